What follows belongs to an exercise in optimizing a design on an open flow for small area, a short achievable clock period and few clock cycles; a production flow would make more cautious choices. The RTL was checked by simulation tests, not by an equivalence proof against the original design. Runs are listed by start time; runs that overlapped did not see each other's results, and the first one shown may already differ from the original design. Some runs may be left out. An edit can pass the tests and still lose a function that they never use. Power is estimated from default activity; no workload was simulated.

===== flow/run.sh =====
#!/bin/bash
# synth_recipe.tcl (not shown) runs the flow's synth.tcl, then flattens the netlist and writes it again
# the make line also repeats each setting of config.mk as NAME=value (left out here)
make -C /OpenROAD-flow-scripts/flow DESIGN_CONFIG=/design/flow/config.mk WORK_HOME=/design/flow/orfs CLKGATE_MAP_FILE= SYNTH_SCRIPT=/design/flow/synth_recipe.tcl finish

===== flow/config.mk =====
export PLATFORM = sky130hd
export DESIGN_NAME = slida_codec
export DESIGN_NICKNAME = slida_codec
export VERILOG_FILES = /design/flow/design.v
export SDC_FILE = /design/flow/constraint.sdc
export NUM_CORES = 4
export LEC_CHECK = 0
export CAP_MARGIN = 20
export CORE_MARGIN = 2
export CORE_UTILIZATION = 40
export PLACE_DENSITY = 0.6
export SLEW_MARGIN = 20

===== flow/constraint.sdc =====
create_clock -name core_clock -period 10.0 [get_ports {clk}]
set_input_delay 2.0000 -clock core_clock [delete_from_list [all_inputs] [get_ports {clk}]]
set_output_delay 2.0000 -clock core_clock [all_outputs]
set_load 0.01 [all_outputs]

===== flow/design.v =====
module slida_codec (
    input  wire        clk,
    input  wire        rst,
    input  wire        req_valid,
    output wire        req_ready,
    input  wire [31:0] req_word,
    output reg         resp_valid,
    output reg  [3:0]  resp_status,
    output reg  [7:0]  resp_r0,
    output reg  [7:0]  resp_r1,
    output reg  [7:0]  resp_r2,
    output reg  [8:0]  resp_r3
);
    localparam integer RX_CAP     = 80;
    localparam integer MAX_PACKET = 64;
    localparam integer MAX_DATA   = MAX_PACKET - 4;
    localparam integer MAX_WIRE   = 2 * MAX_PACKET - 1;
    localparam [7:0] OP_ENC_BYTE     = 8'h01;
    localparam [7:0] OP_DEC_BYTE     = 8'h02;
    localparam [7:0] OP_RX_WRITE     = 8'h03;
    localparam [7:0] OP_RX_PENDING   = 8'h04;
    localparam [7:0] OP_RX_PEEK      = 8'h05;
    localparam [7:0] OP_RX_READ_AT   = 8'h06;
    localparam [7:0] OP_RX_ADVANCE   = 8'h07;
    localparam [7:0] OP_DECODE_NEXT  = 8'h08;
    localparam [7:0] OP_SCRATCH_READ = 8'h09;
    localparam [7:0] OP_TX_LOAD      = 8'h0A;
    localparam [7:0] OP_ENCODE       = 8'h0B;
    localparam [7:0] OP_TX_READ      = 8'h0C;
    localparam [3:0] ST_OK      = 4'd0;
    localparam [3:0] ST_FULL    = 4'd1;
    localparam [3:0] ST_RANGE   = 4'd2;
    localparam [3:0] ST_ENC_LEN = 4'd3;
    localparam [3:0] ST_ENC_CMD = 4'd4;
    localparam [3:0] ST_ILLEGAL = 4'd5;
    localparam [2:0] CODE_EMPTY        = 3'd0;
    localparam [2:0] CODE_INCOMPLETE   = 3'd1;
    localparam [2:0] CODE_HELD_INVALID = 3'd2;
    localparam [2:0] CODE_VALID        = 3'd3;
    localparam [2:0] CODE_RESYNC       = 3'd4;
    localparam [7:0] START  = 8'hFF;
    localparam [7:0] ESCAPE = 8'hFD;
    localparam [2:0] S_IDLE     = 3'd0;
    localparam [2:0] S_DEC_SCAN = 3'd1;
    localparam [2:0] S_DEC_FIN  = 3'd2;
    localparam [2:0] S_ENC_SUM  = 3'd3;
    localparam [2:0] S_ENC_EMIT = 3'd4;
    reg [7:0] rxbuf   [0:RX_CAP-1];
    reg [7:0] scratch [0:MAX_PACKET-1];
    reg [7:0] txdata  [0:MAX_DATA-1];
    reg [7:0] txwire  [0:MAX_WIRE-1];
    reg [7:0] head;
    reg [7:0] tail;
    reg [8:0] tx_len;
    reg [2:0] state;
    wire [7:0] op    = req_word[7:0];
    wire [7:0] opa   = req_word[15:8];
    wire [7:0] opb   = req_word[23:16];
    wire [7:0] opc   = req_word[31:24];
    wire       accept = req_valid && req_ready;
    assign req_ready = (state == S_IDLE);
    function [7:0] add_mod;
        input [7:0] a;
        input [7:0] b;
        reg [8:0] s;
        begin
            s = {1'b0, a} + {1'b0, b};
            if (s >= RX_CAP)
                add_mod = s - RX_CAP;
            else
                add_mod = s[7:0];
        end
    endfunction
    function [7:0] sub_mod;
        input [7:0] a;
        input [7:0] b;
        begin
            if (a >= b)
                sub_mod = a - b;
            else
                sub_mod = a + RX_CAP - b;
        end
    endfunction
    wire [7:0] pending   = sub_mod(head, tail);
    wire [7:0] head_next = add_mod(head, 8'd1);
    wire       rx_full   = (head_next == tail);
    wire       enc_esc  = (opa == START) || (opa == ESCAPE);
    wire       dec_esc_in = opb[0];
    wire       dec_has  = dec_esc_in || (opa != ESCAPE);
    wire [7:0] dec_raw  = dec_esc_in ? opa + 8'd1 : (opa == ESCAPE ? 8'h00 : opa);
    wire       dec_escout = !dec_esc_in && (opa == ESCAPE);
    wire       dec_start  = (opa == START);
    reg [7:0] d_t;         
    reg [7:0] d_n;         
    reg [7:0] d_i;         
    reg [7:0] d_p;         
    reg       d_found_s;
    reg [7:0] d_s;
    reg       d_found_e;
    reg [7:0] d_e;
    reg       d_esc;
    reg [6:0] d_k;         
    reg       d_ovf;
    reg [7:0] d_sum;       
    reg [7:0] d_cmd;
    reg [7:0] d_len;
    wire [7:0] d_w = rxbuf[d_p];
    wire       d_has = d_esc || (d_w != ESCAPE);
    wire [7:0] d_raw = d_esc ? d_w + 8'd1 : d_w;
    wire [9:0] d_sum_lim = {2'b00, (d_k == 7'd2) ? d_raw : d_len} + 10'd3;
    wire       d_in_sum  = ({3'b000, d_k} <= d_sum_lim);
    reg [7:0] e_cmd;
    reg [7:0] e_len;
    reg [7:0] e_delta;
    reg [7:0] e_j;         
    reg [7:0] e_sum;       
    reg [7:0] e_c0;
    reg [7:0] e_c;
    reg [6:0] e_wp;        
    reg       e_second;    
    reg [7:0] e_byte;
    always @(*) begin
        if (e_j == 8'd0)
            e_byte = e_cmd;
        else if (e_j == 8'd1)
            e_byte = e_len;
        else if (e_j == e_len + 8'd2)
            e_byte = e_c;
        else
            e_byte = txdata[e_j - 8'd2];
    end
    wire e_byte_esc = (e_byte == START) || (e_byte == ESCAPE);
    wire e_last     = (e_j == e_len + 8'd2);
    reg       fin_complete;
    reg       fin_ok;
    reg       fin_cz;
    reg       fin_valid;
    reg       fin_full;
    reg [2:0] fin_code;
    reg       fin_rec;
    reg [7:0] fin_cmd;
    reg [7:0] fin_len;
    reg [7:0] rd_idx;
    reg [7:0] adv_dist;
    always @(posedge clk) begin
        if (rst) begin
            state       <= S_IDLE;
            head        <= 8'd0;
            tail        <= 8'd0;
            tx_len      <= 9'd0;
            resp_valid  <= 1'b0;
            resp_status <= 4'd0;
            resp_r0     <= 8'd0;
            resp_r1     <= 8'd0;
            resp_r2     <= 8'd0;
            resp_r3     <= 9'd0;
        end else begin
            resp_valid <= 1'b0;
            case (state)
            S_IDLE: begin
                if (accept) begin
                    resp_status <= ST_OK;
                    resp_r0     <= 8'd0;
                    resp_r1     <= 8'd0;
                    resp_r2     <= 8'd0;
                    resp_r3     <= 9'd0;
                    case (op)
                    OP_ENC_BYTE: begin
                        resp_valid <= 1'b1;
                        resp_r0    <= enc_esc ? ESCAPE : opa;
                        resp_r1    <= enc_esc ? opa - 8'd1 : 8'h00;
                        resp_r3    <= enc_esc ? 9'd2 : 9'd1;
                    end
                    OP_DEC_BYTE: begin
                        resp_valid <= 1'b1;
                        resp_r0    <= dec_raw;
                        resp_r1    <= {5'd0, dec_start, dec_escout, dec_has};
                    end
                    OP_RX_WRITE: begin
                        resp_valid <= 1'b1;
                        if (rx_full) begin
                            resp_status <= ST_FULL;
                        end else begin
                            rxbuf[head] <= opa;
                            head        <= head_next;
                            resp_r3     <= {1'b0, sub_mod(head_next, tail)};
                        end
                    end
                    OP_RX_PENDING: begin
                        resp_valid <= 1'b1;
                        resp_r0    <= head;
                        resp_r1    <= tail;
                        resp_r3    <= {1'b0, pending};
                    end
                    OP_RX_PEEK: begin
                        resp_valid <= 1'b1;
                        if (opa >= pending)
                            resp_status <= ST_RANGE;
                        else
                            resp_r0 <= rxbuf[add_mod(tail, opa)];
                    end
                    OP_RX_READ_AT: begin
                        resp_valid <= 1'b1;
                        rd_idx      = opa % RX_CAP;
                        resp_r0    <= rxbuf[rd_idx];
                    end
                    OP_RX_ADVANCE: begin
                        resp_valid <= 1'b1;
                        adv_dist        = sub_mod(opa, tail);
                        if (opa >= RX_CAP || adv_dist > pending) begin
                            resp_status <= ST_RANGE;
                        end else begin
                            tail    <= opa;
                            resp_r3 <= {1'b0, sub_mod(head, opa)};
                        end
                    end
                    OP_DECODE_NEXT: begin
                        d_t       <= tail;
                        d_n       <= pending;
                        d_i       <= 8'd0;
                        d_p       <= tail;
                        d_found_s <= 1'b0;
                        d_s       <= 8'd0;
                        d_found_e <= 1'b0;
                        d_e       <= 8'd0;
                        d_esc     <= 1'b0;
                        d_k       <= 7'd0;
                        d_ovf     <= 1'b0;
                        d_sum     <= 8'd0;
                        d_cmd     <= 8'd0;
                        d_len     <= 8'd0;
                        state     <= S_DEC_SCAN;
                    end
                    OP_SCRATCH_READ: begin
                        resp_valid <= 1'b1;
                        if (opa >= MAX_PACKET)
                            resp_status <= ST_RANGE;
                        else
                            resp_r0 <= scratch[opa[5:0]];
                    end
                    OP_TX_LOAD: begin
                        resp_valid <= 1'b1;
                        if (opa >= MAX_DATA)
                            resp_status <= ST_RANGE;
                        else
                            txdata[opa] <= opb;
                    end
                    OP_ENCODE: begin
                        if (opa == 8'h00) begin
                            resp_valid  <= 1'b1;
                            resp_status <= ST_ENC_CMD;
                        end else if (opb > MAX_DATA) begin
                            resp_valid  <= 1'b1;
                            resp_status <= ST_ENC_LEN;
                        end else begin
                            e_cmd   <= opa;
                            e_len   <= opb;
                            e_delta <= opc;
                            e_j     <= 8'd0;
                            e_sum   <= 8'd0;
                            state   <= S_ENC_SUM;
                        end
                    end
                    OP_TX_READ: begin
                        resp_valid <= 1'b1;
                        if ({opb[0], opa} >= tx_len)
                            resp_status <= ST_RANGE;
                        else
                            resp_r0 <= txwire[opa[6:0]];
                    end
                    default: begin
                        resp_valid  <= 1'b1;
                        resp_status <= ST_ILLEGAL;
                    end
                    endcase
                end
            end
            S_DEC_SCAN: begin
                if (d_i == d_n) begin
                    state <= S_DEC_FIN;
                end else begin
                    d_i <= d_i + 8'd1;
                    d_p <= add_mod(d_p, 8'd1);
                    if (!d_found_s) begin
                        if (d_w == START) begin
                            d_found_s  <= 1'b1;
                            d_s        <= d_i;
                            scratch[0] <= START;
                            d_k        <= 7'd1;
                            d_esc      <= 1'b0;
                            d_sum      <= START;
                        end
                    end else if (d_w == START) begin
                        d_found_e <= 1'b1;
                        d_e       <= d_i;
                        state     <= S_DEC_FIN;
                    end else begin
                        d_esc <= !d_esc && (d_w == ESCAPE);
                        if (d_has) begin
                            if (d_k < MAX_PACKET) begin
                                scratch[d_k[5:0]] <= d_raw;
                                d_k <= d_k + 7'd1;
                                if (d_k == 7'd1)
                                    d_cmd <= d_raw;
                                if (d_k == 7'd2)
                                    d_len <= d_raw;
                                if (d_in_sum)
                                    d_sum <= d_sum + d_raw;
                            end else begin
                                d_ovf <= 1'b1;
                            end
                        end
                    end
                end
            end
            S_DEC_FIN: begin
                fin_complete = d_found_s && (d_k >= 7'd3) &&
                               ({3'b000, d_k} >= {2'b00, d_len} + 10'd4);
                fin_ok    = fin_complete && (d_sum == 8'd0);
                fin_cz    = fin_ok && (d_cmd == 8'h00);
                fin_valid = fin_ok && !fin_cz;
                fin_full  = (d_n == RX_CAP - 1);
                fin_rec   = 1'b0;
                fin_cmd   = 8'h00;
                fin_len   = 8'h00;
                if (!d_found_s) begin
                    fin_code = CODE_EMPTY;
                    if (fin_full) begin
                        tail    <= add_mod(d_t, d_n);
                        fin_rec  = 1'b1;
                    end
                end else if (d_found_e) begin
                    tail     <= add_mod(d_t, d_e);
                    fin_code  = fin_valid ? CODE_VALID : CODE_RESYNC;
                    fin_cmd   = (d_k >= 7'd2) ? d_cmd : 8'h00;
                    fin_len   = (d_k >= 7'd3) ? d_len : 8'h00;
                end else if (fin_valid) begin
                    tail     <= add_mod(d_t, d_n);
                    fin_code  = CODE_VALID;
                    fin_cmd   = d_cmd;
                    fin_len   = d_len;
                end else begin
                    fin_code = fin_complete ? CODE_HELD_INVALID : CODE_INCOMPLETE;
                    if (fin_full) begin
                        fin_rec = 1'b1;
                        if (d_s != 8'd0)
                            tail <= add_mod(d_t, d_s);
                        else
                            tail <= add_mod(d_t, 8'd1);
                    end
                end
                resp_valid  <= 1'b1;
                resp_status <= ST_OK;
                resp_r0     <= fin_cmd;
                resp_r1     <= fin_len;
                resp_r2     <= {1'b0, fin_cz, fin_rec, d_ovf, d_found_e, fin_code};
                resp_r3     <= {2'b00, d_k};
                state       <= S_IDLE;
            end
            S_ENC_SUM: begin
                if (e_j == e_len) begin
                    e_c0      <= 8'h01 - e_cmd - e_len - e_sum;
                    e_c       <= 8'h01 - e_cmd - e_len - e_sum + e_delta;
                    e_j       <= 8'd0;
                    txwire[0] <= START;
                    e_wp      <= 7'd1;
                    e_second  <= 1'b0;
                    state     <= S_ENC_EMIT;
                end else begin
                    e_sum <= e_sum + txdata[e_j];
                    e_j   <= e_j + 8'd1;
                end
            end
            S_ENC_EMIT: begin
                if (e_byte_esc && !e_second) begin
                    txwire[e_wp] <= ESCAPE;
                    e_wp         <= e_wp + 7'd1;
                    e_second     <= 1'b1;
                end else begin
                    txwire[e_wp] <= e_second ? e_byte - 8'd1 : e_byte;
                    e_wp         <= e_wp + 7'd1;
                    e_second     <= 1'b0;
                    e_j          <= e_j + 8'd1;
                    if (e_last) begin
                        tx_len      <= {2'b00, e_wp} + 9'd1;
                        resp_valid  <= 1'b1;
                        resp_status <= ST_OK;
                        resp_r0     <= e_c;
                        resp_r1     <= e_c0;
                        resp_r2     <= 8'd0;
                        resp_r3     <= {2'b00, e_wp} + 9'd1;
                        state       <= S_IDLE;
                    end
                end
            end
            default: state <= S_IDLE;
            endcase
        end
    end
endmodule

==> reports/qor.yml, run 1 <==
status: "timing/DRC/antenna clean"
cts_setup_buffers: 0
clk_pin_slew_ns: 0.06
rr_startpoint: "head[1]$_SDFFE_PP0P_"
grt_pass1_vias: 86700
hold_depth: 2
setup_ws_ns: 1.94
setup_viol: 0
synth_area_um2: 133000
worstMarginPinSlew_ns: 1.24
die-width_um: 581
drc: 0
r2r-end: "rxbuf[10][7]$_DFFE_PP_"
cts_max_level: 5
die_area_um2: 338000
wire_per_inst_um: 36.9
crit_path_end_kind: "flip-flop"
groute.usage.overall: 0.285
peakVddDrop_uv: 139
grt_max_degree: 108
timing.final.crit_share: 0.806
crit_slowest_cell: "nand3_1"
p_total_uw: 27000
switching_power_uw: 6730
ys_ff_latch: 2870
finClkSkew_ns: 0.0945
hold_path_end: "tx_len[7]$_SDFFE_PP0P_"
ctsRootBufferMaster: "clkbuf_16"
route.vias.total: 91300
ios: 74
post-route-min-period_ns: 8.06
yosysTopAreaCell: "edfxtp_1"
drt_iter0_drc: 15200
worst-setup-path-type: "reg2reg"
clock-sinks: 2870
path_cells: "ha_1, nand3_1, xnor2_1, inv_1, ha_1, nand3_1, nor2_1, mux2_2, a22o_1, nor2b_1, nor2_1, xnor2_1, inv_1, ha_1, nand4_1, nor2_1, nor3_1, nand3_1, nor3_1, nand3_1, nor2_1"
internal-power_uw: 20300
synth_common_cells: "edfxtp_1, nor2_1, mux4_2, o22ai_1, nand2_1"
fp-row-count: 212
p_leak_uw: 0.0513
overflow: 0
cts_resized: 0
cts.path.max_buffers: 4
switching_share: 0.249
final-max-slew-violation-count: 0
critical_path_required_ns: 10.56
dp_slack_ns: 2.34
ys_types: 105
core_region_area_um2: 333000
yosys-top-cells-area: "edfxtp_1, mux4_2, o22ai_1"
wl_um: 496000
grt_pass1_wl_um: 686000
hp-class: "reg2reg"
rsz0062_at_grt: "false"
hpwl_um: 319000
die_h_um: 581
cp_num_buf_inv: 2
seq_power_share: 0.489
antenna_found_initial: 28
p_clk_frac: 0.419
initial_core_util: 0.401
ys_warn_count: 1
startpoint: "head[1]$_SDFFE_PP0P_"
syn_to_final_growth_pct: 12.3
synth.most_common_cell: "edfxtp_1"
gp_congestion: 1.01
maxClockFrequency_mhz: 124
viasPerCell: 6.79
synthFlopType: "edfxtp_1"
syn_inst: 8715
hold_viol_final: 0
cts_buffers: 304
max_stage_delay_ns: 1.07
rrSetupSlack_ns: 1.94
cellPowerDensity_nw_per_um2: 181
path_max_fanout: 16
drt_pass1_iterations: 9
cp.arrival_ns: 8.62
start_kind: "flip-flop"
synth_edf_count: 2795
seq_area_frac_synth: 0.641
place_area_um2: 140000
cts_tree: "built"
synth_top_area_frac: 0.629
synthArstFlopShare: 0
worstHoldStart: "tx_len[7]$_SDFFE_PP0P_"
r2r_cells: 21
max_cap_violations: 0
crit_family: "simple AND/OR/NAND/NOR gates"
cts_hold_buf: 0
fin_util: 0.450
drive_gt1_frac: 0.181
synth.avg_cell_area_um2: 15.3
clkLatencyLatePin_ns: 0.95
combPwrFrac: 0.092
nNetsFinal: 9067
ant_nets: 0
port-buffer-count: 70
finalInstanceArea_um2: 150000
fin_tns_setup_ns: 0
timing.slew.headroom: 0.172
==> through the flow <==
stage,hold WS [ns],instances
final,0.465,13400
after global routing,0.480,13400
after CTS,0.463,13400
after detailed placement,0.455,12900
after global placement,0.449,12900
after floorplan,0.436,8717
==> worst max-delay path by stage <==
stage,to,slack (ns),depth (start not counted)
floorplan,tail[5]$_SDFFE_PP0P_,1.02,27
global placement,tail[4]$_SDFFE_PP0P_,2.31,19
detailed placement,rxbuf[10][0]$_DFFE_PP_,2.34,21
CTS,rxbuf[10][5]$_DFFE_PP_,2.29,21
global route,rxbuf[58][0]$_DFFE_PP_,1.70,21
finish,rxbuf[10][7]$_DFFE_PP_,1.94,21
==> layout make-up <==
class                           instances  area, um^2
Fill cell                           28700      183000
Sequential cell                      2870       85400
Multi-Input combinational cell       5103       45200
Clock buffer                          371        7910
Tap cell                             4387        5490
Timing Repair Buffer                  364        3150
Clock inverter                        179        1870
Inverter                              160         606
Antenna cell                           13        32.5
==> metal layers <==
metal  GRT usage  vias up  routed length, um
met4       0.132       16              27300
met5           0        -                104
met3      0.0882     1419              68200
met1       0.387    46600             186000
met2       0.418     7388             214000
li1            -    35800                  -
==> worst reg2reg max path, stage by stage (launching register included) <==
cell and delay [ns]:
dfxtp_1 0.79, ha_1 0.36, nand3_1 0.12, xnor2_1 0.41, inv_1 0.09, ha_1 0.19, nand3_1 0.07, nor2_1 0.06
mux2_2 0.27, a22o_1 0.25, nor2b_1 0.25, nor2_1 0.10, xnor2_1 0.33, inv_1 0.14, ha_1 0.36, nand4_1 0.15
nor2_1 0.09, nor3_1 0.46, nand3_1 0.34, nor3_1 0.71, nand3_1 1.07, nor2_1 1.06
==> flip-flops by register name, summed over array words and instances (netlist names), 480 cells and up, named ones only <==
signal and cells:
scratch 512, rxbuf 640, txdata 480, txwire 1016
==> power groups by stage <==
| stage | sequential (uW) | clock [uW] | combinational (uW) |
|---|---|---|---|
| finish | 13200 | 11300 | 2490 |
| detailed placement | 13500 | 0 | 2390 |
| global placement | 13500 | 0 | 2380 |
| CTS | 13200 | 11400 | 2400 |
| floorplan | 13400 | 0 | 1370 |
| global route | 13200 | 11800 | 2550 |
==> cell usage in the layout, fill, tap and decap left out, types with 198 or more instances in the layout <==
cell type	synthesis	layout
mux4_2	596	596
ha_1	200	198
nor2_1	724	712
edfxtp_1	2795	2795
o22ai_1	470	470
a21oi_1	301	299
clkbuf_16	0	306
mux2i_1	244	244
o21ai_0	199	198
nand2_1	362	341
a22oi_1	235	235
buf_4	20	274
==> kinds of logic (layout without fill, tap and decap cells) <==
kind of cell	after synthesis	after routing	synth area share
and+or+nand+nor	1690	1690	0.0580
DFF	2870	2870	0.641
AOI/OAI and AO/OA	1945	1945	0.100
buffers and inverters	744	1074	0.0237
other	1	16	0.0000281
adders and majority gates	230	230	0.0232
muxes	1045	1045	0.142
xor gates and xnor gates	190	190	0.0125
Testbench counts, summed over its fixed seeds: cycles 50,736.
==> run 2: changes to the inputs <==
==> flow/design.v (replaced) <==
module slida_codec (
    input  wire        clk,
    input  wire        rst,
    input  wire        req_valid,
    output wire        req_ready,
    input  wire [31:0] req_word,
    output reg         resp_valid,
    output reg  [3:0]  resp_status,
    output reg  [7:0]  resp_r0,
    output reg  [7:0]  resp_r1,
    output reg  [7:0]  resp_r2,
    output reg  [8:0]  resp_r3
);
    localparam integer RX_CAP     = 80;
    localparam integer MAX_PACKET = 64;
    localparam integer MAX_DATA   = MAX_PACKET - 4;
    localparam [3:0] ST_OK      = 4'd0;
    localparam [3:0] ST_FULL    = 4'd1;
    localparam [3:0] ST_RANGE   = 4'd2;
    localparam [3:0] ST_ENC_LEN = 4'd3;
    localparam [3:0] ST_ENC_CMD = 4'd4;
    localparam [3:0] ST_ILLEGAL = 4'd5;
    localparam [2:0] CODE_EMPTY        = 3'd0;
    localparam [2:0] CODE_INCOMPLETE   = 3'd1;
    localparam [2:0] CODE_HELD_INVALID = 3'd2;
    localparam [2:0] CODE_VALID        = 3'd3;
    localparam [2:0] CODE_RESYNC       = 3'd4;
    localparam [7:0] START  = 8'hFF;
    localparam [7:0] ESCAPE = 8'hFD;
    localparam integer O_ENC_BYTE = 0;
    localparam integer O_DEC_BYTE = 1;
    localparam integer O_RX_WRITE = 2;
    localparam integer O_RX_PEND  = 3;
    localparam integer O_RX_PEEK  = 4;
    localparam integer O_RX_RDAT  = 5;
    localparam integer O_RX_ADV   = 6;
    localparam integer O_DECODE   = 7;
    localparam integer O_SCR_READ = 8;
    localparam integer O_TX_LOAD  = 9;
    localparam integer O_ENCODE   = 10;
    localparam integer O_TX_READ  = 11;
    localparam integer O_ILLEGAL  = 12;
    function [6:0] inc80;
        input [6:0] a;
        inc80 = (a == 7'd79) ? 7'd0 : a + 7'd1;
    endfunction
    function [5:0] inc40;
        input [5:0] a;
        inc40 = (a == 6'd39) ? 6'd0 : a + 6'd1;
    endfunction
    function [6:0] sub80;
        input [6:0] a;
        input [6:0] b;
        sub80 = (a >= b) ? a - b : a + 7'd80 - b;
    endfunction
    function is_esc;
        input [7:0] x;
        is_esc = (x == START) || (x == ESCAPE);
    endfunction
    function [12:0] op_decode;
        input [7:0] o;
        begin
            op_decode = 13'd0;
            case (o)
            8'h01: op_decode[O_ENC_BYTE] = 1'b1;
            8'h02: op_decode[O_DEC_BYTE] = 1'b1;
            8'h03: op_decode[O_RX_WRITE] = 1'b1;
            8'h04: op_decode[O_RX_PEND]  = 1'b1;
            8'h05: op_decode[O_RX_PEEK]  = 1'b1;
            8'h06: op_decode[O_RX_RDAT]  = 1'b1;
            8'h07: op_decode[O_RX_ADV]   = 1'b1;
            8'h08: op_decode[O_DECODE]   = 1'b1;
            8'h09: op_decode[O_SCR_READ] = 1'b1;
            8'h0A: op_decode[O_TX_LOAD]  = 1'b1;
            8'h0B: op_decode[O_ENCODE]   = 1'b1;
            8'h0C: op_decode[O_TX_READ]  = 1'b1;
            default: op_decode[O_ILLEGAL] = 1'b1;
            endcase
        end
    endfunction
    reg  [7:0] rxe     [0:RX_CAP/2-1];    
    reg  [7:0] rxo     [0:RX_CAP/2-1];    
    reg  [7:0] scratch [0:MAX_PACKET-1];
    reg  [7:0] txdata  [0:MAX_DATA-1];
    reg  [7:0] frame   [0:MAX_DATA-1];
    reg  [6:0] head, tail, pend;
    reg  [8:0] tx_len;
    reg  [7:0] f_cmd, f_len, f_c;
    reg  [6:0] f_end;                     
    reg        q0v, q1v;
    reg [31:0] q0, q1;
    reg [12:0] oh;
    assign req_ready = !q1v;
    wire accept = req_valid && !q1v;
    wire [7:0] qa = q0[15:8];
    wire [7:0] qb = q0[23:16];
    wire [7:0] qc = q0[31:24];
    reg        m_ph;        
    reg        m_rng;       
    reg  [6:0] m_pn;        
    reg  [7:0] m_c0, m_c;   
    reg  [6:0] pf_pos;      
    reg  [6:0] pf_off;      
    reg        pb_v;        
    reg  [7:0] pb;
    reg  [6:0] pb_pos;
    reg  [6:0] p_off;       
    reg        p_fs, p_fe, p_esc, p_ovf;
    reg  [6:0] p_k;
    reg  [7:0] p_sum, p_cmd, p_len, p_b3;
    reg  [6:0] p_rect;      
    reg  [6:0] p_roff;      
    reg  [6:0] p_epos;      
    reg  [6:0] p_eoff;      
    reg  [6:0] p_d4pos;     
    wire p_done = p_fe || (p_off == pend);
    reg        e_busy;
    reg        e_par;       
    reg  [5:0] e_ie;        
    reg  [5:0] e_io;        
    reg  [6:0] e_j;
    reg  [6:0] e_k;
    wire [7:0] rx_b_e = rxe[e_ie];
    wire [7:0] rx_b_o = rxo[e_io];
    wire [7:0] e_b0   = e_par ? rx_b_o : rx_b_e;
    wire [7:0] e_b1   = e_par ? rx_b_e : rx_b_o;
    wire       e_pair = (e_b0 == ESCAPE);
    wire [7:0] e_raw  = e_pair ? e_b1 + 8'd1 : e_b0;
    reg        pvalid;      
    reg  [5:0] pm;
    reg  [7:0] psum;
    reg  [5:0] pesc;
    reg        copy_q;      
    reg        w_arm;       
    reg        w_busy;      
    reg  [7:0] w_sum;
    reg  [7:0] w_rd;        
    reg        w_last;
    reg  [5:0] w_esc;
    reg  [6:0] c_j;         
    reg  [5:0] c_fa;        
    reg        c_sec;       
    reg  [6:0] c_w;         
    reg  [7:0] c_cur;       
    wire [7:0] fr_rd = frame[c_fa];
    wire       c_isesc = (c_j != 7'd0) && is_esc(c_cur);
    wire [7:0] c_wire  = !c_isesc ? c_cur : (c_sec ? c_cur - 8'd1 : ESCAPE);
    wire [7:0] c_next  = (c_j == 7'd0) ? f_cmd :
                         (c_j == 7'd1) ? f_len :
                         (c_j == f_end) ? f_c : fr_rd;
    reg        x_retire;
    reg  [3:0] x_st;
    reg  [7:0] x_r0, x_r1, x_r2;
    reg  [8:0] x_r3;
    reg        x_rxw;           
    reg        x_tail_we;       
    reg  [6:0] x_tail;
    reg  [6:0] x_pend;
    reg        x_forced;        
    reg        x_dec;           
    reg        x_txl;           
    reg        x_enc;           
    reg        x_wstart;        
    reg        x_cadv;          
    reg        x_crst;          
    reg        x_m0;            
    wire       d_complete = p_fs && (p_k >= 7'd3) && ({1'b0, p_k} >= {1'b0, p_len} + 8'd4);
    wire       d_ok       = d_complete && (p_sum == 8'd0);
    wire       d_cz       = d_ok && (p_cmd == 8'd0);
    wire       d_valid    = d_ok && !d_cz;
    wire       d_full     = (pend == RX_CAP - 1);
    wire       en_fast = (qb == 8'd0) || (pvalid && (qb == {2'b00, pm}));
    wire [7:0] en_c0   = 8'h01 - qa - qb - ((qb == 8'd0) ? 8'd0 : psum);
    wire [5:0] en_escn = (qb == 8'd0) ? 6'd0 : pesc;
    wire [8:0] en_len  = 9'd4 + {1'b0, qb} + {3'b000, en_escn} +
                         {8'd0, is_esc(qa)} + {8'd0, is_esc(qb)} + {8'd0, is_esc(m_c)};
    wire [8:0] tr_i = {qb[0], qa};
    wire [7:0] rdat = qa % RX_CAP;
    wire [7:0] pk_s = {1'b0, tail} + qa;
    wire [7:0] pk_i = (pk_s >= RX_CAP) ? pk_s - RX_CAP : pk_s;
    wire [6:0] m_idx = oh[O_RX_PEEK] ? pk_i[6:0] : rdat[6:0];
    reg        dec_rec;
    reg  [2:0] dec_code;
    reg  [7:0] dec_cmd, dec_len;
    always @(*) begin
        x_retire  = 1'b0;
        x_st      = ST_OK;
        x_r0      = 8'd0;
        x_r1      = 8'd0;
        x_r2      = 8'd0;
        x_r3      = 9'd0;
        x_rxw     = 1'b0;
        x_tail_we = 1'b0;
        x_tail    = head;
        x_pend    = 7'd0;
        x_forced  = 1'b0;
        x_dec     = 1'b0;
        x_txl     = 1'b0;
        x_enc     = 1'b0;
        x_wstart  = 1'b0;
        x_cadv    = 1'b0;
        x_crst    = 1'b0;
        x_m0      = 1'b0;
        dec_rec   = 1'b0;
        dec_code  = CODE_EMPTY;
        dec_cmd   = 8'd0;
        dec_len   = 8'd0;
        if (q0v) begin
            if (oh[O_ENC_BYTE]) begin
                x_retire = 1'b1;
                x_r0 = is_esc(qa) ? ESCAPE : qa;
                x_r1 = is_esc(qa) ? qa - 8'd1 : 8'h00;
                x_r3 = is_esc(qa) ? 9'd2 : 9'd1;
            end
            if (oh[O_DEC_BYTE]) begin
                x_retire = 1'b1;
                x_r0 = qb[0] ? qa + 8'd1 : (qa == ESCAPE ? 8'h00 : qa);
                x_r1 = {5'd0, qa == START, !qb[0] && (qa == ESCAPE),
                        qb[0] || (qa != ESCAPE)};
            end
            if (oh[O_RX_WRITE]) begin
                if (d_full) begin
                    x_retire = 1'b1;
                    x_st     = ST_FULL;
                end else begin
                    x_retire = 1'b1;
                    x_rxw    = 1'b1;
                    x_r3     = {2'b00, pend} + 9'd1;
                end
            end
            if (oh[O_RX_PEND]) begin
                x_retire = 1'b1;
                x_r0 = {1'b0, head};
                x_r1 = {1'b0, tail};
                x_r3 = {2'b00, pend};
            end
            if (oh[O_RX_PEEK] || oh[O_RX_RDAT]) begin
                if (m_ph) begin
                    x_retire = 1'b1;
                    if (m_rng)
                        x_st = ST_RANGE;
                    else
                        x_r0 = e_b0;
                end else if (!e_busy) begin
                    x_m0 = 1'b1;
                end
            end
            if (oh[O_RX_ADV]) begin
                if (m_ph) begin
                    x_retire = 1'b1;
                    if (m_rng) begin
                        x_st = ST_RANGE;
                    end else begin
                        x_tail_we = 1'b1;
                        x_tail    = qa[6:0];
                        x_pend    = m_pn;
                        x_r3      = {2'b00, m_pn};
                    end
                end else begin
                    x_m0 = 1'b1;
                end
            end
            if (oh[O_DECODE]) begin
                if (p_done && (!e_busy || !p_fs || p_k <= 7'd4 || p_k >= e_k)) begin
                    x_retire = 1'b1;
                    x_dec    = 1'b1;
                    if (!p_fs) begin
                        dec_code = CODE_EMPTY;
                        if (d_full) begin
                            x_tail_we = 1'b1;
                            x_tail    = head;
                            x_pend    = 7'd0;
                            dec_rec   = 1'b1;
                        end
                    end else if (p_fe) begin
                        x_tail_we = 1'b1;
                        x_tail    = p_epos;
                        x_pend    = pend - p_eoff;
                        x_forced  = 1'b1;
                        dec_code  = d_valid ? CODE_VALID : CODE_RESYNC;
                        dec_cmd   = (p_k >= 7'd2) ? p_cmd : 8'h00;
                        dec_len   = (p_k >= 7'd3) ? p_len : 8'h00;
                    end else if (d_valid) begin
                        x_tail_we = 1'b1;
                        x_tail    = head;
                        x_pend    = 7'd0;
                        dec_code  = CODE_VALID;
                        dec_cmd   = p_cmd;
                        dec_len   = p_len;
                    end else begin
                        dec_code = d_complete ? CODE_HELD_INVALID : CODE_INCOMPLETE;
                        if (d_full) begin
                            dec_rec   = 1'b1;
                            x_tail_we = 1'b1;
                            x_tail    = p_rect;
                            x_pend    = pend - p_roff;
                        end
                    end
                    x_r0 = dec_cmd;
                    x_r1 = dec_len;
                    x_r2 = {1'b0, d_cz, dec_rec, p_ovf, p_fe, dec_code};
                    x_r3 = {2'b00, p_k};
                end
            end
            if (oh[O_SCR_READ]) begin
                if (qa >= MAX_PACKET) begin
                    x_retire = 1'b1;
                    x_st     = ST_RANGE;
                end else if (!e_busy || {1'b0, qa[5:0]} < e_j || {1'b0, qa[5:0]} >= e_k) begin
                    x_retire = 1'b1;
                    x_r0     = scratch[qa[5:0]];
                end
            end
            if (oh[O_TX_LOAD]) begin
                x_retire = 1'b1;
                if (qa >= MAX_DATA)
                    x_st = ST_RANGE;
                else
                    x_txl = 1'b1;
            end
            if (oh[O_ENCODE]) begin
                if (qa == 8'h00) begin
                    x_retire = 1'b1;
                    x_st     = ST_ENC_CMD;
                end else if (qb > MAX_DATA) begin
                    x_retire = 1'b1;
                    x_st     = ST_ENC_LEN;
                end else if (m_ph) begin
                    x_retire = 1'b1;
                    x_enc    = 1'b1;
                    x_r0     = m_c;
                    x_r1     = m_c0;
                    x_r3     = en_len;
                end else if (en_fast) begin
                    x_m0 = 1'b1;
                end else if (!w_arm && !w_busy) begin
                    x_wstart = 1'b1;
                end
            end
            if (oh[O_TX_READ]) begin
                if (tr_i >= tx_len) begin
                    x_retire = 1'b1;
                    x_st     = ST_RANGE;
                end else if (tr_i == {2'b00, c_w}) begin
                    x_retire = 1'b1;
                    x_r0     = c_wire;
                    x_cadv   = 1'b1;
                end else if (tr_i < {2'b00, c_w}) begin
                    x_crst = 1'b1;
                end else begin
                    x_cadv = 1'b1;
                end
            end
            if (oh[O_ILLEGAL]) begin
                x_retire = 1'b1;
                x_st     = ST_ILLEGAL;
            end
        end
    end
    integer i;
    always @(posedge clk) begin
        if (x_rxw && !head[0])
            rxe[head[6:1]] <= qa;
        if (x_rxw && head[0])
            rxo[head[6:1]] <= qa;
        if (x_txl)
            txdata[qa[5:0]] <= qb;
        if (copy_q)
            for (i = 0; i < MAX_DATA; i = i + 1)
                frame[i] <= txdata[i];
    end
    genvar g;
    generate
        for (g = 0; g < MAX_PACKET; g = g + 1) begin : SCR
            always @(posedge clk) begin
                if (g == 0 && x_dec && p_fs)
                    scratch[g] <= START;
                else if (g == 1 && x_dec && p_k >= 7'd2)
                    scratch[g] <= p_cmd;
                else if (g == 2 && x_dec && p_k >= 7'd3)
                    scratch[g] <= p_len;
                else if (g == 3 && x_dec && p_k >= 7'd4)
                    scratch[g] <= p_b3;
                else if (g >= 4 && e_busy && e_j == g)
                    scratch[g] <= e_raw;
            end
        end
    endgenerate
    wire x_fire = q0v && x_retire;
    wire       p_byp  = x_rxw && !pb_v && !p_fe && (pf_off == pend);
    wire [7:0] px     = p_byp ? qa : pb;
    wire [6:0] ppos   = p_byp ? head : pb_pos;
    wire       pv     = p_byp || pb_v;
    wire       p_has  = p_esc || (px != ESCAPE);
    wire [7:0] p_raw  = p_esc ? px + 8'd1 : px;
    wire       p_insum = (p_k <= 7'd3) || ({1'b0, p_k} <= {1'b0, p_len} + 8'd3);
    always @(posedge clk) begin
        if (rst) begin
            q0v        <= 1'b0;
            q1v        <= 1'b0;
            resp_valid <= 1'b0;
            head       <= 7'd0;
            tail       <= 7'd0;
            pend       <= 7'd0;
            tx_len     <= 9'd0;
            pf_pos     <= 7'd0;
            pf_off     <= 7'd0;
            pb_v       <= 1'b0;
            p_off      <= 7'd0;
            p_fs       <= 1'b0;
            p_fe       <= 1'b0;
            p_esc      <= 1'b0;
            p_ovf      <= 1'b0;
            p_k        <= 7'd0;
            p_sum      <= 8'd0;
            e_busy     <= 1'b0;
            pvalid     <= 1'b0;
            copy_q     <= 1'b0;
            w_arm      <= 1'b0;
            w_busy     <= 1'b0;
            c_j        <= 7'd0;
            c_fa       <= 6'd62;
            c_sec      <= 1'b0;
            c_w        <= 7'd0;
            c_cur      <= START;
            m_ph       <= 1'b0;
        end else begin
            if (!q0v || x_fire) begin
                if (q1v) begin
                    q0  <= q1;
                    oh  <= op_decode(q1[7:0]);
                    q0v <= 1'b1;
                    q1v <= 1'b0;
                end else begin
                    q0  <= req_word;
                    oh  <= op_decode(req_word[7:0]);
                    q0v <= accept;
                end
            end else if (accept) begin
                q1  <= req_word;
                q1v <= 1'b1;
            end
            resp_valid  <= x_fire;
            resp_status <= x_st;
            resp_r0     <= x_r0;
            resp_r1     <= x_r1;
            resp_r2     <= x_r2;
            resp_r3     <= x_r3;
            if (x_m0) begin
                m_ph  <= 1'b1;
                m_rng <= oh[O_RX_PEEK] ? (qa >= {1'b0, pend}) :
                         oh[O_RX_ADV]  ? (qa >= RX_CAP || {1'b0, sub80(qa[6:0], tail)} > {1'b0, pend}) :
                         1'b0;
                m_pn  <= sub80(head, qa[6:0]);
                m_c0  <= en_c0;
                m_c   <= en_c0 + qc;
            end else if (x_fire) begin
                m_ph <= 1'b0;
            end
            if (x_rxw) begin
                head <= inc80(head);
                pend <= pend + 7'd1;
            end
            if (x_tail_we) begin
                tail <= x_tail;
                pend <= x_pend;
            end
            if (x_tail_we) begin
                pb_v  <= 1'b0;
                p_fe  <= 1'b0;
                p_esc <= 1'b0;
                p_ovf <= 1'b0;
                if (x_forced) begin
                    pf_pos <= inc80(x_tail);
                    pf_off <= 7'd1;
                    p_off  <= 7'd1;
                    p_fs   <= 1'b1;
                    p_k    <= 7'd1;
                    p_sum  <= START;
                    p_rect <= inc80(x_tail);
                    p_roff <= 7'd1;
                end else begin
                    pf_pos <= x_tail;
                    pf_off <= 7'd0;
                    p_off  <= 7'd0;
                    p_fs   <= 1'b0;
                    p_k    <= 7'd0;
                    p_sum  <= 8'd0;
                end
            end else begin
                if (p_byp) begin
                    pf_pos <= inc80(pf_pos);
                    pf_off <= pf_off + 7'd1;
                    pb_v   <= 1'b0;
                end else if (!p_fe && pf_off != pend) begin
                    pb     <= pf_pos[0] ? rxo[pf_pos[6:1]] : rxe[pf_pos[6:1]];
                    pb_pos <= pf_pos;
                    pf_pos <= inc80(pf_pos);
                    pf_off <= pf_off + 7'd1;
                    pb_v   <= 1'b1;
                end else begin
                    pb_v   <= 1'b0;
                end
                if (pv && !p_fe) begin
                    p_off <= p_off + 7'd1;
                    if (!p_fs) begin
                        if (px == START) begin
                            p_fs   <= 1'b1;
                            p_k    <= 7'd1;
                            p_esc  <= 1'b0;
                            p_sum  <= START;
                            p_rect <= (p_off == 7'd0) ? inc80(ppos) : ppos;
                            p_roff <= (p_off == 7'd0) ? 7'd1 : p_off;
                        end
                    end else if (px == START) begin
                        p_fe   <= 1'b1;
                        p_epos <= ppos;
                        p_eoff <= p_off;
                    end else begin
                        p_esc <= !p_esc && (px == ESCAPE);
                        if (p_has) begin
                            if (p_k < MAX_PACKET) begin
                                p_k <= p_k + 7'd1;
                                if (p_k == 7'd1)
                                    p_cmd <= p_raw;
                                if (p_k == 7'd2)
                                    p_len <= p_raw;
                                if (p_k == 7'd3) begin
                                    p_b3    <= p_raw;
                                    p_d4pos <= inc80(ppos);
                                end
                                if (p_insum)
                                    p_sum <= p_sum + p_raw;
                            end else begin
                                p_ovf <= 1'b1;
                            end
                        end
                    end
                end
            end
            if (x_dec && p_k > 7'd4) begin
                e_busy <= 1'b1;
                e_par  <= p_d4pos[0];
                e_io   <= p_d4pos[6:1];
                e_ie   <= p_d4pos[0] ? inc40(p_d4pos[6:1]) : p_d4pos[6:1];
                e_j    <= 7'd4;
                e_k    <= p_k;
            end else if (x_m0 && (oh[O_RX_PEEK] || oh[O_RX_RDAT])) begin
                e_par  <= m_idx[0];
                e_io   <= m_idx[6:1];
                e_ie   <= m_idx[0] ? inc40(m_idx[6:1]) : m_idx[6:1];
            end else if (e_busy) begin
                if (e_pair) begin
                    e_ie <= inc40(e_ie);
                    e_io <= inc40(e_io);
                end else begin
                    e_par <= !e_par;
                    if (e_par)
                        e_io <= inc40(e_io);
                    else
                        e_ie <= inc40(e_ie);
                end
                e_j <= e_j + 7'd1;
                if (e_j + 7'd1 == e_k)
                    e_busy <= 1'b0;
            end
            if (x_txl) begin
                if (qa == 8'd0) begin
                    pvalid <= 1'b1;
                    pm     <= 6'd1;
                    psum   <= qb;
                    pesc   <= {5'd0, is_esc(qb)};
                end else if (pvalid && qa[5:0] == pm) begin
                    pm   <= pm + 6'd1;
                    psum <= psum + qb;
                    pesc <= pesc + {5'd0, is_esc(qb)};
                end else if (qa[5:0] < pm) begin
                    pvalid <= 1'b0;
                end
            end
            copy_q <= x_enc || x_wstart;
            if (x_wstart) begin
                w_arm <= 1'b1;
            end else if (w_arm) begin
                w_arm  <= 1'b0;
                w_busy <= 1'b1;
                w_sum  <= 8'd0;
                w_esc  <= 6'd0;
                w_rd   <= 8'd0;
                w_last <= 1'b0;
            end else if (w_busy) begin
                w_rd   <= fr_rd;
                w_last <= ({2'b00, c_fa} + 8'd1 == qb);
                w_sum  <= w_sum + w_rd;
                w_esc  <= w_esc + {5'd0, is_esc(w_rd)};
                if (w_last) begin
                    w_busy <= 1'b0;
                    pvalid <= 1'b1;
                    pm     <= qb[5:0];
                    psum   <= w_sum + w_rd;
                    pesc   <= w_esc + {5'd0, is_esc(w_rd)};
                end
            end
            if (x_enc) begin
                f_cmd  <= qa;
                f_len  <= qb;
                f_c    <= m_c;
                f_end  <= qb[6:0] + 7'd2;
                tx_len <= en_len;
            end
            if (x_wstart) begin
                c_fa <= 6'd0;
            end else if (w_busy) begin
                c_fa <= c_fa + 6'd1;
            end else if (x_enc || x_crst) begin
                c_j   <= 7'd0;
                c_fa  <= 6'd62;
                c_sec <= 1'b0;
                c_w   <= 7'd0;
                c_cur <= START;
            end else if (x_cadv) begin
                c_w <= c_w + 7'd1;
                if (c_isesc && !c_sec) begin
                    c_sec <= 1'b1;
                end else begin
                    c_sec <= 1'b0;
                    c_j   <= c_j + 7'd1;
                    c_fa  <= c_fa + 6'd1;
                    c_cur <= c_next;
                end
            end
        end
    end
endmodule
--- a/flow/config.mk
+++ b/flow/config.mk
@@ -5,8 +5,9 @@
 export SDC_FILE = /design/flow/constraint.sdc
 export NUM_CORES = 4
 export LEC_CHECK = 0
-export CAP_MARGIN = 20
+export CAP_MARGIN = 30
 export CORE_MARGIN = 2
 export CORE_UTILIZATION = 40
 export PLACE_DENSITY = 0.6
-export SLEW_MARGIN = 20
+export SETUP_SLACK_MARGIN = 5
+export SLEW_MARGIN = 30
==> run 2 against run 1 <==
Net effect: wire length down 26%; via count down 21%; register-to-register slack better by 3.0 ns; worst hold slack worse by 0.098 ns; highest routed layer unchanged; die area down 16%; sequential power down 9%; critical path depth down 10; final area down 15%.
==> reports/qor.yml, run 2 <==
synthArstFlopShare: 0  # unchanged
port-buffer-count: 71  # was 70
peakVddDrop_uv: 139  # about the same
cts_buffers: 279  # was 304
path_depth: 11  # was 21
groute.usage.overall: 0.252  # was 0.285
overflow: 0  # unchanged
gp_congestion: 0.963  # was 1.01
crit_path_end_kind: "flip-flop"  # unchanged
max_stage_delay_ns: 0.78  # was 1.07 ns
cts_max_level: 5  # unchanged
largest_register_ffs: 504  # was 1016
cp_num_buf_inv: 1  # was 2
ys_types: 98  # was 105
synth_edf_count: 2406  # was 2795
yosys-top-cells-area: "edfxtp_1, mux4_2, nand3_1"  # was edfxtp_1, mux4_2, o22ai_1
hold_path_end: "frame[23][4]$_DFFE_PP_"  # was tx_len[7]$_SDFFE_PP0P_
grt_pass1_wl_um: 516000  # was 686000 um
top_register: "scratch"  # was txwire
setup_viol: 0  # unchanged
r2r_cells: 11  # was 21
synth_top_area_frac: 0.650  # was 0.629
drt_pass1_iterations: 6  # was 9
post-route-min-period_ns: 5.03  # was 8.06 ns
seq_area_frac_synth: 0.675  # was 0.641
synth.avg_cell_area_um2: 14.7  # was 15.3 um^2
timing.slew.headroom: 0.242  # was 0.172
drive_gt1_frac: 0.162  # was 0.181
die-width_um: 531  # was 581 um
worstHoldStart: "txdata[23][4]$_DFFE_PP_"  # was tx_len[7]$_SDFFE_PP0P_
final-max-slew-violation-count: 0  # unchanged
r2r-end: "scratch[26][7]$_DFFE_PP_"  # was rxbuf[10][7]$_DFFE_PP_
synth_area_um2: 111000  # was 133000 um^2
wire_per_inst_um: 31.5  # was 36.9 um
status: "timing/DRC/antenna clean"  # unchanged
initial_core_util: 0.402  # was 0.401
drt_iter0_drc: 10400  # was 15200
grt_pass1_vias: 69600  # was 86700
fin_tns_setup_ns: 0  # unchanged
clkLatencyLatePin_ns: 0.86  # was 0.95 ns
worstMarginPinSlew_ns: 1.13  # was 1.24 ns
die_h_um: 531  # was 581 um
cellPowerDensity_nw_per_um2: 193  # was 181 nW/um^2
syn_inst: 7550  # was 8715
rsz0062_at_grt: "true"  # was false
wl_um: 369000  # was 496000 um
fin_util: 0.460  # was 0.450
syn_to_final_growth_pct: 14.3  # was 12.3%
finalInstanceArea_um2: 127000  # was 150000 um^2
crit_family: "simple AND/OR/NAND/NOR gates"  # unchanged
mostFrequentLayoutCells: "edfxtp_1, nand3_1, nor2_1"  # was edfxtp_1, nor2_1, mux4_2
route.vias.total: 72200  # was 91300
hold-worst-slack_ns: 0.367  # was 0.465 ns
ys_ff_latch: 2546  # was 2870
yosysTopAreaCell: "edfxtp_1"  # unchanged
rrSetupSlack_ns: 4.97  # was 1.94 ns
cts.path.max_buffers: 4  # unchanged
viasPerCell: 6.17  # was 6.79
drc: 0  # unchanged
grt_max_degree: 191  # was 108
clock-sinks: 2546  # was 2870
synthFlopType: "edfxtp_1"  # unchanged
crit_slowest_cell: "nor2_1"  # was nand3_1
hold_viol_final: 0  # unchanged
fp-row-count: 193  # was 212
core_region_area_um2: 276000  # was 333000 um^2
hp-class: "reg2reg"  # unchanged
hpwl_um: 238000  # was 319000 um
antenna_found_initial: 11  # was 28
finClkSkew_ns: 0.0710  # was 0.0945 ns
hold_depth: 0  # was 2
worst-setup-path-type: "reg2reg"  # unchanged
place_area_um2: 118000  # was 140000 um^2
timing.final.crit_share: 0.503  # was 0.806
start_kind: "flip-flop"  # unchanged
mostFrequentLayoutCell: "edfxtp_1"  # unchanged
synth_common_cells: "edfxtp_1, nor2_1, nand3_1, nand2_1, mux4_2"  # was edfxtp_1, nor2_1, mux4_2, o22ai_1, nand2_1
ant_nets: 0  # unchanged
synth.most_common_cell: "edfxtp_1"  # unchanged
ios: 74  # unchanged
p_leak_uw: 0.0412  # was 0.0513 uW
nNetsFinal: 8064  # was 9067
critical_path_required_ns: 10.58  # was 10.56 ns
path_cells: "buf_16, mux4_2, nor2b_1, a211oi_1, a211oi_1, mux2i_1, nor4_1, o21ai_1, nor2_1, nor2_1, or4_4"  # was ha_1, nand3_1, xnor2_1, inv_1, ha_1, nand3_1, nor2_1, mux2_2, a22o_1, nor2b_1, nor2_1, xnor2_1, inv_1, ha_1, nand4_1, nor2_1, nor3_1, nand3_1, nor3_1, nand3_1, nor2_1
maxClockFrequency_mhz: 199  # was 124 MHz
die_area_um2: 282000  # was 338000 um^2
cts_tree: "built"  # unchanged
cp.arrival_ns: 5.61  # was 8.62 ns
max_cap_violations: 0  # unchanged
ys_warn_count: 3  # was 1
path_max_fanout: 47  # was 16
clk_pin_slew_ns: 0.06  # about the same
ctsRootBufferMaster: "clkbuf_16"  # unchanged
[run 2: cell types whose count changed after synthesis, sizes merged, moves of 74 or more]
cell	before	now
buf	222	106
nand4	49	191
a21oi	304	221
o22ai	471	40
edfxtp	2795	2406
nor2	725	612
mux2	156	73
mux4	645	322
nand3	145	596
mux2i	244	170
[run 2: worst max-delay path by stage]
| stage | startpoint | endpoint | slack (ns) |
|---|---|---|---|
| floorplan | q0[8]$_DFFE_PP_ | flip-flop | 4.99 |
| CTS | q0[15]$_DFFE_PP_ | txdata[11][4]$_DFFE_PP_ | 4.89 |
| global placement | flip-flop | scratch[26][7]$_DFFE_PP_ | 3.72 |
| finish | flip-flop | scratch[26][7]$_DFFE_PP_ | 4.97 |
| detailed placement | flip-flop | scratch[56][7]$_DFFE_PP_ | 4.35 |
| global route | q0v$_SDFFE_PP0P_ | p_sum[7]$_SDFFE_PP0P_ | 4.78 |
[run 2: timing repair]
action,in CTS,in global routing
pin swaps,3,8
hold endpoints to repair,0,0
resized for setup,31,55
endpoints found under the setup margin,612,526
gates cloned,3,3
setup buffers,9,11
hold buffers,0,0
[run 2: kinds of logic (layout without fill, tap and decap cells)]
kind of cell,count (synthesis),count (layout),synth area share
AOI/OAI and AO/OA,1157,1157,0.0715
xor gates and xnor gates,220,220,0.0173
adders and majority gates,245,245,0.0296
buffers and inverters,603,1043,0.0221
DFF,2546,2546,0.675
muxes,565,565,0.0884
other,1,9,0.0000337
and+or+nand+nor,2213,2216,0.0963
[run 2: metal layers]
layer | global-route usage | up-vias | routed length [um]
met3 | 0.0447 | 886 | 34400
met2 | 0.401 | 4183 | 172000
met4 | 0.109 | 8 | 18800
met1 | 0.340 | 36900 | 144000
li1 | - | 30200 | -
met5 | 0 | - | 57
[run 2: power breakdown]
part	leakage, uW	switching (uW)	internal, uW
clock network	0.00424	4270	5770
logic	0.0141	1500	974
registers	0.0229	170	11800
[run 2: area by class of cell]
| type | instances | area (um^2) |
|---|---|---|
| well taps | 3705 | 4640 |
| repair buffers | 348 | 3160 |
| multi-input cells | 4406 | 34700 |
| diodes | 6 | 15.0 |
| inverters | 202 | 767 |
| clock buffers | 357 | 7450 |
| fillers | 24100 | 149000 |
| flip-flops and latches | 2546 | 75100 |
| clock inverters | 135 | 1320 |
| repair inverters | 1 | 7.51 |
[run 2: metrics by stage]
| stage | worst slack (ns) | cells | total power (uW) |
|---|---|---|---|
| 5_1_grt | 4.78 | 11700 | 25200 |
| 3_3_place_gp | 3.72 | 11200 | 14600 |
| 4_1_cts | 4.89 | 11700 | 24500 |
| 6_report | 4.97 | 11700 | 24500 |
| 3_5_place_dp | 4.35 | 11200 | 14600 |
| 2_1_floorplan | 4.99 | 7552 | 13700 |
Testbench counts for the RTL of run 2, summed over its fixed seeds: cycles 26,120.
==> run 3: changes to the inputs <==
--- a/flow/design.v
+++ b/flow/design.v
@@ -95,31 +95,53 @@
     wire [7:0] qa = q0[15:8];
     wire [7:0] qb = q0[23:16];
     wire [7:0] qc = q0[31:24];
-    reg        m_ph;        
+    reg  [1:0] m_ph;        
     reg        m_rng;       
+    reg  [6:0] m_idx;       
     reg  [6:0] m_pn;        
+    reg        m_ecmd, m_elen, m_fast;
     reg  [7:0] m_c0, m_c;   
+    reg  [8:0] m_lenb;      
     reg  [6:0] pf_pos;      
-    reg  [6:0] pf_off;      
+    reg  [6:0] p_lag;       
+    reg  [6:0] p_rem;       
     reg        pb_v;        
     reg  [7:0] pb;
     reg  [6:0] pb_pos;
     reg  [6:0] p_off;       
-    reg        p_fs, p_fe, p_esc, p_ovf;
+    reg        p_fs, p_esc, p_ovf;
     reg  [6:0] p_k;
     reg  [7:0] p_sum, p_cmd, p_len, p_b3;
+    reg  [8:0] p_len3;      
+    reg        p_cmd0;      
+    reg        p_cpl;       
     reg  [6:0] p_rect;      
     reg  [6:0] p_roff;      
-    reg  [6:0] p_epos;      
-    reg  [6:0] p_eoff;      
     reg  [6:0] p_d4pos;     
-    wire p_done = p_fe || (p_off == pend);
+    reg        r_v;
+    reg  [6:0] r_k;
+    reg        r_ok;        
+    reg        r_ovf, r_cmd0;
+    reg  [7:0] r_cmd, r_len, r_b3;
+    reg  [6:0] r_d4pos;
+    reg  [6:0] r_epos;      
+    reg  [6:0] r_eoff;      
+    wire p_done = r_v || (p_rem == 7'd0);
+    wire       k_fs    = r_v || p_fs;
+    wire [6:0] k_k     = r_v ? r_k : p_k;
+    wire [7:0] k_cmd   = r_v ? r_cmd : p_cmd;
+    wire [7:0] k_len   = r_v ? r_len : p_len;
+    wire [7:0] k_b3    = r_v ? r_b3 : p_b3;
+    wire [6:0] k_d4pos = r_v ? r_d4pos : p_d4pos;
     reg        e_busy;
     reg        e_par;       
     reg  [5:0] e_ie;        
     reg  [5:0] e_io;        
-    reg  [6:0] e_j;
-    reg  [6:0] e_k;
+    reg  [6:0] e_j;         
+    reg  [6:0] e_k;         
+    reg        sc_we;       
+    reg  [5:0] sc_wi;
+    reg  [7:0] sc_wd;
     wire [7:0] rx_b_e = rxe[e_ie];
     wire [7:0] rx_b_o = rxo[e_io];
     wire [7:0] e_b0   = e_par ? rx_b_o : rx_b_e;
@@ -134,14 +156,16 @@
     reg        w_arm;       
     reg        w_busy;      
     reg  [7:0] w_sum;
+    reg  [5:0] w_esc;
     reg  [7:0] w_rd;        
     reg        w_last;
-    reg  [5:0] w_esc;
     reg  [6:0] c_j;         
     reg  [5:0] c_fa;        
     reg        c_sec;       
     reg  [6:0] c_w;         
     reg  [7:0] c_cur;       
+    reg        c_seek;      
+    reg        c_back;      
     wire [7:0] fr_rd = frame[c_fa];
     wire       c_isesc = (c_j != 7'd0) && is_esc(c_cur);
     wire [7:0] c_wire  = !c_isesc ? c_cur : (c_sec ? c_cur - 8'd1 : ESCAPE);
@@ -152,6 +176,7 @@
     reg  [3:0] x_st;
     reg  [7:0] x_r0, x_r1, x_r2;
     reg  [8:0] x_r3;
+    reg  [1:0] x_ph;            
     reg        x_rxw;           
     reg        x_tail_we;       
     reg  [6:0] x_tail;
@@ -163,22 +188,21 @@
     reg        x_wstart;        
     reg        x_cadv;          
     reg        x_crst;          
-    reg        x_m0;            
-    wire       d_complete = p_fs && (p_k >= 7'd3) && ({1'b0, p_k} >= {1'b0, p_len} + 8'd4);
-    wire       d_ok       = d_complete && (p_sum == 8'd0);
-    wire       d_cz       = d_ok && (p_cmd == 8'd0);
-    wire       d_valid    = d_ok && !d_cz;
-    wire       d_full     = (pend == RX_CAP - 1);
+    reg        x_seek;          
+    reg        x_eld;           
+    wire       d_ok    = p_cpl && (p_sum == 8'd0);
+    wire       d_cz    = d_ok && p_cmd0;
+    wire       d_valid = d_ok && !p_cmd0;
+    wire       d_full  = (pend == RX_CAP - 1);
     wire       en_fast = (qb == 8'd0) || (pvalid && (qb == {2'b00, pm}));
-    wire [7:0] en_c0   = 8'h01 - qa - qb - ((qb == 8'd0) ? 8'd0 : psum);
+    wire [7:0] en_sum  = (qb == 8'd0) ? 8'd0 : psum;
     wire [5:0] en_escn = (qb == 8'd0) ? 6'd0 : pesc;
-    wire [8:0] en_len  = 9'd4 + {1'b0, qb} + {3'b000, en_escn} +
-                         {8'd0, is_esc(qa)} + {8'd0, is_esc(qb)} + {8'd0, is_esc(m_c)};
+    wire [7:0] en_c0   = 8'h01 - qa - qb - en_sum;
     wire [8:0] tr_i = {qb[0], qa};
     wire [7:0] rdat = qa % RX_CAP;
     wire [7:0] pk_s = {1'b0, tail} + qa;
     wire [7:0] pk_i = (pk_s >= RX_CAP) ? pk_s - RX_CAP : pk_s;
-    wire [6:0] m_idx = oh[O_RX_PEEK] ? pk_i[6:0] : rdat[6:0];
+    wire       sc_hit = sc_we && (sc_wi == qa[5:0]);
     reg        dec_rec;
     reg  [2:0] dec_code;
     reg  [7:0] dec_cmd, dec_len;
@@ -189,6 +213,7 @@
         x_r1      = 8'd0;
         x_r2      = 8'd0;
         x_r3      = 9'd0;
+        x_ph      = 2'd0;
         x_rxw     = 1'b0;
         x_tail_we = 1'b0;
         x_tail    = head;
@@ -200,7 +225,8 @@
         x_wstart  = 1'b0;
         x_cadv    = 1'b0;
         x_crst    = 1'b0;
-        x_m0      = 1'b0;
+        x_seek    = 1'b0;
+        x_eld     = 1'b0;
         dec_rec   = 1'b0;
         dec_code  = CODE_EMPTY;
         dec_cmd   = 8'd0;
@@ -219,13 +245,12 @@
                         qb[0] || (qa != ESCAPE)};
             end
             if (oh[O_RX_WRITE]) begin
+                x_retire = 1'b1;
                 if (d_full) begin
-                    x_retire = 1'b1;
-                    x_st     = ST_FULL;
+                    x_st  = ST_FULL;
                 end else begin
-                    x_retire = 1'b1;
-                    x_rxw    = 1'b1;
-                    x_r3     = {2'b00, pend} + 9'd1;
+                    x_rxw = 1'b1;
+                    x_r3  = {2'b00, pend} + 9'd1;
                 end
             end
             if (oh[O_RX_PEND]) begin
@@ -235,36 +260,43 @@
                 x_r3 = {2'b00, pend};
             end
             if (oh[O_RX_PEEK] || oh[O_RX_RDAT]) begin
-                if (m_ph) begin
+                if (m_ph == 2'd0) begin
+                    x_ph = 2'd1;
+                end else if (m_ph == 2'd1) begin
+                    if (m_rng) begin
+                        x_retire = 1'b1;
+                        x_st     = ST_RANGE;
+                    end else if (!e_busy) begin
+                        x_eld = 1'b1;
+                        x_ph  = 2'd2;
+                    end else begin
+                        x_ph  = 2'd1;
+                    end
+                end else begin
                     x_retire = 1'b1;
-                    if (m_rng)
-                        x_st = ST_RANGE;
-                    else
-                        x_r0 = e_b0;
-                end else if (!e_busy) begin
-                    x_m0 = 1'b1;
+                    x_r0     = e_b0;
                 end
             end
             if (oh[O_RX_ADV]) begin
-                if (m_ph) begin
+                if (m_ph != 2'd0) begin
                     x_retire = 1'b1;
                     if (m_rng) begin
                         x_st = ST_RANGE;
                     end else begin
                         x_tail_we = 1'b1;
-                        x_tail    = qa[6:0];
+                        x_tail    = m_idx;
                         x_pend    = m_pn;
                         x_r3      = {2'b00, m_pn};
                     end
                 end else begin
-                    x_m0 = 1'b1;
+                    x_ph = 2'd1;
                 end
             end
             if (oh[O_DECODE]) begin
-                if (p_done && (!e_busy || !p_fs || p_k <= 7'd4 || p_k >= e_k)) begin
+                if (p_done && (!e_busy || !k_fs || k_k <= 7'd4 || k_k >= e_k)) begin
                     x_retire = 1'b1;
                     x_dec    = 1'b1;
-                    if (!p_fs) begin
+                    if (!k_fs) begin
                         dec_code = CODE_EMPTY;
                         if (d_full) begin
                             x_tail_we = 1'b1;
@@ -272,14 +304,13 @@
                             x_pend    = 7'd0;
                             dec_rec   = 1'b1;
                         end
-                    end else if (p_fe) begin
-                        x_tail_we = 1'b1;
-                        x_tail    = p_epos;
-                        x_pend    = pend - p_eoff;
+                    end else if (r_v) begin
+                        x_tail    = r_epos;
+                        x_pend    = pend - r_eoff;
                         x_forced  = 1'b1;
-                        dec_code  = d_valid ? CODE_VALID : CODE_RESYNC;
-                        dec_cmd   = (p_k >= 7'd2) ? p_cmd : 8'h00;
-                        dec_len   = (p_k >= 7'd3) ? p_len : 8'h00;
+                        dec_code  = (r_ok && !r_cmd0) ? CODE_VALID : CODE_RESYNC;
+                        dec_cmd   = (r_k >= 7'd2) ? r_cmd : 8'h00;
+                        dec_len   = (r_k >= 7'd3) ? r_len : 8'h00;
                     end else if (d_valid) begin
                         x_tail_we = 1'b1;
                         x_tail    = head;
@@ -288,7 +319,7 @@
                         dec_cmd   = p_cmd;
                         dec_len   = p_len;
                     end else begin
-                        dec_code = d_complete ? CODE_HELD_INVALID : CODE_INCOMPLETE;
+                        dec_code = p_cpl ? CODE_HELD_INVALID : CODE_INCOMPLETE;
                         if (d_full) begin
                             dec_rec   = 1'b1;
                             x_tail_we = 1'b1;
@@ -298,8 +329,9 @@
                     end
                     x_r0 = dec_cmd;
                     x_r1 = dec_len;
-                    x_r2 = {1'b0, d_cz, dec_rec, p_ovf, p_fe, dec_code};
-                    x_r3 = {2'b00, p_k};
+                    x_r2 = r_v ? {2'b00, r_ok && r_cmd0, 1'b0, r_ovf, 1'b1, dec_code}
+                               : {1'b0, d_cz, dec_rec, p_ovf, 1'b0, dec_code};
+                    x_r3 = {2'b00, k_k};
                 end
             end
             if (oh[O_SCR_READ]) begin
@@ -308,7 +340,7 @@
                     x_st     = ST_RANGE;
                 end else if (!e_busy || {1'b0, qa[5:0]} < e_j || {1'b0, qa[5:0]} >= e_k) begin
                     x_retire = 1'b1;
-                    x_r0     = scratch[qa[5:0]];
+                    x_r0     = sc_hit ? sc_wd : scratch[qa[5:0]];
                 end
             end
             if (oh[O_TX_LOAD]) begin
@@ -319,21 +351,22 @@
                     x_txl = 1'b1;
             end
             if (oh[O_ENCODE]) begin
-                if (qa == 8'h00) begin
+                if (m_ph == 2'd0) begin
+                    if (!w_arm && !w_busy)
+                        x_ph = 2'd1;
+                end else if (m_ecmd) begin
                     x_retire = 1'b1;
                     x_st     = ST_ENC_CMD;
-                end else if (qb > MAX_DATA) begin
+                end else if (m_elen) begin
                     x_retire = 1'b1;
                     x_st     = ST_ENC_LEN;
-                end else if (m_ph) begin
+                end else if (m_fast) begin
                     x_retire = 1'b1;
                     x_enc    = 1'b1;
                     x_r0     = m_c;
                     x_r1     = m_c0;
-                    x_r3     = en_len;
-                end else if (en_fast) begin
-                    x_m0 = 1'b1;
-                end else if (!w_arm && !w_busy) begin
+                    x_r3     = m_lenb + {8'd0, is_esc(m_c)};
+                end else begin
                     x_wstart = 1'b1;
                 end
             end
@@ -345,7 +378,9 @@
                     x_retire = 1'b1;
                     x_r0     = c_wire;
                     x_cadv   = 1'b1;
-                end else if (tr_i < {2'b00, c_w}) begin
+                end else if (!c_seek) begin
+                    x_seek = 1'b1;
+                end else if (c_back) begin
                     x_crst = 1'b1;
                 end else begin
                     x_cadv = 1'b1;
@@ -363,37 +398,46 @@
             rxe[head[6:1]] <= qa;
         if (x_rxw && head[0])
             rxo[head[6:1]] <= qa;
-        if (x_txl)
-            txdata[qa[5:0]] <= qb;
         if (copy_q)
             for (i = 0; i < MAX_DATA; i = i + 1)
                 frame[i] <= txdata[i];
     end
     genvar g;
     generate
+        for (g = 0; g < MAX_DATA; g = g + 1) begin : TXD
+            always @(posedge clk)
+                if (q0v && oh[O_TX_LOAD] && qa == g)
+                    txdata[g] <= qb;
+        end
         for (g = 0; g < MAX_PACKET; g = g + 1) begin : SCR
             always @(posedge clk) begin
-                if (g == 0 && x_dec && p_fs)
+                if (g == 0 && x_dec && k_fs)
                     scratch[g] <= START;
-                else if (g == 1 && x_dec && p_k >= 7'd2)
-                    scratch[g] <= p_cmd;
-                else if (g == 2 && x_dec && p_k >= 7'd3)
-                    scratch[g] <= p_len;
-                else if (g == 3 && x_dec && p_k >= 7'd4)
-                    scratch[g] <= p_b3;
-                else if (g >= 4 && e_busy && e_j == g)
-                    scratch[g] <= e_raw;
+                else if (g == 1 && x_dec && k_k >= 7'd2)
+                    scratch[g] <= k_cmd;
+                else if (g == 2 && x_dec && k_k >= 7'd3)
+                    scratch[g] <= k_len;
+                else if (g == 3 && x_dec && k_k >= 7'd4)
+                    scratch[g] <= k_b3;
+                else if (g >= 4 && sc_we && sc_wi == g)
+                    scratch[g] <= sc_wd;
             end
         end
     endgenerate
     wire x_fire = q0v && x_retire;
-    wire       p_byp  = x_rxw && !pb_v && !p_fe && (pf_off == pend);
-    wire [7:0] px     = p_byp ? qa : pb;
-    wire [6:0] ppos   = p_byp ? head : pb_pos;
-    wire       pv     = p_byp || pb_v;
-    wire       p_has  = p_esc || (px != ESCAPE);
-    wire [7:0] p_raw  = p_esc ? px + 8'd1 : px;
-    wire       p_insum = (p_k <= 7'd3) || ({1'b0, p_k} <= {1'b0, p_len} + 8'd3);
+    wire       p_byp   = x_rxw && !pb_v && (p_lag == 7'd0);
+    wire [7:0] px      = p_byp ? qa : pb;
+    wire [6:0] ppos    = p_byp ? head : pb_pos;
+    wire       p_stall = r_v && p_fs && (px == START);
+    wire       pv      = (p_byp || pb_v) && !p_stall;
+    wire       p_hold  = pb_v && p_stall;
+    wire       p_fetch = !p_byp && !p_hold && (p_lag != 7'd0);
+    wire       p_efind = pv && p_fs && (px == START);
+    wire       p_has   = p_esc || (px != ESCAPE);
+    wire [7:0] p_raw   = p_esc ? px + 8'd1 : px;
+    wire       p_insum = (p_k <= 7'd3) || ({2'b00, p_k} <= p_len3);
+    wire [8:0] p_sumc  = {p_sum, 1'b1} + {px, p_esc};    
+    wire       p_keep  = pv && p_fs && (px != START) && p_has && (p_k < MAX_PACKET);
     always @(posedge clk) begin
         if (rst) begin
             q0v        <= 1'b0;
@@ -404,16 +448,19 @@
             pend       <= 7'd0;
             tx_len     <= 9'd0;
             pf_pos     <= 7'd0;
-            pf_off     <= 7'd0;
+            p_lag      <= 7'd0;
+            p_rem      <= 7'd0;
             pb_v       <= 1'b0;
             p_off      <= 7'd0;
             p_fs       <= 1'b0;
-            p_fe       <= 1'b0;
+            r_v        <= 1'b0;
             p_esc      <= 1'b0;
             p_ovf      <= 1'b0;
+            p_cpl      <= 1'b0;
             p_k        <= 7'd0;
             p_sum      <= 8'd0;
             e_busy     <= 1'b0;
+            sc_we      <= 1'b0;
             pvalid     <= 1'b0;
             copy_q     <= 1'b0;
             w_arm      <= 1'b0;
@@ -423,7 +470,8 @@
             c_sec      <= 1'b0;
             c_w        <= 7'd0;
             c_cur      <= START;
-            m_ph       <= 1'b0;
+            c_seek     <= 1'b0;
+            m_ph       <= 2'd0;
         end else begin
             if (!q0v || x_fire) begin
                 if (q1v) begin
@@ -446,16 +494,20 @@
             resp_r1     <= x_r1;
             resp_r2     <= x_r2;
             resp_r3     <= x_r3;
-            if (x_m0) begin
-                m_ph  <= 1'b1;
-                m_rng <= oh[O_RX_PEEK] ? (qa >= {1'b0, pend}) :
-                         oh[O_RX_ADV]  ? (qa >= RX_CAP || {1'b0, sub80(qa[6:0], tail)} > {1'b0, pend}) :
-                         1'b0;
-                m_pn  <= sub80(head, qa[6:0]);
-                m_c0  <= en_c0;
-                m_c   <= en_c0 + qc;
-            end else if (x_fire) begin
-                m_ph <= 1'b0;
+            m_ph <= x_ph;
+            if (q0v && m_ph == 2'd0) begin
+                m_rng  <= oh[O_RX_PEEK] ? (qa >= {1'b0, pend}) :
+                          oh[O_RX_ADV]  ? (qa >= RX_CAP || {1'b0, sub80(qa[6:0], tail)} > {1'b0, pend}) :
+                          1'b0;
+                m_idx  <= oh[O_RX_PEEK] ? pk_i[6:0] : oh[O_RX_RDAT] ? rdat[6:0] : qa[6:0];
+                m_pn   <= sub80(head, qa[6:0]);
+                m_ecmd <= (qa == 8'h00);
+                m_elen <= (qb > MAX_DATA);
+                m_fast <= en_fast;
+                m_c0   <= en_c0;
+                m_c    <= en_c0 + qc;
+                m_lenb <= 9'd4 + {1'b0, qb} + {3'b000, en_escn} +
+                          {8'd0, is_esc(qa)} + {8'd0, is_esc(qb)};
             end
             if (x_rxw) begin
                 head <= inc80(head);
@@ -465,43 +517,44 @@
                 tail <= x_tail;
                 pend <= x_pend;
             end
+            if (x_forced) begin
+                tail <= x_tail;
+                pend <= x_pend;
+                r_v  <= 1'b0;
+            end
             if (x_tail_we) begin
-                pb_v  <= 1'b0;
-                p_fe  <= 1'b0;
-                p_esc <= 1'b0;
-                p_ovf <= 1'b0;
-                if (x_forced) begin
-                    pf_pos <= inc80(x_tail);
-                    pf_off <= 7'd1;
-                    p_off  <= 7'd1;
-                    p_fs   <= 1'b1;
-                    p_k    <= 7'd1;
-                    p_sum  <= START;
-                    p_rect <= inc80(x_tail);
-                    p_roff <= 7'd1;
-                end else begin
-                    pf_pos <= x_tail;
-                    pf_off <= 7'd0;
-                    p_off  <= 7'd0;
-                    p_fs   <= 1'b0;
-                    p_k    <= 7'd0;
-                    p_sum  <= 8'd0;
-                end
+                r_v    <= 1'b0;
+                pb_v   <= 1'b0;
+                p_esc  <= 1'b0;
+                p_ovf  <= 1'b0;
+                p_cpl  <= 1'b0;
+                pf_pos <= x_tail;
+                p_lag  <= x_pend;
+                p_rem  <= x_pend;
+                p_off  <= 7'd0;
+                p_fs   <= 1'b0;
+                p_k    <= 7'd0;
+                p_sum  <= 8'd0;
             end else begin
-                if (p_byp) begin
+                if (p_byp || p_fetch)
                     pf_pos <= inc80(pf_pos);
-                    pf_off <= pf_off + 7'd1;
-                    pb_v   <= 1'b0;
-                end else if (!p_fe && pf_off != pend) begin
+                if (x_rxw && !(p_byp || p_fetch))
+                    p_lag <= p_lag + 7'd1;
+                else if (!x_rxw && (p_byp || p_fetch))
+                    p_lag <= p_lag - 7'd1;
+                pb_v <= p_fetch || p_hold || (p_byp && p_stall);
+                if (p_fetch) begin
                     pb     <= pf_pos[0] ? rxo[pf_pos[6:1]] : rxe[pf_pos[6:1]];
                     pb_pos <= pf_pos;
-                    pf_pos <= inc80(pf_pos);
-                    pf_off <= pf_off + 7'd1;
-                    pb_v   <= 1'b1;
-                end else begin
-                    pb_v   <= 1'b0;
-                end
-                if (pv && !p_fe) begin
+                end else if (p_byp && p_stall) begin
+                    pb     <= qa;
+                    pb_pos <= head;
+                end
+                if (x_rxw && !pv)
+                    p_rem <= p_rem + 7'd1;
+                else if (!x_rxw && pv)
+                    p_rem <= p_rem - 7'd1;
+                if (pv) begin
                     p_off <= p_off + 7'd1;
                     if (!p_fs) begin
                         if (px == START) begin
@@ -513,42 +566,64 @@
                             p_roff <= (p_off == 7'd0) ? 7'd1 : p_off;
                         end
                     end else if (px == START) begin
-                        p_fe   <= 1'b1;
-                        p_epos <= ppos;
-                        p_eoff <= p_off;
+                        r_v     <= 1'b1;
+                        r_k     <= p_k;
+                        r_ok    <= p_cpl && (p_sum == 8'd0);
+                        r_ovf   <= p_ovf;
+                        r_cmd0  <= p_cmd0;
+                        r_cmd   <= p_cmd;
+                        r_len   <= p_len;
+                        r_b3    <= p_b3;
+                        r_d4pos <= p_d4pos;
+                        r_epos  <= ppos;
+                        r_eoff  <= p_off;
+                        p_off   <= 7'd1;
+                        p_k     <= 7'd1;
+                        p_esc   <= 1'b0;
+                        p_ovf   <= 1'b0;
+                        p_cpl   <= 1'b0;
+                        p_sum   <= START;
+                        p_rect  <= inc80(ppos);
+                        p_roff  <= 7'd1;
                     end else begin
                         p_esc <= !p_esc && (px == ESCAPE);
-                        if (p_has) begin
-                            if (p_k < MAX_PACKET) begin
-                                p_k <= p_k + 7'd1;
-                                if (p_k == 7'd1)
-                                    p_cmd <= p_raw;
-                                if (p_k == 7'd2)
-                                    p_len <= p_raw;
-                                if (p_k == 7'd3) begin
-                                    p_b3    <= p_raw;
-                                    p_d4pos <= inc80(ppos);
-                                end
-                                if (p_insum)
-                                    p_sum <= p_sum + p_raw;
-                            end else begin
-                                p_ovf <= 1'b1;
-                            end
-                        end
+                        if (p_has && !p_keep)
+                            p_ovf <= 1'b1;
                     end
                 end
+                if (p_keep) begin
+                    p_k <= p_k + 7'd1;
+                    if (p_k == 7'd1) begin
+                        p_cmd  <= p_raw;
+                        p_cmd0 <= (p_raw == 8'd0);
+                    end
+                    if (p_k == 7'd2) begin
+                        p_len  <= p_raw;
+                        p_len3 <= {1'b0, p_raw} + 9'd3;
+                    end
+                    if (p_k == 7'd3) begin
+                        p_b3    <= p_raw;
+                        p_d4pos <= inc80(ppos);
+                    end
+                    if (p_insum)
+                        p_sum <= p_sumc[8:1];
+                    if (p_k >= 7'd3 && {2'b00, p_k} == p_len3)
+                        p_cpl <= 1'b1;
+                end
             end
-            if (x_dec && p_k > 7'd4) begin
+            if (x_dec && k_k > 7'd4) begin
                 e_busy <= 1'b1;
-                e_par  <= p_d4pos[0];
-                e_io   <= p_d4pos[6:1];
-                e_ie   <= p_d4pos[0] ? inc40(p_d4pos[6:1]) : p_d4pos[6:1];
+                e_par  <= k_d4pos[0];
+                e_io   <= k_d4pos[6:1];
+                e_ie   <= k_d4pos[0] ? inc40(k_d4pos[6:1]) : k_d4pos[6:1];
                 e_j    <= 7'd4;
-                e_k    <= p_k;
-            end else if (x_m0 && (oh[O_RX_PEEK] || oh[O_RX_RDAT])) begin
+                e_k    <= k_k;
+                sc_we  <= 1'b0;
+            end else if (x_eld) begin
                 e_par  <= m_idx[0];
                 e_io   <= m_idx[6:1];
                 e_ie   <= m_idx[0] ? inc40(m_idx[6:1]) : m_idx[6:1];
+                sc_we  <= 1'b0;
             end else if (e_busy) begin
                 if (e_pair) begin
                     e_ie <= inc40(e_ie);
@@ -560,9 +635,14 @@
                     else
                         e_ie <= inc40(e_ie);
                 end
-                e_j <= e_j + 7'd1;
+                sc_we <= 1'b1;
+                sc_wi <= e_j[5:0];
+                sc_wd <= e_raw;
+                e_j   <= e_j + 7'd1;
                 if (e_j + 7'd1 == e_k)
                     e_busy <= 1'b0;
+            end else begin
+                sc_we <= 1'b0;
             end
             if (x_txl) begin
                 if (qa == 8'd0) begin
@@ -606,7 +686,13 @@
                 f_len  <= qb;
                 f_c    <= m_c;
                 f_end  <= qb[6:0] + 7'd2;
-                tx_len <= en_len;
+                tx_len <= m_lenb + {8'd0, is_esc(m_c)};
+            end
+            if (x_seek) begin
+                c_seek <= 1'b1;
+                c_back <= (tr_i < {2'b00, c_w});
+            end else if (x_cadv || x_crst) begin
+                c_seek <= 1'b0;
             end
             if (x_wstart) begin
                 c_fa <= 6'd0;
--- a/flow/config.mk
+++ b/flow/config.mk
@@ -7,7 +7,9 @@
 export LEC_CHECK = 0
 export CAP_MARGIN = 30
 export CORE_MARGIN = 2
-export CORE_UTILIZATION = 40
-export PLACE_DENSITY = 0.6
+export CORE_UTILIZATION = 50
+export CTS_CLUSTER_DIAMETER = 80
+export CTS_CLUSTER_SIZE = 24
+export PLACE_DENSITY = 0.62
 export SETUP_SLACK_MARGIN = 5
 export SLEW_MARGIN = 30
==> run 3 against run 2 <==
Net effect: still clean; area after synthesis up 3.8%; combinational power up 4%; worst hold slack better by 0.029 ns; register-to-register slack better by 0.08 ns; synthesized cell count up 2.1%; clock power down 32%; final cell count down 7.2%; sequential power about the same; sequential share of layout area up 2.8 points; worst setup slack better by 0.083 ns; critical path depth down 1; highest routed layer unchanged.
==> reports/qor.yml, run 3 <==
mostFrequentLayoutCells: "edfxtp_1, nand3_1, nor2_1"  # unchanged
clkLatencyLatePin_ns: 0.90  # was 0.86 ns
cp_num_buf_inv: 2  # was 1
internal-power_uw: 16200  # was 18600 uW
synth_top_area_frac: 0.648  # was 0.650
ys_types: 111  # was 98
synth_edf_count: 2491  # was 2406
critical_path_required_ns: 10.57  # was 10.58 ns
synth_area_um2: 116000  # was 111000 um^2
largest_register_ffs: 504  # unchanged
post-route-min-period_ns: 4.95  # was 5.03 ns
place_area_um2: 121000  # was 118000 um^2
crit_path_end_kind: "flip-flop"  # unchanged
overflow: 0  # unchanged
crit_slowest_cell: "nor4_1"  # was nor2_1
r2r-end: "resp_r0[2]$_SDFFCE_PN0N_"  # was scratch[26][7]$_DFFE_PP_
synthFlopType: "edfxtp_1"  # unchanged
die_h_um: 485  # was 531 um
clock-sinks: 2642  # was 2546
start_kind: "flip-flop"  # unchanged
cts_buffers: 147  # was 279
drc: 0  # unchanged
synth_common_cells: "edfxtp_1, nand3_1, nor2_1, nand2_1, mux4_2"  # was edfxtp_1, nor2_1, nand3_1, nand2_1, mux4_2
startpoint: "q0[13]$_DFFE_PP_"
switching_power_uw: 5520  # was 5950 uW
final-instance-count-excl-fill: 10900  # was 11700
ys_ff_latch: 2642  # was 2546
syn_to_final_growth_pct: 8.93  # was 14.3%
combPwrFrac: 0.119  # was 0.101
cts_max_level: 4  # was 5
hp-class: "reg2reg"  # unchanged
grt_pass1_vias: 70000  # was 69600
worstSetupEndpoint: "resp_r0[2]$_SDFFCE_PN0N_"  # was scratch[26][7]$_DFFE_PP_
cp_common_cell: "a221oi_1"
drt_pass1_iterations: 6  # unchanged
core_region_area_um2: 230000  # was 276000 um^2
viasPerCell: 6.79  # was 6.17
timing.slew.headroom: 0.202  # was 0.242
ctsRootBufferMaster: "clkbuf_16"  # unchanged
fin_tns_setup_ns: 0  # unchanged
wire_per_inst_um: 35.6  # was 31.5 um
cts.path.max_buffers: 3  # was 4
initial_core_util: 0.502  # was 0.402
hold_viol_final: 0  # unchanged
grt_pass1_wl_um: 538000  # was 516000 um
rsz0062_at_grt: "true"  # unchanged
rr_startpoint: "q0[13]$_DFFE_PP_"
status: "timing/DRC/antenna clean"  # unchanged
p_clk_frac: 0.314  # was 0.410
groute.usage.overall: 0.323  # was 0.252
cp.arrival_ns: 5.52  # was 5.61 ns
drt_iter0_drc: 11300  # was 10400
cts_hold_buf: 0  # unchanged
ios: 74  # unchanged
wl_um: 386000  # was 369000 um
p_leak_uw: 0.0401  # was 0.0412 uW
maxClockFrequency_mhz: 202  # was 199 MHz
final-max-slew-violation-count: 0  # unchanged
grt_max_degree: 174  # was 191
die_area_um2: 235000  # was 282000 um^2
finClkSkew_ns: 0.0413  # was 0.0710 ns
path_cells: "buf_4, buf_6, nand3b_1, nor2_1, a221oi_1, nand3_1, nor4_1, nand4b_1, mux2i_1, a221oi_1"  # was buf_16, mux4_2, nor2b_1, a211oi_1, a211oi_1, mux2i_1, nor4_1, o21ai_1, nor2_1, nor2_1, or4_4
route.vias.total: 73800  # was 72200
port-buffer-count: 71  # unchanged
mostFrequentLayoutCell: "edfxtp_1"  # unchanged
path_max_fanout: 71  # was 47
yosysTopAreaCell: "edfxtp_1"  # unchanged
peakVddDrop_uv: 197  # was 139 uV
antenna_found_initial: 11  # unchanged
cellPowerDensity_nw_per_um2: 173  # was 193 nW/um^2
synth.avg_cell_area_um2: 15.0  # was 14.7 um^2
ys_warn_count: 4  # was 3
syn_inst: 7709  # was 7550
gp_congestion: 0.991  # was 0.963
switching_share: 0.254  # was 0.243
cts_tree: "built"  # unchanged
worst-setup-path-type: "reg2reg"  # unchanged
die-width_um: 485  # was 531 um
seq_power_share: 0.567  # was 0.489
nFillCells: 18400  # was 24100
rrSetupSlack_ns: 5.05  # was 4.97 ns
finalInstanceArea_um2: 126000  # was 127000 um^2
r2r_cells: 10  # was 11
setup_viol: 0  # unchanged
max_stage_delay_ns: 0.84  # was 0.78 ns
top_register: "scratch"  # unchanged
fp-row-count: 176  # was 193
drive_gt1_frac: 0.147  # was 0.162
hpwl_um: 256000  # was 238000 um
seq_area_frac_synth: 0.674  # was 0.675
crit_family: "simple AND/OR/NAND/NOR gates"  # unchanged
synth.most_common_cell: "edfxtp_1"  # unchanged
ant_nets: 0  # unchanged
nNetsFinal: 8032  # was 8064
worstMarginPinSlew_ns: 1.16  # was 1.13 ns
path_depth: 10  # was 11
dp_cells: 10600  # was 11200
clk_pin_slew_ns: 0.09  # was 0.06 ns
timing.final.crit_share: 0.495  # was 0.503
max_cap_violations: 0  # unchanged
synthArstFlopShare: 0  # unchanged
yosys-top-cells-area: "edfxtp_1, mux4_2, dfxtp_1"  # was edfxtp_1, mux4_2, nand3_1
## run 3: cell types whose count changed after synthesis, moves of 19 or more
| cell | before | now |
|---|---|---|
| o22ai_1 | 40 | 79 |
| o211ai_1 | 26 | 45 |
| inv_1 | 195 | 220 |
| clkbuf_1 | 295 | 324 |
| mux2_2 | 67 | 105 |
| nor2_1 | 612 | 511 |
| nand2_1 | 360 | 333 |
| edfxtp_1 | 2406 | 2491 |
| nand3_1 | 596 | 561 |
| a21oi_1 | 221 | 242 |
| a32oi_1 | 7 | 57 |
| a32o_1 | 4 | 27 |
| a22oi_1 | 251 | 141 |
## run 3: layout make-up
cell class | count | area [um^2] | share of cell area
clock buffer | 159 | 3800 | 0.0302
clock inverter | 64 | 863 | 0.00686
antenna | 5 | 12.5 | 0.0000994
timing repair buffer | 342 | 3000 | 0.0238
inverter | 225 | 856 | 0.00680
tap | 3026 | 3790 | 0.0301
multi-input combinational | 4398 | 35700 | 0.283
sequential | 2642 | 77900 | 0.619
## run 3: worst register-to-register path, delay by kind of cell, from the launching register on
family	cells	cell delay [ns]
multiplexers	1	0.24
flip-flops	1	0.33
AND/OR/NAND/NOR	5	2.43
buffers and inverters	2	0.92
AO/OA/AOI/OAI	2	0.75
## run 3: per-layer routing
layer / GRT usage / up-vias / part of all wire
met2: 0.494 / 4750 / 0.45
met3: 0.0712 / 771 / 0.11
met5: 0 / - / 0.00012
met4: 0.137 / 6 / 0.051
li1: - / 30400 / -
met1: 0.449 / 37800 / 0.39
## run 3: stage by stage
step	total power (uW)	setup slack, ns	util	hold slack (ns)
final	21700	5.05	0.547	0.396
after CTS	21700	5.00	0.546	0.400
after detailed placement	15100	4.51	0.525	0.405
after global routing	22300	4.90	0.547	0.414
after global placement	15100	4.58	0.524	0.400
after floorplan	14200	5.02	-	0.400
## run 3: cell families after synthesis
kind of cell / count (synthesis) / synth area share
muxes: 615 / 0.0930
AOI/OAI and AO/OA: 1241 / 0.0749
DFF: 2642 / 0.674
adders and majority gates: 241 / 0.0281
other: 1 / 0.0000325
xor gates and xnor gates: 207 / 0.0159
buffers and inverters: 670 / 0.0242
and+or+nand+nor: 2092 / 0.0900
## run 3: timing repair
item / 4_1_cts / 5_1_grt
setup buffers: 1 / 10
setup endpoints to repair: 46 / 142
cloned: 0 / 0
resized for setup: 11 / 17
pin swaps: 1 / 2
## run 3: power groups by stage
stage	logic, uW	clock network, uW	registers (uW)
final	2590	6810	12300
after global routing	2760	7210	12300
after global placement	2460	0	12600
after detailed placement	2490	0	12600
after floorplan	1710	0	12500
after CTS	2500	6860	12300
## run 3: how the worst min path moves through the flow
stage | startpoint | endpoint | slack [ns] | cells past startpoint
after floorplan | txdata[0][0]$_DFFE_PP_ | frame[0][0]$_DFFE_PP_ | 0.40 | 0
after global placement | txdata[15][3]$_DFFE_PP_ | frame[15][3]$_DFFE_PP_ | 0.40 | 0
after detailed placement | txdata[11][7]$_DFFE_PP_ | frame[11][7]$_DFFE_PP_ | 0.40 | 0
after CTS | txdata[43][4]$_DFFE_PP_ | frame[43][4]$_DFFE_PP_ | 0.40 | 0
after global routing | txdata[43][4]$_DFFE_PP_ | frame[43][4]$_DFFE_PP_ | 0.41 | 0
final | txdata[43][4]$_DFFE_PP_ | frame[43][4]$_DFFE_PP_ | 0.40 | 0
Testbench counts for the RTL of run 3, summed over its fixed seeds: cycles 25,441.
==> run 4: changes to the inputs <==
--- a/flow/design.v
+++ b/flow/design.v
@@ -98,18 +98,16 @@
     reg  [1:0] m_ph;        
     reg        m_rng;       
     reg  [6:0] m_idx;       
-    reg  [6:0] m_pn;        
     reg        m_ecmd, m_elen, m_fast;
-    reg  [7:0] m_c0, m_c;   
+    reg  [7:0] m_c;         
     reg  [8:0] m_lenb;      
     reg  [6:0] pf_pos;      
     reg  [6:0] p_lag;       
     reg  [6:0] p_rem;       
     reg        pb_v;        
     reg  [7:0] pb;
-    reg  [6:0] pb_pos;
     reg  [6:0] p_off;       
-    reg        p_fs, p_esc, p_ovf;
+    reg        p_fs, p_fe, p_esc, p_ovf;
     reg  [6:0] p_k;
     reg  [7:0] p_sum, p_cmd, p_len, p_b3;
     reg  [8:0] p_len3;      
@@ -117,22 +115,10 @@
     reg        p_cpl;       
     reg  [6:0] p_rect;      
     reg  [6:0] p_roff;      
+    reg  [6:0] p_epos;      
+    reg  [6:0] p_eoff;      
     reg  [6:0] p_d4pos;     
-    reg        r_v;
-    reg  [6:0] r_k;
-    reg        r_ok;        
-    reg        r_ovf, r_cmd0;
-    reg  [7:0] r_cmd, r_len, r_b3;
-    reg  [6:0] r_d4pos;
-    reg  [6:0] r_epos;      
-    reg  [6:0] r_eoff;      
-    wire p_done = r_v || (p_rem == 7'd0);
-    wire       k_fs    = r_v || p_fs;
-    wire [6:0] k_k     = r_v ? r_k : p_k;
-    wire [7:0] k_cmd   = r_v ? r_cmd : p_cmd;
-    wire [7:0] k_len   = r_v ? r_len : p_len;
-    wire [7:0] k_b3    = r_v ? r_b3 : p_b3;
-    wire [6:0] k_d4pos = r_v ? r_d4pos : p_d4pos;
+    wire p_done = p_fe || (p_rem == 7'd0);
     reg        e_busy;
     reg        e_par;       
     reg  [5:0] e_ie;        
@@ -155,8 +141,6 @@
     reg        copy_q;      
     reg        w_arm;       
     reg        w_busy;      
-    reg  [7:0] w_sum;
-    reg  [5:0] w_esc;
     reg  [7:0] w_rd;        
     reg        w_last;
     reg  [6:0] c_j;         
@@ -285,18 +269,18 @@
                     end else begin
                         x_tail_we = 1'b1;
                         x_tail    = m_idx;
-                        x_pend    = m_pn;
-                        x_r3      = {2'b00, m_pn};
+                        x_pend    = sub80(head, m_idx);
+                        x_r3      = {2'b00, sub80(head, m_idx)};
                     end
                 end else begin
                     x_ph = 2'd1;
                 end
             end
             if (oh[O_DECODE]) begin
-                if (p_done && (!e_busy || !k_fs || k_k <= 7'd4 || k_k >= e_k)) begin
+                if (p_done && (!e_busy || !p_fs || p_k <= 7'd4 || p_k >= e_k)) begin
                     x_retire = 1'b1;
                     x_dec    = 1'b1;
-                    if (!k_fs) begin
+                    if (!p_fs) begin
                         dec_code = CODE_EMPTY;
                         if (d_full) begin
                             x_tail_we = 1'b1;
@@ -304,13 +288,14 @@
                             x_pend    = 7'd0;
                             dec_rec   = 1'b1;
                         end
-                    end else if (r_v) begin
-                        x_tail    = r_epos;
-                        x_pend    = pend - r_eoff;
+                    end else if (p_fe) begin
+                        x_tail_we = 1'b1;
+                        x_tail    = p_epos;
+                        x_pend    = pend - p_eoff;
                         x_forced  = 1'b1;
-                        dec_code  = (r_ok && !r_cmd0) ? CODE_VALID : CODE_RESYNC;
-                        dec_cmd   = (r_k >= 7'd2) ? r_cmd : 8'h00;
-                        dec_len   = (r_k >= 7'd3) ? r_len : 8'h00;
+                        dec_code  = d_valid ? CODE_VALID : CODE_RESYNC;
+                        dec_cmd   = (p_k >= 7'd2) ? p_cmd : 8'h00;
+                        dec_len   = (p_k >= 7'd3) ? p_len : 8'h00;
                     end else if (d_valid) begin
                         x_tail_we = 1'b1;
                         x_tail    = head;
@@ -329,9 +314,8 @@
                     end
                     x_r0 = dec_cmd;
                     x_r1 = dec_len;
-                    x_r2 = r_v ? {2'b00, r_ok && r_cmd0, 1'b0, r_ovf, 1'b1, dec_code}
-                               : {1'b0, d_cz, dec_rec, p_ovf, 1'b0, dec_code};
-                    x_r3 = {2'b00, k_k};
+                    x_r2 = {1'b0, d_cz, dec_rec, p_ovf, p_fe, dec_code};
+                    x_r3 = {2'b00, p_k};
                 end
             end
             if (oh[O_SCR_READ]) begin
@@ -364,7 +348,7 @@
                     x_retire = 1'b1;
                     x_enc    = 1'b1;
                     x_r0     = m_c;
-                    x_r1     = m_c0;
+                    x_r1     = m_c - qc;
                     x_r3     = m_lenb + {8'd0, is_esc(m_c)};
                 end else begin
                     x_wstart = 1'b1;
@@ -411,28 +395,26 @@
         end
         for (g = 0; g < MAX_PACKET; g = g + 1) begin : SCR
             always @(posedge clk) begin
-                if (g == 0 && x_dec && k_fs)
+                if (g == 0 && x_dec && p_fs)
                     scratch[g] <= START;
-                else if (g == 1 && x_dec && k_k >= 7'd2)
-                    scratch[g] <= k_cmd;
-                else if (g == 2 && x_dec && k_k >= 7'd3)
-                    scratch[g] <= k_len;
-                else if (g == 3 && x_dec && k_k >= 7'd4)
-                    scratch[g] <= k_b3;
+                else if (g == 1 && x_dec && p_k >= 7'd2)
+                    scratch[g] <= p_cmd;
+                else if (g == 2 && x_dec && p_k >= 7'd3)
+                    scratch[g] <= p_len;
+                else if (g == 3 && x_dec && p_k >= 7'd4)
+                    scratch[g] <= p_b3;
                 else if (g >= 4 && sc_we && sc_wi == g)
                     scratch[g] <= sc_wd;
             end
         end
     endgenerate
     wire x_fire = q0v && x_retire;
-    wire       p_byp   = x_rxw && !pb_v && (p_lag == 7'd0);
-    wire [7:0] px      = p_byp ? qa : pb;
-    wire [6:0] ppos    = p_byp ? head : pb_pos;
-    wire       p_stall = r_v && p_fs && (px == START);
-    wire       pv      = (p_byp || pb_v) && !p_stall;
-    wire       p_hold  = pb_v && p_stall;
-    wire       p_fetch = !p_byp && !p_hold && (p_lag != 7'd0);
-    wire       p_efind = pv && p_fs && (px == START);
+    wire       p_lag0  = (p_lag == 7'd0);
+    wire       p_byp   = x_rxw && !p_fe && p_lag0;
+    wire       p_fetch = !p_fe && !p_lag0;
+    wire [7:0] px      = pb;
+    wire [6:0] ppos    = (pf_pos == 7'd0) ? 7'd79 : pf_pos - 7'd1;    
+    wire       pv      = pb_v && !p_fe;
     wire       p_has   = p_esc || (px != ESCAPE);
     wire [7:0] p_raw   = p_esc ? px + 8'd1 : px;
     wire       p_insum = (p_k <= 7'd3) || ({2'b00, p_k} <= p_len3);
@@ -453,7 +435,7 @@
             pb_v       <= 1'b0;
             p_off      <= 7'd0;
             p_fs       <= 1'b0;
-            r_v        <= 1'b0;
+            p_fe       <= 1'b0;
             p_esc      <= 1'b0;
             p_ovf      <= 1'b0;
             p_cpl      <= 1'b0;
@@ -500,11 +482,9 @@
                           oh[O_RX_ADV]  ? (qa >= RX_CAP || {1'b0, sub80(qa[6:0], tail)} > {1'b0, pend}) :
                           1'b0;
                 m_idx  <= oh[O_RX_PEEK] ? pk_i[6:0] : oh[O_RX_RDAT] ? rdat[6:0] : qa[6:0];
-                m_pn   <= sub80(head, qa[6:0]);
                 m_ecmd <= (qa == 8'h00);
                 m_elen <= (qb > MAX_DATA);
                 m_fast <= en_fast;
-                m_c0   <= en_c0;
                 m_c    <= en_c0 + qc;
                 m_lenb <= 9'd4 + {1'b0, qb} + {3'b000, en_escn} +
                           {8'd0, is_esc(qa)} + {8'd0, is_esc(qb)};
@@ -517,24 +497,31 @@
                 tail <= x_tail;
                 pend <= x_pend;
             end
-            if (x_forced) begin
-                tail <= x_tail;
-                pend <= x_pend;
-                r_v  <= 1'b0;
-            end
             if (x_tail_we) begin
-                r_v    <= 1'b0;
-                pb_v   <= 1'b0;
-                p_esc  <= 1'b0;
-                p_ovf  <= 1'b0;
-                p_cpl  <= 1'b0;
-                pf_pos <= x_tail;
-                p_lag  <= x_pend;
-                p_rem  <= x_pend;
-                p_off  <= 7'd0;
-                p_fs   <= 1'b0;
-                p_k    <= 7'd0;
-                p_sum  <= 8'd0;
+                pb_v  <= 1'b0;
+                p_fe  <= 1'b0;
+                p_esc <= 1'b0;
+                p_ovf <= 1'b0;
+                p_cpl <= 1'b0;
+                if (x_forced) begin
+                    pf_pos <= inc80(x_tail);
+                    p_lag  <= x_pend - 7'd1;
+                    p_rem  <= x_pend - 7'd1;
+                    p_off  <= 7'd1;
+                    p_fs   <= 1'b1;
+                    p_k    <= 7'd1;
+                    p_sum  <= START;
+                    p_rect <= inc80(x_tail);
+                    p_roff <= 7'd1;
+                end else begin
+                    pf_pos <= x_tail;
+                    p_lag  <= x_pend;
+                    p_rem  <= x_pend;
+                    p_off  <= 7'd0;
+                    p_fs   <= 1'b0;
+                    p_k    <= 7'd0;
+                    p_sum  <= 8'd0;
+                end
             end else begin
                 if (p_byp || p_fetch)
                     pf_pos <= inc80(pf_pos);
@@ -542,14 +529,11 @@
                     p_lag <= p_lag + 7'd1;
                 else if (!x_rxw && (p_byp || p_fetch))
                     p_lag <= p_lag - 7'd1;
-                pb_v <= p_fetch || p_hold || (p_byp && p_stall);
-                if (p_fetch) begin
-                    pb     <= pf_pos[0] ? rxo[pf_pos[6:1]] : rxe[pf_pos[6:1]];
-                    pb_pos <= pf_pos;
-                end else if (p_byp && p_stall) begin
-                    pb     <= qa;
-                    pb_pos <= head;
-                end
+                pb_v <= p_fetch || p_byp;
+                if (p_fetch)
+                    pb <= pf_pos[0] ? rxo[pf_pos[6:1]] : rxe[pf_pos[6:1]];
+                else if (p_byp)
+                    pb <= qa;
                 if (x_rxw && !pv)
                     p_rem <= p_rem + 7'd1;
                 else if (!x_rxw && pv)
@@ -566,25 +550,9 @@
                             p_roff <= (p_off == 7'd0) ? 7'd1 : p_off;
                         end
                     end else if (px == START) begin
-                        r_v     <= 1'b1;
-                        r_k     <= p_k;
-                        r_ok    <= p_cpl && (p_sum == 8'd0);
-                        r_ovf   <= p_ovf;
-                        r_cmd0  <= p_cmd0;
-                        r_cmd   <= p_cmd;
-                        r_len   <= p_len;
-                        r_b3    <= p_b3;
-                        r_d4pos <= p_d4pos;
-                        r_epos  <= ppos;
-                        r_eoff  <= p_off;
-                        p_off   <= 7'd1;
-                        p_k     <= 7'd1;
-                        p_esc   <= 1'b0;
-                        p_ovf   <= 1'b0;
-                        p_cpl   <= 1'b0;
-                        p_sum   <= START;
-                        p_rect  <= inc80(ppos);
-                        p_roff  <= 7'd1;
+                        p_fe   <= 1'b1;
+                        p_epos <= ppos;
+                        p_eoff <= p_off;
                     end else begin
                         p_esc <= !p_esc && (px == ESCAPE);
                         if (p_has && !p_keep)
@@ -611,13 +579,13 @@
                         p_cpl <= 1'b1;
                 end
             end
-            if (x_dec && k_k > 7'd4) begin
+            if (x_dec && p_k > 7'd4) begin
                 e_busy <= 1'b1;
-                e_par  <= k_d4pos[0];
-                e_io   <= k_d4pos[6:1];
-                e_ie   <= k_d4pos[0] ? inc40(k_d4pos[6:1]) : k_d4pos[6:1];
+                e_par  <= p_d4pos[0];
+                e_io   <= p_d4pos[6:1];
+                e_ie   <= p_d4pos[0] ? inc40(p_d4pos[6:1]) : p_d4pos[6:1];
                 e_j    <= 7'd4;
-                e_k    <= k_k;
+                e_k    <= p_k;
                 sc_we  <= 1'b0;
             end else if (x_eld) begin
                 e_par  <= m_idx[0];
@@ -664,21 +632,19 @@
             end else if (w_arm) begin
                 w_arm  <= 1'b0;
                 w_busy <= 1'b1;
-                w_sum  <= 8'd0;
-                w_esc  <= 6'd0;
+                psum   <= 8'd0;
+                pesc   <= 6'd0;
                 w_rd   <= 8'd0;
                 w_last <= 1'b0;
             end else if (w_busy) begin
                 w_rd   <= fr_rd;
                 w_last <= ({2'b00, c_fa} + 8'd1 == qb);
-                w_sum  <= w_sum + w_rd;
-                w_esc  <= w_esc + {5'd0, is_esc(w_rd)};
+                psum   <= psum + w_rd;
+                pesc   <= pesc + {5'd0, is_esc(w_rd)};
                 if (w_last) begin
                     w_busy <= 1'b0;
                     pvalid <= 1'b1;
                     pm     <= qb[5:0];
-                    psum   <= w_sum + w_rd;
-                    pesc   <= w_esc + {5'd0, is_esc(w_rd)};
                 end
             end
             if (x_enc) begin
==> flow/flow/run.sh (new file) <==
#!/bin/bash
set -euo pipefail
bash standard.sh SETUP_SLACK_MARGIN=6.5 finish > standard.log 2>&1
==> flow/standard.sh (new file) <==
#!/bin/bash
# synth_recipe.tcl (not shown) runs the flow's synth.tcl, then flattens the netlist and writes it again
# the make line also repeats each setting of config.mk as NAME=value (left out here)
make -C /OpenROAD-flow-scripts/flow DESIGN_CONFIG=/design/flow/config.mk WORK_HOME=/design/flow/orfs CLKGATE_MAP_FILE= SYNTH_SCRIPT=/design/flow/synth_recipe.tcl "${@:-finish}"
--- a/flow/config.mk
+++ b/flow/config.mk
@@ -11,5 +11,4 @@
 export CTS_CLUSTER_DIAMETER = 80
 export CTS_CLUSTER_SIZE = 24
 export PLACE_DENSITY = 0.62
-export SETUP_SLACK_MARGIN = 5
 export SLEW_MARGIN = 30
removed: flow/run.sh
==> run 4 against run 3 <==
Net effect: register-to-register slack better by 1.2 ns; worst setup slack better by 1.2 ns; final cell count up 1.9%; sequential power about the same; clock skew up 0.0087 ns; area after synthesis down 3.0%; largest cell class unchanged; worst hold slack better by 0.0031 ns.
==> reports/qor.yml, run 4 <==
overflow: 0  # unchanged
cts_max_level: 4  # unchanged
grt_pass1_vias: 69500  # was 70000
hold_depth: 0  # unchanged
synthArstFlopShare: 0  # unchanged
syn_to_final_growth_pct: 15.4  # was 8.93%
yosys-top-cells-area: "edfxtp_1, mux4_2, dfxtp_1"  # unchanged
max_cap_violations: 0  # unchanged
antenna_found_initial: 15  # was 11
mostFrequentLayoutCell: "edfxtp_1"  # unchanged
cts_tree: "built"  # unchanged
hpwl_um: 248000  # was 256000 um
rsz0062_at_grt: "true"  # unchanged
dp_slack_ns: 4.77  # was 4.51 ns
cts.path.max_buffers: 3  # unchanged
cellPowerDensity_nw_per_um2: 165  # was 173 nW/um^2
drc: 0  # unchanged
place_area_um2: 118000  # was 121000 um^2
worstHoldStart: "txdata[55][3]$_DFFE_PP_"  # was txdata[43][4]$_DFFE_PP_
worstMarginPinSlew_ns: 1.17  # was 1.16 ns
port-buffer-count: 71  # unchanged
clkLatencyLatePin_ns: 0.87  # was 0.90 ns
wire_per_inst_um: 35.2  # was 35.6 um
setup_ws_ns: 6.23  # was 5.05 ns
ys_warn_count: 4  # unchanged
groute.usage.overall: 0.331  # was 0.323
die_area_um2: 228000  # was 235000 um^2
nFillCells: 17300  # was 18400
r2r_cells: 14  # was 10
rrSetupSlack_ns: 6.23  # was 5.05 ns
top_register: "scratch"  # unchanged
internal-power_uw: 15900  # was 16200 uW
start_kind: "flip-flop"  # unchanged
timing.final.crit_share: 0.377  # was 0.495
synth.avg_cell_area_um2: 14.8  # was 15.0 um^2
peakVddDrop_uv: 205  # was 197 uV
p_leak_uw: 0.0422  # was 0.0401 uW
yosysTopAreaCell: "edfxtp_1"  # unchanged
grt_max_degree: 101  # was 174
synth_area_um2: 112000  # was 116000 um^2
gp_congestion: 1.02  # was 0.991
mostFrequentLayoutCells: "edfxtp_1, nand3_1, nor2_1"  # unchanged
hold_path_end: "frame[55][3]$_DFFE_PP_"  # was frame[43][4]$_DFFE_PP_
drt_pass1_iterations: 8  # was 6
largest_register_ffs: 504  # unchanged
r2r-end: "m_c[6]$_DFFE_PP_"  # was resp_r0[2]$_SDFFCE_PN0N_
synth_edf_count: 2414  # was 2491
syn_inst: 7578  # was 7709
maxClockFrequency_mhz: 266  # was 202 MHz
finalInstanceArea_um2: 129000  # was 126000 um^2
ios: 74  # unchanged
cts_buffers: 140  # was 147
worst-setup-path-type: "reg2reg"  # unchanged
cp.arrival_ns: 4.35  # was 5.52 ns
path_max_fanout: 5  # was 71
switching_share: 0.257  # was 0.254
hp-class: "reg2reg"  # unchanged
crit_path_end_kind: "flip-flop"  # unchanged
synth_top_area_frac: 0.647  # was 0.648
synth_common_cells: "edfxtp_1, nor2_1, nand3_1, nand2_1, mux4_2"  # was edfxtp_1, nand3_1, nor2_1, nand2_1, mux4_2
final-max-slew-violation-count: 0  # unchanged
finClkSkew_ns: 0.0500  # was 0.0413 ns
rr_startpoint: "q0[20]$_DFFE_PP_"  # was q0[13]$_DFFE_PP_
drive_gt1_frac: 0.229  # was 0.147
nNetsFinal: 8297  # was 8032
fp-row-count: 173  # was 176
initial_core_util: 0.504  # was 0.502
seq_power_share: 0.560  # was 0.567
seq_area_frac_synth: 0.674  # about the same
ctsRootBufferMaster: "clkbuf_16"  # unchanged
fin_tns_setup_ns: 0  # unchanged
synthFlopType: "edfxtp_1"  # unchanged
synth.most_common_cell: "edfxtp_1"  # unchanged
viasPerCell: 6.68  # was 6.79
die-width_um: 477  # was 485 um
grt_pass1_wl_um: 535000  # was 538000 um
fin_util: 0.581  # was 0.547
clk_pin_slew_ns: 0.10  # was 0.09 ns
post-route-min-period_ns: 3.77  # was 4.95 ns
combPwrFrac: 0.136  # was 0.119
core_region_area_um2: 223000  # was 230000 um^2
critical_path_required_ns: 10.58  # was 10.57 ns
switching_power_uw: 5500  # was 5520 uW
ant_nets: 0  # unchanged
p_clk_frac: 0.304  # was 0.314
timing.slew.headroom: 0.215  # was 0.202
clock-sinks: 2565  # was 2642
setup_viol: 0  # unchanged
die_h_um: 477  # was 485 um
status: "timing/DRC/antenna clean"  # unchanged
ys_ff_latch: 2565  # was 2642
hold_viol_final: 0  # unchanged
route.vias.total: 73900  # was 73800
drt_iter0_drc: 11600  # was 11300
wl_um: 390000  # was 386000 um
ys_types: 89  # was 111
## run 4: cell types whose count changed in the layout (fill, tap and decap cells not counted), moves of 52 or more
| cell | change |
|---|---|
| a22oi_1 | +125 |
| buf_4 | +168 |
| buf_6 | +54 |
| edfxtp_1 | -77 |
| mux2_2 | -52 |
| nand3_1 | -97 |
## run 4: logic make-up (layout without fill, tap and decap cells)
group	after synthesis	count (layout)	synth area share
and+or+nand+nor	2125	2130	0.0912
xor gates and xnor gates	231	231	0.0181
DFF	2565	2565	0.674
adders and majority gates	252	252	0.0306
muxes	557	557	0.0874
other	1	8	0.0000335
AOI/OAI and AO/OA	1236	1236	0.0757
buffers and inverters	611	1116	0.0230
## run 4: stage by stage
step / instances / hold WS, ns / total power (uW)
5_1_grt: 11100 / 0.418 / 21900
3_3_place_gp: 10500 / 0.400 / 14800
4_1_cts: 10900 / 0.398 / 21300
6_report: 11100 / 0.399 / 21400
3_5_place_dp: 10500 / 0.405 / 14800
2_1_floorplan: 7579 / 0.400 / 13900
## run 4: power groups by stage
stage               logic, uW  registers [uW]  clock network [uW]
finish                   2900           12000                6500
global route             3060           12000                6880
CTS                      2770           12000                6540
detailed placement       2530           12200                   0
global placement         2500           12300                   0
floorplan                1740           12200                   0
## run 4: cell type report
| cell class | count | area (um^2) | share of cell area |
|---|---|---|---|
| multi-input cells | 4408 | 37400 | 0.289 |
| clock buffers | 164 | 3640 | 0.0281 |
| repair buffers | 670 | 7180 | 0.0555 |
| flip-flops and latches | 2565 | 75600 | 0.585 |
| clock inverters | 57 | 807 | 0.00624 |
| diodes | 6 | 15.0 | 0.000116 |
| well taps | 2975 | 3720 | 0.0288 |
| inverters | 225 | 891 | 0.00689 |
## run 4: worst max-delay path: stages, from the launching register on
cell	delay, ns
edfxtp_1	0.44
nor4_4	0.35
nand3_4	0.17
and2_4	0.20
fa_2	0.52
inv_2	0.04
fa_2	0.33
fa_2	0.56
ha_4	0.15
inv_2	0.04
fa_2	0.36
inv_2	0.06
a21o_1	0.12
a21oi_2	0.06
xnor2_1	0.11
## run 4: worst max path at each step
stage / startpoint / endpoint / slack, ns / cells past startpoint
5_1_grt: q0[11]$_DFFE_PP_ / m_rng$_DFFE_PP_ / 6.11 / 18
2_1_floorplan: q0[8]$_DFFE_PP_ / q1[0]$_DFFE_PP_ / 5.26 / 12
4_1_cts: q0[19]$_DFFE_PP_ / m_c[6]$_DFFE_PP_ / 6.23 / 14
3_3_place_gp: q0[11]$_DFFE_PP_ / resp_r0[4]$_SDFFCE_PN0N_ / 4.58 / 9
3_5_place_dp: flip-flop / flip-flop / 4.77 / 11
6_report: q0[20]$_DFFE_PP_ / m_c[6]$_DFFE_PP_ / 6.23 / 14
## run 4: what timing repair did
action | in CTS | in global routing
setup buffers | 184 | 125
resized for setup | 657 | 339
cloned | 26 | 12
hold buffers | 0 | 0
endpoints found under the setup margin | 1407 | 466
pin swaps | 90 | 155
## run 4: layer usage
layer  GRT usage  part of all wire
met4       0.166             0.062
met5           0           0.00030
met2       0.510              0.46
met1       0.454              0.37
met3      0.0633              0.11
Testbench counts for the RTL of run 4, summed over its fixed seeds: cycles 26,196.
==> run 5: changes to the inputs <==
--- a/flow/design.v
+++ b/flow/design.v
@@ -95,6 +95,7 @@
     wire [7:0] qa = q0[15:8];
     wire [7:0] qb = q0[23:16];
     wire [7:0] qc = q0[31:24];
+    reg  [5:0] sr_a;
     reg  [1:0] m_ph;        
     reg        m_rng;       
     reg  [6:0] m_idx;       
@@ -181,7 +182,12 @@
     wire       en_fast = (qb == 8'd0) || (pvalid && (qb == {2'b00, pm}));
     wire [7:0] en_sum  = (qb == 8'd0) ? 8'd0 : psum;
     wire [5:0] en_escn = (qb == 8'd0) ? 6'd0 : pesc;
-    wire [7:0] en_c0   = 8'h01 - qa - qb - en_sum;
+    wire [7:0] en_ns   = ~en_sum;
+    wire [7:0] en_s1   = qc ^ ~qa ^ ~qb;
+    wire [7:0] en_c1   = {(qc[6:0] & ~qa[6:0]) | (qc[6:0] & ~qb[6:0]) | (~qa[6:0] & ~qb[6:0]), 1'b0};
+    wire [7:0] en_s2   = en_s1 ^ en_c1 ^ en_ns;
+    wire [7:0] en_c2   = {(en_s1[6:0] & en_c1[6:0]) | (en_s1[6:0] & en_ns[6:0]) | (en_c1[6:0] & en_ns[6:0]), 1'b0};
+    wire [7:0] en_c    = en_s2 + en_c2 + 8'd4;
     wire [8:0] tr_i = {qb[0], qa};
     wire [7:0] rdat = qa % RX_CAP;
     wire [7:0] pk_s = {1'b0, tail} + qa;
@@ -262,18 +268,18 @@
                 end
             end
             if (oh[O_RX_ADV]) begin
-                if (m_ph != 2'd0) begin
+                if (m_ph == 2'd2) begin
                     x_retire = 1'b1;
                     if (m_rng) begin
                         x_st = ST_RANGE;
                     end else begin
                         x_tail_we = 1'b1;
                         x_tail    = m_idx;
-                        x_pend    = sub80(head, m_idx);
-                        x_r3      = {2'b00, sub80(head, m_idx)};
+                        x_pend    = m_lenb[6:0];
+                        x_r3      = {2'b00, m_lenb[6:0]};
                     end
                 end else begin
-                    x_ph = 2'd1;
+                    x_ph = m_ph + 2'd1;
                 end
             end
             if (oh[O_DECODE]) begin
@@ -324,7 +330,7 @@
                     x_st     = ST_RANGE;
                 end else if (!e_busy || {1'b0, qa[5:0]} < e_j || {1'b0, qa[5:0]} >= e_k) begin
                     x_retire = 1'b1;
-                    x_r0     = sc_hit ? sc_wd : scratch[qa[5:0]];
+                    x_r0     = sc_hit ? sc_wd : scratch[sr_a];
                 end
             end
             if (oh[O_TX_LOAD]) begin
@@ -467,9 +473,12 @@
                     q0v <= accept;
                 end
             end else if (accept) begin
-                q1  <= req_word;
                 q1v <= 1'b1;
             end
+            if (!q1v)
+                q1 <= req_word;
+            if ((!q0v || x_fire) && (q1v ? q1[7:0] : req_word[7:0]) == 8'h09)
+                sr_a <= q1v ? q1[13:8] : req_word[13:8];
             resp_valid  <= x_fire;
             resp_status <= x_st;
             resp_r0     <= x_r0;
@@ -478,17 +487,20 @@
             resp_r3     <= x_r3;
             m_ph <= x_ph;
             if (q0v && m_ph == 2'd0) begin
-                m_rng  <= oh[O_RX_PEEK] ? (qa >= {1'b0, pend}) :
-                          oh[O_RX_ADV]  ? (qa >= RX_CAP || {1'b0, sub80(qa[6:0], tail)} > {1'b0, pend}) :
-                          1'b0;
+                m_rng  <= oh[O_RX_PEEK] && (qa >= {1'b0, pend});
                 m_idx  <= oh[O_RX_PEEK] ? pk_i[6:0] : oh[O_RX_RDAT] ? rdat[6:0] : qa[6:0];
                 m_ecmd <= (qa == 8'h00);
                 m_elen <= (qb > MAX_DATA);
                 m_fast <= en_fast;
-                m_c    <= en_c0 + qc;
-                m_lenb <= 9'd4 + {1'b0, qb} + {3'b000, en_escn} +
+                m_c    <= en_c;
+                m_lenb <= oh[O_RX_ADV] ? {qa >= RX_CAP, 1'b0, sub80(qa[6:0], tail)} :
+                          9'd4 + {1'b0, qb} + {3'b000, en_escn} +
                           {8'd0, is_esc(qa)} + {8'd0, is_esc(qb)};
             end
+            if (q0v && m_ph == 2'd1 && oh[O_RX_ADV]) begin
+                m_rng  <= m_lenb[8] || (m_lenb[6:0] > pend);
+                m_lenb <= {2'b00, sub80(head, m_idx)};
+            end
             if (x_rxw) begin
                 head <= inc80(head);
                 pend <= pend + 7'd1;
==> run 5 against run 4 <==
Net effect: wire length down 0.52%; largest cell class unchanged; non-clock buffer count up 3; combinational power increased by 1%; global-route usage rose by 0.087 points; total power up 1.5%; synthesized cell count decreased by 0.90%; critical endpoint is now e_ie[4]$_DFFE_PP_; sequential share of layout area increased by 0.27 points; register-to-register slack improved by 0.08 ns; sequential power barely moved; count of clock-buffer cells in the layout up 7; maximum frequency increased by 2.1%.
==> reports/qor.yml, run 5 <==
status: "timing/DRC/antenna clean"  # unchanged
synthAdderAreaFrac: 0.0308  # was 0.0306
synthArstFlopShare: 0  # unchanged
post-route-min-period_ns: 3.69  # was 3.77 ns
viasPerCell: 6.65  # was 6.68
drt_pass1_iterations: 8  # unchanged
cts_tree: "built"  # unchanged
yosys-top-cells-area: "edfxtp_1, mux4_2, a22oi_1"  # was edfxtp_1, mux4_2, dfxtp_1
ys_warn_count: 4  # unchanged
timing.slew.headroom: 0.258  # was 0.215
initial_core_util: 0.503  # was 0.504
nNetsFinal: 8293  # was 8297
cellPowerDensity_nw_per_um2: 168  # was 165 nW/um^2
setup_viol: 0  # unchanged
timing.final.crit_share: 0.369  # was 0.377
multi_input_area_um2: 37000  # was 37400 um^2
cp.arrival_ns: 4.23  # was 4.35 ns
path_max_fanout: 49  # was 5
groute.usage.overall: 0.332  # was 0.331
grt_max_degree: 150  # was 101
drc: 0  # unchanged
hpwl_um: 252000  # was 248000 um
path_cells: "buf_12, and2_2, a22oi_1, a21oi_1, or4b_1, nand2_1, mux2_4, a2111oi_4, and3_4, o21ai_2, a21oi_2, buf_4"  # was nor4_4, nand3_4, and2_4, fa_2, inv_2, fa_2, fa_2, ha_4, inv_2, fa_2, inv_2, a21o_1, a21oi_2, xnor2_1
finClkSkew_ns: 0.0665  # was 0.0500 ns
largest_register_ffs: 504  # unchanged
clk_pin_slew_ns: 0.09  # was 0.10 ns
ys_types: 89  # unchanged
drive_gt1_frac: 0.226  # was 0.229
critical_path_required_ns: 10.54  # was 10.58 ns
crit_slowest_cell: "a21oi_1"  # was fa_2
synth.avg_cell_area_um2: 14.9  # was 14.8 um^2
met3_length_um: 40000  # was 42000 um
wire_per_inst_um: 35.0  # was 35.2 um
muxShareOfSynthArea: 0.0847  # was 0.0874
fin_tns_setup_ns: 0  # unchanged
p_leak_uw: 0.0426  # was 0.0422 uW
route.vias.total: 73700  # was 73900
synthXorXnorAreaFrac: 0.0172  # was 0.0181
die-width_um: 477  # about the same
max_cap_violations: 0  # unchanged
synth_area_um2: 112000  # about the same
hold_depth: 0  # unchanged
p_total_uw: 21700  # was 21400 uW
cts_max_level: 4  # unchanged
hold-worst-slack_ns: 0.409  # was 0.399 ns
r2r_cells: 12  # was 14
place_area_um2: 118000  # about the same
r2r-end: "e_ie[4]$_DFFE_PP_"  # was m_c[6]$_DFFE_PP_
clkLatencyLatePin_ns: 0.88  # was 0.87 ns
ant_nets: 0  # unchanged
die_h_um: 477  # about the same
final-max-slew-violation-count: 0  # unchanged
synth_edf_count: 2420  # was 2414
hp-class: "reg2reg"  # unchanged
crit_path_end_kind: "flip-flop"  # unchanged
nFillCells: 17300  # about the same
ios: 74  # unchanged
yosys.area_share.simple: 0.0800  # was 0.0912
cts.path.max_buffers: 3  # unchanged
fp-row-count: 173  # unchanged
synthFlopType: "edfxtp_1"  # unchanged
grt_pass1_vias: 69300  # was 69500
syn_inst: 7510  # was 7578
port-buffer-count: 71  # unchanged
antenna_found_initial: 14  # was 15
crit_family: "compound AO/OA/AOI/OAI gates"  # was adder cells
met2WireLength_um: 179000  # was 178000 um
cts_buffers: 145  # was 140
ctsRootBufferMaster: "clkbuf_16"  # unchanged
clock-sinks: 2571  # was 2565
fin_util: 0.580  # was 0.581
hold_viol_final: 0  # unchanged
rrSetupSlack_ns: 6.31  # was 6.23 ns
core_region_area_um2: 222000  # was 223000 um^2
grt_pass1_wl_um: 534000  # was 535000 um
synth_compound_area_frac: 0.0880  # was 0.0757
synth_common_cells: "edfxtp_1, nor2_1, a22oi_1, nand2_1, mux4_2"  # was edfxtp_1, nor2_1, nand3_1, nand2_1, mux4_2
hold_path_end: "frame[21][3]$_DFFE_PP_"  # was frame[55][3]$_DFFE_PP_
worstHoldStart: "txdata[21][3]$_DFFE_PP_"  # was txdata[55][3]$_DFFE_PP_
max_stage_delay_ns: 0.44  # was 0.56 ns
mostFrequentLayoutCells: "edfxtp_1, nor2_1, a22oi_1"  # was edfxtp_1, nand3_1, nor2_1
gp_congestion: 0.978  # was 1.02
mostFrequentLayoutCell: "edfxtp_1"  # unchanged
regArea_um2: 75800  # was 75600 um^2
synth.most_common_cell: "edfxtp_1"  # unchanged
yosysTopAreaCell: "edfxtp_1"  # unchanged
wl_met1_um: 148000  # was 146000 um
cp_num_buf_inv: 2  # was 3
worstMarginPinSlew_ns: 1.11  # was 1.17 ns
ys_ff_latch: 2571  # was 2565
top_register: "scratch"  # unchanged
wl_um: 388000  # was 390000 um
path_depth: 12  # was 14
drt_iter0_drc: 11500  # was 11600
finalInstanceArea_um2: 129000  # about the same
die_area_um2: 227000  # was 228000 um^2
seq_area_frac_synth: 0.678  # was 0.674
overflow: 0  # unchanged
peakVddDrop_uv: 188  # was 205 uV
syn_to_final_growth_pct: 15.5  # was 15.4%
synth_top_area_frac: 0.651  # was 0.647
maxClockFrequency_mhz: 271  # was 266 MHz
start_kind: "flip-flop"  # unchanged
synth_comb_area_leader: "compound AO/OA/AOI/OAI gates"  # was simple AND/OR/NAND/NOR gates
worst-setup-path-type: "reg2reg"  # unchanged
rsz0062_at_grt: "true"  # unchanged
routed.top_layer: "met5"  # unchanged
## run 5: changes by cell type after synthesis, sizes merged, moves of 26 or more
cell,delta
a22oi,+212
nand4,-49
nor2,+53
mux2i,+46
nand2,+39
buf,-42
nand3,-332
o21ai,+26
## run 5: worst max-delay path by stage
stage	from	to	slack, ns
5_1_grt	flip-flop	e_ie[4]$_DFFE_PP_	6.30
3_3_place_gp	flip-flop	flip-flop	4.68
3_5_place_dp	flip-flop	flip-flop	4.70
2_1_floorplan	q0[11]$_DFFE_PP_	m_c[7]$_DFFE_PP_	5.67
6_report	flip-flop	e_ie[4]$_DFFE_PP_	6.31
4_1_cts	resp_r0[6]$_SDFFCE_PN0N_	resp_r0[6]	6.37
## run 5: layer usage
metal	vias to the layer above	global-route usage
met1	37600	0.453
met2	4716	0.520
met3	908	0.0657
met4	10	0.148
li1	30500	-
met5	-	0
## run 5: cell families (layout without fill, tap and decap cells)
| group | Yosys count | in the layout |
|---|---|---|
| DFF | 2571 | 2571 |
| and+or+nand+nor | 1888 | 1895 |
| AOI/OAI and AO/OA | 1433 | 1436 |
| buffers and inverters | 584 | 1156 |
| muxes | 561 | 561 |
| adders and majority gates | 253 | 253 |
| xor gates and xnor gates | 219 | 219 |
| other | 1 | 9 |
## run 5: metrics by stage
step           setup slack (ns)  instances
5_1_grt                    6.30      11100
2_1_floorplan              5.67       7511
4_1_cts                    6.37      10900
6_report                   6.31      11100
3_3_place_gp               4.68      10500
3_5_place_dp               4.70      10500
## run 5: power by group
group          switching [uW]  leakage, uW  internal [uW]
clock network            3780      0.00223           2890
logic                    1670       0.0173           1270
registers                 222       0.0231          11900
## run 5: area by class of cell
cell class / instances / share of cell area
Antenna cell: 7 / 0.000136
Clock buffer: 171 / 0.0295
Clock inverter: 64 / 0.00663
Inverter: 248 / 0.00764
Multi-Input combinational cell: 4366 / 0.287
Sequential cell: 2571 / 0.588
Tap cell: 2975 / 0.0289
Timing Repair Buffer: 673 / 0.0525
## run 5: repair_timing
item,4_1_cts,5_1_grt
setup endpoints to repair,1417,378
hold buffers,0,0
endpoints found under the hold margin,0,0
gates resized for setup,623,252
pin swaps,78,113
cloned,33,6
setup buffers,177,122
Testbench counts for the RTL of run 5, summed over its fixed seeds: cycles 26,196.
==> run 6: changes to the inputs <==
==> flow/flow/run.sh (replaced) <==
#!/bin/bash
set -euo pipefail
bash standard.sh SETUP_SLACK_MARGIN=6.8 finish > standard.log 2>&1
==> run 6 against run 5 <==
Net effect: critical endpoint is now resp_r0[4]; total power rose by 2.1%; worst hold slack got worse by 0.0016 ns; count of clock-buffer cells in the layout fell by 2; sequential cell count did not move; clock power rose by 0.6%; first-iteration DRC count fell by 0.37%.
==> reports/qor.yml, run 6 <==
cts_buffers: 144  # was 145
synthFlopType: "edfxtp_1"  # unchanged
nFillCells: 16600  # was 17300
clock-sinks: 2571  # unchanged
p_total_uw: 22100  # was 21700 uW
fin_tns_setup_ns: 0  # unchanged
internal-power_uw: 16400  # was 16000 uW
synth.most_common_cell: "edfxtp_1"  # unchanged
maxClockFrequency_mhz: 274  # was 271 MHz
final-max-slew-violation-count: 0  # unchanged
seq_area_frac_synth: 0.678  # unchanged
finClkSkew_ns: 0.0576  # was 0.0665 ns
ctsRootBufferMaster: "clkbuf_16"  # unchanged
ios: 74  # unchanged
hpwl_um: 251000  # was 252000 um
busiest_layer: "met2"  # unchanged
hp-class: "reg2reg"  # unchanged
initial_core_util: 0.503  # unchanged
synth_area_um2: 112000  # unchanged
mostFrequentLayoutCells: "edfxtp_1, buf_4, nor2_1, a22oi_1, nand2_1"  # was edfxtp_1, nor2_1, a22oi_1
combPwrFrac: 0.153  # was 0.136
timing.final.crit_share: 0.365  # was 0.369
clkLatencyLatePin_ns: 0.87  # was 0.88 ns
die-width_um: 477  # unchanged
synth_edf_count: 2420  # unchanged
max_cap_violations: 0  # unchanged
setup_ws_ns: 6.35  # was 6.31 ns
wire_per_inst_um: 35.1  # was 35.0 um
cellPowerDensity_nw_per_um2: 164  # was 168 nW/um^2
grt_pass1_vias: 71600  # was 69300
fp-row-count: 173  # unchanged
grt_pass1_wl_um: 551000  # was 534000 um
status: "timing/DRC/antenna clean"  # unchanged
hold_viol_final: 0  # unchanged
syn_inst: 7510  # unchanged
gp_congestion: 0.991  # was 0.978
grt_max_degree: 168  # was 150
yosys-top-cells-area: "edfxtp_1, mux4_2, a22oi_1"  # unchanged
max_stage_delay_ns: 0.56  # was 0.44 ns
drt_iter0_drc: 11400  # was 11500
crit_path_end_kind: "output port"  # was flip-flop
start_kind: "flip-flop"  # unchanged
met2_usage: 0.527  # was 0.520
path_max_fanout: 1  # was 49
grtUsageMet3: 0.0725  # was 0.0657
path_cells: "buf_2"  # was buf_12, and2_2, a22oi_1, a21oi_1, or4b_1, nand2_1, mux2_4, a2111oi_4, and3_4, o21ai_2, a21oi_2, buf_4
cts.path.max_buffers: 3  # unchanged
clk_pin_slew_ns: 0.11  # was 0.09 ns
dp_slack_ns: 4.53  # was 4.70 ns
groute.usage.overall: 0.343  # was 0.332
p_leak_uw: 0.0451  # was 0.0426 uW
cts_max_level: 4  # unchanged
synth_top_area_frac: 0.651  # unchanged
post-route-min-period_ns: 3.65  # was 3.69 ns
seq_power_share: 0.544  # was 0.557
cp_num_buf_inv: 1  # was 2
cts_hold_buf: 0  # unchanged
syn_to_final_growth_pct: 20.8  # was 15.5%
top_register: "scratch"  # unchanged
route.vias.total: 75700  # was 73700
nNetsFinal: 8586  # was 8293
ys_warn_count: 4  # unchanged
viasPerCell: 6.66  # was 6.65
synthArstFlopShare: 0  # unchanged
port-buffer-count: 71  # unchanged
drt_pass1_iterations: 6  # was 8
ys_types: 89  # unchanged
worstMarginPinSlew_ns: 1.10  # was 1.11 ns
synth_common_cells: "edfxtp_1, nor2_1, a22oi_1, nand2_1, mux4_2"  # unchanged
crit_family: "flip-flops"  # was compound AO/OA/AOI/OAI gates
cp.arrival_ns: 1.65  # was 4.23 ns
die_h_um: 477  # unchanged
mostFrequentLayoutCell: "edfxtp_1"  # unchanged
p_clk_frac: 0.303  # was 0.307
drc: 0  # unchanged
die_area_um2: 227000  # unchanged
yosysTopAreaCell: "edfxtp_1"  # unchanged
synth.avg_cell_area_um2: 14.9  # unchanged
antenna_found_initial: 19  # was 14
ys_ff_latch: 2571  # unchanged
rsz0062_at_grt: "true"  # unchanged
core_region_area_um2: 222000  # unchanged
peakVddDrop_uv: 195  # was 188 uV
crit_slowest_cell: "edfxtp_1"  # was a21oi_1
ant_nets: 0  # unchanged
overflow: 0  # unchanged
switching_power_uw: 5780  # was 5670 uW
switching_share: 0.261  # about the same
largest_register_ffs: 504  # unchanged
setup_viol: 0  # unchanged
timing.slew.headroom: 0.262  # was 0.258
critical_path_required_ns: 8.00  # was 10.54 ns
drive_gt1_frac: 0.284  # was 0.226
grt_util_met1: 0.463  # was 0.453
worst-setup-path-type: "reg2out"  # was reg2reg
wl_um: 399000  # was 388000 um
cts_tree: "built"  # unchanged
run 6: timing repair:
item                       in CTS  in global routing
setup buffers                 413                152
gates cloned                   55                 10
setup endpoints to repair    1558                748
pin swaps                     245                260
resized for setup            1045                407
run 6: cells by family after synthesis:
kind of cell | share of synthesized area
buffers and inverters | 0.0212
other | 0.0000336
adders and majority gates | 0.0308
AOI/OAI and AO/OA | 0.0880
muxes | 0.0847
xor gates and xnor gates | 0.0172
DFF | 0.678
and+or+nand+nor | 0.0800
run 6: final cells by class:
cell class | instances | area [um^2] | area share
inverters | 248 | 1010 | 0.00747
multi-input cells | 4364 | 39000 | 0.289
repair buffers | 969 | 10700 | 0.0791
clock buffers | 169 | 3790 | 0.0281
diodes | 9 | 22.5 | 0.000167
flip-flops and latches | 2571 | 75800 | 0.562
well taps | 2975 | 3720 | 0.0276
clock inverters | 58 | 865 | 0.00641
run 6: stage by stage:
stage / util / cells / instance area [um^2] / hold WS, ns
floorplan: - / 7511 / 112000 / 0.400
global placement: 0.528 / 10500 / 117000 / 0.400
detailed placement: 0.530 / 10500 / 118000 / 0.405
CTS: 0.592 / 11200 / 131000 / 0.411
global route: 0.607 / 11400 / 135000 / 0.416
finish: 0.607 / 11400 / 135000 / 0.408
run 6: path summary, 6_finish.rpt:
check,cells after the start,slack (ns),start,to
setup / recovery,1,6.35,resp_r0[4]$_SDFFCE_PN0N_,resp_r0[4]
hold / removal,0,0.41,txdata[3][3]$_DFFE_PP_,frame[3][3]$_DFFE_PP_
setup reg to reg,17,6.37,q0[8]$_DFFE_PP_,q0[18]$_DFFE_PP_
hold reg to reg,0,0.41,txdata[3][3]$_DFFE_PP_,frame[3][3]$_DFFE_PP_
run 6: power groups by stage:
stage          registers (uW)  logic (uW)  clock network (uW)
2_1_floorplan           12200        1780                   0
3_3_place_gp            12300        2580                   0
3_5_place_dp            12300        2630                   0
5_1_grt                 12100        3530                7120
4_1_cts                 12000        3190                6750
6_report                12000        3380                6710
run 6: per-layer routing:
| layer | wire [um] | part of all wire |
|---|---|---|
| met4 | 25700 | 0.065 |
| met1 | 148000 | 0.37 |
| met2 | 181000 | 0.45 |
| met3 | 44200 | 0.11 |
| met5 | 69 | 0.00017 |
==> run 7: changes to the inputs <==
--- a/flow/design.v
+++ b/flow/design.v
@@ -108,7 +108,7 @@
     reg        pb_v;        
     reg  [7:0] pb;
     reg  [6:0] p_off;       
-    reg        p_fs, p_fe, p_esc, p_ovf;
+    reg        p_fs, p_esc, p_ovf;
     reg  [6:0] p_k;
     reg  [7:0] p_sum, p_cmd, p_len, p_b3;
     reg  [8:0] p_len3;      
@@ -116,10 +116,22 @@
     reg        p_cpl;       
     reg  [6:0] p_rect;      
     reg  [6:0] p_roff;      
-    reg  [6:0] p_epos;      
-    reg  [6:0] p_eoff;      
     reg  [6:0] p_d4pos;     
-    wire p_done = p_fe || (p_rem == 7'd0);
+    reg        r_v;
+    reg  [6:0] r_k;
+    reg        r_ok;        
+    reg        r_ovf, r_cmd0;
+    reg  [7:0] r_cmd, r_len, r_b3;
+    reg  [6:0] r_d4pos;
+    reg  [6:0] r_epos;      
+    reg  [6:0] r_eoff;      
+    wire p_done = r_v || (p_rem == 7'd0);
+    wire       k_fs    = r_v || p_fs;
+    wire [6:0] k_k     = r_v ? r_k : p_k;
+    wire [7:0] k_cmd   = r_v ? r_cmd : p_cmd;
+    wire [7:0] k_len   = r_v ? r_len : p_len;
+    wire [7:0] k_b3    = r_v ? r_b3 : p_b3;
+    wire [6:0] k_d4pos = r_v ? r_d4pos : p_d4pos;
     reg        e_busy;
     reg        e_par;       
     reg  [5:0] e_ie;        
@@ -283,10 +295,10 @@
                 end
             end
             if (oh[O_DECODE]) begin
-                if (p_done && (!e_busy || !p_fs || p_k <= 7'd4 || p_k >= e_k)) begin
+                if (p_done && (!e_busy || !k_fs || k_k <= 7'd4 || k_k >= e_k)) begin
                     x_retire = 1'b1;
                     x_dec    = 1'b1;
-                    if (!p_fs) begin
+                    if (!k_fs) begin
                         dec_code = CODE_EMPTY;
                         if (d_full) begin
                             x_tail_we = 1'b1;
@@ -294,14 +306,13 @@
                             x_pend    = 7'd0;
                             dec_rec   = 1'b1;
                         end
-                    end else if (p_fe) begin
-                        x_tail_we = 1'b1;
-                        x_tail    = p_epos;
-                        x_pend    = pend - p_eoff;
+                    end else if (r_v) begin
+                        x_tail    = r_epos;
+                        x_pend    = pend - r_eoff;
                         x_forced  = 1'b1;
-                        dec_code  = d_valid ? CODE_VALID : CODE_RESYNC;
-                        dec_cmd   = (p_k >= 7'd2) ? p_cmd : 8'h00;
-                        dec_len   = (p_k >= 7'd3) ? p_len : 8'h00;
+                        dec_code  = (r_ok && !r_cmd0) ? CODE_VALID : CODE_RESYNC;
+                        dec_cmd   = (r_k >= 7'd2) ? r_cmd : 8'h00;
+                        dec_len   = (r_k >= 7'd3) ? r_len : 8'h00;
                     end else if (d_valid) begin
                         x_tail_we = 1'b1;
                         x_tail    = head;
@@ -320,8 +331,9 @@
                     end
                     x_r0 = dec_cmd;
                     x_r1 = dec_len;
-                    x_r2 = {1'b0, d_cz, dec_rec, p_ovf, p_fe, dec_code};
-                    x_r3 = {2'b00, p_k};
+                    x_r2 = r_v ? {2'b00, r_ok && r_cmd0, 1'b0, r_ovf, 1'b1, dec_code}
+                               : {1'b0, d_cz, dec_rec, p_ovf, 1'b0, dec_code};
+                    x_r3 = {2'b00, k_k};
                 end
             end
             if (oh[O_SCR_READ]) begin
@@ -401,14 +413,14 @@
         end
         for (g = 0; g < MAX_PACKET; g = g + 1) begin : SCR
             always @(posedge clk) begin
-                if (g == 0 && x_dec && p_fs)
+                if (g == 0 && x_dec && k_fs)
                     scratch[g] <= START;
-                else if (g == 1 && x_dec && p_k >= 7'd2)
-                    scratch[g] <= p_cmd;
-                else if (g == 2 && x_dec && p_k >= 7'd3)
-                    scratch[g] <= p_len;
-                else if (g == 3 && x_dec && p_k >= 7'd4)
-                    scratch[g] <= p_b3;
+                else if (g == 1 && x_dec && k_k >= 7'd2)
+                    scratch[g] <= k_cmd;
+                else if (g == 2 && x_dec && k_k >= 7'd3)
+                    scratch[g] <= k_len;
+                else if (g == 3 && x_dec && k_k >= 7'd4)
+                    scratch[g] <= k_b3;
                 else if (g >= 4 && sc_we && sc_wi == g)
                     scratch[g] <= sc_wd;
             end
@@ -416,11 +428,13 @@
     endgenerate
     wire x_fire = q0v && x_retire;
     wire       p_lag0  = (p_lag == 7'd0);
-    wire       p_byp   = x_rxw && !p_fe && p_lag0;
-    wire       p_fetch = !p_fe && !p_lag0;
+    wire       p_stall = r_v && p_fs && (pb == START);
+    wire       p_hold  = pb_v && p_stall;
+    wire       p_byp   = x_rxw && !p_hold && p_lag0;
+    wire       p_fetch = !p_hold && !p_lag0;
     wire [7:0] px      = pb;
     wire [6:0] ppos    = (pf_pos == 7'd0) ? 7'd79 : pf_pos - 7'd1;    
-    wire       pv      = pb_v && !p_fe;
+    wire       pv      = pb_v && !p_stall;
     wire       p_has   = p_esc || (px != ESCAPE);
     wire [7:0] p_raw   = p_esc ? px + 8'd1 : px;
     wire       p_insum = (p_k <= 7'd3) || ({2'b00, p_k} <= p_len3);
@@ -441,7 +455,7 @@
             pb_v       <= 1'b0;
             p_off      <= 7'd0;
             p_fs       <= 1'b0;
-            p_fe       <= 1'b0;
+            r_v        <= 1'b0;
             p_esc      <= 1'b0;
             p_ovf      <= 1'b0;
             p_cpl      <= 1'b0;
@@ -509,31 +523,24 @@
                 tail <= x_tail;
                 pend <= x_pend;
             end
+            if (x_forced) begin
+                tail <= x_tail;
+                pend <= x_pend;
+                r_v  <= 1'b0;
+            end
             if (x_tail_we) begin
-                pb_v  <= 1'b0;
-                p_fe  <= 1'b0;
-                p_esc <= 1'b0;
-                p_ovf <= 1'b0;
-                p_cpl <= 1'b0;
-                if (x_forced) begin
-                    pf_pos <= inc80(x_tail);
-                    p_lag  <= x_pend - 7'd1;
-                    p_rem  <= x_pend - 7'd1;
-                    p_off  <= 7'd1;
-                    p_fs   <= 1'b1;
-                    p_k    <= 7'd1;
-                    p_sum  <= START;
-                    p_rect <= inc80(x_tail);
-                    p_roff <= 7'd1;
-                end else begin
-                    pf_pos <= x_tail;
-                    p_lag  <= x_pend;
-                    p_rem  <= x_pend;
-                    p_off  <= 7'd0;
-                    p_fs   <= 1'b0;
-                    p_k    <= 7'd0;
-                    p_sum  <= 8'd0;
-                end
+                r_v    <= 1'b0;
+                pb_v   <= 1'b0;
+                p_esc  <= 1'b0;
+                p_ovf  <= 1'b0;
+                p_cpl  <= 1'b0;
+                pf_pos <= x_tail;
+                p_lag  <= x_pend;
+                p_rem  <= x_pend;
+                p_off  <= 7'd0;
+                p_fs   <= 1'b0;
+                p_k    <= 7'd0;
+                p_sum  <= 8'd0;
             end else begin
                 if (p_byp || p_fetch)
                     pf_pos <= inc80(pf_pos);
@@ -541,7 +548,7 @@
                     p_lag <= p_lag + 7'd1;
                 else if (!x_rxw && (p_byp || p_fetch))
                     p_lag <= p_lag - 7'd1;
-                pb_v <= p_fetch || p_byp;
+                pb_v <= p_fetch || p_byp || p_hold;
                 if (p_fetch)
                     pb <= pf_pos[0] ? rxo[pf_pos[6:1]] : rxe[pf_pos[6:1]];
                 else if (p_byp)
@@ -562,9 +569,25 @@
                             p_roff <= (p_off == 7'd0) ? 7'd1 : p_off;
                         end
                     end else if (px == START) begin
-                        p_fe   <= 1'b1;
-                        p_epos <= ppos;
-                        p_eoff <= p_off;
+                        r_v     <= 1'b1;
+                        r_k     <= p_k;
+                        r_ok    <= p_cpl && (p_sum == 8'd0);
+                        r_ovf   <= p_ovf;
+                        r_cmd0  <= p_cmd0;
+                        r_cmd   <= p_cmd;
+                        r_len   <= p_len;
+                        r_b3    <= p_b3;
+                        r_d4pos <= p_d4pos;
+                        r_epos  <= ppos;
+                        r_eoff  <= p_off;
+                        p_off   <= 7'd1;
+                        p_k     <= 7'd1;
+                        p_esc   <= 1'b0;
+                        p_ovf   <= 1'b0;
+                        p_cpl   <= 1'b0;
+                        p_sum   <= START;
+                        p_rect  <= inc80(ppos);
+                        p_roff  <= 7'd1;
                     end else begin
                         p_esc <= !p_esc && (px == ESCAPE);
                         if (p_has && !p_keep)
@@ -591,13 +614,13 @@
                         p_cpl <= 1'b1;
                 end
             end
-            if (x_dec && p_k > 7'd4) begin
+            if (x_dec && k_k > 7'd4) begin
                 e_busy <= 1'b1;
-                e_par  <= p_d4pos[0];
-                e_io   <= p_d4pos[6:1];
-                e_ie   <= p_d4pos[0] ? inc40(p_d4pos[6:1]) : p_d4pos[6:1];
+                e_par  <= k_d4pos[0];
+                e_io   <= k_d4pos[6:1];
+                e_ie   <= k_d4pos[0] ? inc40(k_d4pos[6:1]) : k_d4pos[6:1];
                 e_j    <= 7'd4;
-                e_k    <= p_k;
+                e_k    <= k_k;
                 sc_we  <= 1'b0;
             end else if (x_eld) begin
                 e_par  <= m_idx[0];
==> flow/flow/run.sh (replaced) <==
#!/bin/bash
set -euo pipefail
bash standard.sh SETUP_SLACK_MARGIN=6.5 finish > standard.log 2>&1
==> run 7 against run 6 <==
Net effect: count of clock-buffer cells in the layout rose by 2; non-clock buffer count fell by 248; sequential share of layout area is 1.9 points higher; combinational power fell by 15%; core utilization is 2.4 points lower.
==> reports/qor.yml, run 7 <==
path_max_fanout: 5  # was 1
max_cap_violations: 0  # unchanged
synth_common_cells: "edfxtp_1, nor2_1, nand3_1, nand2_1, a22oi_1"  # was edfxtp_1, nor2_1, a22oi_1, nand2_1, mux4_2
syn_inst: 7866  # was 7510
top_register: "scratch"  # unchanged
route.vias.total: 76800  # was 75700
worstMarginPinSlew_ns: 1.13  # was 1.10 ns
grt_pass1_vias: 71700  # was 71600
overflow: 0  # unchanged
synthFlopType: "edfxtp_1"  # unchanged
yosysTopAreaCell: "edfxtp_1"  # unchanged
fin_tns_setup_ns: 0  # unchanged
hold-worst-slack_ns: 0.395  # was 0.408 ns
nNetsFinal: 8616  # was 8586
synth_edf_count: 2461  # was 2420
peakVddDrop_uv: 246  # was 195 uV
cts_buffers: 144  # unchanged
cts.path.max_buffers: 3  # unchanged
cellPowerDensity_nw_per_um2: 163  # was 164 nW/um^2
rsz0062_at_grt: "true"  # unchanged
grt_max_degree: 150  # was 168
drc: 0  # unchanged
synth.most_common_cell: "edfxtp_1"  # unchanged
grt_pass1_wl_um: 557000  # was 551000 um
drive_gt1_frac: 0.216  # was 0.284
initial_core_util: 0.503  # about the same
fp-row-count: 175  # was 173
synth_top_area_frac: 0.646  # was 0.651
drt_pass1_iterations: 8  # was 6
synth_compound_area_frac: 0.0799  # was 0.0880
ys_types: 94  # was 89
synth_comb_area_leader: "simple AND/OR/NAND/NOR gates"  # was compound AO/OA/AOI/OAI gates
gp_congestion: 0.966  # was 0.991
ant_nets: 0  # unchanged
wire_per_inst_um: 35.6  # was 35.1 um
antenna_found_initial: 12  # was 19
synth.avg_cell_area_um2: 14.5  # was 14.9 um^2
crit_path_end_kind: "flip-flop"  # was output port
clock-sinks: 2612  # was 2571
viasPerCell: 6.72  # was 6.66
hpwl_um: 248000  # was 251000 um
cts_hold_buf: 0  # unchanged
cts_max_level: 4  # unchanged
cts_tree: "built"  # unchanged
maxClockFrequency_mhz: 255  # was 274 MHz
critical_path_required_ns: 10.59  # was 8.00 ns
core_region_area_um2: 227000  # was 222000 um^2
groute.usage.overall: 0.342  # was 0.343
synthXorXnorAreaFrac: 0.0166  # was 0.0172
setup_viol: 0  # unchanged
post-route-min-period_ns: 3.91  # was 3.65 ns
timing.slew.headroom: 0.244  # was 0.262
muxShareOfSynthArea: 0.0851  # was 0.0847
finClkSkew_ns: 0.0509  # was 0.0576 ns
die-width_um: 482  # was 477 um
hp-class: "reg2reg"  # unchanged
largest_register_ffs: 504  # unchanged
status: "timing/DRC/antenna clean"  # unchanged
seq_area_frac_synth: 0.673  # was 0.678
hold_viol_final: 0  # unchanged
worst-setup-path-type: "reg2reg"  # was reg2out
clk_pin_slew_ns: 0.10  # was 0.11 ns
mostFrequentLayoutCells: "edfxtp_1, nor2_1, buf_4"  # was edfxtp_1, buf_4, nor2_1, a22oi_1, nand2_1
final-max-slew-violation-count: 0  # unchanged
ctsRootBufferMaster: "clkbuf_16"  # unchanged
port-buffer-count: 71  # unchanged
die_area_um2: 232000  # was 227000 um^2
start_kind: "flip-flop"  # unchanged
timing.final.crit_share: 0.391  # was 0.365
die_h_um: 482  # was 477 um
drt_iter0_drc: 12300  # was 11400
mostFrequentLayoutCell: "edfxtp_1"  # unchanged
p_leak_uw: 0.0446  # was 0.0451 uW
ios: 74  # unchanged
yosys.area_share.simple: 0.0916  # was 0.0800
wl_um: 407000  # was 399000 um
ys_ff_latch: 2612  # was 2571
synthAdderAreaFrac: 0.0301  # was 0.0308
syn_to_final_growth_pct: 16.0  # was 20.8%
synthArstFlopShare: 0  # unchanged
yosys-top-cells-area: "edfxtp_1, mux4_2, mux2i_1"  # was edfxtp_1, mux4_2, a22oi_1
ys_warn_count: 4  # unchanged
cp.arrival_ns: 4.50  # was 1.65 ns
synth_area_um2: 114000  # was 112000 um^2
clkLatencyLatePin_ns: 0.88  # was 0.87 ns
==> run 7: cell count changes after synthesis, moves of 18 or more <==
cell,previous run,this run
nand3_1,160,438
a22oi_1,505,345
mux2i_1,209,311
nor2_1,674,612
clkbuf_1,251,311
nand2_1,413,357
mux4_2,302,249
nand4_1,129,175
a21oi_1,265,308
edfxtp_1,2420,2461
mux2_2,50,84
nor4_1,52,71
and3_1,32,50
==> run 7: final cells by class <==
type,count,area [um^2]
Antenna cell,5,12.5
Clock buffer,171,3740
Clock inverter,57,737
Fill cell,17500,94700
Inverter,250,1010
Multi-Input combinational cell,4599,37900
Sequential cell,2612,77000
Tap cell,3009,3760
Timing Repair Buffer,721,8430
==> run 7: path summary, 6_finish.rpt <==
| path | from | to | slack (ns) | cells past startpoint |
|---|---|---|---|---|
| setup / recovery | flip-flop | sc_wd[7]$_DFFE_PP_ | 6.09 | 14 |
| hold reg to reg | txdata[47][5]$_DFFE_PP_ | frame[47][5]$_DFFE_PP_ | 0.39 | 0 |
| hold / removal | txdata[47][5]$_DFFE_PP_ | frame[47][5]$_DFFE_PP_ | 0.39 | 0 |
| setup reg to reg | flip-flop | sc_wd[7]$_DFFE_PP_ | 6.09 | 14 |
==> run 7: cell families (layout without fill, tap and decap cells) <==
| group | count (synthesis) | after routing |
|---|---|---|
| other | 1 | 7 |
| flip-flops | 2612 | 2612 |
| AO/OA/AOI/OAI | 1340 | 1341 |
| buffers and inverters | 662 | 1199 |
| multiplexers | 647 | 647 |
| AND/OR/NAND/NOR | 2134 | 2139 |
| XOR/XNOR | 217 | 217 |
| adder cells (fa/ha/maj) | 253 | 253 |
==> run 7: routing by layer <==
metal  GRT usage  vias to the layer above  part of all wire  routed length (um)
li1            -                    31700                 -                   -
met1       0.475                    39000              0.38              154000
met2       0.528                     5175              0.45              185000
met3      0.0636                      940              0.11               45000
met4       0.151                       10             0.056               22800
met5           0                        -           0.00015                  61
==> run 7: critical path: stages (launching register included) <==
cell	delay, ns
dfxtp_4	0.36
buf_12	0.13
nor2b_4	0.13
buf_12	0.13
buf_4	0.14
a22o_1	0.19
a221oi_2	0.27
o22ai_2	0.20
or4_4	0.59
a32o_2	0.28
or4b_4	0.56
nor2_4	0.19
buf_6	0.12
a21oi_1	0.03
or3_1	0.30
==> run 7: timing repair <==
item,in CTS,in global routing
gates cloned,60,12
setup buffers,226,123
endpoints found under the setup margin,1600,385
resized for setup,635,243
pin swaps,108,110
==> run 7: where the power goes <==
| part | internal, uW | total [uW] | leakage, uW | switching, uW |
|---|---|---|---|---|
| combinational | 1290 | 2870 | 0.0189 | 1580 |
| sequential | 12000 | 12100 | 0.0235 | 112 |
| clock | 2860 | 6580 | 0.00216 | 3720 |
| total | 16200 | 21600 | 0.0446 | 5420 |
==> run 7: per-stage QoR <==
step                      worst slack [ns]  total power [uW]  utilization  cells  instance area (um^2)
after floorplan                       5.46             14000            -   7867                115000
after global placement                4.86             14800        0.525  10800                119000
after detailed placement              4.78             14800        0.527  10800                120000
after CTS                             6.16             21500        0.573  11300                130000
after global routing                  6.05             22100        0.583  11400                133000
final                                 6.09             21600        0.583  11400                133000
Testbench counts for the RTL of run 7, summed over its fixed seeds: cycles 25,517.

==> separate check: timing with driven ports <==
The results above use ideal ports. As a check the final layouts listed here were re-extracted and re-timed, cells and wires unchanged. Step 1 assumes that a clkbuf_16 drives the clock port and a buf_2 every other input. Step 2, shift: input delay + t, output delay - t, t = (earliest + latest rising clock arrival at the registers) / 2. This alone moves slack from input paths to output paths. Slacks: ideal / step 1 / step 2; pairs: ideal / step 1.
run | t, ns | setup WS [ns] | worst setup path after step 2 | latest minus earliest clock arrival (ns)
run 1 | 1.015 | 1.936 / 1.936 / 1.936 | register to register | 0.096 / 0.096
run 2 | 0.926 | 4.968 / 4.968 / 4.968 | register to register | 0.096 / 0.096
run 3 | 0.965 | 5.051 / 5.051 / 4.459 | input to register | 0.054 / 0.054
run 4 | 0.930 | 6.234 / 6.234 / 5.734 | input to register | 0.051 / 0.051
run 5 | 0.932 | 6.311 / 6.311 / 5.568 | input to register | 0.075 / 0.075
run 6 | 0.929 | 6.353 / 6.265 / 5.869 | input to register | 0.064 / 0.064
run 7 | 0.933 | 6.085 / 6.085 / 5.537 | input to register | 0.051 / 0.051
After both steps setup and hold are still met in every run listed. For run 5, which loses most, drivers alone change the setup slack by 0.000 ns; drivers and shift together by -0.743 ns.
